Background: an optimization exercise with open tools, aiming at small area, a short achievable clock period and few clock cycles per item. Do not read the settings as production practice.
Where RTL was checked, it was by simulation tests only, not by an equivalence proof against the original.
Runs are listed by start time; runs that overlapped did not see each other's results, and the first one shown may already differ from the original design.
Some runs may be left out. An edit can pass the tests and still lose a function that they never use.
No functional check of the RTL was part of runs 1 to 8, 11 to 17, 21, 24 and 29.

===== design/flow/run.sh =====
#!/bin/bash
# synth_recipe.tcl (not shown) runs the flow's synth.tcl, then flattens the netlist and writes it again
# the make line also repeats each setting of config.mk as NAME=value (left out here)
make -C /OpenROAD-flow-scripts/flow DESIGN_CONFIG=/design/flow/config.mk WORK_HOME=/design/flow/orfs CLKGATE_MAP_FILE= SYNTH_SCRIPT=/design/flow/synth_recipe.tcl finish

===== design/flow/config.mk =====
export PLATFORM = sky130hd
export DESIGN_NAME = k7ce
export DESIGN_NICKNAME = k7ce
export VERILOG_FILES = /design/flow/design.v
export SDC_FILE = /design/flow/constraint.sdc
export NUM_CORES = 4
export LEC_CHECK = 0
export CAP_MARGIN = 20
export CORE_MARGIN = 2
export CORE_UTILIZATION = 40
export PLACE_DENSITY = 0.6
export SLEW_MARGIN = 20

===== design/flow/constraint.sdc =====
create_clock -name core_clock -period 8.0 [get_ports {clk}]
set_input_delay 1.6000 -clock core_clock [delete_from_list [all_inputs] [get_ports {clk}]]
set_output_delay 1.6000 -clock core_clock [all_outputs]
set_load 0.01 [all_outputs]

===== design/flow/design.v =====
module k7ce (
    input  wire        clk,
    input  wire        rst,         
    input  wire        cmd_valid,
    output wire        cmd_ready,
    input  wire [15:0] cmd_word,
    output reg         out_valid,
    input  wire        out_ready,
    output reg  [7:0]  out_byte,
    output wire [1:0]  st,
    output wire [7:0]  err,
    output wire        fault
);
    localparam KEY_MAX = 256;
    localparam [1:0] S_IDLE  = 2'd0,
                     S_RUN   = 2'd1,
                     S_FAULT = 2'd2;
    reg [1:0] state;
    reg [7:0] err_r;
    reg       mode;         
    reg [4:0] sm1;          
    reg       shbad;        
    reg [7:0] seed;
    reg       seedz;        
    reg [7:0] taps;
    reg       tapbad;
    reg       kempty;       
    reg [7:0] kend;         
    reg [7:0] km1;          
    reg       kone;         
    reg       keyovf;
    reg       keybad;
    reg       do_push, do_data, do_start;
    reg [7:0] arg_r;
    reg [5*KEY_MAX-1:0] ring;
    reg [4:0] tap;          
    reg [7:0] lfsr;
    reg       v1, v2;
    reg [7:0] b1, b2;
    assign st    = state;
    assign err   = err_r;
    assign fault = state[1];
    assign cmd_ready = ~(v2 | (v1 & do_data));
    wire take = cmd_valid & cmd_ready;
    wire [7:0] op  = cmd_word[15:8];
    wire [7:0] arg = cmd_word[7:0];
    wire arg0  = (arg == 8'h00);
    wire is_keypush  = (op == 8'h01);
    wire is_setshift = (op == 8'h02);
    wire is_setseed  = (op == 8'h03);
    wire is_tapadd   = (op == 8'h04);
    wire is_start    = (op[7:1] == 7'h04) & arg0;
    wire is_data     = (op == 8'h0A);
    wire is_end      = (op == 8'h0B) & arg0;
    wire is_rst      = (op == 8'h0F) & arg0;
    wire is_param = is_keypush | is_setshift | is_setseed | is_tapadd;
    wire legal    = is_param | is_start | is_data | is_end | is_rst;
    function is_alpha(input [7:0] c);
        is_alpha = (c >= 8'h41 && c <= 8'h5A) || (c >= 8'h61 && c <= 8'h7A);
    endfunction
    wire kfull   = ~kempty & (kend == 8'hFF);
    wire pstore  = do_push & ~kfull;
    wire [7:0] vflags = {2'b00,
                         tapbad,
                         seedz,
                         shbad,
                         keyovf | (do_push & kfull),
                         keybad | (pstore & ~is_alpha(arg_r)),
                         kempty & ~do_push};
    wire s_idle  = (state == S_IDLE);
    wire s_run   = (state == S_RUN);
    wire s_fault = state[1];
    wire ex_idle = take & ~rst & ~is_rst & s_idle;
    wire ex_run  = take & ~rst & ~is_rst & s_run;
    wire clr = rst | (take & is_rst) | (ex_run & is_end);
    always @(posedge clk) begin
        if (clr) begin
            state  <= S_IDLE;
            err_r  <= 8'h00;
        end else if (take & ~s_fault) begin
            if (!legal) begin
                state <= S_FAULT;
                err_r <= 8'h80;
            end else if (s_idle) begin
                if (is_start) begin
                    if (vflags != 8'h00) begin
                        state <= S_FAULT;
                        err_r <= vflags;
                    end else begin
                        state <= S_RUN;
                    end
                end else if (!is_param) begin
                    state <= S_FAULT;
                    err_r <= 8'h40;
                end
            end else begin
                if (!is_data) begin
                    state <= S_FAULT;
                    err_r <= 8'h40;
                end
            end
        end
    end
    always @(posedge clk) begin
        if (clr) begin
            shbad  <= 1'b1;
            seedz  <= 1'b1;
            taps   <= 8'h00;
            tapbad <= 1'b0;
        end else if (ex_idle) begin
            if (is_setshift)
                shbad <= (arg == 8'd0) || (arg > 8'd25);
            if (is_setseed)
                seedz <= arg0;
            if (is_tapadd) begin
                if (arg[7:3] == 5'd0)
                    taps <= taps | (8'd1 << arg[2:0]);
                else
                    tapbad <= 1'b1;
            end
        end
    end
    always @(posedge clk) begin
        if (ex_idle & is_setshift)
            sm1 <= arg[4:0] - 5'd1;
        if (ex_idle & is_setseed)
            seed <= arg;
        if (ex_idle & is_start)
            mode <= op[0];
    end
    always @(posedge clk) begin
        arg_r <= arg;
        if (rst) begin
            do_push  <= 1'b0;
            do_data  <= 1'b0;
            do_start <= 1'b0;
        end else begin
            do_push  <= ex_idle & is_keypush;
            do_data  <= ex_run & is_data;
            do_start <= ex_idle & is_start & (vflags == 8'h00);
        end
    end
    wire rot = do_data;
    wire [4:0] ring_in = do_push ? arg_r[4:0] : tap;
    always @(posedge clk) begin
        if (pstore | rot)
            ring <= {ring[5*KEY_MAX-6:0], ring_in};
    end
    always @(posedge clk) begin
        if (pstore) begin
            if (kempty)
                tap <= arg_r[4:0];
        end else if (rot) begin
            if (!kone)
                tap <= ring[5*km1 +: 5];
        end
    end
    always @(posedge clk) begin
        if (clr) begin
            kempty <= 1'b1;
            kone   <= 1'b0;
            kend   <= 8'd0;
            keyovf <= 1'b0;
            keybad <= 1'b0;
        end else if (do_push) begin
            if (kfull) begin
                keyovf <= 1'b1;
            end else begin
                kempty <= 1'b0;
                kone   <= kempty;
                if (!kempty) begin
                    kend <= kend + 8'd1;
                    km1  <= kend;
                end
                if (!is_alpha(arg_r))
                    keybad <= 1'b1;
            end
        end
    end
    reg [7:0] lfsr_next;
    reg [7:0] r;
    reg       fb;
    integer   n, p;
    always @(*) begin
        r = lfsr;
        for (n = 0; n < 8; n = n + 1) begin
            fb = 1'b0;
            for (p = 0; p < 8; p = p + 1)
                if (taps[p])
                    fb = fb ^ r[7 - p];
            r = {fb, r[7:1]};
        end
        lfsr_next = r;
    end
    wire [7:0] ks = {lfsr[0], lfsr[1], lfsr[2], lfsr[3],
                     lfsr[4], lfsr[5], lfsr[6], lfsr[7]};
    always @(posedge clk) begin
        if (do_start)
            lfsr <= seed;
        else if (do_data)
            lfsr <= lfsr_next;
    end
    wire [7:0] ksum  = {3'b000, tap} + {3'b000, sm1};
    wire [7:0] fwd_y = (arg_r + ksum) ^ ks;
    wire [7:0] rev_y = (arg_r ^ ks) - ksum;
    wire [7:0] y     = mode ? rev_y : fwd_y;
    wire pop = out_valid & out_ready;
    wire       q0v = pop ? v1 : out_valid;
    wire       q1v = pop ? v2 : v1;
    wire       q2v = pop ? 1'b0 : v2;
    wire [7:0] q0b = pop ? b1 : out_byte;
    wire [7:0] q1b = pop ? b2 : b1;
    always @(posedge clk) begin
        if (rst) begin
            out_valid <= 1'b0;
            v1        <= 1'b0;
            v2        <= 1'b0;
        end else begin
            out_valid <= q0v | do_data;
            v1        <= q1v | (q0v & do_data);
            v2        <= q2v | (q1v & do_data);
        end
        out_byte <= q0v ? q0b : y;
        b1       <= q1v ? q1b : y;
        b2       <= q2v ? b2  : y;
    end
endmodule

==> flow_metrics.env, run 1 <==
export IMPL_outcome="timing/DRC/antenna clean"
export IMPL_cts_resized=0
export IMPL_crit_fanout=18
export IMPL_synthSimpleGateAreaFrac_pct=1.81
export IMPL_arrival_ps=5480
export IMPL_syn_inst=2415
export IMPL_final_common_cell="edfxtp_1"
export IMPL_worstPathRequired_ps=8490
export IMPL_syn_area_um2=54500
export IMPL_cts_buffer_depth=3
export IMPL_grt_util_all_layers_pct=13.7
export IMPL_crit_path_start="taps[0]"
export IMPL_fin_tns_setup_ps=0
export IMPL_synth_xor_area_share_pct=1.45
export IMPL_rsz0062_at_grt="no"
export IMPL_drt_iter0_markers=2326
export IMPL_dp_hpwl_um=51900
export IMPL_ys_seq_area_share_pct=75.5
export IMPL_ys_async_sr_fraction_pct=0
export IMPL_period_minus_slack_ps=4990
export IMPL_synth_comb_area_leader="multiplexers"
export IMPL_synth_mux_area_share_pct=18.3
export IMPL_grt_pass1_vias=25591
export IMPL_grt_max_degree=192
export IMPL_fmax_ghz=0.200
export IMPL_synthAdderAreaFrac_pct=0.638
export IMPL_dr_total_vias=24272
export IMPL_path_cells="nand2_1 -> xor2_1 -> xnor2_1 -> xnor2_1 -> a211oi_1 -> o31ai_1 -> a311oi_2 -> o211a_1 -> or4_4 -> a21oi_2 -> xnor3_1 -> o21a_1 -> o31a_1"
export IMPL_grt_antenna_before_repair=0
export IMPL_final_net_count=2553
export IMPL_grt_ovfl_total=0
export IMPL_cp_slowest_cell="dfxtp_1"
export IMPL_mostFrequentLayoutCells="edfxtp_1 (1339), mux4_2 (425), clkbuf_16 (145)"
export IMPL_cts_tree="built"
export IMPL_boundaryPins=41
export IMPL_placed_area_um2=57000
export IMPL_tightest_slew_ps=1050
export IMPL_fin_crit_sh_pct=62.4
export IMPL_setup_viol=0
export IMPL_diodes=0
export IMPL_yosysWarnings=1
export IMPL_cts_max_level=4
export IMPL_path_buf_inv=0
export IMPL_cts_inserted_buffers=142
export IMPL_dpl_worst_slack_ps=2470
export IMPL_portBuffers=40
export IMPL_clkTransAtPathRegs_ps=60
export IMPL_firstDrtPassIters=5
export IMPL_critPathMostFrequentCell="xnor2_1"
export IMPL_gp_congestion=0.777
export IMPL_crit_path_end_kind="register"
export IMPL_numClockSinks=1386
export IMPL_syn_to_final_growth_pct=12.9
export IMPL_max_cap_violations=0
export IMPL_path_delay_family="compound AO/OA/AOI/OAI gates"
export IMPL_vias_per_cell=5.51
export IMPL_hp_start="ring[1219]"
export IMPL_dp_cells=4142
export IMPL_core_area_um2=135000
export IMPL_fin_ws_ps=3010
export IMPL_drive_gt1_share_pct=26.6
export IMPL_synth_cell_types=60
export IMPL_ys_ff_latch=1386
export IMPL_cp_start_kind="register"
export IMPL_synth_edff_count=1339
export IMPL_clk_latency_ps=740
export IMPL_row_count=135
export IMPL_critPathMaxStageDelay_ps=740
export IMPL_synth_fp_nets=2461
export IMPL_die_h_um=373
export IMPL_avgSynthCellArea_um2=22.6
export IMPL_path_class="register to register"
export IMPL_r2r_start="taps[0]"
export IMPL_cts_setup_buffers=0
export IMPL_antenna_left=0
export IMPL_die_w_um=373
export IMPL_layout_cells_non_filler=4405
export IMPL_routed_wl_um=95600
export IMPL_cts_hold_buf=0
export IMPL_nFillCells=11071
export IMPL_grt_pass1_wl_um=152000
export IMPL_slew_headroom_pct=28.2
export IMPL_hold_viol_final=0
export IMPL_fin_area_um2=61600
export IMPL_dieArea_um2=139000
export IMPL_finalMaxSlewViolations=0
export IMPL_wl_per_cell_um=21.7
export IMPL_drc_errors=0
export IMPL_synth_compound_area_share_pct=1.23
export IMPL_cts_root_buf="clkbuf_16"
export IMPL_min_path_type="register to register"
export IMPL_synth_ff_type="edfxtp_1"
export IMPL_start_util_pct=40.3
export IMPL_clock_skew_ps=19.5
path summary, 6_finish.rpt:
| kind | slack (ps) | depth (start not counted) | to |
|---|---|---|---|
| setup / recovery | 3010 | 13 | lfsr[7] |
| hold / removal | 430 | 0 | ring[1224] |
| setup reg to reg | 3010 | 13 | lfsr[7] |
| hold reg to reg | 430 | 0 | ring[1224] |
through the flow:
stage	hold slack, ps	util, %
3_3_place_gp	427	42.1
6_report	427	45.4
3_5_place_dp	428	42.1
5_1_grt	439	45.4
2_1_floorplan	421	-
4_1_cts	427	45.4
cells in the mapped netlist, types with 6 or more instances:
master / count / share of area, %
xnor2_1: 44 / 0.71
buf_1: 35 / 0.24
nand2_1: 70 / 0.48
mux4_2: 425 / 18
xnor3_1: 6 / 0.25
nand4_1: 7 / 0.080
nor2_1: 66 / 0.45
mux2_2: 32 / 0.66
buf_2: 8 / 0.073
mux2i_1: 7 / 0.13
or3_1: 6 / 0.069
edfxtp_1: 1339 / 74
nor3_1: 10 / 0.092
dfxtp_1: 47 / 1.7
nand2b_1: 9 / 0.10
o21ai_0: 15 / 0.14
clkbuf_1: 74 / 0.51
nand3_1: 10 / 0.092
buf_4: 6 / 0.083
a21o_1: 11 / 0.15
a21oi_1: 35 / 0.32
ha_1: 23 / 0.53
xor2_1: 28 / 0.45
inv_1: 20 / 0.14
sequential cells by signal, indices dropped and copies added, names as in the netlist, 2 cells and up:
register,count
arg_r,8
b1,8
b2,8
err_r,8
kend,8
km1,8
lfsr,8
out_byte,8
ring,1280
seed,8
sm1,5
state,2
tap,5
taps,8
cell type report:
class	instances	area, um2	area share [%]
Clock inverter	82	743	1.21
Inverter	23	86.3	0.140
Tap cell	1781	2230	3.62
Timing Repair Buffer	71	777	1.26
Clock buffer	179	3770	6.12
Multi-Input combinational cell	883	12800	20.8
Sequential cell	1386	41100	66.8
per-layer routing:
metal	GRT usage [%]	vias to the layer above	wire, um
li1	-	10371	-
met1	19.7	13113	44000
met2	21.3	627	45500
met3	2.58	161	4060
met4	4.27	0	2110
met5	0	-	0
cell families (layout without fill, tap and decap cells):
kind of cell,count (synthesis),in the layout
xor+xnor,79,79
compound gates,102,102
simple gates,212,212
flops,1386,1386
fa+ha+maj,26,26
mux,464,464
buf+inv,146,355
Power of run 1 is not shown: the default activity estimate is doubtful for this run.
==> inputs of run 2 (changes only) <==
--- a/design/flow/design.v
+++ b/design/flow/design.v
@@ -13,4 +13,5 @@
 );
     localparam KEY_MAX = 256;
+    localparam WPORTS  = 16;    
     localparam [1:0] S_IDLE  = 2'd0,
                      S_RUN   = 2'd1,
@@ -27,8 +28,11 @@
     reg       kempty;       
     reg [7:0] kend;         
-    reg [7:0] km1;          
-    reg       kone;         
     reg       keyovf;
     reg       keybad;
+    reg [7:0] wpos;         
+    reg [7:0] p0;           
+    reg [4:0] key0;         
+    reg [7:0] ra;           
+    reg [7:0] krem;         
     reg       do_push, do_data, do_start;
     reg [7:0] arg_r;
@@ -41,5 +45,8 @@
     assign err   = err_r;
     assign fault = state[1];
-    assign cmd_ready = ~(v2 | (v1 & do_data));
+    wire kfull   = ~kempty & (kend == 8'hFF);
+    wire wok     = (wpos < WPORTS);
+    wire pwait   = do_push & ~kfull & ~wok;
+    assign cmd_ready = ~(v2 | (v1 & do_data) | pwait);
     wire take = cmd_valid & cmd_ready;
     wire [7:0] op  = cmd_word[15:8];
@@ -59,6 +66,5 @@
         is_alpha = (c >= 8'h41 && c <= 8'h5A) || (c >= 8'h61 && c <= 8'h7A);
     endfunction
-    wire kfull   = ~kempty & (kend == 8'hFF);
-    wire pstore  = do_push & ~kfull;
+    wire pstore  = do_push & ~kfull & wok;
     wire [7:0] vflags = {2'b00,
                          tapbad,
@@ -130,5 +136,6 @@
     end
     always @(posedge clk) begin
-        arg_r <= arg;
+        if (!pwait)
+            arg_r <= arg;
         if (rst) begin
             do_push  <= 1'b0;
@@ -136,22 +143,36 @@
             do_start <= 1'b0;
         end else begin
-            do_push  <= ex_idle & is_keypush;
+            do_push  <= pwait | (ex_idle & is_keypush);
             do_data  <= ex_run & is_data;
             do_start <= ex_idle & is_start & (vflags == 8'h00);
         end
     end
-    wire rot = do_data;
-    wire [4:0] ring_in = do_push ? arg_r[4:0] : tap;
-    always @(posedge clk) begin
-        if (pstore | rot)
-            ring <= {ring[5*KEY_MAX-6:0], ring_in};
-    end
-    always @(posedge clk) begin
-        if (pstore) begin
-            if (kempty)
-                tap <= arg_r[4:0];
-        end else if (rot) begin
-            if (!kone)
-                tap <= ring[5*km1 +: 5];
+    integer i;
+    always @(posedge clk) begin
+        ring <= {ring[5*KEY_MAX-6:0], ring[5*KEY_MAX-1 -: 5]};
+        for (i = 0; i < WPORTS; i = i + 1)
+            if (pstore && wpos == i)
+                ring[5*i +: 5] <= arg_r[4:0];
+    end
+    wire wrap = (krem == 8'd0);
+    always @(posedge clk) begin
+        if (pstore & kempty)
+            key0 <= arg_r[4:0];
+        p0 <= (pstore & kempty) ? 8'd0 : p0 + 8'd1;
+        if (do_start) begin
+            tap  <= key0;
+            ra   <= p0;
+            krem <= kend;
+        end else if (do_data) begin
+            if (wrap) begin
+                tap  <= key0;
+                ra   <= p0;
+                krem <= kend;
+            end else begin
+                tap  <= ring[5*ra +: 5];
+                krem <= krem - 8'd1;
+            end
+        end else begin
+            ra <= ra + 8'd1;
         end
     end
@@ -159,18 +180,17 @@
         if (clr) begin
             kempty <= 1'b1;
-            kone   <= 1'b0;
             kend   <= 8'd0;
             keyovf <= 1'b0;
             keybad <= 1'b0;
-        end else if (do_push) begin
-            if (kfull) begin
+            wpos   <= 8'd0;
+        end else begin
+            if (!kempty && !pstore)
+                wpos <= wpos + 8'd1;
+            if (do_push & kfull)
                 keyovf <= 1'b1;
-            end else begin
+            if (pstore) begin
                 kempty <= 1'b0;
-                kone   <= kempty;
-                if (!kempty) begin
+                if (!kempty)
                     kend <= kend + 8'd1;
-                    km1  <= kend;
-                end
                 if (!is_alpha(arg_r))
                     keybad <= 1'b1;
@@ -178,19 +198,29 @@
         end
     end
+    reg [7:0] u;
+    reg [7:0] uc;
+    reg [7:0] w;
     reg [7:0] lfsr_next;
-    reg [7:0] r;
-    reg       fb;
-    integer   n, p;
+    integer   j, k, q;
     always @(*) begin
-        r = lfsr;
-        for (n = 0; n < 8; n = n + 1) begin
-            fb = 1'b0;
-            for (p = 0; p < 8; p = p + 1)
-                if (taps[p])
-                    fb = fb ^ r[7 - p];
-            r = {fb, r[7:1]};
-        end
-        lfsr_next = r;
-    end
+        uc = 8'd1;
+        for (j = 1; j < 8; j = j + 1) begin
+            uc[j] = 1'b0;
+            for (q = 0; q < j; q = q + 1)
+                uc[j] = uc[j] ^ (taps[q] & uc[j-1-q]);
+        end
+        for (j = 0; j < 8; j = j + 1) begin
+            w[j] = 1'b0;
+            for (k = j; k < 8; k = k + 1)
+                w[j] = w[j] ^ (taps[7+j-k] & lfsr[k]);
+        end
+        for (j = 0; j < 8; j = j + 1) begin
+            lfsr_next[j] = 1'b0;
+            for (k = 0; k <= j; k = k + 1)
+                lfsr_next[j] = lfsr_next[j] ^ (u[j-k] & w[k]);
+        end
+    end
+    always @(posedge clk)
+        u <= uc;
     wire [7:0] ks = {lfsr[0], lfsr[1], lfsr[2], lfsr[3],
                      lfsr[4], lfsr[5], lfsr[6], lfsr[7]};
==> run 2 against run 1 <==
  * Core utilization up 0.74 points
  * Final cell count grew 6.9%
  * Worst hold slack got worse by 99 ps
  * Design area fell by 17%
  * Sequential cell count rose by 35
  * Fmax grew 15%
  * Highest routed layer unchanged
  * Still clean on timing, DRC and antenna
  * Die area fell by 18%
==> flow_metrics.env, run 2 <==
export IMPL_numClockSinks=1421
export IMPL_grt_util_all_layers_pct=15.2
export IMPL_grt_pass1_wl_um=139000
export IMPL_worstPathRequired_ps=6400
export IMPL_dieArea_um2=114000
export IMPL_synth_common_cells="dfxtp_1 (1341), mux4_2 (264), mux2i_1 (172), nand2_1 (160), nor2_1 (122)"
export IMPL_outcome="timing/DRC/antenna clean"
export IMPL_yosysMostFrequentCell="dfxtp_1"
export IMPL_ys_async_sr_fraction_pct=0
export IMPL_min_path_type="register to register"
export IMPL_final_net_count=3177
export IMPL_start_util_pct=40.4
export IMPL_arrival_ps=2720
export IMPL_clk_latency_ps=730
export IMPL_setup_viol=0
export IMPL_antenna_left=0
export IMPL_period_minus_slack_ps=4320
export IMPL_max_cap_violations=0
export IMPL_dr_total_vias=23490
export IMPL_synth_area_top_cells="dfxtp_1 (60%), mux4_2 (13%), edfxtp_1 (5.4%)"
export IMPL_cts_setup_buffers=0
export IMPL_fin_tns_setup_ps=0
export IMPL_finalMaxSlewViolations=0
export IMPL_grt_antenna_before_repair=0
export IMPL_ys_seq_area_share_pct=65.5
export IMPL_cts_tree="built"
export IMPL_crit_fanout=11
export IMPL_ys_ff_latch=1421
export IMPL_crit_path_end_kind="output port"
export IMPL_final_common_cell="dfxtp_1"
export IMPL_fmax_ghz=0.232
export IMPL_syn_to_final_growth_pct=14.4
export IMPL_syn_area_um2=44700
export IMPL_drc_errors=0
export IMPL_dp_hpwl_um=52000
export IMPL_synth_top_area_share_pct=60.1
export IMPL_vias_per_cell=4.99
export IMPL_grt_pass1_vias=24505
export IMPL_die_h_um=338
export IMPL_rsz0062_at_grt="no"
export IMPL_routed_wl_um=85900
export IMPL_clkTransAtPathRegs_ps=60
export IMPL_drt_iter0_markers=1110
export IMPL_gp_congestion=0.757
export IMPL_nFillCells=9697
export IMPL_avgSynthCellArea_um2=14.5
export IMPL_cts_buffer_depth=3
export IMPL_portBuffers=40
export IMPL_synth_largest_area_cell="dfxtp_1"
export IMPL_fin_crit_sh_pct=54.0
export IMPL_slew_headroom_pct=29.4
export IMPL_synth_edff_count=80
export IMPL_clock_skew_ps=30.9
export IMPL_drive_gt1_share_pct=19.4
export IMPL_cts_hold_buf=0
export IMPL_synth_fp_nets=3130
export IMPL_mostFrequentLayoutCells="dfxtp_1 (1341), mux4_2 (264), mux2i_1 (172)"
export IMPL_path_class="register to output port"
export IMPL_synth_ff_type="dfxtp_1"
export IMPL_diodes=0
export IMPL_cts_root_buf="clkbuf_16"
export IMPL_cts_max_level=4
export IMPL_synth_cell_types=60
export IMPL_grt_ovfl_total=0
export IMPL_largest_reg_flops=1280
export IMPL_tightest_slew_ps=1060
export IMPL_seq_area_um2=29200
export IMPL_cts_resized=0
export IMPL_boundaryPins=41
export IMPL_syn_inst=3073
export IMPL_row_count=122
export IMPL_firstDrtPassIters=7
export IMPL_yosysWarnings=1
export IMPL_core_area_um2=111000
export IMPL_regMostFlops="ring"
export IMPL_die_w_um=338
export IMPL_multiInputGateArea_um2=14600
export IMPL_cp_start_kind="register"
export IMPL_cts_inserted_buffers=140
export IMPL_grt_max_degree=131
export IMPL_wl_per_cell_um=18.2
export IMPL_hold_viol_final=0
-- run 2: changes by cell type after synthesis, sizes merged, moves of 24 or more --
cell    delta
a21oi     +44
buf       +24
dfxtp   +1294
edfxtp  -1259
mux2      +73
mux2i    +165
mux4     -161
nand2     +89
nand3     +39
nor2      +59
o21ai     +25
o221ai    +80
o22ai     +45
xnor2     +33
-- run 2: worst paths after layout --
| check | startpoint | slack [ps] | endpoint | depth (start not counted) |
|---|---|---|---|---|
| max | wpos[4] | 3680 | cmd_ready | 4 |
| min | ring[865] | 330 | ring[870] | 0 |
| max reg2reg | ra[0] | 4110 | tap[4] | 9 |
| min reg2reg | ring[865] | 330 | ring[870] | 0 |
-- run 2: layer usage --
layer  share of wire (%)  up-vias  track usage [%]  wire length [um]
met2                  45      322             23.5             38600
met1                  49    11742             21.3             42100
met5                   0        -                0                 0
met3                 3.8      137             2.94              3270
li1                    -    11289                -                 -
met4                 2.3        0             5.17              1950
-- run 2: cell type report --
class,instances,area share (%)
multi-input cells,1460,28.6
repair buffers,67,1.30
flip-flops and latches,1421,57.2
inverters,30,0.228
clock buffers,207,8.14
clock inverters,34,0.840
well taps,1488,3.64
-- run 2: critical path, cell delays in order (launching register included) --
cell,delay (ps)
dfxtp_1,340
or4_1,660
o211ai_4,270
and2_1,200
clkdlybuf4s50_1,530
-- run 2: stage by stage --
stage | std cells | hold slack (ps) | setup slack, ps | util (%) | cell area (um2)
6_report | 4707 | 328 | 3680 | 46.2 | 51100
5_1_grt | 4707 | 334 | 3560 | 46.2 | 51100
4_1_cts | 4707 | 335 | 3610 | 46.2 | 51100
3_5_place_dp | 4466 | 331 | 3170 | 42.0 | 46500
3_3_place_gp | 4466 | 327 | 3200 | 42.0 | 46500
2_1_floorplan | 3073 | 326 | 4140 | - | 44700
-- run 2: cell families after synthesis --
kind of cell	synth area share (%)
flops	65.5
compound gates	4.56
xor+xnor	2.57
mux	19.8
simple gates	4.69
buf+inv	1.83
fa+ha+maj	1.09
Power of run 2 is not shown: the default activity estimate is doubtful for this run.
==> inputs of run 3 (changes only) <==
--- a/design/flow/design.v
+++ b/design/flow/design.v
@@ -3,5 +3,5 @@
     input  wire        rst,         
     input  wire        cmd_valid,
-    output wire        cmd_ready,
+    output reg         cmd_ready,
     input  wire [15:0] cmd_word,
     output reg         out_valid,
@@ -20,6 +20,7 @@
     reg [7:0] err_r;
     reg       mode;         
-    reg [4:0] sm1;          
+    reg [4:0] shift5;       
     reg       shbad;        
+    reg [7:0] soff;         
     reg [7:0] seed;
     reg       seedz;        
@@ -27,13 +28,14 @@
     reg       tapbad;
     reg       kempty;       
-    reg [7:0] kend;         
     reg       keyovf;
     reg       keybad;
     reg [7:0] wpos;         
-    reg [7:0] p0;           
+    reg [7:0] p0n;          
+    reg [7:0] ran;          
     reg [4:0] key0;         
-    reg [7:0] ra;           
-    reg [7:0] krem;         
+    reg       wok;          
+    reg       kfull;        
     reg       do_push, do_data, do_start;
+    reg       pwait;        
     reg [7:0] arg_r;
     reg [5*KEY_MAX-1:0] ring;
@@ -45,8 +47,4 @@
     assign err   = err_r;
     assign fault = state[1];
-    wire kfull   = ~kempty & (kend == 8'hFF);
-    wire wok     = (wpos < WPORTS);
-    wire pwait   = do_push & ~kfull & ~wok;
-    assign cmd_ready = ~(v2 | (v1 & do_data) | pwait);
     wire take = cmd_valid & cmd_ready;
     wire [7:0] op  = cmd_word[15:8];
@@ -129,22 +127,20 @@
     always @(posedge clk) begin
         if (ex_idle & is_setshift)
-            sm1 <= arg[4:0] - 5'd1;
+            shift5 <= arg[4:0];
         if (ex_idle & is_setseed)
             seed <= arg;
-        if (ex_idle & is_start)
+        if (ex_idle & is_start) begin
             mode <= op[0];
-    end
+            soff <= op[0] ? 8'd2 - {3'b000, shift5} : {3'b000, shift5} - 8'd1;
+        end
+    end
+    wire do_push_n  = ~rst & (pwait | (ex_idle & is_keypush));
+    wire do_data_n  = ~rst & ex_run & is_data;
     always @(posedge clk) begin
         if (!pwait)
             arg_r <= arg;
-        if (rst) begin
-            do_push  <= 1'b0;
-            do_data  <= 1'b0;
-            do_start <= 1'b0;
-        end else begin
-            do_push  <= pwait | (ex_idle & is_keypush);
-            do_data  <= ex_run & is_data;
-            do_start <= ex_idle & is_start & (vflags == 8'h00);
-        end
+        do_push  <= do_push_n;
+        do_data  <= do_data_n;
+        do_start <= ~rst & ex_idle & is_start & (vflags == 8'h00);
     end
     integer i;
@@ -155,45 +151,39 @@
                 ring[5*i +: 5] <= arg_r[4:0];
     end
-    wire wrap = (krem == 8'd0);
+    wire [5*KEY_MAX-1:0] ring_b = {ring[5*KEY_MAX-6:0], ring[5*KEY_MAX-1 -: 5]};
+    wire [4:0] rd = ring_b[5*ran +: 5];
+    wire wrap = (ran == wpos);    
     always @(posedge clk) begin
         if (pstore & kempty)
             key0 <= arg_r[4:0];
-        p0 <= (pstore & kempty) ? 8'd0 : p0 + 8'd1;
-        if (do_start) begin
-            tap  <= key0;
-            ra   <= p0;
-            krem <= kend;
+        p0n <= (pstore & kempty) ? 8'd1 : p0n + 8'd1;
+        if (do_start | (do_data & wrap)) begin
+            tap <= key0;
+            ran <= p0n;
         end else if (do_data) begin
-            if (wrap) begin
-                tap  <= key0;
-                ra   <= p0;
-                krem <= kend;
-            end else begin
-                tap  <= ring[5*ra +: 5];
-                krem <= krem - 8'd1;
-            end
+            tap <= rd;
         end else begin
-            ra <= ra + 8'd1;
-        end
-    end
-    always @(posedge clk) begin
+            ran <= ran + 8'd1;
+        end
+    end
+    wire       kempty_n = clr | (kempty & ~pstore);
+    wire [7:0] wpos_n   = clr ? 8'd0 : (kempty | pstore) ? wpos : wpos + 8'd1;
+    wire [7:0] p0n_n    = (pstore & kempty) ? 8'd1 : p0n + 8'd1;
+    wire       wok_n    = (wpos_n < WPORTS);
+    wire       kfull_n  = ~kempty_n & (wpos_n == p0n_n);
+    always @(posedge clk) begin
+        kempty <= kempty_n;
+        wpos   <= wpos_n;
+        wok    <= wok_n;
+        kfull  <= kfull_n;
+        pwait  <= do_push_n & ~kfull_n & ~wok_n;
         if (clr) begin
-            kempty <= 1'b1;
-            kend   <= 8'd0;
             keyovf <= 1'b0;
             keybad <= 1'b0;
-            wpos   <= 8'd0;
         end else begin
-            if (!kempty && !pstore)
-                wpos <= wpos + 8'd1;
             if (do_push & kfull)
                 keyovf <= 1'b1;
-            if (pstore) begin
-                kempty <= 1'b0;
-                if (!kempty)
-                    kend <= kend + 8'd1;
-                if (!is_alpha(arg_r))
-                    keybad <= 1'b1;
-            end
+            if (pstore & ~is_alpha(arg_r))
+                keybad <= 1'b1;
         end
     end
@@ -231,8 +221,8 @@
             lfsr <= lfsr_next;
     end
-    wire [7:0] ksum  = {3'b000, tap} + {3'b000, sm1};
-    wire [7:0] fwd_y = (arg_r + ksum) ^ ks;
-    wire [7:0] rev_y = (arg_r ^ ks) - ksum;
-    wire [7:0] y     = mode ? rev_y : fwd_y;
+    wire [7:0] ya   = mode ? (arg_r ^ ks) : arg_r;
+    wire [7:0] yc   = {{3{mode}}, tap ^ {5{mode}}};
+    wire [7:0] ysum = ya + soff + yc;
+    wire [7:0] y    = mode ? ysum : (ysum ^ ks);
     wire pop = out_valid & out_ready;
     wire       q0v = pop ? v1 : out_valid;
@@ -241,17 +231,14 @@
     wire [7:0] q0b = pop ? b1 : out_byte;
     wire [7:0] q1b = pop ? b2 : b1;
-    always @(posedge clk) begin
-        if (rst) begin
-            out_valid <= 1'b0;
-            v1        <= 1'b0;
-            v2        <= 1'b0;
-        end else begin
-            out_valid <= q0v | do_data;
-            v1        <= q1v | (q0v & do_data);
-            v2        <= q2v | (q1v & do_data);
-        end
-        out_byte <= q0v ? q0b : y;
-        b1       <= q1v ? q1b : y;
-        b2       <= q2v ? b2  : y;
+    wire v1_n = ~rst & (q1v | (q0v & do_data));
+    wire v2_n = ~rst & (q2v | (q1v & do_data));
+    always @(posedge clk) begin
+        out_valid <= ~rst & (q0v | do_data);
+        v1        <= v1_n;
+        v2        <= v2_n;
+        out_byte  <= q0v ? q0b : y;
+        b1        <= q1v ? q1b : y;
+        b2        <= q2v ? b2  : y;
+        cmd_ready <= ~(v2_n | (v1_n & do_data_n) | (do_push_n & ~kfull_n & ~wok_n));
     end
 endmodule
==> run 3 against run 2 <==
  * Die area decreased by 0.78%
  * Sequential share of layout area increased by 0.23 points
  * Worst hold slack got worse by 6.2 ps
  * Count of clock-buffer cells in the layout decreased by 13
  * Register-to-register slack got worse by 350 ps
==> flow_metrics.env, run 3 <==
export IMPL_boundaryPins=41
export IMPL_die_h_um=337
export IMPL_ys_seq_area_share_pct=65.7
export IMPL_cts_tree="built"
export IMPL_cts_root_buf="clkbuf_16"
export IMPL_largest_reg_flops=1280
export IMPL_core_area_um2=110000
export IMPL_hold_viol_final=0
export IMPL_syn_inst=2846
export IMPL_setup_viol=0
export IMPL_cts_resized=0
export IMPL_wl_per_cell_um=19.5
export IMPL_fin_crit_sh_pct=53.0
export IMPL_cts_setup_buffers=0
export IMPL_clock_skew_ps=33.8
export IMPL_portBuffers=40
export IMPL_ys_async_sr_fraction_pct=0
export IMPL_mostFrequentLayoutCells="dfxtp_1 (1337), mux4_2 (346), nand2_1 (141), clkbuf_16 (141), mux2_2 (99)"
export IMPL_rsz0062_at_grt="no"
export IMPL_avgSynthCellArea_um2=15.6
export IMPL_cts_hold_buf=0
export IMPL_dr_total_vias=22507
export IMPL_r2r_slack_ps=3760
export IMPL_outcome="timing/DRC/antenna clean"
export IMPL_antenna_left=0
export IMPL_routed_wl_um=87400
export IMPL_regMostFlops="ring"
export IMPL_cts_max_level=4
export IMPL_grt_pass1_wl_um=140000
export IMPL_crit_fanout=36
export IMPL_cts_inserted_buffers=138
export IMPL_syn_to_final_growth_pct=14.3
export IMPL_ys_ff_latch=1415
export IMPL_slew_headroom_pct=30.2
export IMPL_synth_area_top_cells="dfxtp_1 (60%), mux4_2 (18%), edfxtp_1 (5.3%)"
export IMPL_synth_top_area_share_pct=60.4
export IMPL_drive_gt1_share_pct=23.5
export IMPL_synth_edff_count=78
export IMPL_synth_largest_area_cell="dfxtp_1"
export IMPL_final_common_cell="dfxtp_1"
export IMPL_vias_per_cell=5.01
export IMPL_drc_errors=0
export IMPL_worstPathRequired_ps=8460
export IMPL_cp_start_kind="register"
export IMPL_synth_common_cells="dfxtp_1 (1337), mux4_2 (346), nand2_1 (141), mux2_2 (99), xnor2_1 (86)"
export IMPL_period_minus_slack_ps=4240
export IMPL_grt_antenna_before_repair=1
export IMPL_synth_cell_types=64
export IMPL_synth_ff_type="dfxtp_1"
export IMPL_grt_max_degree=128
export IMPL_grt_pass1_vias=24878
export IMPL_grt_ovfl_total=0
export IMPL_firstDrtPassIters=6
export IMPL_syn_area_um2=44300
export IMPL_min_path_type="register to register"
export IMPL_numClockSinks=1415
export IMPL_path_class="register to register"
export IMPL_row_count=122
export IMPL_start_util_pct=40.2
export IMPL_arrival_ps=4700
export IMPL_yosysMostFrequentCell="dfxtp_1"
export IMPL_cts_buffer_depth=3
export IMPL_tightest_slew_ps=1050
export IMPL_yosysWarnings=1
export IMPL_grt_util_all_layers_pct=15.7
export IMPL_fin_tns_setup_ps=0
export IMPL_clk_latency_ps=730
export IMPL_final_net_count=2947
export IMPL_drt_iter0_markers=1507
export IMPL_clkTransAtPathRegs_ps=60
export IMPL_synth_fp_nets=2892
export IMPL_dp_hpwl_um=53800
export IMPL_finalMaxSlewViolations=0
export IMPL_gp_congestion=0.820
export IMPL_crit_path_end_kind="register"
export IMPL_fmax_ghz=0.236
export IMPL_die_w_um=337
export IMPL_dieArea_um2=113000
export IMPL_max_cap_violations=0
[run 3: cell types whose count changed in the layout (fill, tap and decap cells not counted), moves of 11 or more]
cell | previous run | this run
nand4_1 | 17 | 6
o221ai_1 | 80 | 0
mux2i_1 | 172 | 75
nor2b_1 | 12 | 23
a221oi_1 | 0 | 17
nor2_1 | 122 | 70
ha_1 | 34 | 18
nand2_1 | 159 | 141
o22ai_1 | 47 | 7
a22oi_1 | 6 | 36
a21oi_1 | 80 | 51
nor3_1 | 31 | 16
mux4_2 | 264 | 346
[run 3: critical path: stages, from the launching register on]
cell	delay [ps]
edfxtp_1	590
buf_4	630
buf_4	650
mux4_2	590
mux4_2	460
o21ai_0	270
nand3b_1	190
o211ai_1	160
a21oi_1	60
or3_1	350
[run 3: final cells by class]
cell class	count	area, um2
repair buffers	70	676
multi-input cells	1241	14300
flip-flops and latches	1415	29100
clock inverters	48	537
well taps	1488	1860
fillers	9356	59700
inverters	35	131
clock buffers	194	4030
diodes	1	2.50
[run 3: worst paths after layout]
path,from,endpoint,cells past startpoint
setup / recovery,ran[1],tap[3],9
hold / removal,ring[1249],ring[1254],0
setup reg to reg,ran[1],tap[3],9
hold reg to reg,ring[1249],ring[1254],0
[run 3: per-layer routing]
layer	part of all wire [%]	up-vias	GRT usage, %
li1	-	10489	-
met1	45	11490	20.2
met2	49	375	26.5
met3	3.6	153	2.78
met4	2.4	0	5.67
met5	0	-	0
[run 3: kinds of logic after synthesis]
kind of cell | Yosys count | synth area share, %
AO/OA/AOI/OAI | 199 | 2.97
XOR/XNOR | 127 | 2.65
adder cells (fa/ha/maj) | 26 | 0.869
buffers and inverters | 190 | 2.10
flip-flops | 1415 | 65.7
multiplexers | 521 | 21.8
AND/OR/NAND/NOR | 368 | 3.94
[run 3: metrics by stage]
| stage | std cells | cell area [um2] | setup slack, ps | hold slack, ps | util (%) |
|---|---|---|---|---|---|
| after detailed placement | 4249 | 46100 | 3390 | 331 | 41.8 |
| after global placement | 4249 | 46100 | 3400 | 330 | 41.8 |
| after global routing | 4491 | 50700 | 3450 | 328 | 45.9 |
| final | 4492 | 50700 | 3760 | 322 | 45.9 |
| after floorplan | 2846 | 44300 | 4280 | 326 | - |
| after CTS | 4491 | 50700 | 3690 | 318 | 45.9 |
Power of run 3 is not shown: the default activity estimate is doubtful for this run.
==> inputs of run 4 (changes only) <==
--- a/design/flow/config.mk
+++ b/design/flow/config.mk
@@ -10,3 +10,4 @@
 export CORE_UTILIZATION = 40
 export PLACE_DENSITY = 0.6
+export SETUP_SLACK_MARGIN = 5
 export SLEW_MARGIN = 20
==> run 4 against run 3 <==
  * Fmax grew 37%
  * Count of clock-buffer cells in the layout grew 6
  * First-iteration DRC count shrank 0.53%
  * Sequential share of layout area shrank 2.4 points
  * Via count grew 3.9%
  * Design area grew 4.3%
  * Die area is the same
  * Synthesized cell count is the same
  * Final cell count grew 2.7%
  * Global-route usage grew 1.7 points
==> flow_metrics.env, run 4 <==
export IMPL_final_common_cell="dfxtp_1"
export IMPL_grt_antenna_before_repair=1
export IMPL_synth_xor_area_share_pct=2.65
export IMPL_row_count=122
export IMPL_dieArea_um2=113000
export IMPL_dr_total_vias=23395
export IMPL_synth_fp_nets=2892
export IMPL_cts_root_buf="clkbuf_16"
export IMPL_largest_reg_flops=1280
export IMPL_worstPathRequired_ps=8610
export IMPL_fin_area_um2=52900
export IMPL_numClockSinks=1415
export IMPL_cts_tree="built"
export IMPL_boundaryPins=41
export IMPL_dr_wl_met2_um=48400
export IMPL_setup_viol=0
export IMPL_synth_ff_type="dfxtp_1"
export IMPL_start_util_pct=40.2
export IMPL_hold_viol_final=0
export IMPL_fmax_ghz=0.322
export IMPL_crit_fanout=7
export IMPL_tightest_slew_ps=1010
export IMPL_grt_pass1_wl_um=152000
export IMPL_finalMaxSlewViolations=0
export IMPL_ys_ff_latch=1415
export IMPL_hold_ws_ps=337
export IMPL_synth_compound_area_share_pct=2.97
export IMPL_synth_comb_area_leader="multiplexers"
export IMPL_synthSimpleGateAreaFrac_pct=3.94
export IMPL_multiInputGateArea_um2=14700
export IMPL_cts_inserted_buffers=140
export IMPL_syn_inst=2846
export IMPL_vias_per_cell=5.07
export IMPL_drt_iter0_markers=1499
export IMPL_routed_wl_um=99000
export IMPL_min_path_type="register to register"
export IMPL_wl_met1_um=44100
export IMPL_top_layer="met4"
export IMPL_placed_area_um2=46200
export IMPL_cts_hold_buf=0
export IMPL_gp_congestion=0.829
export IMPL_synth_common_cells="dfxtp_1 (1337), mux4_2 (346), nand2_1 (141), mux2_2 (99), xnor2_1 (86)"
export IMPL_yosysWarnings=1
export IMPL_yosysMostFrequentCell="dfxtp_1"
export IMPL_core_area_um2=110000
export IMPL_cts_max_level=4
export IMPL_regMostFlops="ring"
export IMPL_synth_largest_area_cell="dfxtp_1"
export IMPL_avgSynthCellArea_um2=15.6
export IMPL_ys_seq_area_share_pct=65.7
export IMPL_grt_pass1_vias=25536
export IMPL_grt_util_all_layers_pct=17.4
export IMPL_crit_path_end_kind="register"
export IMPL_portBuffers=40
export IMPL_syn_area_um2=44300
export IMPL_synth_area_top_cells="dfxtp_1 (60%), mux4_2 (18%), edfxtp_1 (5.3%)"
export IMPL_wl_met3_um=4300
export IMPL_hp_start="ring[841]"
export IMPL_fin_crit_sh_pct=38.8
export IMPL_wl_per_cell_um=21.5
export IMPL_cp_start_kind="input pin"
export IMPL_seq_area_um2=29100
export IMPL_final_util_pct=47.9
export IMPL_period_minus_slack_ps=3110
export IMPL_drc_errors=0
export IMPL_outcome="timing/DRC/antenna clean"
export IMPL_rsz0062_at_grt="yes"
export IMPL_antenna_left=0
export IMPL_synth_mux_area_share_pct=21.8
export IMPL_cts_buffer_depth=3
export IMPL_synth_top_area_share_pct=60.4
export IMPL_arrival_ps=3720
export IMPL_clock_skew_ps=20.9
export IMPL_grt_ovfl_total=0
export IMPL_nFillCells=9232
export IMPL_final_net_count=3056
export IMPL_max_cap_violations=0
export IMPL_synth_edff_count=78
export IMPL_ys_async_sr_fraction_pct=0
export IMPL_die_h_um=337
export IMPL_syn_to_final_growth_pct=19.2
export IMPL_firstDrtPassIters=5
export IMPL_die_w_um=337
export IMPL_synthAdderAreaFrac_pct=0.869
export IMPL_dp_hpwl_um=54200
export IMPL_slew_headroom_pct=32.8
export IMPL_fin_tns_setup_ps=0
export IMPL_clk_latency_ps=750
export IMPL_drive_gt1_share_pct=28.9
export IMPL_clkTransAtPathRegs_ps=60
export IMPL_r2r_start="mode"
export IMPL_path_class="input pin to register"
export IMPL_crit_path_start="cmd_word[9]"
export IMPL_mostFrequentLayoutCells="dfxtp_1 (1333), mux4_2 (346), clkbuf_16 (153)"
export IMPL_grt_max_degree=74
export IMPL_synth_cell_types=64
[run 4: timing repair]
action / CTS / global route
setup buffers: 51 / 31
resized for setup: 155 / 80
pin swaps: 29 / 28
setup endpoints to repair: 97 / 42
gates cloned: 19 / 11
[run 4: kinds of logic after synthesis]
kind of cell,count (synthesis)
flops,1415
xor+xnor,127
fa+ha+maj,26
buf+inv,190
compound gates,199
mux,521
simple gates,368
[run 4: worst paths after layout]
check | end | slack [ps] | cells past startpoint
setup / recovery | cmd_ready | 4890 | 8
hold / removal | ring[846] | 340 | 0
setup reg to reg | out_byte[6] | 4910 | 12
hold reg to reg | ring[846] | 340 | 0
[run 4: per-stage QoR]
step	cells	worst slack, ps
global route	4612	4780
CTS	4570	4910
detailed placement	4244	3450
global placement	4244	3480
finish	4613	4890
floorplan	2846	4430
[run 4: metal layers]
| metal | global-route usage [%] | up-vias |
|---|---|---|
| met3 | 3.08 | 157 |
| met2 | 28.9 | 500 |
| met1 | 22.9 | 12017 |
| li1 | - | 10721 |
| met4 | 6.12 | 0 |
| met5 | 0 | - |
[run 4: critical path, stage by stage]
cell	delay, ps
dlygate4sd2_1	460
nand2_1	310
o41a_1	520
and2_4	170
a311oi_2	250
o22ai_1	130
a31oi_1	210
a211oi_1	60
[run 4: area by class of cell]
type	instances	share of cell area, %
sequential	1415	55.1
multi-input combinational	1243	27.9
clock buffer	200	7.69
timing repair buffer	175	4.32
tap	1488	3.52
clock inverter	56	1.24
inverter	35	0.272
antenna	1	0.00473
Power of run 4 is not shown: the default activity estimate is doubtful for this run.
==> inputs of run 5 (changes only) <==
--- a/design/flow/design.v
+++ b/design/flow/design.v
@@ -152,5 +152,13 @@
     end
     wire [5*KEY_MAX-1:0] ring_b = {ring[5*KEY_MAX-6:0], ring[5*KEY_MAX-1 -: 5]};
-    wire [4:0] rd = ring_b[5*ran +: 5];
+    wire [15:0] sel_lo = 16'd1 << ran[3:0];
+    wire [15:0] sel_hi = 16'd1 << ran[7:4];
+    reg  [4:0] rd;
+    integer m;
+    always @(*) begin
+        rd = 5'd0;
+        for (m = 0; m < KEY_MAX; m = m + 1)
+            rd = rd | (ring_b[5*m +: 5] & {5{sel_lo[m%16] & sel_hi[m/16]}});
+    end
     wire wrap = (ran == wpos);    
     always @(posedge clk) begin
==> run 5 against run 4 <==
  * Still clean
  * Die area is 1.8% lower
  * Sequential share of layout area is 0.18 points higher
  * Via count is 47% higher
  * Global-route usage is 15 points higher
  * Worst setup slack worse by 400 ps
  * Clock skew is 20 ps higher
  * Synthesized area is 1.8% lower
  * Routed wire length is 92% higher
  * Synthesized cell count is 26% higher
  * Final cell count is 14% higher
  * Register-to-register slack worse by 410 ps
  * Largest cell class unchanged
==> flow_metrics.env, run 5 <==
export IMPL_largest_reg_flops=1280
export IMPL_worstPathRequired_ps=8510
export IMPL_synth_ff_type="dfxtp_1"
export IMPL_drc_errors=0
export IMPL_antenna_left=0
export IMPL_final_common_cell="dfxtp_1"
export IMPL_max_cap_violations=0
export IMPL_min_path_type="register to register"
export IMPL_cp_start_kind="register"
export IMPL_grt_antenna_before_repair=10
export IMPL_critPathMaxStageDelay_ps=520
export IMPL_yosysMostFrequentCell="dfxtp_1"
export IMPL_outcome="timing/DRC/antenna clean"
export IMPL_ys_seq_area_share_pct=66.9
export IMPL_die_h_um=334
export IMPL_cts_hold_buf=0
export IMPL_nFillCells=9466
export IMPL_clock_skew_ps=40.5
export IMPL_path_class="register to register"
export IMPL_mostFrequentLayoutCells="dfxtp_1 (1335), a22oi_1 (281), nand2_1 (184)"
export IMPL_final_net_count=3782
export IMPL_die_w_um=334
export IMPL_rsz0062_at_grt="yes"
export IMPL_crit_fanout=52
export IMPL_wl_per_cell_um=36.2
export IMPL_grt_pass1_wl_um=256000
export IMPL_finalMaxSlewViolations=0
export IMPL_firstDrtPassIters=10
export IMPL_synth_area_top_cells="dfxtp_1 (62%), edfxtp_1 (5.4%), a22oi_1 (5.1%)"
export IMPL_cts_buffer_depth=3
export IMPL_portBuffers=40
export IMPL_setup_viol=0
export IMPL_critPathMostFrequentCell="buf_4"
export IMPL_synth_top_area_share_pct=61.5
export IMPL_synth_cell_types=81
export IMPL_path_delay_family="simple AND/OR/NAND/NOR gates"
export IMPL_avgSynthCellArea_um2=12.1
export IMPL_cts_root_buf="clkbuf_16"
export IMPL_arrival_ps=4020
export IMPL_path_cells="buf_4 -> buf_4 -> and3b_2 -> buf_12 -> a22oi_2 -> o22ai_1 -> or4_1 -> nor4_1 -> nand4_1 -> nor2_1 -> a31oi_1"
export IMPL_synth_common_cells="dfxtp_1 (1337), a22oi_1 (295), nand2_1 (188), nand3_1 (148), nor2_1 (140)"
export IMPL_grt_util_all_layers_pct=32.7
export IMPL_syn_inst=3582
export IMPL_start_util_pct=40.5
export IMPL_ys_ff_latch=1415
export IMPL_drt_iter0_markers=6113
export IMPL_dr_total_vias=34324
export IMPL_yosysWarnings=1
export IMPL_boundaryPins=41
export IMPL_dp_hpwl_um=120000
export IMPL_syn_to_final_growth_pct=21.0
export IMPL_grt_ovfl_total=0
export IMPL_row_count=120
export IMPL_gp_congestion=1.04
export IMPL_slew_headroom_pct=20.1
export IMPL_period_minus_slack_ps=3500
export IMPL_cp_slowest_cell="edfxtp_1"
export IMPL_fmax_ghz=0.286
export IMPL_cts_tree="built"
export IMPL_fin_crit_sh_pct=43.8
export IMPL_core_area_um2=108000
export IMPL_dieArea_um2=111000
export IMPL_synth_largest_area_cell="dfxtp_1"
export IMPL_grt_pass1_vias=32612
export IMPL_numClockSinks=1415
export IMPL_cts_inserted_buffers=141
export IMPL_vias_per_cell=6.54
export IMPL_clkTransAtPathRegs_ps=70
export IMPL_regMostFlops="ring"
export IMPL_syn_area_um2=43500
export IMPL_grt_max_degree=53
export IMPL_fin_tns_setup_ps=0
export IMPL_hold_viol_final=0
export IMPL_synth_fp_nets=3633
export IMPL_clk_latency_ps=790
export IMPL_routed_wl_um=190000
export IMPL_crit_path_end_kind="register"
export IMPL_synth_edff_count=78
export IMPL_drive_gt1_share_pct=19.4
export IMPL_cts_max_level=4
export IMPL_ys_async_sr_fraction_pct=0
export IMPL_path_buf_inv=3
export IMPL_tightest_slew_ps=1200
run 5: logic make-up after synthesis:
kind of cell               synth area share, %
muxes                                     3.05
adders and majority gates                 1.03
xor gates and xnor gates                  2.70
DFF                                       66.9
and+or+nand+nor                           9.01
buffers and inverters                     2.79
AOI/OAI and AO/OA                         14.5
run 5: final cells by class:
class                   instances  area [um2]  share of cell area (%)
clock buffers                 199        4150                    7.88
repair buffers                249        2550                    4.84
diodes                          6        15.0                  0.0285
flip-flops and latches       1415       29100                    55.3
multi-input cells            1892       14300                    27.1
clock inverters                55         676                    1.28
inverters                      32         123                   0.233
well taps                    1403        1760                    3.33
run 5: metal layers:
| metal | share of wire (%) | wire length [um] | vias up | track usage [%] |
|---|---|---|---|---|
| li1 | - | - | 13599 | - |
| met1 | 37 | 70500 | 16671 | 40.4 |
| met2 | 40 | 75300 | 3093 | 45.8 |
| met3 | 15 | 28100 | 953 | 14.4 |
| met4 | 8.4 | 16000 | 8 | 22.0 |
| met5 | 0.094 | 178 | - | 0.999 |
run 5: worst paths after layout:
check / slack [ps] / start / depth (start not counted) / end
hold / removal: 330 / ring[977] / 0 / ring[982]
hold reg to reg: 330 / ring[977] / 0 / ring[982]
setup / recovery: 4500 / ran[3] / 11 / tap[1]
setup reg to reg: 4500 / ran[3] / 11 / tap[1]
run 5: repair_timing:
| item | in CTS | in global routing |
|---|---|---|
| setup buffers | 90 | 33 |
| resized for setup | 262 | 99 |
| pin swaps | 35 | 39 |
| gates cloned | 8 | 2 |
| endpoints found under the setup margin | 88 | 42 |
run 5: per-stage QoR:
stage               hold WS [ps]  utilization [%]  cells  worst slack [ps]  cell area (um2)
global route                 332             49.0   5246              4550            52700
CTS                          327             48.4   5210              4620            52000
floorplan                    323                -   3582              4630            43800
finish                       329             49.0   5251              4500            52700
global placement             332             42.3   4857              3320            45500
detailed placement           335             42.3   4858              3270            45500
run 5: worst register-to-register path: stages, from the launching register on:
cell      delay [ps]
edfxtp_1         520
buf_4            240
buf_4            170
and3b_2          230
buf_12           190
a22oi_2          540
o22ai_1          140
or4_1            500
nor4_1           260
nand4_1          140
nor2_1           200
a31oi_1          110
Power of run 5 is not shown: the default activity estimate is doubtful for this run.
==> inputs of run 6 (changes only) <==
--- a/design/flow/design.v
+++ b/design/flow/design.v
@@ -152,13 +152,5 @@
     end
     wire [5*KEY_MAX-1:0] ring_b = {ring[5*KEY_MAX-6:0], ring[5*KEY_MAX-1 -: 5]};
-    wire [15:0] sel_lo = 16'd1 << ran[3:0];
-    wire [15:0] sel_hi = 16'd1 << ran[7:4];
-    reg  [4:0] rd;
-    integer m;
-    always @(*) begin
-        rd = 5'd0;
-        for (m = 0; m < KEY_MAX; m = m + 1)
-            rd = rd | (ring_b[5*m +: 5] & {5{sel_lo[m%16] & sel_hi[m/16]}});
-    end
+    wire [4:0] rd = ring_b[5*ran +: 5];
     wire wrap = (ran == wpos);    
     always @(posedge clk) begin
--- a/design/flow/config.mk
+++ b/design/flow/config.mk
@@ -9,4 +9,6 @@
 export CORE_MARGIN = 2
 export CORE_UTILIZATION = 40
+export CTS_BUF_LIST = sky130_fd_sc_hd__clkbuf_4 sky130_fd_sc_hd__clkbuf_8
+export CTS_CLUSTER_SIZE = 30
 export PLACE_DENSITY = 0.6
 export SETUP_SLACK_MARGIN = 5
==> run 6 against run 5 <==
  * Still clean
  * Critical path depth stayed put
  * Worst hold slack lost 9.4 ps
  * Synthesized area increased by 1.9%
  * Die area rose by 1.8%
  * Worst setup slack improved by 320 ps
  * Design area down 0.45%
==> flow_metrics.env, run 6 <==
export IMPL_cts_tree="built"
export IMPL_vias_per_cell=5.05
export IMPL_cts_inserted_buffers=212
export IMPL_grt_util_all_layers_pct=17.3
export IMPL_hp_start="ring[529]"
export IMPL_die_w_um=337
export IMPL_fin_tns_setup_ps=0
export IMPL_boundaryPins=41
export IMPL_setup_viol=0
export IMPL_grt_pass1_vias=26038
export IMPL_dr_total_vias=23819
export IMPL_cts_root_buf="clkbuf_8"
export IMPL_path_class="register to register"
export IMPL_synth_fp_nets=2892
export IMPL_dieArea_um2=113000
export IMPL_final_common_cell="dfxtp_1"
export IMPL_placed_area_um2=46200
export IMPL_grt_antenna_before_repair=2
export IMPL_crit_fanout=15
export IMPL_ys_ff_latch=1415
export IMPL_numClockSinks=1415
export IMPL_synth_ff_type="dfxtp_1"
export IMPL_routed_wl_um=99200
export IMPL_min_path_type="register to register"
export IMPL_cp_slowest_cell="mux4_2"
export IMPL_period_minus_slack_ps=3190
export IMPL_avgSynthCellArea_um2=15.6
export IMPL_syn_to_final_growth_pct=18.3
export IMPL_regMostFlops="ring"
export IMPL_dp_cells=4244
export IMPL_core_area_um2=110000
export IMPL_final_net_count=3099
export IMPL_tightest_slew_ps=947
export IMPL_gp_congestion=0.829
export IMPL_largest_reg_flops=1280
export IMPL_syn_area_um2=44300
export IMPL_ys_async_sr_fraction_pct=0
export IMPL_fin_crit_sh_pct=39.8
export IMPL_synth_edff_count=78
export IMPL_fin_area_um2=52400
export IMPL_worst_r2r_endpoint="tap[3]"
export IMPL_finalMaxSlewViolations=0
export IMPL_mostFrequentLayoutCells="dfxtp_1 (1330), mux4_2 (346), clkbuf_8 (286)"
export IMPL_syn_inst=2846
export IMPL_start_util_pct=40.2
export IMPL_dp_hpwl_um=54200
export IMPL_die_h_um=337
export IMPL_outcome="timing/DRC/antenna clean"
export IMPL_multiInputGateArea_um2=14600
export IMPL_antenna_left=0
export IMPL_slew_headroom_pct=35.3
export IMPL_r2r_start="ran[1]"
export IMPL_path_cells="buf_4 -> buf_8 -> buf_16 -> mux4_2 -> mux2i_1 -> o21ai_0 -> nand2_1 -> nor2_1 -> a311oi_1 -> a211oi_2 -> or3_1"
export IMPL_synth_area_top_cells="dfxtp_1 (60%), mux4_2 (18%), edfxtp_1 (5.3%)"
export IMPL_hold_depth=0
export IMPL_hold_viol_final=0
export IMPL_critPathMaxStageDelay_ps=520
export IMPL_seq_area_um2=29100
export IMPL_nFillCells=9336
export IMPL_synth_top_area_share_pct=60.4
export IMPL_drc_errors=0
export IMPL_worstPathRequired_ps=8620
export IMPL_wl_per_cell_um=21.0
export IMPL_reg2reg_depth=11
export IMPL_max_cap_violations=0
export IMPL_portBuffers=40
export IMPL_rsz0062_at_grt="yes"
export IMPL_drive_gt1_share_pct=31.8
export IMPL_layout_cells_non_filler=4720
export IMPL_hold_ws_ps=319
export IMPL_synth_largest_area_cell="dfxtp_1"
export IMPL_clk_latency_ps=880
export IMPL_yosysMostFrequentCell="dfxtp_1"
export IMPL_ys_seq_area_share_pct=65.7
export IMPL_yosysWarnings=1
export IMPL_arrival_ps=3810
export IMPL_cts_buffer_depth=3
export IMPL_crit_path_end_kind="register"
export IMPL_hold_end="ring[534]"
export IMPL_row_count=122
export IMPL_clock_skew_ps=38.5
export IMPL_synth_common_cells="dfxtp_1 (1337), mux4_2 (346), nand2_1 (141), mux2_2 (99), xnor2_1 (86)"
export IMPL_firstDrtPassIters=5
export IMPL_drt_iter0_markers=1546
export IMPL_cp_start_kind="register"
export IMPL_r2r_slack_ps=4810
export IMPL_cts_max_level=4
export IMPL_fmax_ghz=0.314
export IMPL_clkTransAtPathRegs_ps=70
export IMPL_grt_max_degree=75
export IMPL_grt_pass1_wl_um=152000
export IMPL_grt_ovfl_total=0
export IMPL_synth_cell_types=64
==> run 6: layout make-up <==
type | instances | area share [%]
inverters | 35 | 0.272
flip-flops and latches | 1415 | 55.5
diodes | 2 | 0.00954
well taps | 1488 | 3.55
clock buffers | 341 | 8.29
multi-input cells | 1243 | 27.8
clock inverters | 50 | 1.06
repair buffers | 146 | 3.48
==> run 6: worst max-delay path by stage <==
stage / start / to / slack, ps / cells past startpoint
floorplan: cmd_word[12] / err_r[7] / 4430 / 8
global route: ran[0] / tap[3] / 4760 / 8
detailed placement: cmd_word[2] / cmd_ready / 3450 / 9
finish: ran[1] / tap[3] / 4810 / 11
global placement: cmd_word[1] / cmd_ready / 3480 / 9
CTS: ran[1] / tap[3] / 4770 / 9
==> run 6: worst max-delay path: cells and delay by family (launching register included) <==
kind            cells  cell delay [ps]
mux                 2              790
flops               1              430
buf+inv             3              500
compound gates      3              630
simple gates        3              560
==> run 6: kinds of logic after synthesis <==
group | Yosys count | share of synthesized area [%]
compound gates | 199 | 2.97
simple gates | 368 | 3.94
mux | 521 | 21.8
xor+xnor | 127 | 2.65
fa+ha+maj | 26 | 0.869
buf+inv | 190 | 2.10
flops | 1415 | 65.7
==> run 6: per-layer routing <==
layer	track usage (%)	vias to the layer above	wire length, um
met2	28.3	624	48000
met5	0	-	0
met3	3.35	191	4490
met4	6.39	0	2530
met1	22.9	12163	44200
li1	-	10841	-
==> run 6: repair_timing <==
action | 4_1_cts | 5_1_grt
cloned | 15 | 10
hold buffers | 0 | 0
setup buffers | 43 | 14
pin swaps | 20 | 19
setup endpoints to repair | 91 | 51
hold endpoints to repair | 0 | 0
resized for setup | 158 | 57
==> run 6: stage by stage <==
| stage | setup WS (ps) | util (%) |
|---|---|---|
| floorplan | 4430 | - |
| global placement | 3480 | 41.8 |
| detailed placement | 3450 | 41.8 |
| CTS | 4770 | 47.1 |
| global route | 4760 | 47.5 |
| finish | 4810 | 47.5 |
Power of run 6 is not shown: the default activity estimate is doubtful for this run.
==> inputs of run 7 (changes only) <==
--- a/design/flow/config.mk
+++ b/design/flow/config.mk
@@ -9,6 +9,6 @@
 export CORE_MARGIN = 2
 export CORE_UTILIZATION = 40
-export CTS_BUF_LIST = sky130_fd_sc_hd__clkbuf_4 sky130_fd_sc_hd__clkbuf_8
-export CTS_CLUSTER_SIZE = 30
+export CTS_CLUSTER_DIAMETER = 100
+export CTS_CLUSTER_SIZE = 22
 export PLACE_DENSITY = 0.6
 export SETUP_SLACK_MARGIN = 5
==> run 7 against run 6 <==
  * Worst setup slack better by 81 ps
  * First-iteration DRC count is 9.5% lower
  * Critical path type unchanged
  * Non-clock buffer count up 32
  * Synthesized area is the same
  * Largest cell class unchanged
==> flow_metrics.env, run 7 <==
export IMPL_die_h_um=337
export IMPL_nFillCells=9453
export IMPL_numClockSinks=1415
export IMPL_synth_ff_type="dfxtp_1"
export IMPL_die_w_um=337
export IMPL_grt_pass1_wl_um=146000
export IMPL_yosysMostFrequentCell="dfxtp_1"
export IMPL_crit_path_end_kind="register"
export IMPL_firstDrtPassIters=6
export IMPL_synth_edff_count=78
export IMPL_grt_util_all_layers_pct=16.6
export IMPL_rsz0062_at_grt="yes"
export IMPL_min_path_type="register to register"
export IMPL_synth_area_top_cells="dfxtp_1 (60%), mux4_2 (18%), edfxtp_1 (5.3%)"
export IMPL_boundaryPins=41
export IMPL_largest_reg_flops=1280
export IMPL_hold_end="ring[428]"
export IMPL_synth_largest_area_cell="dfxtp_1"
export IMPL_grt_pass1_vias=24614
export IMPL_grt_antenna_before_repair=1
export IMPL_clkTransAtPathRegs_ps=100
export IMPL_start_util_pct=40.2
export IMPL_critPathMaxStageDelay_ps=510
export IMPL_ys_ff_latch=1415
export IMPL_regMostFlops="ring"
export IMPL_cts_inserted_buffers=74
export IMPL_avgSynthCellArea_um2=15.6
export IMPL_hold_ws_ps=330
export IMPL_row_count=122
export IMPL_setup_viol=0
export IMPL_yosysWarnings=1
export IMPL_hold_viol_final=0
export IMPL_syn_inst=2846
export IMPL_dpl_worst_slack_ps=3450
export IMPL_vias_per_cell=5.14
export IMPL_critPathMostFrequentCell="buf_12"
export IMPL_slew_headroom_pct=37.7
export IMPL_outcome="timing/DRC/antenna clean"
export IMPL_multiInputGateArea_um2=14600
export IMPL_cp_slowest_cell="mux4_2"
export IMPL_syn_area_um2=44300
export IMPL_fin_ws_ps=4890
export IMPL_cts_hold_buf=0
export IMPL_ys_seq_area_share_pct=65.7
export IMPL_synth_cell_types=64
export IMPL_crit_fanout=15
export IMPL_synth_common_cells="dfxtp_1 (1337), mux4_2 (346), nand2_1 (141), mux2_2 (99), xnor2_1 (86)"
export IMPL_tightest_slew_ps=933
export IMPL_dieArea_um2=113000
export IMPL_seq_area_um2=29100
export IMPL_drc_errors=0
export IMPL_final_net_count=2992
export IMPL_synth_fp_nets=2892
export IMPL_clk_latency_ps=660
export IMPL_dr_total_vias=22898
export IMPL_hold_depth=0
export IMPL_wl_per_cell_um=21.8
export IMPL_worstPathRequired_ps=8410
export IMPL_final_common_cell="dfxtp_1"
export IMPL_grt_ovfl_total=0
export IMPL_worst_r2r_endpoint="tap[3]"
export IMPL_fmax_ghz=0.322
export IMPL_cts_root_buf="clkbuf_16"
export IMPL_fin_crit_sh_pct=38.8
export IMPL_routed_wl_um=97200
export IMPL_hp_start="ring[423]"
export IMPL_drive_gt1_share_pct=25.3
export IMPL_gp_congestion=0.829
export IMPL_path_cells="buf_12 -> buf_12 -> buf_16 -> mux4_2 -> mux2i_1 -> o21ai_1 -> nand2_1 -> nor2_1 -> a311oi_1 -> a211oi_2 -> or3_1"
export IMPL_path_class="register to register"
export IMPL_syn_to_final_growth_pct=12.8
export IMPL_max_cap_violations=0
export IMPL_antenna_left=0
export IMPL_r2r_slack_ps=4890
export IMPL_portBuffers=40
export IMPL_grt_max_degree=75
export IMPL_ys_async_sr_fraction_pct=0
export IMPL_synth_top_area_share_pct=60.4
export IMPL_cts_max_level=3
export IMPL_mostFrequentLayoutCells="dfxtp_1 (1334), mux4_2 (346), nand2_1 (135)"
export IMPL_fin_tns_setup_ps=0
export IMPL_cts_buffer_depth=3
export IMPL_dp_hpwl_um=54200
export IMPL_cts_tree="built"
export IMPL_cp_start_kind="register"
export IMPL_period_minus_slack_ps=3110
export IMPL_core_area_um2=110000
export IMPL_clock_skew_ps=30.9
export IMPL_arrival_ps=3520
export IMPL_r2r_start="ran[1]"
export IMPL_finalMaxSlewViolations=0
export IMPL_reg2reg_depth=11
export IMPL_drt_iter0_markers=1399
-- run 7: layout make-up --
| cell class | instances | share of cell area [%] |
|---|---|---|
| clock inverters | 7 | 0.180 |
| multi-input cells | 1242 | 29.3 |
| well taps | 1488 | 3.72 |
| clock buffers | 88 | 3.85 |
| flip-flops and latches | 1415 | 58.2 |
| diodes | 2 | 0.0100 |
| repair buffers | 178 | 4.43 |
| inverters | 35 | 0.288 |
-- run 7: logic make-up (layout without fill, tap and decap cells) --
kind of cell / after synthesis / in the layout / synth area share [%]
DFF: 1415 / 1415 / 65.7
muxes: 521 / 521 / 21.8
and+or+nand+nor: 368 / 369 / 3.94
AOI/OAI and AO/OA: 199 / 199 / 2.97
buffers and inverters: 190 / 308 / 2.10
xor gates and xnor gates: 127 / 127 / 2.65
adders and majority gates: 26 / 26 / 0.869
other: 0 / 2 / 0
-- run 7: what timing repair did --
action / 4_1_cts / 5_1_grt
cloned: 14 / 17
pin swaps: 28 / 29
resized for setup: 127 / 75
setup buffers: 50 / 32
setup endpoints to repair: 101 / 41
-- run 7: critical path: cells and delay by family, from the launching register on --
kind                   cells  cell delay, ps
buffers and inverters      3             440
AO/OA/AOI/OAI              3             590
AND/OR/NAND/NOR            3             540
flip-flops                 1             450
multiplexers               2             810
-- run 7: worst max path at each step --
stage            startpoint        end  cells after the start
2_1_floorplan  cmd_word[12]   err_r[7]                      8
3_3_place_gp    cmd_word[1]  cmd_ready                      9
3_5_place_dp    cmd_word[2]  cmd_ready                      9
4_1_cts              ran[1]     tap[3]                      9
5_1_grt              ran[1]     tap[3]                      9
6_report             ran[1]     tap[3]                     11
-- run 7: per-layer routing --
layer  up-vias  wire length [um]  GRT usage, %
li1      10508                 -             -
met1     11799             43800          22.3
met2       448             47400          28.3
met3       143              3590          2.02
met4         0              2430          4.78
met5         -                 0             0
-- run 7: through the flow --
step           utilization [%]  cell area, um2  instances
2_1_floorplan                -           44500       2846
3_3_place_gp              41.8           46200       4244
3_5_place_dp              41.8           46200       4244
4_1_cts                   44.6           49200       4403
5_1_grt                   45.3           50000       4453
6_report                  45.3           50000       4455
Power of run 7 is not shown: the default activity estimate is doubtful for this run.
==> inputs of run 8 (changes only) <==
--- a/design/flow/config.mk
+++ b/design/flow/config.mk
@@ -10,5 +10,5 @@
 export CORE_UTILIZATION = 40
 export CTS_CLUSTER_DIAMETER = 100
-export CTS_CLUSTER_SIZE = 22
+export CTS_CLUSTER_SIZE = 27
 export PLACE_DENSITY = 0.6
 export SETUP_SLACK_MARGIN = 5
==> run 8 against run 7 <==
  * Still clean on timing, DRC and antenna
  * Critical path depth decreased by 2
  * Synthesized cell count unchanged
  * Routed wire length decreased by 2.8%
  * Via count decreased by 1.5%
  * First-iteration DRC count increased by 13%
  * Non-clock buffer count decreased by 34
==> flow_metrics.env, run 8 <==
export IMPL_outcome="timing/DRC/antenna clean"
export IMPL_wl_per_cell_um=21.5
export IMPL_regMostFlops="ring"
export IMPL_max_cap_violations=0
export IMPL_drive_gt1_share_pct=24.0
export IMPL_crit_path_start="ran[3]"
export IMPL_reg2reg_depth=9
export IMPL_worstPathRequired_ps=8440
export IMPL_rsz0062_at_grt="yes"
export IMPL_dieArea_um2=113000
export IMPL_cp_endpoint="tap[3]"
export IMPL_vias_per_cell=5.13
export IMPL_setup_viol=0
export IMPL_slew_headroom_pct=35.7
export IMPL_grt_busiest_layer="met2"
export IMPL_synth_ff_type="dfxtp_1"
export IMPL_row_count=122
export IMPL_cts_tree="built"
export IMPL_grt_antenna_before_repair=2
export IMPL_syn_inst=2846
export IMPL_ys_async_sr_fraction_pct=0
export IMPL_cts_max_level=2
export IMPL_fin_tns_setup_ps=0
export IMPL_fmax_ghz=0.312
export IMPL_synthAdderAreaFrac_pct=0.869
export IMPL_cts_buffer_depth=3
export IMPL_die_w_um=337
export IMPL_largest_reg_flops=1280
export IMPL_clock_skew_ps=54.6
export IMPL_yosysMostFrequentCell="dfxtp_1"
export IMPL_gp_congestion=0.829
export IMPL_placed_area_um2=46200
export IMPL_grt_ovfl_total=0
export IMPL_cts_root_buf="clkbuf_16"
export IMPL_period_minus_slack_ps=3200
export IMPL_crit_path_end_kind="register"
export IMPL_syn_to_final_growth_pct=10.7
export IMPL_hold_viol_final=0
export IMPL_crit_fanout=31
export IMPL_cp_slowest_cell="edfxtp_1"
export IMPL_firstDrtPassIters=5
export IMPL_synth_fp_nets=2892
export IMPL_synth_top_area_share_pct=60.4
export IMPL_fin_crit_sh_pct=40.0
export IMPL_worst_r2r_endpoint="tap[3]"
export IMPL_finalMaxSlewViolations=0
export IMPL_avgSynthCellArea_um2=15.6
export IMPL_syn_area_um2=44300
export IMPL_synthSimpleGateAreaFrac_pct=3.94
export IMPL_final_util_pct=44.5
export IMPL_final_common_cell="dfxtp_1"
export IMPL_tightest_slew_ps=940
export IMPL_synth_cell_types=64
export IMPL_clkTransAtPathRegs_ps=120
export IMPL_grt_util_all_layers_pct=16.4
export IMPL_use_met3_pct=1.90
export IMPL_gr_usage_met1_pct=22.4
export IMPL_ys_ff_latch=1415
export IMPL_fin_area_um2=49100
export IMPL_path_cells="buf_12 -> nor2b_4 -> buf_4 -> a22oi_1 -> nand2_1 -> nor2_1 -> a311oi_1 -> a211oi_2 -> or3_1"
export IMPL_routed_wl_um=94500
export IMPL_synth_mux_area_share_pct=21.8
export IMPL_synth_xor_area_share_pct=2.65
export IMPL_diodes=0
export IMPL_yosysWarnings=1
export IMPL_portBuffers=40
export IMPL_min_path_type="register to register"
export IMPL_grt_max_degree=75
export IMPL_critPathMaxStageDelay_ps=530
export IMPL_cts_inserted_buffers=58
export IMPL_synth_comb_area_leader="multiplexers"
export IMPL_cp_start_kind="register"
export IMPL_synth_area_top_cells="dfxtp_1 (60%), mux4_2 (18%), edfxtp_1 (5.3%)"
export IMPL_clk_latency_ps=700
export IMPL_r2r_slack_ps=4800
export IMPL_mostFrequentLayoutCells="dfxtp_1 (1333), mux4_2 (346), nand2_1 (135)"
export IMPL_core_area_um2=110000
export IMPL_final_net_count=2942
export IMPL_r2r_start="ran[3]"
export IMPL_arrival_ps=3640
export IMPL_dr_total_vias=22561
export IMPL_grt_pass1_vias=24249
export IMPL_start_util_pct=40.2
export IMPL_synth_compound_area_share_pct=2.97
export IMPL_grtUsageMet2_pct=28.0
export IMPL_drc_errors=0
export IMPL_grt_pass1_wl_um=145000
export IMPL_drt_iter0_markers=1579
export IMPL_boundaryPins=41
export IMPL_synth_largest_area_cell="dfxtp_1"
export IMPL_die_h_um=337
export IMPL_hp_start="ring[950]"
export IMPL_synth_edff_count=78
export IMPL_dp_hpwl_um=54200
export IMPL_ys_seq_area_share_pct=65.7
export IMPL_antenna_left=0
export IMPL_numClockSinks=1415
export IMPL_path_class="register to register"
export IMPL_synth_common_cells="dfxtp_1 (1337), mux4_2 (346), nand2_1 (141), mux2_2 (99), xnor2_1 (86)"
run 8: cell counts after synthesis:
Identical to the previous run, type by type.
run 8: through the flow:
stage | worst slack (ps) | hold slack [ps] | cells
after detailed placement | 3450 | 331 | 4244
after CTS | 4740 | 320 | 4377
final | 4800 | 327 | 4399
after global placement | 3480 | 329 | 4244
after floorplan | 4430 | 326 | 2846
after global routing | 4780 | 338 | 4399
run 8: cell families (layout without fill, tap and decap cells):
kind of cell    count (synthesis)  count (layout)
xor+xnor                      127             127
flops                        1415            1415
mux                           521             521
fa+ha+maj                      26              26
simple gates                  368             369
buf+inv                       190             254
compound gates                199             199
run 8: worst min-delay path by stage:
stage / to / cells after the start
3_5_place_dp: ring[1211] / 0
6_report: ring[955] / 0
3_3_place_gp: ring[1016] / 0
2_1_floorplan: ring[100] / 0
5_1_grt: ring[955] / 0
4_1_cts: ring[955] / 0
run 8: critical path, delay by kind of cell (launching register included):
family	cells	cell delay (ps)
AO/OA/AOI/OAI	3	590
flip-flops	1	530
buffers and inverters	2	770
AND/OR/NAND/NOR	4	980
run 8: timing repair:
item | CTS | global route
hold buffers | 0 | 0
gates cloned | 14 | 5
setup buffers | 44 | 16
gates resized for setup | 131 | 83
pin swaps | 27 | 26
endpoints found under the setup margin | 101 | 54
run 8: per-layer routing:
layer  wire length [um]  vias up
li1                   -    10386
met1              43000    11700
met2              46400      355
met3               3040      120
met4               2020        0
met5                  0        -
run 8: layout make-up:
class                   instances  area, um2
multi-input cells            1242      14600
well taps                    1488       1860
flip-flops and latches       1415      29100
inverters                      35        144
fillers                      9530      61300
repair buffers                144       1720
clock inverters                 4       78.8
clock buffers                  71       1500
Power of run 8 is not shown: the default activity estimate is doubtful for this run.
==> inputs of run 9 (changes only) <==
--- a/design/flow/design.v
+++ b/design/flow/design.v
@@ -171,4 +171,6 @@
     wire [7:0] p0n_n    = (pstore & kempty) ? 8'd1 : p0n + 8'd1;
     wire       wok_n    = (wpos_n < WPORTS);
+    wire [7:0] wpos_c   = (kempty | pstore) ? wpos : wpos + 8'd1;
+    wire       wok_c    = (wpos_c < WPORTS);   
     wire       kfull_n  = ~kempty_n & (wpos_n == p0n_n);
     always @(posedge clk) begin
@@ -240,5 +242,6 @@
         b1        <= q1v ? q1b : y;
         b2        <= q2v ? b2  : y;
-        cmd_ready <= ~(v2_n | (v1_n & do_data_n) | (do_push_n & ~kfull_n & ~wok_n));
+        cmd_ready <= ~(v2_n | (v1_n & take & s_run) |
+                       ((pwait | (take & s_idle)) & ~wok_c));
     end
 endmodule
--- a/design/flow/config.mk
+++ b/design/flow/config.mk
@@ -10,5 +10,5 @@
 export CORE_UTILIZATION = 40
 export CTS_CLUSTER_DIAMETER = 100
-export CTS_CLUSTER_SIZE = 27
+export CTS_CLUSTER_SIZE = 22
 export PLACE_DENSITY = 0.6
 export SETUP_SLACK_MARGIN = 5
==> run 9 against run 8 <==
  * Count of clock-buffer cells in the layout increased by 14
  * Worst hold slack improved by 14 ps
  * Register-to-register slack improved by 140 ps
==> flow_metrics.env, run 9 <==
export IMPL_vias_per_cell=5.18
export IMPL_avgSynthCellArea_um2=15.3
export IMPL_dr_total_vias=23241
export IMPL_final_common_cell="dfxtp_1"
export IMPL_hold_ws_ps=341
export IMPL_die_w_um=337
export IMPL_ys_async_sr_fraction_pct=0
export IMPL_critPathMaxStageDelay_ps=540
export IMPL_clkTransAtPathRegs_ps=90
export IMPL_syn_to_final_growth_pct=12.9
export IMPL_r2r_start="mode"
export IMPL_cp_start_kind="input pin"
export IMPL_synth_area_top_cells="dfxtp_1 (60%), mux4_2 (16%), edfxtp_1 (5.3%)"
export IMPL_drt_iter0_markers=1429
export IMPL_synth_cell_types=71
export IMPL_firstDrtPassIters=5
export IMPL_cts_tree="built"
export IMPL_final_net_count=3031
export IMPL_clk_latency_ps=660
export IMPL_nFillCells=9551
export IMPL_seq_area_um2=29100
export IMPL_crit_fanout=5
export IMPL_multiInputGateArea_um2=14900
export IMPL_antenna_left=0
export IMPL_hp_start="ring[867]"
export IMPL_ys_seq_area_share_pct=65.5
export IMPL_path_cells="buf_6 -> or4_4 -> or3_4 -> o31ai_4 -> buf_12 -> nor2_1 -> a31oi_1 -> o21ai_1 -> and4_4 -> nor4_4"
export IMPL_boundaryPins=41
export IMPL_yosysWarnings=1
export IMPL_setup_viol=0
export IMPL_gp_congestion=0.831
export IMPL_drc_errors=0
export IMPL_portBuffers=40
export IMPL_worstPathRequired_ps=8580
export IMPL_grt_antenna_before_repair=1
export IMPL_grt_ovfl_total=0
export IMPL_fmax_ghz=0.308
export IMPL_dp_hpwl_um=55400
export IMPL_outcome="timing/DRC/antenna clean"
export IMPL_routed_wl_um=96300
export IMPL_syn_area_um2=44500
export IMPL_min_path_type="register to register"
export IMPL_cts_buffer_depth=3
export IMPL_drive_gt1_share_pct=24.5
export IMPL_crit_path_end_kind="register"
export IMPL_grt_pass1_wl_um=148000
export IMPL_period_minus_slack_ps=3240
export IMPL_synth_top_area_share_pct=60.2
export IMPL_dieArea_um2=114000
export IMPL_row_count=122
export IMPL_regMostFlops="ring"
export IMPL_synth_fp_nets=2951
export IMPL_clock_skew_ps=36.7
export IMPL_cts_hold_buf=0
export IMPL_numClockSinks=1415
export IMPL_layout_cells_non_filler=4489
export IMPL_fin_tns_setup_ps=0
export IMPL_cp_slowest_cell="or4_4"
export IMPL_grt_util_all_layers_pct=16.8
export IMPL_grt_pass1_vias=24966
export IMPL_dp_cells=4298
export IMPL_grt_max_degree=61
export IMPL_slew_headroom_pct=46.5
export IMPL_synth_common_cells="dfxtp_1 (1337), mux4_2 (322), nand2_1 (153), mux2_2 (107), mux2i_1 (90)"
export IMPL_yosysMostFrequentCell="dfxtp_1"
export IMPL_finalMaxSlewViolations=0
export IMPL_core_area_um2=111000
export IMPL_cts_max_level=3
export IMPL_fin_crit_sh_pct=40.5
export IMPL_diodes=0
export IMPL_max_cap_violations=0
export IMPL_hold_viol_final=0
export IMPL_wl_per_cell_um=21.4
export IMPL_final_util_pct=45.4
export IMPL_synth_ff_type="dfxtp_1"
export IMPL_synth_edff_count=78
export IMPL_cts_inserted_buffers=74
export IMPL_cts_root_buf="clkbuf_16"
export IMPL_arrival_ps=3820
export IMPL_start_util_pct=40.2
export IMPL_rsz0062_at_grt="yes"
export IMPL_mostFrequentLayoutCells="dfxtp_1 (1334), mux4_2 (322), nand2_1 (148)"
export IMPL_crit_path_start="cmd_word[12]"
export IMPL_die_h_um=337
export IMPL_largest_reg_flops=1280
export IMPL_ys_ff_latch=1415
export IMPL_tightest_slew_ps=802
export IMPL_synth_largest_area_cell="dfxtp_1"
export IMPL_path_class="input pin to register"
export IMPL_syn_inst=2905
## run 9: changes by cell type in the layout (fill, tap and decap cells not counted), sizes merged, moves of 11 or more
cell | previous run | this run
clkbuf | 86 | 97
buf | 98 | 115
nand3 | 52 | 32
a21oi | 51 | 68
mux4 | 346 | 322
mux2i | 76 | 90
dlygate4sd2 | 9 | 28
o21ai | 36 | 25
nand2 | 141 | 153
a22oi | 36 | 63
## run 9: critical path, delay by kind of cell
family	cells	cell delay (ps)
AO/OA/AOI/OAI	3	620
buffers and inverters	2	270
AND/OR/NAND/NOR	5	1330
## run 9: worst paths after layout
path / end / slack [ps] / cells past startpoint
worst max-delay path: pwait / 4760 / 10
worst min-delay path: ring[872] / 340 / 0
worst max register to register: b1[7] / 4940 / 12
worst min register to register: ring[872] / 340 / 0
## run 9: layer usage
layer	up-vias	GRT usage, %	routed length (um)	part of all wire [%]
li1	10668	-	-	-
met1	11998	22.6	43500	45
met2	437	27.9	46500	48
met3	136	2.83	3900	4.1
met4	2	4.80	2310	2.4
met5	-	0	13	0.014
## run 9: kinds of logic (layout without fill, tap and decap cells)
logic type                 Yosys count  count (layout)  synth area share, %
and+or+nand+nor                    376             376                 3.99
AOI/OAI and AO/OA                  247             247                 3.77
muxes                              519             519                 21.0
DFF                               1415            1415                 65.5
buffers and inverters              194             290                 2.13
adders and majority gates           27              27                0.889
xor gates and xnor gates           127             127                 2.71
## run 9: area by class of cell
type	instances	share of cell area [%]
multi-input cells	1296	29.7
well taps	1488	3.71
repair buffers	165	4.34
inverters	33	0.247
clock inverters	7	0.179
clock buffers	85	3.83
flip-flops and latches	1415	58.0
## run 9: what timing repair did
item / in CTS / in global routing
endpoints found under the hold margin: 0 / 0
gates cloned: 19 / 9
setup endpoints to repair: 104 / 66
pin swaps: 28 / 30
setup buffers: 42 / 29
resized for setup: 127 / 83
## run 9: per-stage QoR
step	setup WS, ps	instance area, um2
after floorplan	4470	44500
after global placement	3590	46200
after detailed placement	3470	46200
after CTS	4770	49500
after global routing	4710	50200
final	4760	50200
Testbench counts for the RTL of run 9, summed over its fixed seeds: cycles 65,243, bytes 28,492.
Power of run 9 is not shown: the default activity estimate is doubtful for this run.
==> inputs of run 10 (changes only) <==
--- a/design/flow/config.mk
+++ b/design/flow/config.mk
@@ -8,8 +8,8 @@
 export CAP_MARGIN = 20
 export CORE_MARGIN = 2
-export CORE_UTILIZATION = 40
+export CORE_UTILIZATION = 60
 export CTS_CLUSTER_DIAMETER = 100
 export CTS_CLUSTER_SIZE = 22
-export PLACE_DENSITY = 0.6
+export PLACE_DENSITY = 0.75
 export SETUP_SLACK_MARGIN = 5
 export SLEW_MARGIN = 20
==> run 10 against run 9 <==
  * Register-to-register slack gained 70 ps
  * Synthesized cell count is the same
  * Core utilization grew 22 points
  * Critical path depth is the same
  * First-iteration DRC count grew 22%
  * Count of clock-buffer cells in the layout grew 2
  * Die area shrank 33%
  * Worst setup slack gained 85 ps
  * Highest routed layer is now met4
==> flow_metrics.env, run 10 <==
export IMPL_nFillCells=4879
export IMPL_setup_viol=0
export IMPL_ys_seq_area_share_pct=65.5
export IMPL_mostFrequentLayoutCells="dfxtp_1 (1332), mux4_2 (322), nand2_1 (148)"
export IMPL_worstPathRequired_ps=8520
export IMPL_tightest_slew_ps=880
export IMPL_rsz0062_at_grt="yes"
export IMPL_clk_latency_ps=650
export IMPL_syn_to_final_growth_pct=11.2
export IMPL_min_path_type="register to register"
export IMPL_synth_cell_types=71
export IMPL_synth_ff_type="dfxtp_1"
export IMPL_wl_per_cell_um=23.6
export IMPL_dr_total_vias=23501
export IMPL_syn_area_um2=44500
export IMPL_hold_viol_final=0
export IMPL_crit_path_end_kind="register"
export IMPL_period_minus_slack_ps=3160
export IMPL_numClockSinks=1415
export IMPL_firstDrtPassIters=5
export IMPL_path_class="input pin to register"
export IMPL_die_w_um=276
export IMPL_antenna_left=0
export IMPL_yosysMostFrequentCell="dfxtp_1"
export IMPL_die_h_um=276
export IMPL_fin_crit_sh_pct=39.5
export IMPL_synth_largest_area_cell="dfxtp_1"
export IMPL_cts_root_buf="clkbuf_16"
export IMPL_cp_start_kind="input pin"
export IMPL_drc_errors=0
export IMPL_routed_wl_um=93300
export IMPL_synth_edff_count=78
export IMPL_diodes=0
export IMPL_final_util_pct=67.5
export IMPL_dieArea_um2=76300
export IMPL_crit_fanout=6
export IMPL_cts_inserted_buffers=74
export IMPL_fin_tns_setup_ps=0
export IMPL_clock_skew_ps=18.3
export IMPL_largest_reg_flops=1280
export IMPL_yosysWarnings=1
export IMPL_synth_fp_nets=2951
export IMPL_grt_ovfl_total=0
export IMPL_grt_util_all_layers_pct=23.9
export IMPL_clkTransAtPathRegs_ps=90
export IMPL_synth_area_top_cells="dfxtp_1 (60%), mux4_2 (16%), edfxtp_1 (5.3%)"
export IMPL_dp_hpwl_um=52100
export IMPL_drt_iter0_markers=1737
export IMPL_ys_ff_latch=1415
export IMPL_arrival_ps=3670
export IMPL_final_common_cell="dfxtp_1"
export IMPL_cts_hold_buf=0
export IMPL_portBuffers=40
export IMPL_ys_async_sr_fraction_pct=0
export IMPL_fmax_ghz=0.317
export IMPL_vias_per_cell=5.94
export IMPL_synth_top_area_share_pct=60.2
export IMPL_row_count=99
export IMPL_synth_common_cells="dfxtp_1 (1337), mux4_2 (322), nand2_1 (153), mux2_2 (107), mux2i_1 (90)"
export IMPL_slew_headroom_pct=41.2
export IMPL_grt_pass1_vias=24843
export IMPL_cts_tree="built"
export IMPL_drive_gt1_share_pct=24.1
export IMPL_grt_max_degree=60
export IMPL_avgSynthCellArea_um2=15.3
export IMPL_gp_congestion=0.861
export IMPL_core_area_um2=73200
export IMPL_grt_pass1_wl_um=144000
export IMPL_regMostFlops="ring"
export IMPL_outcome="timing/DRC/antenna clean"
export IMPL_final_net_count=3029
export IMPL_cts_max_level=3
export IMPL_grt_antenna_before_repair=1
export IMPL_finalMaxSlewViolations=0
export IMPL_syn_inst=2905
export IMPL_max_cap_violations=0
export IMPL_start_util_pct=60.7
export IMPL_boundaryPins=41
export IMPL_cts_buffer_depth=3
-- run 10: cell counts after synthesis --
Identical to the previous run, type by type.
-- run 10: repair_timing --
| item | CTS | global route |
|---|---|---|
| setup buffers | 41 | 28 |
| pin swaps | 32 | 25 |
| setup endpoints to repair | 94 | 47 |
| cloned | 16 | 13 |
| hold endpoints to repair | 0 | 0 |
| gates resized for setup | 115 | 71 |
-- run 10: path summary, 6_finish.rpt --
check	start	endpoint	slack [ps]	cells past startpoint
setup / recovery	cmd_word[12]	pwait	4840	10
hold / removal	ring[992]	ring[997]	340	0
setup reg to reg	mode	b1[7]	5010	11
hold reg to reg	ring[992]	ring[997]	340	0
-- run 10: critical path: stages --
cell and delay (ps):
buf_6 90, or4_4 530, or3_4 350, o31ai_4 310
buf_12 160, buf_4 110, nand2_1 50, o211ai_1 170
and4_4 270, nor4_4 40
-- run 10: cell families after synthesis --
kind of cell	Yosys count	share of synthesized area [%]
multiplexers	519	21.0
AND/OR/NAND/NOR	376	3.99
adder cells (fa/ha/maj)	27	0.889
XOR/XNOR	127	2.71
flip-flops	1415	65.5
buffers and inverters	194	2.13
AO/OA/AOI/OAI	247	3.77
-- run 10: routing by layer --
metal  routed length [um]  part of all wire [%]  track usage, %  up-vias
li1                     -                     -               -    10652
met1                40100                    43            32.7    12080
met2                46000                    49            40.4      615
met3                 4790                   5.1            3.34      154
met4                 2500                   2.7            6.75        0
met5                    0                     0               0        -
-- run 10: area by class of cell --
type                    count  area [um2]  share of cell area [%]
repair buffers            163        2130                    4.32
clock inverters             5        78.8                   0.159
multi-input cells        1296       14800                    29.9
flip-flops and latches   1415       29100                    58.9
clock buffers              87        1990                    4.02
well taps                 959        1200                    2.43
inverters                  33         124                   0.251
-- run 10: per-stage QoR --
stage / hold WS [ps] / cells / worst slack [ps] / cell area [um2]
finish: 339 / 3958 / 4840 / 49400
global placement: 329 / 3768 / 3580 / 45600
detailed placement: 331 / 3768 / 3490 / 45600
floorplan: 326 / 2905 / 4470 / 44500
global route: 348 / 3958 / 4740 / 49400
CTS: 348 / 3917 / 4830 / 48700
Power of run 10 is not shown: the default activity estimate is doubtful for this run.
==> inputs of run 11 (changes only) <==
--- a/design/flow/design.v
+++ b/design/flow/design.v
@@ -22,5 +22,4 @@
     reg [4:0] shift5;       
     reg       shbad;        
-    reg [7:0] soff;         
     reg [7:0] seed;
     reg       seedz;        
@@ -32,11 +31,11 @@
     reg [7:0] wpos;         
     reg [7:0] p0n;          
-    reg [7:0] ran;          
-    reg [4:0] key0;         
+    reg [7:0] qp;           
     reg       wok;          
     reg       kfull;        
     reg       do_push, do_data, do_start;
     reg       pwait;        
-    reg [7:0] arg_r;
+    reg [7:0] arg_r;        
+    reg [7:0] ks_r;         
     reg [5*KEY_MAX-1:0] ring;
     reg [4:0] tap;          
@@ -130,14 +129,17 @@
         if (ex_idle & is_setseed)
             seed <= arg;
-        if (ex_idle & is_start) begin
+        if (ex_idle & is_start)
             mode <= op[0];
-            soff <= op[0] ? 8'd2 - {3'b000, shift5} : {3'b000, shift5} - 8'd1;
-        end
     end
     wire do_push_n  = ~rst & (pwait | (ex_idle & is_keypush));
     wire do_data_n  = ~rst & ex_run & is_data;
-    always @(posedge clk) begin
+    wire [7:0] soff = mode ? 8'd2 - {3'b000, shift5} : {3'b000, shift5} - 8'd1;
+    wire [7:0] ks   = {lfsr[0], lfsr[1], lfsr[2], lfsr[3],
+                       lfsr[4], lfsr[5], lfsr[6], lfsr[7]};
+    wire       rrun = s_run & mode;
+    always @(posedge clk) begin
+        ks_r <= ks;
         if (!pwait)
-            arg_r <= arg;
+            arg_r <= (rrun ? (arg ^ ks) : arg) + (s_run ? soff : 8'd0);
         do_push  <= do_push_n;
         do_data  <= do_data_n;
@@ -151,19 +153,17 @@
                 ring[5*i +: 5] <= arg_r[4:0];
     end
-    wire [5*KEY_MAX-1:0] ring_b = {ring[5*KEY_MAX-6:0], ring[5*KEY_MAX-1 -: 5]};
-    wire [4:0] rd = ring_b[5*ran +: 5];
-    wire wrap = (ran == wpos);    
-    always @(posedge clk) begin
-        if (pstore & kempty)
-            key0 <= arg_r[4:0];
+    wire [4:0] rd   = ring[5*qp +: 5];
+    wire       wrap = (qp == wpos);    
+    wire       ld   = do_start | do_data;
+    always @(posedge clk) begin
         p0n <= (pstore & kempty) ? 8'd1 : p0n + 8'd1;
-        if (do_start | (do_data & wrap)) begin
-            tap <= key0;
-            ran <= p0n;
-        end else if (do_data) begin
-            tap <= rd;
-        end else begin
-            ran <= ran + 8'd1;
-        end
+        if (ld)
+            tap <= rd ^ {5{mode}};
+        if (ex_idle & is_start)
+            qp <= (pstore & kempty) ? 8'd0 : p0n;
+        else if (ld)
+            qp <= wrap ? p0n : qp;
+        else
+            qp <= qp + 8'd1;
     end
     wire       kempty_n = clr | (kempty & ~pstore);
@@ -215,16 +215,12 @@
     always @(posedge clk)
         u <= uc;
-    wire [7:0] ks = {lfsr[0], lfsr[1], lfsr[2], lfsr[3],
-                     lfsr[4], lfsr[5], lfsr[6], lfsr[7]};
-    always @(posedge clk) begin
-        if (do_start)
+    always @(posedge clk) begin
+        if (ex_idle & is_start)
             lfsr <= seed;
-        else if (do_data)
+        else if (ex_run & is_data)
             lfsr <= lfsr_next;
     end
-    wire [7:0] ya   = mode ? (arg_r ^ ks) : arg_r;
-    wire [7:0] yc   = {{3{mode}}, tap ^ {5{mode}}};
-    wire [7:0] ysum = ya + soff + yc;
-    wire [7:0] y    = mode ? ysum : (ysum ^ ks);
+    wire [7:0] ysum = arg_r + {{3{mode}}, tap};
+    wire [7:0] y    = mode ? ysum : (ysum ^ ks_r);
     wire pop = out_valid & out_ready;
     wire       q0v = pop ? v1 : out_valid;
==> run 11 against run 10 <==
  * Final cell count rose by 7.8%
  * Fmax fell by 0.48%
  * Critical endpoint unchanged
  * Clock skew rose by 17 ps
  * First-iteration DRC count rose by 12%
  * Still clean
==> flow_metrics.env, run 11 <==
export IMPL_synth_edff_count=67
export IMPL_rsz0062_at_grt="yes"
export IMPL_portBuffers=40
export IMPL_die_w_um=280
export IMPL_outcome="timing/DRC/antenna clean"
export IMPL_fmax_ghz=0.315
export IMPL_vias_per_cell=6.13
export IMPL_numClockSinks=1412
export IMPL_reg2reg_depth=12
export IMPL_dr_total_vias=26148
export IMPL_tightest_slew_ps=915
export IMPL_syn_to_final_growth_pct=11.2
export IMPL_r2r_start="qp[0]"
export IMPL_cts_inserted_buffers=74
export IMPL_ys_ff_latch=1412
export IMPL_crit_path_start="cmd_word[8]"
export IMPL_dp_hpwl_um=57400
export IMPL_cts_hold_buf=0
export IMPL_antenna_left=0
export IMPL_setup_viol=0
export IMPL_clock_skew_ps=35.3
export IMPL_grt_antenna_before_repair=0
export IMPL_cts_buffer_depth=3
export IMPL_synth_largest_area_cell="dfxtp_1"
export IMPL_synth_cell_types=80
export IMPL_routed_wl_um=105000
export IMPL_dieArea_um2=78400
export IMPL_max_cap_violations=0
export IMPL_ys_async_sr_fraction_pct=0
export IMPL_synth_top_area_share_pct=58.9
export IMPL_hold_viol_final=0
export IMPL_gp_congestion=0.874
export IMPL_worst_r2r_endpoint="tap[3]"
export IMPL_wl_per_cell_um=24.7
export IMPL_synth_fp_nets=3222
export IMPL_fin_ws_ps=4830
export IMPL_fin_crit_sh_pct=39.6
export IMPL_die_h_um=280
export IMPL_yosysMostFrequentCell="dfxtp_1"
export IMPL_synth_common_cells="dfxtp_1 (1345), mux2i_1 (250), nand2_1 (130), mux4_2 (124), nor2_1 (109)"
export IMPL_grt_pass1_wl_um=160000
export IMPL_hold_ws_ps=324
export IMPL_yosysWarnings=1
export IMPL_drc_errors=0
export IMPL_largest_reg_flops=1280
export IMPL_diodes=0
export IMPL_worstPathRequired_ps=8520
export IMPL_path_class="input pin to register"
export IMPL_firstDrtPassIters=5
export IMPL_crit_fanout=8
export IMPL_avgSynthCellArea_um2=14.4
export IMPL_cts_max_level=3
export IMPL_syn_inst=3175
export IMPL_drive_gt1_share_pct=18.2
export IMPL_period_minus_slack_ps=3170
export IMPL_finalMaxSlewViolations=0
export IMPL_slew_headroom_pct=38.5
export IMPL_r2r_slack_ps=4830
export IMPL_fin_tns_setup_ps=0
export IMPL_core_area_um2=75700
export IMPL_boundaryPins=41
export IMPL_clk_latency_ps=660
export IMPL_synth_ff_type="dfxtp_1"
export IMPL_mostFrequentLayoutCells="dfxtp_1 (1341), mux2i_1 (248), mux4_2 (129)"
export IMPL_cp_start_kind="input pin"
export IMPL_drt_iter0_markers=1944
export IMPL_grt_util_all_layers_pct=26.5
export IMPL_crit_path_end_kind="register"
export IMPL_min_path_type="register to register"
export IMPL_final_net_count=3321
export IMPL_grt_pass1_vias=27034
export IMPL_synth_area_top_cells="dfxtp_1 (59%), mux4_2 (6.1%), mux2i_1 (5.5%)"
export IMPL_final_common_cell="dfxtp_1"
export IMPL_cp_endpoint="pwait"
export IMPL_arrival_ps=3690
export IMPL_syn_area_um2=45700
export IMPL_clkTransAtPathRegs_ps=90
export IMPL_row_count=101
export IMPL_grt_max_degree=65
export IMPL_dpl_worst_slack_ps=3110
export IMPL_grt_ovfl_total=0
export IMPL_hp_start="ring[1177]"
export IMPL_cts_tree="built"
export IMPL_ys_seq_area_share_pct=63.3
export IMPL_cts_root_buf="clkbuf_16"
export IMPL_regMostFlops="ring"
export IMPL_start_util_pct=60.3
==> run 11: cell types whose count changed after synthesis, sizes merged, moves of 18 or more <==
cell,before,now
nand2,153,130
nor3,16,62
a21oi,68,86
clkbuf,66,85
o22ai,10,80
o221ai,5,68
mux4,322,214
a211oi,6,30
nor4,12,37
nor2,79,110
a22oi,63,2
mux2i,90,250
==> run 11: kinds of logic after synthesis <==
| family | share of synthesized area [%] |
|---|---|
| AOI/OAI and AO/OA | 5.48 |
| and+or+nand+nor | 5.21 |
| DFF | 63.3 |
| buffers and inverters | 3.35 |
| adders and majority gates | 0.772 |
| muxes | 19.1 |
| xor gates and xnor gates | 2.79 |
==> run 11: through the flow <==
stage / cells / utilization, % / instance area (um2)
detailed placement: 4045 / 61.2 / 46300
finish: 4268 / 67.1 / 50800
global route: 4268 / 67.1 / 50800
global placement: 4045 / 61.2 / 46300
CTS: 4213 / 66.0 / 50000
floorplan: 3175 / - / 45900
==> run 11: worst max-delay path, cell delays in order <==
cell	delay (ps)
clkdlybuf4s15_1	380
nand3_2	190
o41ai_4	420
buf_6	180
nor2_2	50
xor2_1	150
or4_4	430
a211oi_4	200
nor4_1	70
==> run 11: per-layer routing <==
metal / track usage, % / up-vias / wire [um]
met5: 0 / - / 0
li1: - / 11808 / -
met2: 44.6 / 782 / 51300
met4: 8.75 / 0 / 3250
met3: 3.77 / 190 / 5740
met1: 35.4 / 13368 / 45000
==> run 11: layout make-up <==
| type | count | area [um2] |
|---|---|---|
| clock inverter | 6 | 87.6 |
| timing repair buffer | 194 | 2580 |
| clock buffer | 86 | 1960 |
| fill | 5104 | 24900 |
| sequential | 1412 | 28900 |
| inverter | 26 | 120 |
| tap | 978 | 1220 |
| timing repair inverter | 1 | 8.76 |
| multi-input combinational | 1565 | 15900 |
==> run 11: what timing repair did <==
action                                  in CTS  in global routing
gates resized for setup                    198                 65
pin swaps                                   31                 38
endpoints found under the setup margin     111                 55
setup buffers                               46                 48
cloned                                      30                  7
==> run 11: worst min path at each step <==
stage,slack [ps],cells after the start,to
3_3_place_gp,330,0,ring[333]
4_1_cts,330,0,ring[795]
3_5_place_dp,330,0,ring[91]
2_1_floorplan,320,0,ring[1010]
6_report,320,0,ring[1182]
5_1_grt,340,0,ring[316]
Power of run 11 is not shown: the default activity estimate is doubtful for this run.
==> inputs of run 12 (changes only) <==
--- a/design/flow/design.v
+++ b/design/flow/design.v
@@ -159,5 +159,5 @@
         p0n <= (pstore & kempty) ? 8'd1 : p0n + 8'd1;
         if (ld)
-            tap <= rd ^ {5{mode}};
+            tap <= rd;
         if (ex_idle & is_start)
             qp <= (pstore & kempty) ? 8'd0 : p0n;
@@ -221,5 +221,5 @@
             lfsr <= lfsr_next;
     end
-    wire [7:0] ysum = arg_r + {{3{mode}}, tap};
+    wire [7:0] ysum = arg_r + {{3{mode}}, tap ^ {5{mode}}};
     wire [7:0] y    = mode ? ysum : (ysum ^ ks_r);
     wire pop = out_valid & out_ready;
==> run 12 against run 11 <==
  * Worst setup slack gained 110 ps
  * Fmax grew 3.7%
  * Synthesized cell count shrank 13%
  * Final cell count shrank 11%
  * Non-clock buffer count shrank 68
  * Highest routed layer is now met5
  * Synthesized area shrank 3.4%
  * Sequential cell count is the same
  * Global-route usage shrank 3.8 points
  * Critical path type is now register to register
  * Critical path depth shrank 1
  * Count of clock-buffer cells in the layout is the same
  * Via count shrank 15%
  * Sequential share of layout area grew 2.3 points
==> flow_metrics.env, run 12 <==
export IMPL_wl_met3_um=3290
export IMPL_tightest_slew_ps=962
export IMPL_grt_pass1_wl_um=134000
export IMPL_drive_gt1_share_pct=25.4
export IMPL_dr_wl_met2_um=41300
export IMPL_synth_area_top_cells="dfxtp_1 (61%), mux4_2 (20%), edfxtp_1 (4.6%)"
export IMPL_min_path_type="register to register"
export IMPL_slew_headroom_pct=35.9
export IMPL_clk_latency_ps=630
export IMPL_fin_crit_sh_pct=38.2
export IMPL_cp_start_kind="register"
export IMPL_vias_per_cell=5.84
export IMPL_boundaryPins=41
export IMPL_r2r_slack_ps=4940
export IMPL_top_layer="met5"
export IMPL_synth_common_cells="dfxtp_1 (1345), mux4_2 (400), nand2_1 (146), nor2_1 (87), xnor2_1 (87)"
export IMPL_synth_edff_count=67
export IMPL_rsz0062_at_grt="yes"
export IMPL_clock_skew_ps=31.0
export IMPL_avgSynthCellArea_um2=15.9
export IMPL_ys_ff_latch=1412
export IMPL_start_util_pct=60.6
export IMPL_cts_root_buf="clkbuf_16"
export IMPL_outcome="timing/DRC/antenna clean"
export IMPL_regMostFlops="ring"
export IMPL_grt_antenna_before_repair=2
export IMPL_synth_ff_type="dfxtp_1"
export IMPL_period_minus_slack_ps=3060
export IMPL_wl_met1_um=37600
export IMPL_drc_errors=0
export IMPL_grt_util_all_layers_pct=22.6
export IMPL_numClockSinks=1412
export IMPL_final_common_cell="dfxtp_1"
export IMPL_cts_max_level=3
export IMPL_reg2reg_depth=8
export IMPL_dp_hpwl_um=49000
export IMPL_synth_top_area_share_pct=61.0
export IMPL_die_w_um=275
export IMPL_grt_pass1_vias=23701
export IMPL_max_cap_violations=0
export IMPL_fmax_ghz=0.327
export IMPL_syn_area_um2=44100
export IMPL_crit_fanout=11
export IMPL_synth_largest_area_cell="dfxtp_1"
export IMPL_arrival_ps=3420
export IMPL_row_count=99
export IMPL_yosysWarnings=1
export IMPL_ys_async_sr_fraction_pct=0
export IMPL_dr_total_vias=22233
export IMPL_grt_ovfl_total=0
export IMPL_diodes=0
export IMPL_cts_tree="built"
export IMPL_hold_viol_final=0
export IMPL_clkTransAtPathRegs_ps=100
export IMPL_core_area_um2=72800
export IMPL_grt_max_degree=86
export IMPL_setup_viol=0
export IMPL_cts_hold_buf=0
export IMPL_final_net_count=2883
export IMPL_firstDrtPassIters=7
export IMPL_worstPathRequired_ps=8360
export IMPL_hold_depth=0
export IMPL_die_h_um=275
export IMPL_crit_path_end_kind="register"
export IMPL_antenna_left=0
export IMPL_cts_inserted_buffers=74
export IMPL_wl_per_cell_um=22.0
export IMPL_largest_reg_flops=1280
export IMPL_dieArea_um2=75700
export IMPL_synth_cell_types=54
export IMPL_ys_seq_area_share_pct=65.6
export IMPL_syn_to_final_growth_pct=10.6
export IMPL_drt_iter0_markers=1653
export IMPL_mostFrequentLayoutCells="dfxtp_1 (1342), mux4_2 (400), nand2_1 (145)"
export IMPL_synth_fp_nets=2820
export IMPL_routed_wl_um=83900
export IMPL_hold_ws_ps=337
export IMPL_syn_inst=2773
export IMPL_gp_congestion=0.901
export IMPL_yosysMostFrequentCell="dfxtp_1"
export IMPL_cts_buffer_depth=3
export IMPL_path_class="register to register"
export IMPL_portBuffers=40
export IMPL_finalMaxSlewViolations=0
export IMPL_fin_tns_setup_ps=0
## run 12: cell count changes in the layout (fill, tap and decap cells not counted), moves of 16 or more
cell,change
nand2_1,+22
mux4_1,-85
a21oi_1,-40
mux2i_1,-221
nor3_1,-46
mux4_2,+271
o22ai_1,-62
nor4_1,-18
o221ai_1,-61
buf_4,-53
nor2_1,-21
a211oi_1,-16
## run 12: layer usage
layer,global-route usage (%),vias to the layer above
li1,-,10145
met1,31.9,11476
met2,37.7,493
met3,2.69,117
met4,6.12,2
met5,0,-
## run 12: cell families after synthesis
logic type / count (synthesis) / share of synthesized area, %
flip-flops: 1412 / 65.6
multiplexers: 512 / 23.2
AND/OR/NAND/NOR: 371 / 3.82
buffers and inverters: 173 / 1.80
AO/OA/AOI/OAI: 146 / 2.00
XOR/XNOR: 132 / 2.81
adder cells (fa/ha/maj): 27 / 0.800
## run 12: critical path, stage by stage, from the launching register on
cell and delay [ps]:
edfxtp_1 390, buf_12 150, buf_6 180, buf_16 170, mux4_2 520, mux4_2 510
mux4_2 560, nand3b_1 140, nand3_2 130
## run 12: final timing paths
path,start,end
setup / recovery,qp[0],tap[1]
hold reg to reg,ring[936],ring[941]
setup reg to reg,qp[0],tap[1]
hold / removal,ring[936],ring[941]
## run 12: cell type report
type | count | area [um2]
Clock inverter | 3 | 48.8
Timing Repair Buffer | 126 | 1810
Inverter | 32 | 123
Tap cell | 959 | 1200
Clock buffer | 86 | 1920
Fill cell | 4815 | 24000
Sequential cell | 1412 | 28900
Multi-Input combinational cell | 1190 | 14800
## run 12: repair_timing
action / CTS / global route
gates resized for setup: 149 / 67
cloned: 22 / 4
setup endpoints to repair: 113 / 78
hold endpoints to repair: 0 / 0
pin swaps: 16 / 20
setup buffers: 30 / 12
## run 12: stage by stage
step / cells / utilization [%] / worst slack, ps / area [um2]
after floorplan: 2773 / - / 4710 / 44300
after global placement: 3650 / 62.3 / 3410 / 45400
after detailed placement: 3651 / 62.3 / 3270 / 45400
after CTS: 3792 / 66.6 / 4870 / 48500
after global routing: 3808 / 67.0 / 4910 / 48800
final: 3808 / 67.0 / 4940 / 48800
Power of run 12 is not shown: the default activity estimate is doubtful for this run.
==> inputs of run 13 (changes only) <==
--- a/design/flow/design.v
+++ b/design/flow/design.v
@@ -41,6 +41,6 @@
     reg [4:0] tap;          
     reg [7:0] lfsr;
-    reg       v1, v2;
-    reg [7:0] b1, b2;
+    reg       v1;
+    reg [7:0] b1;
     assign st    = state;
     assign err   = err_r;
@@ -133,5 +133,8 @@
     end
     wire do_push_n  = ~rst & (pwait | (ex_idle & is_keypush));
-    wire do_data_n  = ~rst & ex_run & is_data;
+    wire pop   = out_valid & out_ready;
+    wire stall = do_data & v1 & ~pop;
+    wire go    = do_data & ~stall;
+    wire do_data_n  = ~rst & (stall | (ex_run & is_data));
     wire [7:0] soff = mode ? 8'd2 - {3'b000, shift5} : {3'b000, shift5} - 8'd1;
     wire [7:0] ks   = {lfsr[0], lfsr[1], lfsr[2], lfsr[3],
@@ -139,6 +142,7 @@
     wire       rrun = s_run & mode;
     always @(posedge clk) begin
-        ks_r <= ks;
-        if (!pwait)
+        if (!stall)
+            ks_r <= ks;
+        if (!pwait && !stall)
             arg_r <= (rrun ? (arg ^ ks) : arg) + (s_run ? soff : 8'd0);
         do_push  <= do_push_n;
@@ -155,5 +159,5 @@
     wire [4:0] rd   = ring[5*qp +: 5];
     wire       wrap = (qp == wpos);    
-    wire       ld   = do_start | do_data;
+    wire       ld   = do_start | go;
     always @(posedge clk) begin
         p0n <= (pstore & kempty) ? 8'd1 : p0n + 8'd1;
@@ -223,20 +227,14 @@
     wire [7:0] ysum = arg_r + {{3{mode}}, tap ^ {5{mode}}};
     wire [7:0] y    = mode ? ysum : (ysum ^ ks_r);
-    wire pop = out_valid & out_ready;
     wire       q0v = pop ? v1 : out_valid;
-    wire       q1v = pop ? v2 : v1;
-    wire       q2v = pop ? 1'b0 : v2;
+    wire       q1v = pop ? 1'b0 : v1;
     wire [7:0] q0b = pop ? b1 : out_byte;
-    wire [7:0] q1b = pop ? b2 : b1;
-    wire v1_n = ~rst & (q1v | (q0v & do_data));
-    wire v2_n = ~rst & (q2v | (q1v & do_data));
-    always @(posedge clk) begin
-        out_valid <= ~rst & (q0v | do_data);
+    wire v1_n = ~rst & (q1v | (q0v & go));
+    always @(posedge clk) begin
+        out_valid <= ~rst & (q0v | go);
         v1        <= v1_n;
-        v2        <= v2_n;
         out_byte  <= q0v ? q0b : y;
-        b1        <= q1v ? q1b : y;
-        b2        <= q2v ? b2  : y;
-        cmd_ready <= ~(v2_n | (v1_n & take & s_run) |
+        b1        <= q1v ? b1  : y;
+        cmd_ready <= ~((v1_n & (stall | (take & s_run))) |
                        ((pwait | (take & s_idle)) & ~wok_c));
     end
==> run 13 against run 12 <==
  * Non-clock buffer count up 9
  * Sequential cell count is 9 lower
  * Global-route usage down 0.42 points
  * Largest cell class unchanged
  * Final cell count is 0.34% lower
  * Register-to-register slack got worse by 210 ps
  * Die area decreased by 0.56%
  * Via count is 0.52% lower
  * Worst hold slack gained 3.1 ps
  * Count of clock-buffer cells in the layout shrank 5
==> flow_metrics.env, run 13 <==
export IMPL_wl_per_cell_um=22.0
export IMPL_wl_met3_um=3420
export IMPL_synth_fp_nets=2807
export IMPL_tightest_slew_ps=1020
export IMPL_drive_gt1_share_pct=25.1
export IMPL_cts_buffer_depth=3
export IMPL_final_common_cell="dfxtp_1"
export IMPL_largest_reg_flops=1280
export IMPL_outcome="timing/DRC/antenna clean"
export IMPL_mostFrequentLayoutCells="dfxtp_1 (1334), mux4_2 (398), nand2_1 (140)"
export IMPL_syn_to_final_growth_pct=10.4
export IMPL_grt_pass1_vias=23284
export IMPL_multiInputGateArea_um2=14600
export IMPL_grt_pass1_wl_um=131000
export IMPL_dieArea_um2=75300
export IMPL_row_count=99
export IMPL_period_minus_slack_ps=3270
export IMPL_fin_ws_ps=4730
export IMPL_portBuffers=40
export IMPL_die_h_um=274
export IMPL_drc_errors=0
export IMPL_crit_path_end_kind="register"
export IMPL_finalMaxSlewViolations=0
export IMPL_synth_largest_area_cell="dfxtp_1"
export IMPL_synth_edff_count=67
export IMPL_arrival_ps=3640
export IMPL_slew_headroom_pct=32.2
export IMPL_fin_crit_sh_pct=40.9
export IMPL_die_w_um=274
export IMPL_dr_total_vias=22117
export IMPL_ys_ff_latch=1403
export IMPL_path_cells="buf_12 -> buf_16 -> buf_4 -> clkbuf_16 -> buf_4 -> buf_12 -> mux4_2 -> mux4_2 -> mux2i_2 -> mux4_2 -> o21ai_4"
export IMPL_synth_common_cells="dfxtp_1 (1336), mux4_2 (398), nand2_1 (143), xnor2_1 (98), nor2_1 (89)"
export IMPL_vias_per_cell=5.83
export IMPL_rsz0062_at_grt="yes"
export IMPL_wl_met1_um=37900
export IMPL_syn_inst=2760
export IMPL_hold_viol_final=0
export IMPL_clkTransAtPathRegs_ps=90
export IMPL_synth_cell_types=61
export IMPL_nFillCells=4859
export IMPL_synth_area_top_cells="dfxtp_1 (61%), mux4_2 (20%), edfxtp_1 (4.6%)"
export IMPL_max_cap_violations=0
export IMPL_top_layer="met4"
export IMPL_synth_ff_type="dfxtp_1"
export IMPL_grt_util_all_layers_pct=22.2
export IMPL_dr_wl_met2_um=40100
export IMPL_antenna_left=0
export IMPL_ys_async_sr_fraction_pct=0
export IMPL_final_net_count=2873
export IMPL_cts_root_buf="clkbuf_16"
export IMPL_min_path_type="register to register"
export IMPL_critPathMaxStageDelay_ps=500
export IMPL_core_area_um2=72700
export IMPL_ys_seq_area_share_pct=65.6
export IMPL_critPathMostFrequentCell="mux4_2"
export IMPL_cp_slowest_cell="mux4_2"
export IMPL_clk_latency_ps=640
export IMPL_grt_max_degree=76
export IMPL_cts_max_level=3
export IMPL_drt_iter0_markers=1668
export IMPL_routed_wl_um=83400
export IMPL_syn_area_um2=43900
export IMPL_cts_hold_buf=0
export IMPL_clock_skew_ps=27.3
export IMPL_regMostFlops="ring"
export IMPL_firstDrtPassIters=5
export IMPL_grt_ovfl_total=0
export IMPL_setup_viol=0
export IMPL_dp_hpwl_um=48200
export IMPL_crit_fanout=8
export IMPL_start_util_pct=60.3
export IMPL_path_class="register to register"
export IMPL_worstPathRequired_ps=8370
export IMPL_avgSynthCellArea_um2=15.9
export IMPL_diodes=0
export IMPL_yosysMostFrequentCell="dfxtp_1"
export IMPL_cts_tree="built"
export IMPL_cp_start_kind="register"
export IMPL_grt_antenna_before_repair=0
export IMPL_dpl_worst_slack_ps=3610
export IMPL_numClockSinks=1403
export IMPL_synth_top_area_share_pct=61.0
export IMPL_seq_area_um2=28800
export IMPL_fin_tns_setup_ps=0
export IMPL_yosysWarnings=1
export IMPL_boundaryPins=41
export IMPL_fmax_ghz=0.306
export IMPL_gp_congestion=0.866
export IMPL_cts_inserted_buffers=73
run 13: cells by family after synthesis:
kind of cell / count (synthesis) / synth area share [%]
flip-flops: 1403 / 65.6
multiplexers: 501 / 23.0
AND/OR/NAND/NOR: 353 / 3.64
buffers and inverters: 182 / 1.91
AO/OA/AOI/OAI: 157 / 2.15
XOR/XNOR: 136 / 2.93
adder cells (fa/ha/maj): 28 / 0.827
run 13: stage by stage:
step           area (um2)  cells  util [%]  hold WS [ps]
2_1_floorplan       44000   2760         -           326
3_3_place_gp        45000   3632      62.0           329
3_5_place_dp        45000   3632      62.0           331
4_1_cts             47900   3753      65.8           331
5_1_grt             48400   3795      66.6           342
6_report            48400   3795      66.6           340
run 13: cell type report:
cell class,instances,share of cell area [%]
Multi-Input combinational cell,1177,30.1
Clock buffer,81,3.83
Sequential cell,1403,59.4
Clock inverter,4,0.101
Tap cell,959,2.48
Inverter,36,0.300
Timing Repair Buffer,135,3.79
run 13: per-layer routing:
| metal | up-vias | track usage (%) |
|---|---|---|
| met2 | 501 | 36.2 |
| met1 | 11382 | 31.6 |
| li1 | 10104 | - |
| met5 | - | 0 |
| met3 | 130 | 3.17 |
| met4 | 0 | 5.92 |
run 13: worst max-delay path, delay by kind of cell (launching register included):
kind | cells | cell delay (ps)
mux | 4 | 1500
buf+inv | 6 | 910
flops | 1 | 440
compound gates | 1 | 110
run 13: final timing paths:
kind	startpoint	endpoint	slack (ps)	cells past startpoint
hold / removal	ring[759]	ring[764]	340	0
setup / recovery	qp[0]	tap[3]	4730	11
setup reg to reg	qp[0]	tap[3]	4730	11
hold reg to reg	ring[759]	ring[764]	340	0
run 13: repair_timing:
| action | in CTS | in global routing |
|---|---|---|
| pin swaps | 17 | 24 |
| setup buffers | 18 | 35 |
| cloned | 18 | 7 |
| endpoints found under the setup margin | 108 | 61 |
| resized for setup | 127 | 45 |
Power of run 13 is not shown: the default activity estimate is doubtful for this run.
==> inputs of run 14 (changes only) <==
--- a/design/flow/design.v
+++ b/design/flow/design.v
@@ -129,5 +129,5 @@
         if (ex_idle & is_setseed)
             seed <= arg;
-        if (ex_idle & is_start)
+        if (s_idle)
             mode <= op[0];
     end
@@ -164,5 +164,5 @@
         if (ld)
             tap <= rd;
-        if (ex_idle & is_start)
+        if (s_idle)
             qp <= (pstore & kempty) ? 8'd0 : p0n;
         else if (ld)
@@ -220,5 +220,5 @@
         u <= uc;
     always @(posedge clk) begin
-        if (ex_idle & is_start)
+        if (s_idle)
             lfsr <= seed;
         else if (ex_run & is_data)
==> run 14 against run 13 <==
  * Register-to-register slack better by 160 ps
  * Design area is 0.20% higher
  * Clock skew is 1.1 ps higher
  * Critical path type unchanged
  * Synthesized area down 0.54%
  * Routed wire length is 1.8% lower
  * Via count decreased by 2.2%
  * First-iteration DRC count is 7.0% lower
  * Synthesized cell count decreased by 2.4%
  * Still clean on timing, DRC and antenna
  * Largest cell class unchanged
==> flow_metrics.env, run 14 <==
export IMPL_crit_fanout=4
export IMPL_numClockSinks=1403
export IMPL_synth_area_top_cells="dfxtp_1 (61%), mux4_2 (21%), edfxtp_1 (4.6%)"
export IMPL_clkTransAtPathRegs_ps=100
export IMPL_grt_pass1_wl_um=130000
export IMPL_drt_iter0_markers=1552
export IMPL_synth_fp_nets=2740
export IMPL_dpl_worst_slack_ps=3510
export IMPL_grt_pass1_vias=23223
export IMPL_fin_tns_setup_ps=0
export IMPL_grt_util_all_layers_pct=22.1
export IMPL_clk_latency_ps=650
export IMPL_worstPathRequired_ps=8380
export IMPL_setup_viol=0
export IMPL_dr_total_vias=21638
export IMPL_syn_inst=2693
export IMPL_crit_path_end_kind="register"
export IMPL_gp_congestion=0.844
export IMPL_clock_skew_ps=28.4
export IMPL_grt_ovfl_total=0
export IMPL_die_w_um=274
export IMPL_yosysWarnings=1
export IMPL_fin_ws_ps=4890
export IMPL_largest_reg_flops=1280
export IMPL_avgSynthCellArea_um2=16.2
export IMPL_antenna_left=0
export IMPL_diodes=0
export IMPL_hold_ws_ps=336
export IMPL_drive_gt1_share_pct=26.1
export IMPL_synth_top_area_share_pct=61.3
export IMPL_cp_slowest_cell="mux4_2"
export IMPL_final_common_cell="dfxtp_1"
export IMPL_reg2reg_depth=10
export IMPL_vias_per_cell=5.79
export IMPL_regMostFlops="ring"
export IMPL_arrival_ps=3490
export IMPL_placed_area_um2=44900
export IMPL_synth_ff_type="dfxtp_1"
export IMPL_die_h_um=274
export IMPL_cts_root_buf="clkbuf_16"
export IMPL_synth_cell_types=53
export IMPL_outcome="timing/DRC/antenna clean"
export IMPL_finalMaxSlewViolations=0
export IMPL_cp_endpoint="tap[1]"
export IMPL_cp_num_cells=10
export IMPL_cts_inserted_buffers=73
export IMPL_critPathMaxStageDelay_ps=540
export IMPL_firstDrtPassIters=5
export IMPL_ys_async_sr_fraction_pct=0
export IMPL_routed_wl_um=81900
export IMPL_fin_crit_sh_pct=38.9
export IMPL_boundaryPins=41
export IMPL_path_buf_inv=4
export IMPL_synth_largest_area_cell="dfxtp_1"
export IMPL_final_net_count=2819
export IMPL_path_cells="buf_6 -> buf_12 -> buf_16 -> buf_8 -> mux4_2 -> mux4_2 -> mux4_2 -> nor2b_4 -> a211oi_2 -> a21oi_2"
export IMPL_syn_area_um2=43600
export IMPL_fmax_ghz=0.321
export IMPL_drc_errors=0
export IMPL_portBuffers=40
export IMPL_syn_to_final_growth_pct=11.2
export IMPL_fin_area_um2=48500
export IMPL_wl_per_cell_um=21.9
export IMPL_cp_start_kind="register"
export IMPL_mostFrequentLayoutCells="dfxtp_1 (1333), mux4_2 (415), nand2_1 (132)"
export IMPL_crit_path_start="qp[0]"
export IMPL_path_class="register to register"
export IMPL_r2r_slack_ps=4890
export IMPL_row_count=98
export IMPL_r2r_start="qp[0]"
export IMPL_critPathMostFrequentCell="mux4_2"
export IMPL_core_area_um2=71700
export IMPL_hold_viol_final=0
export IMPL_max_cap_violations=0
export IMPL_cts_tree="built"
export IMPL_dieArea_um2=74900
export IMPL_rsz0062_at_grt="yes"
export IMPL_cts_buffer_depth=3
export IMPL_period_minus_slack_ps=3110
export IMPL_grt_max_degree=83
export IMPL_synth_edff_count=67
export IMPL_cts_max_level=3
export IMPL_ys_seq_area_share_pct=65.9
export IMPL_start_util_pct=60.8
export IMPL_cts_hold_buf=0
export IMPL_grt_antenna_before_repair=0
export IMPL_dp_hpwl_um=44900
export IMPL_ys_ff_latch=1403
export IMPL_path_delay_family="multiplexers"
export IMPL_worst_r2r_endpoint="tap[1]"
export IMPL_synth_common_cells="dfxtp_1 (1336), mux4_2 (415), nand2_1 (135), xnor2_1 (97), nor2_1 (82)"
export IMPL_slew_headroom_pct=38.4
export IMPL_min_path_type="register to register"
export IMPL_yosysMostFrequentCell="dfxtp_1"
export IMPL_tightest_slew_ps=923
-- run 14: cell types whose count changed after synthesis, moves of 7 or more --
cell / delta
mux4_2: +17
nand2_1: -8
buf_2: -16
mux2i_1: -14
a31oi_1: -7
clkbuf_1: +12
a21oi_1: -11
nor2_1: -7
-- run 14: how the worst min path moves through the flow --
stage,start,endpoint,slack (ps),cells past startpoint
6_report,ring[541],ring[546],340,0
3_3_place_gp,ring[457],ring[462],330,0
5_1_grt,ring[1158],ring[1163],350,0
3_5_place_dp,ring[371],ring[376],330,0
2_1_floorplan,ring[1010],ring[1015],330,0
4_1_cts,ring[1207],ring[1212],330,0
-- run 14: per-layer routing --
layer  GRT usage, %  vias up  wire (um)
met1           31.1    11245      37000
met2           36.5      380      40400
met3           3.23       91       3180
li1               -     9922          -
met4           5.46        0       1340
met5              0        -          0
-- run 14: timing repair --
item                       CTS  global route
resized for setup          107            50
setup endpoints to repair   82            40
pin swaps                   12            20
gates cloned                24            10
setup buffers               27            21
-- run 14: metrics by stage --
step | std cells | util (%)
2_1_floorplan | 2693 | -
3_3_place_gp | 3565 | 62.6
3_5_place_dp | 3565 | 62.6
4_1_cts | 3707 | 66.9
5_1_grt | 3738 | 67.6
6_report | 3738 | 67.6
-- run 14: area by class of cell --
type / count / area (um2)
inverter: 34 / 130
timing repair buffer: 136 / 2000
fill: 4692 / 23200
sequential: 1403 / 28800
clock inverter: 5 / 78.8
clock buffer: 86 / 1940
multi-input combinational: 1124 / 14400
tap: 950 / 1190
-- run 14: logic make-up after synthesis --
group | Yosys count | synth area share (%)
flops | 1403 | 65.9
mux | 504 | 23.7
simple gates | 331 | 3.41
buf+inv | 167 | 1.67
xor+xnor | 134 | 2.82
compound gates | 127 | 1.71
fa+ha+maj | 27 | 0.809
Power of run 14 is not shown: the default activity estimate is doubtful for this run.
==> inputs of run 15 (changes only) <==
--- a/design/flow/design.v
+++ b/design/flow/design.v
@@ -22,5 +22,4 @@
     reg [4:0] shift5;       
     reg       shbad;        
-    reg [7:0] seed;
     reg       seedz;        
     reg [7:0] taps;
@@ -127,6 +126,4 @@
         if (ex_idle & is_setshift)
             shift5 <= arg[4:0];
-        if (ex_idle & is_setseed)
-            seed <= arg;
         if (s_idle)
             mode <= op[0];
@@ -220,6 +217,6 @@
         u <= uc;
     always @(posedge clk) begin
-        if (s_idle)
-            lfsr <= seed;
+        if (ex_idle & is_setseed)
+            lfsr <= arg;
         else if (ex_run & is_data)
             lfsr <= lfsr_next;
==> run 15 against run 14 <==
  * First-iteration DRC count fell by 0.45%
  * Critical endpoint is now tap[0]
  * Via count rose by 2.4%
  * Critical path depth did not move
  * Synthesized cell count rose by 1.2%
  * Critical path type unchanged
  * Still clean on timing, DRC and antenna
  * Core utilization up 0.59 points
  * Count of clock-buffer cells in the layout shrank 2
  * Synthesized area fell by 0.26%
  * Fmax is 1.6% lower
  * Routed wire length grew 4.5%
  * Clock skew shrank 6.9 ps
==> flow_metrics.env, run 15 <==
export IMPL_outcome="timing/DRC/antenna clean"
export IMPL_synthAdderAreaFrac_pct=0.811
export IMPL_crit_path_start="qp[0]"
export IMPL_crit_fanout=8
export IMPL_core_area_um2=71600
export IMPL_grt_antenna_before_repair=0
export IMPL_fmax_ghz=0.316
export IMPL_portBuffers=40
export IMPL_max_cap_violations=0
export IMPL_drive_gt1_share_pct=26.8
export IMPL_min_path_type="register to register"
export IMPL_syn_area_um2=43500
export IMPL_nFillCells=4652
export IMPL_synth_area_top_cells="dfxtp_1 (61%), mux4_2 (21%), edfxtp_1 (4.1%)"
export IMPL_synth_largest_area_cell="dfxtp_1"
export IMPL_synth_comb_area_leader="multiplexers"
export IMPL_grt_busiest_layer="met2"
export IMPL_antenna_left=0
export IMPL_synth_xor_area_share_pct=2.77
export IMPL_grt_pass1_wl_um=137000
export IMPL_arrival_ps=3510
export IMPL_cts_max_level=3
export IMPL_final_common_cell="dfxtp_1"
export IMPL_synth_mux_area_share_pct=23.4
export IMPL_yosysMostFrequentCell="dfxtp_1"
export IMPL_dieArea_um2=74700
export IMPL_dr_total_vias=22161
export IMPL_synth_ff_type="dfxtp_1"
export IMPL_gr_usage_met1_pct=33.2
export IMPL_regMostFlops="ring"
export IMPL_fin_tns_setup_ps=0
export IMPL_ys_ff_latch=1395
export IMPL_final_net_count=2866
export IMPL_largest_reg_flops=1280
export IMPL_ys_seq_area_share_pct=65.5
export IMPL_multiInputGateArea_um2=14700
export IMPL_synthSimpleGateAreaFrac_pct=3.65
export IMPL_clock_skew_ps=21.6
export IMPL_rsz0062_at_grt="yes"
export IMPL_synth_common_cells="dfxtp_1 (1336), mux4_2 (406), nand2_1 (150), xnor2_1 (92), nor2_1 (79)"
export IMPL_numClockSinks=1395
export IMPL_hold_end="ring[505]"
export IMPL_synth_top_area_share_pct=61.5
export IMPL_diodes=0
export IMPL_r2r_slack_ps=4840
export IMPL_drc_errors=0
export IMPL_cts_root_buf="clkbuf_16"
export IMPL_syn_to_final_growth_pct=12.3
export IMPL_reg2reg_depth=10
export IMPL_period_minus_slack_ps=3160
export IMPL_avgSynthCellArea_um2=16.0
export IMPL_slew_headroom_pct=21.1
export IMPL_setup_viol=0
export IMPL_worst_r2r_endpoint="tap[0]"
export IMPL_die_w_um=273
export IMPL_tightest_slew_ps=1180
export IMPL_r2r_start="qp[0]"
export IMPL_synth_fp_nets=2773
export IMPL_hold_depth=0
export IMPL_cts_tree="built"
export IMPL_grt_pass1_vias=23858
export IMPL_synth_cell_types=58
export IMPL_drt_iter0_markers=1545
export IMPL_synth_compound_area_share_pct=2.16
export IMPL_boundaryPins=41
export IMPL_crit_path_end_kind="register"
export IMPL_die_h_um=273
export IMPL_cts_buffer_depth=3
export IMPL_yosysWarnings=1
export IMPL_grt_util_all_layers_pct=23.5
export IMPL_syn_inst=2726
export IMPL_hold_viol_final=0
export IMPL_vias_per_cell=5.86
export IMPL_row_count=98
export IMPL_dp_hpwl_um=47000
export IMPL_clkTransAtPathRegs_ps=90
export IMPL_gp_congestion=0.846
export IMPL_start_util_pct=60.8
export IMPL_firstDrtPassIters=5
export IMPL_hp_start="ring[500]"
export IMPL_grtUsageMet2_pct=39.1
export IMPL_worstPathRequired_ps=8350
export IMPL_wl_per_cell_um=22.6
export IMPL_grt_max_degree=89
export IMPL_path_class="register to register"
export IMPL_cp_start_kind="register"
export IMPL_ys_async_sr_fraction_pct=0
export IMPL_synth_edff_count=59
export IMPL_grt_ovfl_total=0
export IMPL_mostFrequentLayoutCells="dfxtp_1 (1333), mux4_2 (406), nand2_1 (145)"
export IMPL_use_met3_pct=2.93
export IMPL_routed_wl_um=85600
export IMPL_fin_crit_sh_pct=39.5
export IMPL_clk_latency_ps=650
export IMPL_finalMaxSlewViolations=0
export IMPL_seq_area_um2=28500
export IMPL_cts_inserted_buffers=73
## run 15: layout make-up
type / instances / area share, %
Sequential cell: 1395 / 58.4
Clock buffer: 84 / 3.91
Tap cell: 950 / 2.43
Multi-Input combinational cell: 1166 / 30.1
Timing Repair Buffer: 150 / 4.78
Clock inverter: 4 / 0.0871
Inverter: 33 / 0.266
## run 15: what timing repair did
| action | in CTS | in global routing |
|---|---|---|
| pin swaps | 20 | 26 |
| setup buffers | 41 | 21 |
| cloned | 34 | 2 |
| resized for setup | 162 | 50 |
| setup endpoints to repair | 106 | 53 |
| hold buffers | 0 | 0 |
## run 15: worst max-delay path, stage by stage, from the launching register on
cell and delay, ps:
edfxtp_1 380, buf_6 140, buf_12 130, buf_16 140, buf_8 130, buf_16 150, mux4_2 430, mux4_2 480
mux4_2 580, mux2i_1 190, a21oi_2 90
## run 15: per-stage QoR
step                      cell area (um2)  worst slack [ps]  std cells  utilization (%)  hold WS (ps)
after global routing                48900              4750       3782             68.2           336
after floorplan                     43700              4410       2726                -           326
after global placement              44800              3010       3596             62.5           330
final                               48900              4840       3782             68.2           336
after CTS                           48400              4800       3759             67.7           335
after detailed placement            44800              2930       3596             62.5           331
## run 15: logic make-up (layout without fill, tap and decap cells)
group | after synthesis | after routing
buffers and inverters | 168 | 271
xor gates and xnor gates | 128 | 128
DFF | 1395 | 1395
muxes | 499 | 499
AOI/OAI and AO/OA | 160 | 162
adders and majority gates | 27 | 27
and+or+nand+nor | 349 | 350
## run 15: worst max-delay path by stage
stage | depth (start not counted) | endpoint
floorplan | 9 | kfull
global placement | 9 | kfull
detailed placement | 9 | kfull
CTS | 10 | tap[0]
global route | 10 | tap[0]
finish | 10 | tap[0]
## run 15: routing by layer
metal  up-vias  wire, um
met3       116      3060
met2       446     42300
met5         -         0
met4         0      1900
li1      10090         -
met1     11509     38300
Power of run 15 is not shown: the default activity estimate is doubtful for this run.
==> inputs of run 16 (changes only) <==
--- a/design/flow/design.v
+++ b/design/flow/design.v
@@ -22,4 +22,5 @@
     reg [4:0] shift5;       
     reg       shbad;        
+    reg [7:0] seed;
     reg       seedz;        
     reg [7:0] taps;
@@ -126,4 +127,6 @@
         if (ex_idle & is_setshift)
             shift5 <= arg[4:0];
+        if (ex_idle & is_setseed)
+            seed <= arg;
         if (s_idle)
             mode <= op[0];
@@ -217,6 +220,6 @@
         u <= uc;
     always @(posedge clk) begin
-        if (ex_idle & is_setseed)
-            lfsr <= arg;
+        if (s_idle)
+            lfsr <= seed;
         else if (ex_run & is_data)
             lfsr <= lfsr_next;
--- a/design/flow/config.mk
+++ b/design/flow/config.mk
@@ -8,8 +8,8 @@
 export CAP_MARGIN = 20
 export CORE_MARGIN = 2
-export CORE_UTILIZATION = 60
+export CORE_UTILIZATION = 70
 export CTS_CLUSTER_DIAMETER = 100
 export CTS_CLUSTER_SIZE = 22
-export PLACE_DENSITY = 0.75
+export PLACE_DENSITY = 0.85
 export SETUP_SLACK_MARGIN = 5
 export SLEW_MARGIN = 20
==> run 16 against run 15 <==
  * Non-clock buffer count is 31 lower
  * Die area is 14% lower
  * Sequential share of layout area is 1.4 points higher
  * Critical path type unchanged
  * Critical endpoint is now tap[3]
  * Largest cell class unchanged
==> flow_metrics.env, run 16 <==
export IMPL_hold_depth=0
export IMPL_drc_errors=0
export IMPL_synth_common_cells="dfxtp_1 (1336), mux4_2 (415), nand2_1 (135), xnor2_1 (97), nor2_1 (82)"
export IMPL_fin_tns_setup_ps=0
export IMPL_cts_tree="built"
export IMPL_ys_ff_latch=1403
export IMPL_boundaryPins=41
export IMPL_finalMaxSlewViolations=0
export IMPL_fin_crit_sh_pct=40.2
export IMPL_arrival_ps=3580
export IMPL_grt_util_all_layers_pct=30.0
export IMPL_syn_area_um2=43600
export IMPL_cts_inserted_buffers=73
export IMPL_synth_fp_nets=2740
export IMPL_antenna_left=0
export IMPL_fmax_ghz=0.311
export IMPL_yosysMostFrequentCell="dfxtp_1"
export IMPL_period_minus_slack_ps=3220
export IMPL_nFillCells=3249
export IMPL_clk_latency_ps=680
export IMPL_final_net_count=2802
export IMPL_clock_skew_ps=50.4
export IMPL_regMostFlops="ring"
export IMPL_crit_path_end_kind="register"
export IMPL_cts_max_level=3
export IMPL_yosysWarnings=1
export IMPL_cts_buffer_depth=3
export IMPL_tightest_slew_ps=882
export IMPL_slew_headroom_pct=41.0
export IMPL_max_cap_violations=0
export IMPL_reg2reg_depth=9
export IMPL_syn_to_final_growth_pct=10.3
export IMPL_hold_viol_final=0
export IMPL_routed_wl_um=94500
export IMPL_worstPathRequired_ps=8370
export IMPL_syn_inst=2693
export IMPL_outcome="timing/DRC/antenna clean"
export IMPL_mostFrequentLayoutCells="dfxtp_1 (1334), mux4_2 (415), nand2_1 (132)"
export IMPL_cts_hold_buf=0
export IMPL_dr_total_vias=22594
export IMPL_grt_pass1_vias=24453
export IMPL_grt_max_degree=93
export IMPL_drive_gt1_share_pct=25.5
export IMPL_multiInputGateArea_um2=14400
export IMPL_core_area_um2=61700
export IMPL_synth_largest_area_cell="dfxtp_1"
export IMPL_avgSynthCellArea_um2=16.2
export IMPL_synth_area_top_cells="dfxtp_1 (61%), mux4_2 (21%), edfxtp_1 (4.6%)"
export IMPL_numClockSinks=1403
export IMPL_synth_edff_count=67
export IMPL_cts_root_buf="clkbuf_16"
export IMPL_grt_antenna_before_repair=1
export IMPL_firstDrtPassIters=6
export IMPL_ys_seq_area_share_pct=65.9
export IMPL_grt_pass1_wl_um=146000
export IMPL_row_count=91
export IMPL_wl_per_cell_um=26.2
export IMPL_largest_reg_flops=1280
export IMPL_portBuffers=40
export IMPL_die_h_um=254
export IMPL_dieArea_um2=64300
export IMPL_start_util_pct=70.7
export IMPL_vias_per_cell=6.26
export IMPL_synth_top_area_share_pct=61.3
export IMPL_crit_fanout=14
export IMPL_dp_hpwl_um=45900
export IMPL_grt_ovfl_total=0
export IMPL_drt_iter0_markers=1846
export IMPL_path_class="register to register"
export IMPL_final_common_cell="dfxtp_1"
export IMPL_setup_viol=0
export IMPL_ys_async_sr_fraction_pct=0
export IMPL_seq_area_um2=28800
export IMPL_min_path_type="register to register"
export IMPL_gp_congestion=0.868
export IMPL_clkTransAtPathRegs_ps=90
export IMPL_rsz0062_at_grt="yes"
export IMPL_synth_ff_type="dfxtp_1"
export IMPL_synth_cell_types=53
export IMPL_cp_start_kind="register"
export IMPL_die_w_um=254
==> run 16: through the flow <==
| stage | std cells | worst slack [ps] | utilization [%] | cell area (um2) | hold slack, ps |
|---|---|---|---|---|---|
| 3_3_place_gp | 3451 | 3590 | 72.5 | 44800 | 330 |
| 6_report | 3611 | 4780 | 78.0 | 48100 | 323 |
| 2_1_floorplan | 2693 | 4780 | - | 43800 | 326 |
| 3_5_place_dp | 3451 | 3530 | 72.5 | 44800 | 331 |
| 5_1_grt | 3610 | 4710 | 78.0 | 48100 | 333 |
| 4_1_cts | 3593 | 4840 | 77.5 | 47800 | 328 |
==> run 16: final cells by class <==
cell class | instances | area share [%]
multi-input cells | 1124 | 30.0
repair buffers | 119 | 3.60
flip-flops and latches | 1403 | 59.8
clock inverters | 5 | 0.166
clock buffers | 88 | 4.00
diodes | 1 | 0.00520
well taps | 837 | 2.18
inverters | 34 | 0.265
==> run 16: final timing paths <==
kind,to,from,slack [ps]
hold / removal,ring[97],ring[92],320
setup reg to reg,tap[3],qp[0],4780
hold reg to reg,ring[97],ring[92],320
setup / recovery,tap[3],qp[0],4780
==> run 16: kinds of logic after synthesis <==
family	after synthesis	synth area share (%)
and+or+nand+nor	331	3.41
adders and majority gates	27	0.809
muxes	504	23.7
DFF	1403	65.9
AOI/OAI and AO/OA	127	1.71
buffers and inverters	167	1.67
xor gates and xnor gates	134	2.82
==> run 16: worst max-delay path, cell delays in order, from the launching register on <==
cell and delay (ps):
edfxtp_1 420, buf_6 210, buf_16 200, mux4_2 530
mux4_2 520, nor2b_1 220, a211oi_2 280, a21oi_1 110
a21oi_2 250, mux2i_1 170
==> run 16: repair_timing <==
action / in CTS / in global routing
gates resized for setup: 94 / 37
endpoints found under the setup margin: 81 / 44
setup buffers: 28 / 15
gates cloned: 21 / 2
pin swaps: 14 / 14
==> run 16: routing by layer <==
layer	GRT usage [%]	wire length, um	share of wire, %	vias up
met3	3.94	4640	4.9	215
met2	51.6	48800	52	776
met4	12.2	3480	3.7	2
li1	-	-	-	9886
met5	0	13	0.014	-
met1	38.9	37500	40	11715
Power of run 16 is not shown: the default activity estimate is doubtful for this run.
==> inputs of run 17 (changes only) <==
--- a/design/flow/design.v
+++ b/design/flow/design.v
@@ -22,5 +22,4 @@
     reg [4:0] shift5;       
     reg       shbad;        
-    reg [7:0] seed;
     reg       seedz;        
     reg [7:0] taps;
@@ -127,6 +126,4 @@
         if (ex_idle & is_setshift)
             shift5 <= arg[4:0];
-        if (ex_idle & is_setseed)
-            seed <= arg;
         if (s_idle)
             mode <= op[0];
@@ -220,6 +217,6 @@
         u <= uc;
     always @(posedge clk) begin
-        if (s_idle)
-            lfsr <= seed;
+        if (ex_idle & is_setseed)
+            lfsr <= arg;
         else if (ex_run & is_data)
             lfsr <= lfsr_next;
==> run 17 against run 16 <==
  * Core utilization grew 0.49 points
  * Final cell count up 1.3%
  * Clock skew down 19 ps
  * Highest routed layer is now met4
  * Routed wire length rose by 3.9%
  * Fmax fell by 0.94%
  * Critical endpoint unchanged
  * Sequential cell count down 8
  * Design area up 0.44%
==> flow_metrics.env, run 17 <==
export IMPL_ys_async_sr_fraction_pct=0
export IMPL_r2r_slack_ps=4750
export IMPL_path_class="register to register"
export IMPL_finalMaxSlewViolations=0
export IMPL_reg2reg_depth=9
export IMPL_diodes=0
export IMPL_hold_viol_final=0
export IMPL_slew_headroom_pct=13.8
export IMPL_arrival_ps=3640
export IMPL_drc_errors=0
export IMPL_clk_latency_ps=660
export IMPL_clock_skew_ps=31.3
export IMPL_ys_ff_latch=1395
export IMPL_yosysWarnings=1
export IMPL_core_area_um2=61600
export IMPL_cts_max_level=3
export IMPL_largest_reg_flops=1280
export IMPL_final_common_cell="dfxtp_1"
export IMPL_syn_inst=2726
export IMPL_rsz0062_at_grt="yes"
export IMPL_grt_ovfl_total=0
export IMPL_boundaryPins=41
export IMPL_fin_crit_sh_pct=40.6
export IMPL_worstPathRequired_ps=8390
export IMPL_fin_tns_setup_ps=0
export IMPL_drt_iter0_markers=1932
export IMPL_grt_util_all_layers_pct=29.7
export IMPL_avgSynthCellArea_um2=16.0
export IMPL_vias_per_cell=6.37
export IMPL_dp_hpwl_um=48100
export IMPL_cts_root_buf="clkbuf_16"
export IMPL_seq_area_um2=28500
export IMPL_gp_congestion=0.897
export IMPL_row_count=91
export IMPL_syn_area_um2=43500
export IMPL_min_path_type="register to register"
export IMPL_setup_viol=0
export IMPL_grt_max_degree=74
export IMPL_regMostFlops="ring"
export IMPL_clkTransAtPathRegs_ps=100
export IMPL_cts_inserted_buffers=73
export IMPL_synth_top_area_share_pct=61.5
export IMPL_numClockSinks=1395
export IMPL_final_net_count=2850
export IMPL_crit_path_start="qp[0]"
export IMPL_grt_pass1_wl_um=145000
export IMPL_die_h_um=253
export IMPL_max_cap_violations=0
export IMPL_portBuffers=40
export IMPL_synth_fp_nets=2773
export IMPL_fmax_ghz=0.308
export IMPL_cp_endpoint="tap[3]"
export IMPL_start_util_pct=70.7
export IMPL_dieArea_um2=64200
export IMPL_hp_start="ring[610]"
export IMPL_cts_buffer_depth=3
export IMPL_synth_ff_type="dfxtp_1"
export IMPL_crit_path_end_kind="register"
export IMPL_grt_antenna_before_repair=0
export IMPL_synth_cell_types=58
export IMPL_dr_total_vias=23282
export IMPL_outcome="timing/DRC/antenna clean"
export IMPL_mostFrequentLayoutCells="dfxtp_1 (1333), mux4_2 (406), nand2_1 (145)"
export IMPL_synth_area_top_cells="dfxtp_1 (61%), mux4_2 (21%), edfxtp_1 (4.1%)"
export IMPL_die_w_um=253
export IMPL_worst_r2r_endpoint="tap[3]"
export IMPL_synth_common_cells="dfxtp_1 (1336), mux4_2 (406), nand2_1 (150), xnor2_1 (92), nor2_1 (79)"
export IMPL_crit_fanout=7
export IMPL_wl_per_cell_um=26.9
export IMPL_final_util_pct=78.5
export IMPL_cts_tree="built"
export IMPL_yosysMostFrequentCell="dfxtp_1"
export IMPL_syn_to_final_growth_pct=11.1
export IMPL_synth_edff_count=59
export IMPL_r2r_start="qp[0]"
export IMPL_grt_pass1_vias=24450
export IMPL_critPathMostFrequentCell="mux4_2"
export IMPL_ys_seq_area_share_pct=65.5
export IMPL_multiInputGateArea_um2=14600
export IMPL_firstDrtPassIters=6
export IMPL_period_minus_slack_ps=3250
export IMPL_cp_slowest_cell="mux4_2"
export IMPL_cts_hold_buf=0
export IMPL_antenna_left=0
export IMPL_drive_gt1_share_pct=25.8
export IMPL_synth_largest_area_cell="dfxtp_1"
export IMPL_path_cells="buf_4 -> buf_12 -> buf_16 -> clkbuf_16 -> mux4_2 -> mux4_2 -> mux4_2 -> o22ai_2 -> o22ai_1"
export IMPL_nFillCells=3116
export IMPL_cp_start_kind="register"
export IMPL_tightest_slew_ps=1290
export IMPL_critPathMaxStageDelay_ps=540
export IMPL_routed_wl_um=98200
## run 17: timing repair
| action | CTS | global route |
|---|---|---|
| setup endpoints to repair | 106 | 64 |
| pin swaps | 13 | 9 |
| resized for setup | 138 | 48 |
| setup buffers | 33 | 15 |
| gates cloned | 17 | 14 |
## run 17: how the worst min path moves through the flow
stage,to,slack (ps),cells after the start
after floorplan,ring[1015],330,0
after global placement,ring[420],330,0
after detailed placement,ring[819],330,0
after CTS,ring[615],340,0
after global routing,ring[615],340,0
final,ring[615],340,0
## run 17: logic make-up (layout without fill, tap and decap cells)
logic type	Yosys count	count (layout)	share of synthesized area, %
adders and majority gates	27	27	0.811
muxes	499	499	23.4
and+or+nand+nor	349	349	3.65
DFF	1395	1395	65.5
buffers and inverters	168	262	1.73
xor gates and xnor gates	128	128	2.77
AOI/OAI and AO/OA	160	160	2.16
## run 17: area by class of cell
class | instances | area share [%]
Timing Repair Buffer | 137 | 4.23
Sequential cell | 1395 | 59.0
Clock inverter | 6 | 0.171
Inverter | 33 | 0.269
Tap cell | 837 | 2.17
Multi-Input combinational cell | 1163 | 30.2
Clock buffer | 86 | 3.97
## run 17: metal layers
| layer | up-vias | share of wire [%] | track usage (%) |
|---|---|---|---|
| li1 | 10054 | - | - |
| met1 | 12100 | 39 | 39.3 |
| met2 | 866 | 52 | 50.8 |
| met3 | 262 | 4.7 | 4.29 |
| met4 | 0 | 4.1 | 10.4 |
| met5 | - | 0 | 0 |
## run 17: worst max-delay path, delay by kind of cell (launching register included)
| family | cells | cell delay (ps) |
|---|---|---|
| DFF | 1 | 360 |
| buffers and inverters | 4 | 620 |
| AOI/OAI and AO/OA | 2 | 410 |
| muxes | 3 | 1580 |
## run 17: per-stage QoR
| stage | setup WS, ps | cells | hold WS, ps | cell area (um2) |
|---|---|---|---|---|
| CTS | 4770 | 3628 | 339 | 47700 |
| floorplan | 4410 | 2726 | 326 | 43700 |
| global placement | 3520 | 3486 | 330 | 44600 |
| global route | 4700 | 3657 | 340 | 48300 |
| finish | 4750 | 3657 | 336 | 48300 |
| detailed placement | 3430 | 3486 | 331 | 44600 |
Power of run 17 is not shown: the default activity estimate is doubtful for this run.
==> inputs of run 18 (changes only) <==
--- a/design/flow/design.v
+++ b/design/flow/design.v
@@ -31,4 +31,5 @@
     reg [7:0] p0n;          
     reg [7:0] qp;           
+    reg [1:0] qpn;          
     reg       wok;          
     reg       kfull;        
@@ -154,17 +155,35 @@
                 ring[5*i +: 5] <= arg_r[4:0];
     end
-    wire [4:0] rd   = ring[5*qp +: 5];
+    reg  [5*KEY_MAX/4-1:0] lvl1;
+    integer g;
+    always @(*) begin
+        for (g = 0; g < KEY_MAX/4; g = g + 1)
+            if (g % 2 == 0)
+                case (qp[1:0])
+                    2'd0: lvl1[5*g +: 5] = ring[5*(4*g+0) +: 5];
+                    2'd1: lvl1[5*g +: 5] = ring[5*(4*g+1) +: 5];
+                    2'd2: lvl1[5*g +: 5] = ring[5*(4*g+2) +: 5];
+                    default: lvl1[5*g +: 5] = ring[5*(4*g+3) +: 5];
+                endcase
+            else
+                case (qpn)
+                    2'd3: lvl1[5*g +: 5] = ring[5*(4*g+0) +: 5];
+                    2'd2: lvl1[5*g +: 5] = ring[5*(4*g+1) +: 5];
+                    2'd1: lvl1[5*g +: 5] = ring[5*(4*g+2) +: 5];
+                    default: lvl1[5*g +: 5] = ring[5*(4*g+3) +: 5];
+                endcase
+    end
+    wire [4:0] rd   = lvl1[5*qp[7:2] +: 5];
     wire       wrap = (qp == wpos);    
     wire       ld   = do_start | go;
+    wire [7:0] qp_n = s_idle ? ((pstore & kempty) ? 8'd0 : p0n) :
+                      ld     ? (wrap ? p0n : qp) :
+                               qp + 8'd1;
     always @(posedge clk) begin
         p0n <= (pstore & kempty) ? 8'd1 : p0n + 8'd1;
         if (ld)
             tap <= rd;
-        if (s_idle)
-            qp <= (pstore & kempty) ? 8'd0 : p0n;
-        else if (ld)
-            qp <= wrap ? p0n : qp;
-        else
-            qp <= qp + 8'd1;
+        qp  <= qp_n;
+        qpn <= ~qp_n[1:0];
     end
     wire       kempty_n = clr | (kempty & ~pstore);
--- a/design/flow/config.mk
+++ b/design/flow/config.mk
@@ -8,8 +8,8 @@
 export CAP_MARGIN = 20
 export CORE_MARGIN = 2
-export CORE_UTILIZATION = 70
+export CORE_UTILIZATION = 60
 export CTS_CLUSTER_DIAMETER = 100
 export CTS_CLUSTER_SIZE = 22
-export PLACE_DENSITY = 0.85
+export PLACE_DENSITY = 0.75
 export SETUP_SLACK_MARGIN = 5
 export SLEW_MARGIN = 20
==> run 18 against run 17 <==
  * Non-clock buffer count rose by 5
  * Still clean
  * Register-to-register slack better by 280 ps
  * Largest cell class unchanged
  * Highest routed layer unchanged
  * Critical path type is now input pin to register
  * Synthesized cell count is 18% higher
  * First-iteration DRC count is 69% higher
  * Worst hold slack is essentially flat
  * Clock skew down 2.7 ps
  * Global-route usage decreased by 2.3 points
  * Die area grew 17%
  * Via count grew 13%
==> flow_metrics.env, run 18 <==
export IMPL_cts_root_buf="clkbuf_16"
export IMPL_routed_wl_um=105000
export IMPL_grtUsageMet2_pct=44.9
export IMPL_syn_to_final_growth_pct=10.4
export IMPL_firstDrtPassIters=7
export IMPL_row_count=98
export IMPL_finalMaxSlewViolations=0
export IMPL_tightest_slew_ps=947
export IMPL_drc_errors=0
export IMPL_clkTransAtPathRegs_ps=90
export IMPL_synth_xor_area_share_pct=2.90
export IMPL_slew_headroom_pct=36.6
export IMPL_setup_viol=0
export IMPL_outcome="timing/DRC/antenna clean"
export IMPL_mostFrequentLayoutCells="dfxtp_1 (1334), nand2_1 (269), mux4_2 (193)"
export IMPL_grt_ovfl_total=0
export IMPL_synth_comb_area_leader="multiplexers"
export IMPL_clock_skew_ps=28.7
export IMPL_grt_antenna_before_repair=2
export IMPL_synth_edff_count=57
export IMPL_syn_inst=3222
export IMPL_avgSynthCellArea_um2=13.5
export IMPL_cp_start_kind="input pin"
export IMPL_path_class="input pin to register"
export IMPL_grt_max_degree=81
export IMPL_ys_ff_latch=1397
export IMPL_final_net_count=3282
export IMPL_gp_congestion=0.874
export IMPL_ys_seq_area_share_pct=65.4
export IMPL_final_common_cell="dfxtp_1"
export IMPL_period_minus_slack_ps=2980
export IMPL_synth_largest_area_cell="dfxtp_1"
export IMPL_syn_area_um2=43600
export IMPL_rsz0062_at_grt="yes"
export IMPL_fmax_ghz=0.335
export IMPL_cts_hold_buf=0
export IMPL_fin_tns_setup_ps=0
export IMPL_wl_per_cell_um=25.0
export IMPL_drive_gt1_share_pct=16.5
export IMPL_cts_inserted_buffers=73
export IMPL_synthSimpleGateAreaFrac_pct=5.37
export IMPL_fin_crit_sh_pct=37.3
export IMPL_synth_compound_area_share_pct=8.77
export IMPL_crit_path_end_kind="register"
export IMPL_clk_latency_ps=660
export IMPL_synth_fp_nets=3272
export IMPL_max_cap_violations=0
export IMPL_dp_hpwl_um=57000
export IMPL_synth_area_top_cells="dfxtp_1 (62%), mux4_2 (10%), edfxtp_1 (3.9%)"
export IMPL_regMostFlops="ring"
export IMPL_die_h_um=274
export IMPL_synth_top_area_share_pct=61.5
export IMPL_use_met3_pct=4.54
export IMPL_drt_iter0_markers=3262
export IMPL_synth_common_cells="dfxtp_1 (1340), nand2_1 (272), mux4_2 (193), a222oi_1 (141), nor2_1 (115)"
export IMPL_synth_ff_type="dfxtp_1"
export IMPL_vias_per_cell=6.27
export IMPL_synth_cell_types=77
export IMPL_cts_tree="built"
export IMPL_antenna_left=0
export IMPL_hold_viol_final=0
export IMPL_worstPathRequired_ps=8410
export IMPL_dieArea_um2=74800
export IMPL_dr_total_vias=26350
export IMPL_yosysMostFrequentCell="dfxtp_1"
export IMPL_crit_fanout=8
export IMPL_ys_async_sr_fraction_pct=0
export IMPL_start_util_pct=60.8
export IMPL_cts_buffer_depth=3
export IMPL_grt_pass1_vias=26904
export IMPL_boundaryPins=41
export IMPL_portBuffers=40
export IMPL_grt_pass1_wl_um=158000
export IMPL_cts_max_level=3
export IMPL_grt_util_all_layers_pct=27.4
export IMPL_die_w_um=274
export IMPL_largest_reg_flops=1280
export IMPL_gr_usage_met1_pct=37.3
export IMPL_synth_mux_area_share_pct=13.9
export IMPL_yosysWarnings=1
export IMPL_synthAdderAreaFrac_pct=0.895
export IMPL_arrival_ps=3390
export IMPL_min_path_type="register to register"
export IMPL_grt_busiest_layer="met2"
export IMPL_numClockSinks=1397
export IMPL_core_area_um2=71700
==> run 18: cell types whose count changed after synthesis, sizes merged, moves of 46 or more <==
cell    previous run  this run
a21oi             48       103
buf               61       123
a22oi              3        49
mux2i             18        69
a222oi             0       141
mux4             406       193
nand2            150       272
==> run 18: worst paths after layout <==
check / from / to / slack, ps / cells after the start
setup / recovery: cmd_valid / lfsr[0] / 5020 / 6
hold / removal: ring[1188] / ring[1193] / 340 / 0
setup reg to reg: qp[1] / tap[1] / 5030 / 9
hold reg to reg: ring[1188] / ring[1193] / 340 / 0
==> run 18: per-stage QoR <==
stage / util [%] / worst slack (ps) / hold WS [ps] / cells / cell area [um2]
floorplan: - / 4720 / 326 / 3222 / 43800
global placement: 62.2 / 3570 / 327 / 4035 / 44600
detailed placement: 62.2 / 3530 / 331 / 4035 / 44600
CTS: 66.3 / 4980 / 339 / 4167 / 47600
global route: 67.1 / 4960 / 347 / 4201 / 48200
finish: 67.1 / 5020 / 336 / 4202 / 48200
==> run 18: cell families (layout without fill, tap and decap cells) <==
family / Yosys count / after routing
DFF: 1397 / 1397
and+or+nand+nor: 537 / 537
AOI/OAI and AO/OA: 516 / 516
muxes: 354 / 354
buffers and inverters: 254 / 281
xor gates and xnor gates: 134 / 134
adders and majority gates: 30 / 30
other: 0 / 3
==> run 18: per-layer routing <==
layer	wire, um	vias up
li1	-	11715
met2	49700	1078
met1	44300	13357
met3	7850	200
met5	0	-
met4	3330	0
==> run 18: final cells by class <==
type | instances | area, um2
Sequential cell | 1397 | 28600
Fill cell | 4885 | 23600
Multi-Input combinational cell | 1571 | 14300
Clock buffer | 87 | 1940
Timing Repair Buffer | 142 | 1920
Tap cell | 950 | 1190
Inverter | 47 | 199
Clock inverter | 5 | 81.3
Antenna cell | 3 | 7.51
==> run 18: what timing repair did <==
item / 4_1_cts / 5_1_grt
setup buffers: 31 / 24
cloned: 9 / 8
pin swaps: 12 / 34
gates resized for setup: 115 / 62
endpoints found under the hold margin: 0 / 0
setup endpoints to repair: 91 / 49
==> run 18: critical path, cell delays in order <==
cell	delay, ps
clkdlybuf4s50_1	530
nand2_2	150
nor2_1	210
and2_1	190
nand3_1	320
mux2_2	390
Testbench counts for the RTL of run 18, summed over its fixed seeds: cycles 65,243, bytes 28,492.
Power of run 18 is not shown: the default activity estimate is doubtful for this run.
==> inputs of run 19 (changes only) <==
--- a/design/flow/config.mk
+++ b/design/flow/config.mk
@@ -10,5 +10,5 @@
 export CORE_UTILIZATION = 60
 export CTS_CLUSTER_DIAMETER = 100
-export CTS_CLUSTER_SIZE = 22
+export CTS_CLUSTER_SIZE = 26
 export PLACE_DENSITY = 0.75
 export SETUP_SLACK_MARGIN = 5
==> run 19 against run 18 <==
  * Synthesized area is the same
  * Die area is the same
  * Count of clock-buffer cells in the layout shrank 19
  * Non-clock buffer count shrank 3
  * Still clean
  * Highest routed layer unchanged
  * Sequential share of layout area grew 0.73 points
  * Critical path depth grew 4
==> flow_metrics.env, run 19 <==
export IMPL_fin_crit_sh_pct=38.1
export IMPL_syn_area_um2=43600
export IMPL_routed_wl_um=104000
export IMPL_ys_ff_latch=1397
export IMPL_final_net_count=3265
export IMPL_avgSynthCellArea_um2=13.5
export IMPL_dp_cells=4035
export IMPL_boundaryPins=41
export IMPL_drc_errors=0
export IMPL_final_common_cell="dfxtp_1"
export IMPL_grt_max_degree=81
export IMPL_clock_skew_ps=22.1
export IMPL_wl_per_cell_um=24.8
export IMPL_outcome="timing/DRC/antenna clean"
export IMPL_grt_ovfl_total=0
export IMPL_critPathMostFrequentCell="nand2_1"
export IMPL_portBuffers=40
export IMPL_layout_cells_non_filler=4178
export IMPL_cp_slowest_cell="buf_16"
export IMPL_clk_latency_ps=680
export IMPL_hold_viol_final=0
export IMPL_path_cells="inv_1 -> ha_4 -> buf_16 -> a222oi_1 -> nand2_1 -> nand2_1 -> mux4_2 -> o21ai_1 -> o211ai_1 -> a32oi_1"
export IMPL_grt_antenna_before_repair=2
export IMPL_grt_util_all_layers_pct=27.2
export IMPL_die_w_um=274
export IMPL_syn_inst=3222
export IMPL_core_area_um2=71700
export IMPL_largest_reg_flops=1280
export IMPL_tightest_slew_ps=911
export IMPL_yosysWarnings=1
export IMPL_die_h_um=274
export IMPL_synth_common_cells="dfxtp_1 (1340), nand2_1 (272), mux4_2 (193), a222oi_1 (141), nor2_1 (115)"
export IMPL_worstPathRequired_ps=8500
export IMPL_fmax_ghz=0.328
export IMPL_syn_to_final_growth_pct=9.10
export IMPL_nFillCells=4905
export IMPL_synth_area_top_cells="dfxtp_1 (62%), mux4_2 (10%), edfxtp_1 (3.9%)"
export IMPL_gp_congestion=0.874
export IMPL_row_count=98
export IMPL_start_util_pct=60.8
export IMPL_slew_headroom_pct=39.3
export IMPL_dp_hpwl_um=57000
export IMPL_synth_largest_area_cell="dfxtp_1"
export IMPL_synth_fp_nets=3272
export IMPL_synth_top_area_share_pct=61.5
export IMPL_synth_ff_type="dfxtp_1"
export IMPL_arrival_ps=3550
export IMPL_synth_edff_count=57
export IMPL_yosysMostFrequentCell="dfxtp_1"
export IMPL_cts_tree="built"
export IMPL_grt_pass1_wl_um=157000
export IMPL_min_path_type="register to register"
export IMPL_dr_total_vias=26136
export IMPL_clkTransAtPathRegs_ps=100
export IMPL_drive_gt1_share_pct=15.6
export IMPL_ys_seq_area_share_pct=65.4
export IMPL_crit_fanout=80
export IMPL_cts_max_level=2
export IMPL_path_delay_family="compound AO/OA/AOI/OAI gates"
export IMPL_finalMaxSlewViolations=0
export IMPL_path_class="register to register"
export IMPL_hold_ws_ps=342
export IMPL_grt_pass1_vias=26834
export IMPL_cts_inserted_buffers=59
export IMPL_critPathMaxStageDelay_ps=450
export IMPL_setup_viol=0
export IMPL_crit_path_end_kind="register"
export IMPL_synth_cell_types=77
export IMPL_path_buf_inv=2
export IMPL_vias_per_cell=6.26
export IMPL_firstDrtPassIters=7
export IMPL_ys_async_sr_fraction_pct=0
export IMPL_fin_tns_setup_ps=0
export IMPL_regMostFlops="ring"
export IMPL_cts_root_buf="clkbuf_16"
export IMPL_numClockSinks=1397
export IMPL_period_minus_slack_ps=3050
export IMPL_max_cap_violations=0
export IMPL_cp_start_kind="register"
export IMPL_cts_buffer_depth=3
export IMPL_rsz0062_at_grt="yes"
export IMPL_antenna_left=0
export IMPL_dieArea_um2=74800
export IMPL_mostFrequentLayoutCells="dfxtp_1 (1333), nand2_1 (269), mux4_2 (193)"
export IMPL_drt_iter0_markers=3228
-- run 19: changes by cell type in the layout (fill, tap and decap cells not counted), moves of 3 or more --
cell             change
a21oi_2              -4
clkbuf_16           -20
dlymetal6s2s_1       +5
buf_4                +3
dlygate4sd2_1       -11
clkdlybuf4s15_1      +5
a21oi_1              +4
-- run 19: path summary, 6_finish.rpt --
check,start,end,slack [ps],cells after the start
min,ring[196],ring[201],340,0
max reg2reg,qp[0],tap[3],4950,10
min reg2reg,ring[196],ring[201],340,0
max,qp[0],tap[3],4950,10
-- run 19: through the flow --
step                area (um2)  setup WS (ps)  utilization (%)
finish                   47600           4950             66.3
global route             47600           4880             66.3
CTS                      47200           4970             65.8
detailed placement       44600           3530             62.2
global placement         44600           3570             62.2
floorplan                43800           4720                -
-- run 19: area by class of cell --
type	instances	area (um2)	area share, %
clock inverter	4	57.6	0.121
inverter	47	196	0.413
timing repair buffer	139	1840	3.88
multi-input combinational	1571	14200	29.9
sequential	1397	28600	60.0
clock buffer	68	1510	3.17
antenna	2	5.00	0.0105
tap	950	1190	2.50
-- run 19: what timing repair did --
action,4_1_cts,5_1_grt
gates cloned,10,5
setup buffers,34,20
setup endpoints to repair,89,59
hold buffers,0,0
gates resized for setup,109,56
endpoints found under the hold margin,0,0
pin swaps,13,24
-- run 19: per-layer routing --
layer | GRT usage [%] | share of wire, %
met5 | 0 | 0
met4 | 9.55 | 3.2
met3 | 3.69 | 6.5
met2 | 44.4 | 48
met1 | 37.4 | 43
-- run 19: worst reg2reg max path, stage by stage (launching register included) --
cell and delay [ps]:
dfxtp_4 380, inv_1 160, ha_4 280, buf_16 450, a222oi_1 190, nand2_1 100
nand2_1 60, mux4_2 450, o21ai_1 430, o211ai_1 160, a32oi_1 210
-- run 19: logic make-up after synthesis --
family	count (synthesis)	share of synthesized area [%]
flops	1397	65.4
buf+inv	254	2.69
compound gates	516	8.77
xor+xnor	134	2.90
mux	354	13.9
simple gates	537	5.37
fa+ha+maj	30	0.895
Power of run 19 is not shown: the default activity estimate is doubtful for this run.
==> inputs of run 20 (changes only) <==
--- a/design/flow/config.mk
+++ b/design/flow/config.mk
@@ -6,10 +6,10 @@
 export NUM_CORES = 4
 export LEC_CHECK = 0
-export CAP_MARGIN = 20
+export CAP_MARGIN = 5
 export CORE_MARGIN = 2
 export CORE_UTILIZATION = 60
 export CTS_CLUSTER_DIAMETER = 100
-export CTS_CLUSTER_SIZE = 26
+export CTS_CLUSTER_SIZE = 22
 export PLACE_DENSITY = 0.75
 export SETUP_SLACK_MARGIN = 5
-export SLEW_MARGIN = 20
+export SLEW_MARGIN = 5
==> run 20 against run 19 <==
  * Worst setup slack improved by 64 ps
  * Clock skew rose by 6.6 ps
  * Critical endpoint is now lfsr[0]
  * Sequential cell count did not move
  * First-iteration DRC count rose by 1.1%
  * Die area did not move
==> flow_metrics.env, run 20 <==
export IMPL_grt_ovfl_total=0
export IMPL_start_util_pct=60.8
export IMPL_min_path_type="register to register"
export IMPL_routed_wl_um=105000
export IMPL_rsz0062_at_grt="yes"
export IMPL_yosysMostFrequentCell="dfxtp_1"
export IMPL_final_common_cell="dfxtp_1"
export IMPL_gp_congestion=0.874
export IMPL_syn_area_um2=43600
export IMPL_synth_cell_types=77
export IMPL_vias_per_cell=6.27
export IMPL_cts_max_level=3
export IMPL_crit_path_end_kind="register"
export IMPL_syn_to_final_growth_pct=10.4
export IMPL_hold_viol_final=0
export IMPL_clk_latency_ps=660
export IMPL_ys_ff_latch=1397
export IMPL_grt_util_all_layers_pct=27.4
export IMPL_crit_fanout=8
export IMPL_cts_buffer_depth=3
export IMPL_setup_viol=0
export IMPL_grt_pass1_vias=26904
export IMPL_ys_async_sr_fraction_pct=0
export IMPL_cp_start_kind="input pin"
export IMPL_outcome="timing/DRC/antenna clean"
export IMPL_slew_headroom_pct=36.6
export IMPL_top_layer="met4"
export IMPL_firstDrtPassIters=7
export IMPL_grt_antenna_before_repair=2
export IMPL_dpl_worst_slack_ps=3530
export IMPL_die_h_um=274
export IMPL_ys_seq_area_share_pct=65.4
export IMPL_drc_errors=0
export IMPL_cts_root_buf="clkbuf_16"
export IMPL_syn_inst=3222
export IMPL_max_cap_violations=0
export IMPL_die_w_um=274
export IMPL_clkTransAtPathRegs_ps=90
export IMPL_drt_iter0_markers=3262
export IMPL_synth_fp_nets=3272
export IMPL_grt_max_degree=81
export IMPL_dieArea_um2=74800
export IMPL_fin_tns_setup_ps=0
export IMPL_wl_per_cell_um=25.0
export IMPL_row_count=98
export IMPL_synth_largest_area_cell="dfxtp_1"
export IMPL_dp_hpwl_um=57000
export IMPL_largest_reg_flops=1280
export IMPL_core_area_um2=71700
export IMPL_dr_total_vias=26350
export IMPL_drive_gt1_share_pct=16.5
export IMPL_portBuffers=40
export IMPL_wl_met1_um=44300
export IMPL_regMostFlops="ring"
export IMPL_synth_edff_count=57
export IMPL_avgSynthCellArea_um2=13.5
export IMPL_cts_tree="built"
export IMPL_final_net_count=3282
export IMPL_mostFrequentLayoutCells="dfxtp_1 (1334), nand2_1 (269), mux4_2 (193)"
export IMPL_dr_wl_met2_um=49700
export IMPL_finalMaxSlewViolations=0
export IMPL_arrival_ps=3390
export IMPL_grt_pass1_wl_um=158000
export IMPL_yosysWarnings=1
export IMPL_path_class="input pin to register"
export IMPL_synth_ff_type="dfxtp_1"
export IMPL_boundaryPins=41
export IMPL_fmax_ghz=0.335
export IMPL_synth_area_top_cells="dfxtp_1 (62%), mux4_2 (10%), edfxtp_1 (3.9%)"
export IMPL_synth_common_cells="dfxtp_1 (1340), nand2_1 (272), mux4_2 (193), a222oi_1 (141), nor2_1 (115)"
export IMPL_tightest_slew_ps=947
export IMPL_clock_skew_ps=28.7
export IMPL_wl_met3_um=7850
export IMPL_fin_crit_sh_pct=37.3
export IMPL_synth_top_area_share_pct=61.5
export IMPL_antenna_left=0
export IMPL_cts_inserted_buffers=73
export IMPL_fin_ws_ps=5020
export IMPL_numClockSinks=1397
export IMPL_period_minus_slack_ps=2980
export IMPL_worstPathRequired_ps=8410
run 20: cell counts after synthesis:
No cell type changed its count.
run 20: timing repair:
item	4_1_cts	5_1_grt
gates cloned	9	8
setup buffers	31	24
endpoints found under the setup margin	91	49
gates resized for setup	115	62
pin swaps	12	34
hold buffers	0	0
run 20: layout make-up:
type	count	area (um2)
flip-flops and latches	1397	28600
well taps	950	1190
inverters	47	199
multi-input cells	1571	14300
diodes	3	7.51
fillers	4885	23600
clock buffers	87	1940
repair buffers	142	1920
clock inverters	5	81.3
run 20: cells by family after synthesis:
family,Yosys count,share of synthesized area (%)
muxes,354,13.9
adders and majority gates,30,0.895
and+or+nand+nor,537,5.37
DFF,1397,65.4
buffers and inverters,254,2.69
AOI/OAI and AO/OA,516,8.77
xor gates and xnor gates,134,2.90
run 20: stage by stage:
stage / std cells / hold WS, ps / cell area, um2 / util (%)
6_report: 4202 / 336 / 48200 / 67.1
5_1_grt: 4201 / 347 / 48200 / 67.1
4_1_cts: 4167 / 339 / 47600 / 66.3
3_5_place_dp: 4035 / 331 / 44600 / 62.2
3_3_place_gp: 4035 / 327 / 44600 / 62.2
2_1_floorplan: 3222 / 326 / 43800 / -
run 20: final timing paths:
| check | start | to | slack (ps) | cells after the start |
|---|---|---|---|---|
| max | cmd_valid | lfsr[0] | 5020 | 6 |
| min reg2reg | ring[1188] | ring[1193] | 340 | 0 |
| max reg2reg | qp[1] | tap[1] | 5030 | 9 |
| min | ring[1188] | ring[1193] | 340 | 0 |
run 20: layer usage:
layer	vias to the layer above	track usage (%)
met1	13357	37.3
met2	1078	44.9
li1	11715	-
met4	0	9.09
met5	-	0
met3	200	4.54
run 20: worst max-delay path, stage by stage:
cell             delay [ps]
clkdlybuf4s50_1         530
nand2_2                 150
nor2_1                  210
and2_1                  190
nand3_1                 320
mux2_2                  390
Power of run 20 is not shown: the default activity estimate is doubtful for this run.
==> inputs of run 21 (changes only) <==
--- a/design/flow/design.v
+++ b/design/flow/design.v
@@ -31,5 +31,6 @@
     reg [7:0] p0n;          
     reg [7:0] qp;           
-    reg [1:0] qpn;          
+    reg [15:0] qlo;         
+    reg [15:0] qhi;         
     reg       wok;          
     reg       kfull;        
@@ -155,24 +156,17 @@
                 ring[5*i +: 5] <= arg_r[4:0];
     end
-    reg  [5*KEY_MAX/4-1:0] lvl1;
-    integer g;
+    reg [5*KEY_MAX/16-1:0] grp;
+    reg [4:0] rd;
+    integer g, m;
     always @(*) begin
-        for (g = 0; g < KEY_MAX/4; g = g + 1)
-            if (g % 2 == 0)
-                case (qp[1:0])
-                    2'd0: lvl1[5*g +: 5] = ring[5*(4*g+0) +: 5];
-                    2'd1: lvl1[5*g +: 5] = ring[5*(4*g+1) +: 5];
-                    2'd2: lvl1[5*g +: 5] = ring[5*(4*g+2) +: 5];
-                    default: lvl1[5*g +: 5] = ring[5*(4*g+3) +: 5];
-                endcase
-            else
-                case (qpn)
-                    2'd3: lvl1[5*g +: 5] = ring[5*(4*g+0) +: 5];
-                    2'd2: lvl1[5*g +: 5] = ring[5*(4*g+1) +: 5];
-                    2'd1: lvl1[5*g +: 5] = ring[5*(4*g+2) +: 5];
-                    default: lvl1[5*g +: 5] = ring[5*(4*g+3) +: 5];
-                endcase
-    end
-    wire [4:0] rd   = lvl1[5*qp[7:2] +: 5];
+        for (g = 0; g < KEY_MAX/16; g = g + 1) begin
+            grp[5*g +: 5] = 5'd0;
+            for (m = 0; m < 16; m = m + 1)
+                grp[5*g +: 5] = grp[5*g +: 5] | (ring[5*(16*g+m) +: 5] & {5{qlo[m]}});
+        end
+        rd = 5'd0;
+        for (g = 0; g < KEY_MAX/16; g = g + 1)
+            rd = rd | (grp[5*g +: 5] & {5{qhi[g]}});
+    end
     wire       wrap = (qp == wpos);    
     wire       ld   = do_start | go;
@@ -185,5 +179,6 @@
             tap <= rd;
         qp  <= qp_n;
-        qpn <= ~qp_n[1:0];
+        qlo <= 16'd1 << qp_n[3:0];
+        qhi <= 16'd1 << qp_n[7:4];
     end
     wire       kempty_n = clr | (kempty & ~pstore);
--- a/design/flow/config.mk
+++ b/design/flow/config.mk
@@ -6,5 +6,5 @@
 export NUM_CORES = 4
 export LEC_CHECK = 0
-export CAP_MARGIN = 5
+export CAP_MARGIN = 20
 export CORE_MARGIN = 2
 export CORE_UTILIZATION = 60
@@ -13,3 +13,3 @@
 export PLACE_DENSITY = 0.75
 export SETUP_SLACK_MARGIN = 5
-export SLEW_MARGIN = 5
+export SLEW_MARGIN = 20
==> run 21 against run 20 <==
  * Still clean
  * Worst hold slack better by 4.4 ps
  * Final cell count down 1.1%
  * First-iteration DRC count down 19%
  * Global-route usage up 1.8 points
  * Fmax down 6.9%
  * Clock skew down 7.6 ps
  * Sequential share of layout area up 4.8 points
  * Largest cell class unchanged
  * Highest routed layer unchanged
==> flow_metrics.env, run 21 <==
export IMPL_outcome="timing/DRC/antenna clean"
export IMPL_final_util_pct=66.3
export IMPL_synth_mux_area_share_pct=2.03
export IMPL_slew_headroom_pct=43.1
export IMPL_ys_ff_latch=1427
export IMPL_fin_crit_sh_pct=40.0
export IMPL_cts_inserted_buffers=74
export IMPL_synth_common_cells="dfxtp_1 (1376), a221oi_1 (249), a22o_1 (239), a22oi_1 (183), nand2_1 (158)"
export IMPL_finalMaxSlewViolations=0
export IMPL_yosysMostFrequentCell="dfxtp_1"
export IMPL_core_area_um2=68600
export IMPL_synth_area_top_cells="dfxtp_1 (66%), a221oi_1 (5.3%), a22o_1 (5.0%)"
export IMPL_dieArea_um2=71300
export IMPL_tightest_slew_ps=848
export IMPL_grt_pass1_vias=27066
export IMPL_synth_top_area_share_pct=66.4
export IMPL_gp_congestion=0.887
export IMPL_largest_reg_flops=1280
export IMPL_seq_area_um2=29100
export IMPL_worstPathRequired_ps=8550
export IMPL_fin_tns_setup_ps=0
export IMPL_synth_ff_type="dfxtp_1"
export IMPL_ys_async_sr_fraction_pct=0
export IMPL_clock_skew_ps=21.1
export IMPL_antenna_left=0
export IMPL_hold_viol_final=0
export IMPL_multiInputGateArea_um2=12000
export IMPL_synth_xor_area_share_pct=2.97
export IMPL_routed_wl_um=107000
export IMPL_crit_fanout=7
export IMPL_firstDrtPassIters=6
export IMPL_mostFrequentLayoutCells="dfxtp_1 (1357), a221oi_1 (245), a22o_1 (238)"
export IMPL_drt_iter0_markers=2645
export IMPL_path_class="input pin to register"
export IMPL_setup_viol=0
export IMPL_grt_util_all_layers_pct=29.2
export IMPL_grt_ovfl_total=0
export IMPL_fmax_ghz=0.312
export IMPL_yosysWarnings=1
export IMPL_die_w_um=267
export IMPL_period_minus_slack_ps=3200
export IMPL_cts_buffer_depth=3
export IMPL_dp_hpwl_um=61800
export IMPL_fin_area_um2=45500
export IMPL_syn_to_final_growth_pct=9.59
export IMPL_grt_pass1_wl_um=161000
export IMPL_synth_comb_area_leader="compound AO/OA/AOI/OAI gates"
export IMPL_drive_gt1_share_pct=10.2
export IMPL_cts_root_buf="clkbuf_16"
export IMPL_vias_per_cell=6.38
export IMPL_largest_registers="ring (1280), qhi (16), qlo (16)"
export IMPL_synth_largest_area_cell="dfxtp_1"
export IMPL_syn_inst=3221
export IMPL_rsz0062_at_grt="yes"
export IMPL_drc_errors=0
export IMPL_boundaryPins=41
export IMPL_synthSimpleGateAreaFrac_pct=6.14
export IMPL_nFillCells=4843
export IMPL_crit_path_end_kind="register"
export IMPL_syn_area_um2=41500
export IMPL_synthAdderAreaFrac_pct=0.850
export IMPL_ys_seq_area_share_pct=70.1
export IMPL_synth_edff_count=51
export IMPL_max_cap_violations=0
export IMPL_dr_total_vias=26506
export IMPL_final_common_cell="dfxtp_1"
export IMPL_grt_antenna_before_repair=1
export IMPL_die_h_um=267
export IMPL_portBuffers=40
export IMPL_min_path_type="register to register"
export IMPL_synth_fp_nets=3268
export IMPL_numClockSinks=1427
export IMPL_clk_latency_ps=650
export IMPL_clkTransAtPathRegs_ps=90
export IMPL_grt_max_degree=56
export IMPL_synth_compound_area_share_pct=15.9
export IMPL_synth_cell_types=75
export IMPL_row_count=96
export IMPL_fin_ws_ps=4800
export IMPL_cts_max_level=3
export IMPL_final_net_count=3258
export IMPL_wl_per_cell_um=25.7
export IMPL_placed_area_um2=42900
export IMPL_arrival_ps=3750
export IMPL_cts_tree="built"
export IMPL_avgSynthCellArea_um2=12.9
export IMPL_regMostFlops="ring"
export IMPL_cp_start_kind="input pin"
export IMPL_start_util_pct=60.5
export IMPL_dpl_worst_slack_ps=3580
[run 21: cell types whose count changed after synthesis, sizes merged, moves of 51 or more]
cell,change
a21oi,-51
a221oi,+234
a222oi,-141
a22o,+237
a22oi,+134
buf,-81
clkbuf,+61
mux2i,-64
mux4,-193
nand2,-114
nand4,+85
[run 21: final timing paths]
kind	from	endpoint	slack, ps	cells after the start
worst max-delay path	cmd_word[1]	pwait	4800	9
worst max register to register	qlo[6]	tap[3]	4980	7
worst min register to register	ring[202]	ring[207]	340	0
worst min-delay path	ring[202]	ring[207]	340	0
[run 21: cells by family (layout without fill, tap and decap cells)]
logic type | count (synthesis) | count (layout)
AOI/OAI and AO/OA | 830 | 830
xor gates and xnor gates | 133 | 133
adders and majority gates | 27 | 27
buffers and inverters | 217 | 221
DFF | 1427 | 1427
muxes | 75 | 75
other | 0 | 1
and+or+nand+nor | 512 | 512
[run 21: repair_timing]
item	4_1_cts	5_1_grt
setup buffers	23	13
gates cloned	1	0
gates resized for setup	99	63
hold buffers	0	0
pin swaps	17	18
endpoints found under the setup margin	127	65
[run 21: layout make-up]
class | count | area share, %
Timing Repair Buffer | 100 | 2.14
Antenna cell | 1 | 0.00550
Clock inverter | 5 | 0.151
Inverter | 30 | 0.278
Sequential cell | 1427 | 64.1
Tap cell | 931 | 2.56
Multi-Input combinational cell | 1577 | 26.5
Clock buffer | 85 | 4.30
Timing Repair inverter | 1 | 0.0138
[run 21: stage by stage]
| stage | instances | hold WS (ps) |
|---|---|---|
| 6_report | 4157 | 340 |
| 3_3_place_gp | 4029 | 332 |
| 3_5_place_dp | 4029 | 337 |
| 4_1_cts | 4143 | 340 |
| 5_1_grt | 4156 | 345 |
| 2_1_floorplan | 3221 | 331 |
[run 21: worst max-delay path, cell delays in order]
cell	delay, ps
buf_2	160
or3_4	420
nor4_4	350
a41o_4	290
nor2_4	40
mux2_4	270
a311oi_2	280
a211oi_2	90
nor4_2	260
[run 21: routing by layer]
layer  up-vias  part of all wire (%)  GRT usage, %
li1      11837                     -             -
met1     13230                    41          38.9
met2      1198                    48          48.5
met3       241                   7.5          4.57
met4         0                   3.5          10.1
met5         -                     0             0
Power of run 21 is not shown: the default activity estimate is doubtful for this run.
==> inputs of run 22 (changes only) <==
--- a/design/flow/design.v
+++ b/design/flow/design.v
@@ -75,6 +75,6 @@
     wire s_run   = (state == S_RUN);
     wire s_fault = state[1];
-    wire ex_idle = take & ~rst & ~is_rst & s_idle;
-    wire ex_run  = take & ~rst & ~is_rst & s_run;
+    wire ex_idle = take & ~rst & s_idle;
+    wire ex_run  = take & ~rst & s_run;
     wire clr = rst | (take & is_rst) | (ex_run & is_end);
     always @(posedge clk) begin
@@ -189,4 +189,5 @@
     wire       wok_c    = (wpos_c < WPORTS);   
     wire       kfull_n  = ~kempty_n & (wpos_n == p0n_n);
+    wire       kfull_c  = ~(kempty & ~pstore) & (wpos_c == p0n_n);
     always @(posedge clk) begin
         kempty <= kempty_n;
@@ -194,5 +195,5 @@
         wok    <= wok_n;
         kfull  <= kfull_n;
-        pwait  <= do_push_n & ~kfull_n & ~wok_n;
+        pwait  <= do_push_n & ~kfull_c & ~wok_c;
         if (clr) begin
             keyovf <= 1'b0;
@@ -231,7 +232,7 @@
         u <= uc;
     always @(posedge clk) begin
-        if (ex_idle & is_setseed)
+        if (take & s_idle & is_setseed)
             lfsr <= arg;
-        else if (ex_run & is_data)
+        else if (take & s_run)
             lfsr <= lfsr_next;
     end
--- a/design/flow/config.mk
+++ b/design/flow/config.mk
@@ -10,5 +10,5 @@
 export CORE_UTILIZATION = 60
 export CTS_CLUSTER_DIAMETER = 100
-export CTS_CLUSTER_SIZE = 22
+export CTS_CLUSTER_SIZE = 26
 export PLACE_DENSITY = 0.75
 export SETUP_SLACK_MARGIN = 5
==> run 22 against run 21 <==
  * Die area fell by 0.36%
  * Worst setup slack improved by 180 ps
  * Register-to-register slack improved by 30 ps
  * Count of clock-buffer cells in the layout fell by 19
  * Synthesized area fell by 0.36%
  * Core utilization fell by 0.88 points
  * Non-clock buffer count fell by 9
==> flow_metrics.env, run 22 <==
export IMPL_drive_gt1_share_pct=8.60
export IMPL_dp_cells=3976
export IMPL_period_minus_slack_ps=3030
export IMPL_grt_pass1_vias=26670
export IMPL_mostFrequentLayoutCells="dfxtp_1 (1356), a221oi_1 (240), a22o_1 (237)"
export IMPL_cts_hold_buf=0
export IMPL_slew_headroom_pct=35.9
export IMPL_fmax_ghz=0.330
export IMPL_outcome="timing/DRC/antenna clean"
export IMPL_routed_wl_um=104000
export IMPL_setup_viol=0
export IMPL_firstDrtPassIters=6
export IMPL_crit_path_start="cmd_word[14]"
export IMPL_synth_fp_nets=3266
export IMPL_cp_endpoint="lfsr[2]"
export IMPL_hold_viol_final=0
export IMPL_rsz0062_at_grt="yes"
export IMPL_syn_inst=3219
export IMPL_worstPathRequired_ps=8420
export IMPL_dieArea_um2=71000
export IMPL_r2r_start="qlo[5]"
export IMPL_worst_r2r_endpoint="tap[1]"
export IMPL_grt_max_degree=55
export IMPL_synth_cell_types=65
export IMPL_fin_ws_ps=4970
export IMPL_largest_reg_flops=1280
export IMPL_fin_tns_setup_ps=0
export IMPL_synth_area_top_cells="dfxtp_1 (67%), a221oi_1 (5.1%), a22o_1 (5.1%)"
export IMPL_crit_fanout=4
export IMPL_clk_latency_ps=700
export IMPL_cts_buffer_depth=3
export IMPL_grt_ovfl_total=0
export IMPL_cts_tree="built"
export IMPL_ys_ff_latch=1427
export IMPL_grt_antenna_before_repair=1
export IMPL_dp_hpwl_um=58900
export IMPL_grt_pass1_wl_um=158000
export IMPL_yosysMostFrequentCell="dfxtp_1"
export IMPL_r2r_slack_ps=5010
export IMPL_numClockSinks=1427
export IMPL_synth_common_cells="dfxtp_1 (1376), a221oi_1 (242), a22o_1 (239), a22oi_1 (193), nand2_1 (159)"
export IMPL_gp_congestion=0.873
export IMPL_syn_area_um2=41300
export IMPL_regMostFlops="ring"
export IMPL_cts_max_level=2
export IMPL_final_common_cell="dfxtp_1"
export IMPL_path_class="input pin to register"
export IMPL_avgSynthCellArea_um2=12.8
export IMPL_arrival_ps=3450
export IMPL_layout_cells_non_filler=4079
export IMPL_largest_registers="ring (1280), qhi (16), qlo (16)"
export IMPL_wl_per_cell_um=25.6
export IMPL_boundaryPins=41
export IMPL_synth_edff_count=51
export IMPL_clock_skew_ps=44.5
export IMPL_synth_ff_type="dfxtp_1"
export IMPL_yosysWarnings=1
export IMPL_finalMaxSlewViolations=0
export IMPL_cts_root_buf="clkbuf_16"
export IMPL_min_path_type="register to register"
export IMPL_cts_inserted_buffers=60
export IMPL_portBuffers=40
export IMPL_final_net_count=3235
export IMPL_row_count=96
export IMPL_synth_top_area_share_pct=66.6
export IMPL_drc_errors=0
export IMPL_antenna_left=0
export IMPL_drt_iter0_markers=2311
export IMPL_dr_total_vias=26217
export IMPL_core_area_um2=68300
export IMPL_max_cap_violations=0
export IMPL_vias_per_cell=6.43
export IMPL_synth_largest_area_cell="dfxtp_1"
export IMPL_reg2reg_depth=6
export IMPL_crit_path_end_kind="register"
export IMPL_ys_async_sr_fraction_pct=0
export IMPL_hold_ws_ps=318
export IMPL_start_util_pct=60.5
export IMPL_die_w_um=266
export IMPL_syn_to_final_growth_pct=8.14
export IMPL_dpl_worst_slack_ps=3760
export IMPL_grt_util_all_layers_pct=28.7
export IMPL_tightest_slew_ps=961
export IMPL_cp_start_kind="input pin"
export IMPL_fin_crit_sh_pct=37.8
export IMPL_die_h_um=266
export IMPL_clkTransAtPathRegs_ps=100
export IMPL_ys_seq_area_share_pct=70.3
run 22: through the flow:
step	instance area (um2)	util [%]
5_1_grt	44700	65.4
3_3_place_gp	42500	62.2
2_1_floorplan	41500	-
3_5_place_dp	42500	62.2
6_report	44700	65.4
4_1_cts	44400	64.9
run 22: routing by layer:
| metal | GRT usage, % | up-vias | wire (um) |
|---|---|---|---|
| met1 | 39.3 | 13170 | 45200 |
| met5 | 0 | - | 16 |
| met4 | 10.0 | 2 | 3500 |
| met2 | 46.5 | 1081 | 48600 |
| met3 | 4.30 | 218 | 7190 |
| li1 | - | 11746 | - |
run 22: cells by family (layout without fill, tap and decap cells):
group                      count (synthesis)  after routing  share of synthesized area (%)
muxes                                     71             71                           1.93
xor gates and xnor gates                 132            132                           2.97
AOI/OAI and AO/OA                        835            836                           16.0
adders and majority gates                 28             28                          0.878
DFF                                     1427           1427                           70.3
other                                      0              1                              0
buffers and inverters                    214            190                           2.01
and+or+nand+nor                          512            512                           5.91
run 22: layout make-up:
| cell class | count | area [um2] |
|---|---|---|
| Antenna cell | 1 | 2.50 |
| Clock buffer | 66 | 1520 |
| Tap cell | 882 | 1100 |
| Timing Repair Buffer | 91 | 957 |
| Clock inverter | 4 | 67.6 |
| Sequential cell | 1427 | 29100 |
| Multi-Input combinational cell | 1579 | 11800 |
| Inverter | 29 | 119 |
| Fill cell | 4943 | 23600 |
run 22: how the worst min path moves through the flow:
stage          cells past startpoint  slack [ps]         end  startpoint
2_1_floorplan                      0         330  ring[1008]  ring[1003]
3_3_place_gp                       0         330   ring[498]   ring[493]
3_5_place_dp                       0         340  ring[1271]  ring[1266]
4_1_cts                            0         320  ring[1213]  ring[1208]
5_1_grt                            0         330  ring[1213]  ring[1208]
6_report                           0         320  ring[1228]  ring[1223]
run 22: worst max-delay path, stage by stage:
cell,delay [ps]
dlygate4sd2_1,240
or4_4,540
nor2_4,130
and2_4,160
nand2_2,50
or3_4,420
mux2_4,310
run 22: repair_timing:
item                       4_1_cts  5_1_grt
gates cloned                     1        0
setup endpoints to repair      121       56
hold endpoints to repair         0        0
pin swaps                        7        9
setup buffers                   16       15
gates resized for setup         79       52
Testbench counts for the RTL of run 22, summed over its fixed seeds: cycles 65,243, bytes 28,492.
Power of run 22 is not shown: the default activity estimate is doubtful for this run.
==> inputs of run 23 (changes only) <==
--- a/design/flow/config.mk
+++ b/design/flow/config.mk
@@ -10,5 +10,5 @@
 export CORE_UTILIZATION = 60
 export CTS_CLUSTER_DIAMETER = 100
-export CTS_CLUSTER_SIZE = 26
+export CTS_CLUSTER_SIZE = 22
 export PLACE_DENSITY = 0.75
 export SETUP_SLACK_MARGIN = 5
==> run 23 against run 22 <==
  * Critical path depth is 2 higher
  * Register-to-register slack improved by 30 ps
  * Still clean
  * Worst setup slack improved by 61 ps
  * Global-route usage grew 0.24 points
  * Non-clock buffer count grew 1
  * Design area is 0.79% higher
  * Count of clock-buffer cells in the layout increased by 16
  * First-iteration DRC count up 2.9%
  * Largest cell class unchanged
  * Sequential share of layout area down 0.51 points
  * Highest routed layer is now met4
  * Final cell count up 0.44%
  * Synthesized cell count did not move
==> flow_metrics.env, run 23 <==
export IMPL_core_area_um2=68300
export IMPL_synthSimpleGateAreaFrac_pct=5.91
export IMPL_placed_area_um2=42500
export IMPL_seq_area_um2=29100
export IMPL_synthAdderAreaFrac_pct=0.878
export IMPL_regMostFlops="ring"
export IMPL_final_common_cell="dfxtp_1"
export IMPL_finalMaxSlewViolations=0
export IMPL_worstPathRequired_ps=8580
export IMPL_grt_antenna_before_repair=1
export IMPL_slew_headroom_pct=36.1
export IMPL_outcome="timing/DRC/antenna clean"
export IMPL_crit_fanout=11
export IMPL_drive_gt1_share_pct=9.24
export IMPL_synth_largest_area_cell="dfxtp_1"
export IMPL_fin_crit_sh_pct=37.1
export IMPL_multiInputGateArea_um2=11800
export IMPL_largest_registers="ring (1280), qhi (16), qlo (16)"
export IMPL_grt_pass1_vias=26876
export IMPL_synth_area_top_cells="dfxtp_1 (67%), a221oi_1 (5.1%), a22o_1 (5.1%)"
export IMPL_tightest_slew_ps=959
export IMPL_synth_ff_type="dfxtp_1"
export IMPL_row_count=96
export IMPL_hold_viol_final=0
export IMPL_max_cap_violations=0
export IMPL_grt_util_all_layers_pct=28.9
export IMPL_layout_cells_non_filler=4097
export IMPL_final_net_count=3251
export IMPL_synth_edff_count=51
export IMPL_drt_iter0_markers=2377
export IMPL_routed_wl_um=105000
export IMPL_die_w_um=266
export IMPL_crit_path_end_kind="register"
export IMPL_avgSynthCellArea_um2=12.8
export IMPL_cts_tree="built"
export IMPL_antenna_left=0
export IMPL_synth_comb_area_leader="compound AO/OA/AOI/OAI gates"
export IMPL_setup_viol=0
export IMPL_synth_common_cells="dfxtp_1 (1376), a221oi_1 (242), a22o_1 (239), a22oi_1 (193), nand2_1 (159)"
export IMPL_clkTransAtPathRegs_ps=90
export IMPL_period_minus_slack_ps=2970
export IMPL_hold_depth=0
export IMPL_ys_seq_area_share_pct=70.3
export IMPL_rsz0062_at_grt="yes"
export IMPL_syn_inst=3219
export IMPL_cts_max_level=3
export IMPL_critPathMaxStageDelay_ps=500
export IMPL_nFillCells=4870
export IMPL_fin_area_um2=45100
export IMPL_dp_hpwl_um=58900
export IMPL_grt_pass1_wl_um=158000
export IMPL_arrival_ps=3540
export IMPL_portBuffers=40
export IMPL_path_class="input pin to register"
export IMPL_path_cells="dlygate4sd2_1 -> nand4b_1 -> o31a_1 -> o32ai_2 -> a211oi_2 -> buf_4 -> o21ai_4 -> or3_1 -> a21oi_1"
export IMPL_synth_compound_area_share_pct=16.0
export IMPL_yosysMostFrequentCell="dfxtp_1"
export IMPL_synth_mux_area_share_pct=1.93
export IMPL_mostFrequentLayoutCells="dfxtp_1 (1356), a221oi_1 (240), a22o_1 (239)"
export IMPL_dr_total_vias=26419
export IMPL_largest_reg_flops=1280
export IMPL_cts_root_buf="clkbuf_16"
export IMPL_hp_start="ring[1183]"
export IMPL_synth_xor_area_share_pct=2.97
export IMPL_synth_top_area_share_pct=66.6
export IMPL_wl_per_cell_um=25.7
export IMPL_vias_per_cell=6.45
export IMPL_clock_skew_ps=17.8
export IMPL_fmax_ghz=0.337
export IMPL_cts_buffer_depth=3
export IMPL_numClockSinks=1427
export IMPL_min_path_type="register to register"
export IMPL_die_h_um=266
export IMPL_grt_max_degree=55
export IMPL_synth_cell_types=65
export IMPL_dieArea_um2=71000
export IMPL_cts_inserted_buffers=74
export IMPL_cts_hold_buf=0
export IMPL_firstDrtPassIters=6
export IMPL_cp_start_kind="input pin"
export IMPL_syn_area_um2=41300
export IMPL_start_util_pct=60.5
export IMPL_synth_fp_nets=3266
export IMPL_drc_errors=0
export IMPL_worst_r2r_endpoint="tap[3]"
export IMPL_ys_async_sr_fraction_pct=0
export IMPL_boundaryPins=41
export IMPL_grt_ovfl_total=0
export IMPL_clk_latency_ps=650
export IMPL_fin_tns_setup_ps=0
export IMPL_yosysWarnings=1
export IMPL_hold_end="ring[1188]"
export IMPL_cp_slowest_cell="dlygate4sd2_1"
export IMPL_diodes=0
export IMPL_dp_cells=3976
export IMPL_ys_ff_latch=1427
export IMPL_syn_to_final_growth_pct=9.00
export IMPL_hold_ws_ps=342
export IMPL_r2r_slack_ps=5040
export IMPL_r2r_start="qlo[14]"
export IMPL_reg2reg_depth=8
export IMPL_gp_congestion=0.873
==> run 23: how the worst max path moves through the flow <==
stage                 start       end  slack (ps)
3_3_place_gp    cmd_word[5]  err_r[0]        3780
4_1_cts         cmd_word[3]  err_r[0]        4880
2_1_floorplan  cmd_word[12]   lfsr[2]        4620
6_report        cmd_word[8]  err_r[2]        5030
5_1_grt         cmd_word[8]  err_r[0]        4910
3_5_place_dp    cmd_word[5]  err_r[0]        3760
==> run 23: cells by family (layout without fill, tap and decap cells) <==
| family | Yosys count | after routing |
|---|---|---|
| buffers and inverters | 214 | 209 |
| multiplexers | 71 | 71 |
| AND/OR/NAND/NOR | 512 | 512 |
| AO/OA/AOI/OAI | 835 | 836 |
| XOR/XNOR | 132 | 132 |
| flip-flops | 1427 | 1427 |
| adder cells (fa/ha/maj) | 28 | 28 |
==> run 23: area by class of cell <==
type,count,share of cell area [%]
tap,882,2.45
sequential,1427,64.7
clock buffer,82,4.25
multi-input combinational,1579,26.1
timing repair inverter,1,0.0111
inverter,29,0.264
clock inverter,5,0.161
timing repair buffer,92,2.09
==> run 23: stage by stage <==
step                      setup WS [ps]  utilization [%]
after global routing               4910             65.9
after global placement             3780             62.2
after floorplan                    4620                -
final                              5030             65.9
after CTS                          4880             65.6
after detailed placement           3760             62.2
==> run 23: layer usage <==
metal  share of wire (%)  track usage, %  wire length (um)  vias to the layer above
met5                   0               0                 0                        -
met4                 3.6            11.8              3810                        0
met3                 7.1            4.11              7450                      256
met1                  43            39.7             45400                    13234
met2                  46            46.3             48500                     1143
li1                    -               -                 -                    11786
==> run 23: what timing repair did <==
| item | CTS | global route |
|---|---|---|
| pin swaps | 10 | 14 |
| gates cloned | 1 | 1 |
| resized for setup | 82 | 43 |
| endpoints found under the setup margin | 121 | 61 |
| setup buffers | 16 | 16 |
==> run 23: critical path, delay by kind of cell <==
family                 cells  cell delay, ps
AOI/OAI and AO/OA          5             770
and+or+nand+nor            2             500
buffers and inverters      2             680
Power of run 23 is not shown: the default activity estimate is doubtful for this run.
==> inputs of run 24 (changes only) <==
--- a/design/flow/design.v
+++ b/design/flow/design.v
@@ -133,5 +133,5 @@
     wire do_push_n  = ~rst & (pwait | (ex_idle & is_keypush));
     wire pop   = out_valid & out_ready;
-    wire stall = do_data & v1 & ~pop;
+    wire stall = do_data & v1;
     wire go    = do_data & ~stall;
     wire do_data_n  = ~rst & (stall | (ex_run & is_data));
==> run 24 against run 23 <==
  * Worst setup slack worse by 25 ps
  * Sequential share of layout area is 0.063 points higher
  * Clock skew is 12 ps higher
  * Fmax is 0.82% lower
  * Critical path depth is 2 lower
  * Global-route usage hardly changed
  * Design area is 0.11% lower
  * Count of clock-buffer cells in the layout is 4 higher
  * Final cell count is 0.29% lower
  * Routed wire length is 0.28% lower
  * Synthesized cell count is 0.53% lower
  * Register-to-register slack worse by 30 ps
  * Largest cell class unchanged
  * Highest routed layer unchanged
==> flow_metrics.env, run 24 <==
export IMPL_path_class="register to register"
export IMPL_start_util_pct=60.6
export IMPL_fin_ws_ps=5010
export IMPL_cts_tree="built"
export IMPL_outcome="timing/DRC/antenna clean"
export IMPL_cp_start_kind="register"
export IMPL_clkTransAtPathRegs_ps=100
export IMPL_grt_pass1_vias=26688
export IMPL_clk_latency_ps=650
export IMPL_finalMaxSlewViolations=0
export IMPL_mostFrequentLayoutCells="dfxtp_1 (1358), a22o_1 (256), a221oi_1 (256)"
export IMPL_ys_seq_area_share_pct=70.1
export IMPL_yosysWarnings=1
export IMPL_worstPathRequired_ps=8320
export IMPL_synth_area_top_cells="dfxtp_1 (66%), a221oi_1 (5.5%), a22o_1 (5.4%)"
export IMPL_gp_congestion=0.871
export IMPL_arrival_ps=3310
export IMPL_seq_area_um2=29100
export IMPL_setup_viol=0
export IMPL_grt_pass1_wl_um=158000
export IMPL_regMostFlops="ring"
export IMPL_path_cells="buf_6 -> a22o_1 -> a221oi_1 -> nand4_1 -> a22o_1 -> a221oi_1 -> nand4_1"
export IMPL_tightest_slew_ps=814
export IMPL_cts_buffer_depth=3
export IMPL_grt_max_degree=46
export IMPL_clock_skew_ps=30.3
export IMPL_drive_gt1_share_pct=9.15
export IMPL_synth_top_area_share_pct=66.4
export IMPL_yosysMostFrequentCell="dfxtp_1"
export IMPL_synth_fp_nets=3249
export IMPL_grt_antenna_before_repair=1
export IMPL_hold_viol_final=0
export IMPL_antenna_left=0
export IMPL_multiInputGateArea_um2=11800
export IMPL_drc_errors=0
export IMPL_ys_ff_latch=1427
export IMPL_die_h_um=267
export IMPL_dp_hpwl_um=61300
export IMPL_cts_root_buf="clkbuf_16"
export IMPL_crit_path_end_kind="register"
export IMPL_firstDrtPassIters=7
export IMPL_synth_ff_type="dfxtp_1"
export IMPL_cts_max_level=3
export IMPL_ys_async_sr_fraction_pct=0
export IMPL_diodes=0
export IMPL_path_buf_inv=1
export IMPL_dpl_worst_slack_ps=3490
export IMPL_min_path_type="register to register"
export IMPL_syn_area_um2=41500
export IMPL_synth_common_cells="dfxtp_1 (1376), a221oi_1 (260), a22o_1 (256), a22oi_1 (155), nand2_1 (145)"
export IMPL_largest_registers="ring (1280), qhi (16), qlo (16)"
export IMPL_drt_iter0_markers=2810
export IMPL_avgSynthCellArea_um2=13.0
export IMPL_numClockSinks=1427
export IMPL_fmax_ghz=0.334
export IMPL_max_cap_violations=0
export IMPL_dieArea_um2=71200
export IMPL_path_delay_family="compound AO/OA/AOI/OAI gates"
export IMPL_cts_inserted_buffers=74
export IMPL_critPathMaxStageDelay_ps=570
export IMPL_grt_util_all_layers_pct=28.9
export IMPL_core_area_um2=68500
export IMPL_final_net_count=3234
export IMPL_syn_inst=3202
export IMPL_portBuffers=40
export IMPL_boundaryPins=41
export IMPL_grt_ovfl_total=0
export IMPL_fin_crit_sh_pct=37.4
export IMPL_crit_fanout=45
export IMPL_fin_tns_setup_ps=0
export IMPL_wl_per_cell_um=25.7
export IMPL_synth_cell_types=63
export IMPL_final_common_cell="dfxtp_1"
export IMPL_rsz0062_at_grt="no"
export IMPL_cp_slowest_cell="dfxtp_4"
export IMPL_synth_largest_area_cell="dfxtp_1"
export IMPL_dr_total_vias=26461
export IMPL_routed_wl_um=105000
export IMPL_syn_to_final_growth_pct=8.54
export IMPL_fin_area_um2=45000
export IMPL_nFillCells=4937
export IMPL_vias_per_cell=6.48
export IMPL_placed_area_um2=42600
export IMPL_slew_headroom_pct=45.4
export IMPL_final_util_pct=65.7
export IMPL_largest_reg_flops=1280
export IMPL_die_w_um=267
export IMPL_row_count=96
export IMPL_synth_edff_count=51
export IMPL_period_minus_slack_ps=2990
## run 24: path summary, 6_finish.rpt
check / cells after the start / slack (ps) / to / start
max: 7 / 5010 / tap[3] / qlo[15]
min: 0 / 340 / ring[156] / ring[151]
max reg2reg: 7 / 5010 / tap[3] / qlo[15]
min reg2reg: 0 / 340 / ring[156] / ring[151]
## run 24: per-stage QoR
step                cells  hold slack [ps]
floorplan            3202              331
global placement     3964              332
detailed placement   3964              336
CTS                  4075              339
global route         4085              345
finish               4085              344
## run 24: final cells by class
| cell class | instances | area share, % |
|---|---|---|
| clock inverters | 6 | 0.158 |
| clock buffers | 86 | 4.31 |
| multi-input cells | 1564 | 26.2 |
| inverters | 27 | 0.225 |
| repair buffers | 93 | 1.88 |
| well taps | 882 | 2.45 |
| flip-flops and latches | 1427 | 64.8 |
## run 24: timing repair
action                                  CTS  global route
cloned                                    3             0
hold buffers                              0             0
endpoints found under the setup margin   80            51
pin swaps                                12            11
endpoints found under the hold margin     0             0
gates resized for setup                  60            35
setup buffers                            16            10
## run 24: worst reg2reg max path, cell delays in order (launching register included)
cell	delay [ps]
dfxtp_4	570
buf_6	390
a22o_1	290
a221oi_1	300
nand4_1	210
a22o_1	320
a221oi_1	280
nand4_1	310
## run 24: kinds of logic (layout without fill, tap and decap cells)
family          count (synthesis)  in the layout  synth area share, %
mux                            80             80                 2.15
compound gates                823            823                 15.8
xor+xnor                      132            132                 2.99
flops                        1427           1427                 70.1
simple gates                  499            502                 5.93
fa+ha+maj                      27             27                0.851
buf+inv                       214            212                 2.13
## run 24: layer usage
| metal | GRT usage (%) | vias up | wire length [um] |
|---|---|---|---|
| met5 | 0 | - | 0 |
| met4 | 9.99 | 0 | 3160 |
| met3 | 4.39 | 208 | 7730 |
| met2 | 46.6 | 1160 | 48500 |
| met1 | 39.9 | 13309 | 45500 |
| li1 | - | 11784 | - |
Power of run 24 is not shown: the default activity estimate is doubtful for this run.
==> inputs of run 25 (changes only) <==
--- a/design/flow/design.v
+++ b/design/flow/design.v
@@ -133,5 +133,5 @@
     wire do_push_n  = ~rst & (pwait | (ex_idle & is_keypush));
     wire pop   = out_valid & out_ready;
-    wire stall = do_data & v1;
+    wire stall = do_data & v1 & ~pop;
     wire go    = do_data & ~stall;
     wire do_data_n  = ~rst & (stall | (ex_run & is_data));
--- a/design/flow/config.mk
+++ b/design/flow/config.mk
@@ -11,4 +11,5 @@
 export CTS_CLUSTER_DIAMETER = 100
 export CTS_CLUSTER_SIZE = 22
+export GPL_TIMING_DRIVEN = 0
 export PLACE_DENSITY = 0.75
 export SETUP_SLACK_MARGIN = 5
==> run 25 against run 24 <==
  * Count of clock-buffer cells in the layout fell by 5
  * Synthesized cell count rose by 0.53%
  * Final cell count rose by 4.5%
==> flow_metrics.env, run 25 <==
export IMPL_outcome="timing/DRC/antenna clean"
export IMPL_grt_max_degree=24
export IMPL_fmax_ghz=0.321
export IMPL_cp_start_kind="register"
export IMPL_cts_tree="built"
export IMPL_clock_skew_ps=25.8
export IMPL_dp_hpwl_um=91400
export IMPL_crit_path_end_kind="register"
export IMPL_largest_reg_flops=1280
export IMPL_fin_crit_sh_pct=38.9
export IMPL_cts_max_level=3
export IMPL_grt_pass1_vias=28271
export IMPL_synth_cell_types=65
export IMPL_setup_viol=0
export IMPL_synthSimpleGateAreaFrac_pct=5.91
export IMPL_wl_per_cell_um=31.6
export IMPL_synth_ff_type="dfxtp_1"
export IMPL_arrival_ps=3400
export IMPL_mostFrequentLayoutCells="dfxtp_1 (1372), a221oi_1 (238), a22o_1 (237)"
export IMPL_cp_slowest_cell="clkbuf_4"
export IMPL_portBuffers=39
export IMPL_grt_antenna_before_repair=7
export IMPL_final_net_count=3421
export IMPL_path_delay_family="buffers and inverters"
export IMPL_synth_mux_area_share_pct=1.93
export IMPL_die_h_um=266
export IMPL_synth_edff_count=51
export IMPL_synth_largest_area_cell="dfxtp_1"
export IMPL_path_buf_inv=3
export IMPL_gp_congestion=0.984
export IMPL_dieArea_um2=71000
export IMPL_synth_fp_nets=3266
export IMPL_grt_util_all_layers_pct=37.5
export IMPL_ys_ff_latch=1427
export IMPL_antenna_left=0
export IMPL_routed_wl_um=135000
export IMPL_worstPathRequired_ps=8290
export IMPL_min_path_type="register to register"
export IMPL_cts_inserted_buffers=74
export IMPL_grt_ovfl_total=0
export IMPL_rsz0062_at_grt="yes"
export IMPL_yosysMostFrequentCell="dfxtp_1"
export IMPL_synth_compound_area_share_pct=16.0
export IMPL_drc_errors=0
export IMPL_synth_area_top_cells="dfxtp_1 (67%), a221oi_1 (5.1%), a22o_1 (5.1%)"
export IMPL_crit_path_start="qlo[0]"
export IMPL_cts_buffer_depth=3
export IMPL_drive_gt1_share_pct=13.4
export IMPL_syn_inst=3219
export IMPL_largest_registers="ring (1280), qhi (16), qlo (16)"
export IMPL_synth_top_area_share_pct=66.6
export IMPL_regMostFlops="ring"
export IMPL_dr_total_vias=28530
export IMPL_period_minus_slack_ps=3110
export IMPL_firstDrtPassIters=6
export IMPL_syn_area_um2=41300
export IMPL_nFillCells=4821
export IMPL_clkTransAtPathRegs_ps=90
export IMPL_final_common_cell="dfxtp_1"
export IMPL_hold_ws_ps=342
export IMPL_avgSynthCellArea_um2=12.8
export IMPL_drt_iter0_markers=3501
export IMPL_ys_seq_area_share_pct=70.3
export IMPL_syn_to_final_growth_pct=11.4
export IMPL_hold_viol_final=0
export IMPL_synth_xor_area_share_pct=2.97
export IMPL_row_count=96
export IMPL_die_w_um=266
export IMPL_synthAdderAreaFrac_pct=0.878
export IMPL_ys_async_sr_fraction_pct=0
export IMPL_cts_hold_buf=0
export IMPL_core_area_um2=68300
export IMPL_path_class="register to register"
export IMPL_vias_per_cell=6.68
export IMPL_max_cap_violations=0
export IMPL_slew_headroom_pct=42.1
export IMPL_synth_comb_area_leader="compound AO/OA/AOI/OAI gates"
export IMPL_r2r_start="qlo[0]"
export IMPL_numClockSinks=1427
export IMPL_critPathMostFrequentCell="nand4_1"
export IMPL_clk_latency_ps=660
export IMPL_yosysWarnings=1
export IMPL_fin_tns_setup_ps=0
export IMPL_grt_pass1_wl_um=193000
export IMPL_crit_fanout=10
export IMPL_start_util_pct=60.5
export IMPL_path_cells="clkbuf_2 -> clkbuf_4 -> buf_2 -> a22oi_1 -> nand4_1 -> o21ai_0 -> nand4_1 -> nor2_1 -> nand4_1"
export IMPL_cts_root_buf="clkbuf_16"
export IMPL_synth_common_cells="dfxtp_1 (1376), a221oi_1 (242), a22o_1 (239), a22oi_1 (193), nand2_1 (159)"
export IMPL_finalMaxSlewViolations=0
export IMPL_hp_start="ring[702]"
export IMPL_critPathMaxStageDelay_ps=380
export IMPL_boundaryPins=41
export IMPL_tightest_slew_ps=868
-- run 25: logic make-up (layout without fill, tap and decap cells) --
logic type,after synthesis,after routing
and+or+nand+nor,512,512
xor gates and xnor gates,132,132
muxes,71,71
other,0,2
adders and majority gates,28,28
AOI/OAI and AO/OA,835,835
DFF,1427,1427
buffers and inverters,214,380
-- run 25: layout make-up --
| class | instances | area (um2) | share of cell area [%] |
|---|---|---|---|
| multi-input cells | 1578 | 11900 | 25.8 |
| inverters | 29 | 114 | 0.247 |
| clock inverters | 6 | 67.6 | 0.147 |
| flip-flops and latches | 1427 | 29100 | 63.1 |
| diodes | 2 | 5.00 | 0.0109 |
| clock buffers | 81 | 1920 | 4.17 |
| well taps | 882 | 1100 | 2.40 |
| repair buffers | 79 | 639 | 1.39 |
| plain buffers | 185 | 1230 | 2.67 |
-- run 25: metrics by stage --
stage / util (%) / cell area, um2 / worst slack (ps) / instances
finish: 67.4 / 46100 / 4890 / 4269
global route: 67.4 / 46100 / 4940 / 4267
global placement: 63.0 / 43000 / 3810 / 4140
CTS: 67.1 / 45900 / 4890 / 4262
detailed placement: 63.1 / 43100 / 3740 / 4143
floorplan: - / 41500 / 4620 / 3219
-- run 25: worst paths after layout --
path / end / slack (ps) / cells past startpoint
setup / recovery: tap[3] / 4890 / 9
hold / removal: ring[707] / 340 / 0
setup reg to reg: tap[3] / 4890 / 9
hold reg to reg: ring[707] / 340 / 0
-- run 25: what timing repair did --
item                                    CTS  global route
gates cloned                              0             0
pin swaps                                22            33
gates resized for setup                 340           118
setup buffers                            32             5
endpoints found under the setup margin  116            58
-- run 25: routing by layer --
metal	up-vias	global-route usage, %	wire [um]	share of wire, %
met1	14265	48.9	52500	39
met2	1725	58.0	59500	44
li1	12119	-	-	-
met5	-	0	13	0.0097
met4	2	23.3	9720	7.2
met3	419	7.27	12900	9.6
Testbench counts for the RTL of run 25, summed over its fixed seeds: cycles 65,243, bytes 28,492.
Power of run 25 is not shown: the default activity estimate is doubtful for this run.
==> inputs of run 26 (changes only) <==
--- a/design/flow/config.mk
+++ b/design/flow/config.mk
@@ -9,7 +9,7 @@
 export CORE_MARGIN = 2
 export CORE_UTILIZATION = 60
+export CTS_BUF_LIST = sky130_fd_sc_hd__clkbuf_8 sky130_fd_sc_hd__clkbuf_16
 export CTS_CLUSTER_DIAMETER = 100
 export CTS_CLUSTER_SIZE = 22
-export GPL_TIMING_DRIVEN = 0
 export PLACE_DENSITY = 0.75
 export SETUP_SLACK_MARGIN = 5
==> run 26 against run 25 <==
  * Still clean
  * Fmax grew 4.6%
  * Non-clock buffer count shrank 172
  * First-iteration DRC count shrank 31%
  * Sequential cell count is the same
  * Register-to-register slack gained 160 ps
  * Critical path depth is the same
  * Design area shrank 2.2%
  * Via count shrank 7.3%
  * Core utilization shrank 1.5 points
  * Worst hold slack is essentially flat
  * Final cell count shrank 4.0%
  * Die area is the same
  * Critical path type is now input pin to register
  * Largest cell class unchanged
==> flow_metrics.env, run 26 <==
export IMPL_outcome="timing/DRC/antenna clean"
export IMPL_cts_max_level=3
export IMPL_ys_seq_area_share_pct=70.3
export IMPL_hp_start="ring[1183]"
export IMPL_min_path_type="register to register"
export IMPL_grtUsageMet2_pct=46.3
export IMPL_fin_tns_setup_ps=0
export IMPL_synth_common_cells="dfxtp_1 (1376), a221oi_1 (242), a22o_1 (239), a22oi_1 (193), nand2_1 (159)"
export IMPL_dieArea_um2=71000
export IMPL_arrival_ps=3550
export IMPL_synth_fp_nets=3266
export IMPL_grt_antenna_before_repair=1
export IMPL_diodes=0
export IMPL_hold_viol_final=0
export IMPL_setup_viol=0
export IMPL_portBuffers=40
export IMPL_crit_path_start="cmd_word[8]"
export IMPL_max_cap_violations=0
export IMPL_ys_async_sr_fraction_pct=0
export IMPL_grt_max_degree=55
export IMPL_avgSynthCellArea_um2=12.8
export IMPL_synth_top_area_share_pct=66.6
export IMPL_die_h_um=266
export IMPL_fin_crit_sh_pct=37.2
export IMPL_die_w_um=266
export IMPL_period_minus_slack_ps=2980
export IMPL_finalMaxSlewViolations=0
export IMPL_row_count=96
export IMPL_clock_skew_ps=17.5
export IMPL_synth_largest_area_cell="dfxtp_1"
export IMPL_drt_iter0_markers=2425
export IMPL_grt_busiest_layer="met2"
export IMPL_yosysMostFrequentCell="dfxtp_1"
export IMPL_clkTransAtPathRegs_ps=90
export IMPL_slew_headroom_pct=36.3
export IMPL_numClockSinks=1427
export IMPL_nFillCells=4870
export IMPL_use_met3_pct=4.11
export IMPL_syn_inst=3219
export IMPL_dr_total_vias=26448
export IMPL_synth_area_top_cells="dfxtp_1 (67%), a221oi_1 (5.1%), a22o_1 (5.1%)"
export IMPL_synth_cell_types=65
export IMPL_grt_pass1_wl_um=158000
export IMPL_syn_area_um2=41300
export IMPL_dp_cells=3976
export IMPL_dp_hpwl_um=58900
export IMPL_cts_inserted_buffers=74
export IMPL_cts_buffer_depth=3
export IMPL_fmax_ghz=0.336
export IMPL_grt_ovfl_total=0
export IMPL_crit_fanout=11
export IMPL_tightest_slew_ps=956
export IMPL_cts_hold_buf=0
export IMPL_gp_congestion=0.873
export IMPL_synth_ff_type="dfxtp_1"
export IMPL_wl_per_cell_um=25.7
export IMPL_grt_pass1_vias=26876
export IMPL_clk_latency_ps=650
export IMPL_drive_gt1_share_pct=9.24
export IMPL_routed_wl_um=105000
export IMPL_mostFrequentLayoutCells="dfxtp_1 (1356), a221oi_1 (240), a22o_1 (239)"
export IMPL_synth_edff_count=51
export IMPL_cts_tree="built"
export IMPL_crit_path_end_kind="register"
export IMPL_largest_registers="ring (1280), qhi (16), qlo (16)"
export IMPL_path_class="input pin to register"
export IMPL_cts_root_buf="clkbuf_16"
export IMPL_regMostFlops="ring"
export IMPL_largest_reg_flops=1280
export IMPL_cp_start_kind="input pin"
export IMPL_core_area_um2=68300
export IMPL_syn_to_final_growth_pct=9.00
export IMPL_grt_util_all_layers_pct=28.9
export IMPL_gr_usage_met1_pct=39.7
export IMPL_vias_per_cell=6.46
export IMPL_layout_cells_non_filler=4097
export IMPL_antenna_left=0
export IMPL_final_common_cell="dfxtp_1"
export IMPL_r2r_start="qlo[14]"
export IMPL_ys_ff_latch=1427
export IMPL_firstDrtPassIters=6
export IMPL_yosysWarnings=1
export IMPL_boundaryPins=41
export IMPL_start_util_pct=60.5
export IMPL_worstPathRequired_ps=8580
export IMPL_final_net_count=3251
export IMPL_drc_errors=0
export IMPL_rsz0062_at_grt="yes"
==> run 26: cell types whose count changed in the layout (fill, tap and decap cells not counted), moves of 16 or more <==
cell / change
dfxtp_4: +16
clkbuf_1: -22
clkbuf_2: -34
buf_2: -64
buf_4: -18
dfxtp_1: -16
clkbuf_4: -32
==> run 26: logic make-up after synthesis <==
family	count (synthesis)	synth area share [%]
flip-flops	1427	70.3
AO/OA/AOI/OAI	835	16.0
AND/OR/NAND/NOR	512	5.91
buffers and inverters	214	2.01
XOR/XNOR	132	2.97
multiplexers	71	1.93
adder cells (fa/ha/maj)	28	0.878
==> run 26: what timing repair did <==
action | 4_1_cts | 5_1_grt
setup buffers | 16 | 16
pin swaps | 10 | 14
endpoints found under the hold margin | 0 | 0
cloned | 1 | 1
endpoints found under the setup margin | 121 | 61
gates resized for setup | 82 | 43
==> run 26: cell type report <==
class	count	area, um2	share of cell area, %
repair inverters	1	5.00	0.0111
clock inverters	11	95.1	0.211
multi-input cells	1579	11800	26.1
clock buffers	76	1890	4.20
inverters	29	119	0.264
flip-flops and latches	1427	29100	64.7
well taps	882	1100	2.45
repair buffers	92	940	2.09
==> run 26: critical path, stage by stage <==
cell and delay [ps]:
dlygate4sd2_1 510, nand4b_1 180, o31a_1 170, o32ai_2 100, a211oi_2 290, buf_4 180, o21ai_4 60, or3_1 320
a21oi_1 150
==> run 26: final timing paths <==
kind | endpoint | slack [ps] | depth (start not counted)
min | ring[1188] | 340 | 0
max reg2reg | tap[3] | 5050 | 8
min reg2reg | ring[1188] | 340 | 0
max | err_r[2] | 5020 | 9
==> run 26: metal layers <==
layer	part of all wire (%)	vias up
met5	0	-
met4	3.7	0
met3	7.1	266
met2	46	1157
met1	43	13247
li1	-	11778
==> run 26: per-stage QoR <==
step	cell area (um2)	util [%]	worst slack, ps	hold slack (ps)
5_1_grt	45100	65.9	4910	351
3_3_place_gp	42500	62.2	3780	332
6_report	45100	65.9	5020	343
2_1_floorplan	41500	-	4620	331
3_5_place_dp	42500	62.2	3760	337
4_1_cts	44800	65.6	4880	344
Power of run 26 is not shown: the default activity estimate is doubtful for this run.
==> inputs of run 27 (changes only) <==
--- a/design/flow/design.v
+++ b/design/flow/design.v
@@ -31,6 +31,7 @@
     reg [7:0] p0n;          
     reg [7:0] qp;           
-    reg [15:0] qlo;         
-    reg [15:0] qhi;         
+    reg [7:0] qa;           
+    reg [7:0] qb;           
+    reg [3:0] qc;           
     reg       wok;          
     reg       kfull;        
@@ -133,5 +134,5 @@
     wire do_push_n  = ~rst & (pwait | (ex_idle & is_keypush));
     wire pop   = out_valid & out_ready;
-    wire stall = do_data & v1 & ~pop;
+    wire stall = do_data & v1;
     wire go    = do_data & ~stall;
     wire do_data_n  = ~rst & (stall | (ex_run & is_data));
@@ -156,16 +157,22 @@
                 ring[5*i +: 5] <= arg_r[4:0];
     end
-    reg [5*KEY_MAX/16-1:0] grp;
+    reg [5*KEY_MAX/8-1:0]  l1;
+    reg [5*KEY_MAX/64-1:0] l2;
     reg [4:0] rd;
     integer g, m;
     always @(*) begin
-        for (g = 0; g < KEY_MAX/16; g = g + 1) begin
-            grp[5*g +: 5] = 5'd0;
-            for (m = 0; m < 16; m = m + 1)
-                grp[5*g +: 5] = grp[5*g +: 5] | (ring[5*(16*g+m) +: 5] & {5{qlo[m]}});
+        for (g = 0; g < KEY_MAX/8; g = g + 1) begin
+            l1[5*g +: 5] = 5'd0;
+            for (m = 0; m < 8; m = m + 1)
+                l1[5*g +: 5] = l1[5*g +: 5] | (ring[5*(8*g+m) +: 5] & {5{qa[m]}});
+        end
+        for (g = 0; g < KEY_MAX/64; g = g + 1) begin
+            l2[5*g +: 5] = 5'd0;
+            for (m = 0; m < 8; m = m + 1)
+                l2[5*g +: 5] = l2[5*g +: 5] | (l1[5*(8*g+m) +: 5] & {5{qb[m]}});
         end
         rd = 5'd0;
-        for (g = 0; g < KEY_MAX/16; g = g + 1)
-            rd = rd | (grp[5*g +: 5] & {5{qhi[g]}});
+        for (g = 0; g < 4; g = g + 1)
+            rd = rd | (l2[5*g +: 5] & {5{qc[g]}});
     end
     wire       wrap = (qp == wpos);    
@@ -179,6 +186,7 @@
             tap <= rd;
         qp  <= qp_n;
-        qlo <= 16'd1 << qp_n[3:0];
-        qhi <= 16'd1 << qp_n[7:4];
+        qa  <= 8'd1 << qp_n[2:0];
+        qb  <= 8'd1 << qp_n[5:3];
+        qc  <= 4'd1 << qp_n[7:6];
     end
     wire       kempty_n = clr | (kempty & ~pstore);
--- a/design/flow/config.mk
+++ b/design/flow/config.mk
@@ -9,5 +9,4 @@
 export CORE_MARGIN = 2
 export CORE_UTILIZATION = 60
-export CTS_BUF_LIST = sky130_fd_sc_hd__clkbuf_8 sky130_fd_sc_hd__clkbuf_16
 export CTS_CLUSTER_DIAMETER = 100
 export CTS_CLUSTER_SIZE = 22
==> run 27 against run 26 <==
  * Register-to-register slack better by 40 ps
  * Fmax down 0.20%
  * Count of clock-buffer cells in the layout is 8 higher
  * Clock skew up 9.5 ps
  * Sequential share of layout area is essentially flat
  * First-iteration DRC count is 1.0% higher
  * Worst setup slack got worse by 6.1 ps
  * Critical path depth is 8 lower
  * Still clean on timing, DRC and antenna
==> flow_metrics.env, run 27 <==
export IMPL_outcome="timing/DRC/antenna clean"
export IMPL_fin_tns_setup_ps=0
export IMPL_grt_pass1_wl_um=152000
export IMPL_tightest_slew_ps=1030
export IMPL_critPathMaxStageDelay_ps=380
export IMPL_path_buf_inv=1
export IMPL_numClockSinks=1415
export IMPL_path_cells="dlygate4sd2_1"
export IMPL_routed_wl_um=97100
export IMPL_ys_ff_latch=1415
export IMPL_regMostFlops="ring"
export IMPL_cts_max_level=3
export IMPL_mostFrequentLayoutCells="dfxtp_1 (1346), a22oi_1 (731), nand4_1 (184)"
export IMPL_final_common_cell="dfxtp_1"
export IMPL_firstDrtPassIters=6
export IMPL_yosysMostFrequentCell="dfxtp_1"
export IMPL_die_h_um=266
export IMPL_crit_fanout=3
export IMPL_fin_area_um2=44600
export IMPL_vias_per_cell=6.31
export IMPL_grt_antenna_before_repair=0
export IMPL_antenna_left=0
export IMPL_synth_ff_type="dfxtp_1"
export IMPL_start_util_pct=60.3
export IMPL_ys_seq_area_share_pct=69.9
export IMPL_period_minus_slack_ps=2980
export IMPL_path_delay_family="flip-flops"
export IMPL_clkTransAtPathRegs_ps=90
export IMPL_synth_largest_area_cell="dfxtp_1"
export IMPL_gp_congestion=0.849
export IMPL_cts_inserted_buffers=74
export IMPL_syn_area_um2=41200
export IMPL_cp_start_kind="register"
export IMPL_arrival_ps=1380
export IMPL_synth_cell_types=68
export IMPL_cts_buffer_depth=3
export IMPL_dieArea_um2=70800
export IMPL_drt_iter0_markers=2450
export IMPL_dr_total_vias=26070
export IMPL_synth_fp_nets=3325
export IMPL_clk_latency_ps=640
export IMPL_min_path_type="register to register"
export IMPL_cts_root_buf="clkbuf_16"
export IMPL_ys_async_sr_fraction_pct=0
export IMPL_drc_errors=0
export IMPL_synth_area_top_cells="dfxtp_1 (66%), a22oi_1 (13%), edfxtp_1 (3.7%)"
export IMPL_slew_headroom_pct=31.1
export IMPL_crit_path_end_kind="output port"
export IMPL_cts_tree="built"
export IMPL_rsz0062_at_grt="yes"
export IMPL_dp_hpwl_um=54300
export IMPL_yosysWarnings=1
export IMPL_syn_to_final_growth_pct=8.22
export IMPL_max_cap_violations=0
export IMPL_layout_cells_non_filler=4130
export IMPL_hold_viol_final=0
export IMPL_fin_crit_sh_pct=37.3
export IMPL_synth_top_area_share_pct=66.2
export IMPL_wl_per_cell_um=23.5
export IMPL_synth_edff_count=51
export IMPL_path_class="register to output port"
export IMPL_finalMaxSlewViolations=0
export IMPL_drive_gt1_share_pct=7.98
export IMPL_final_net_count=3279
export IMPL_grt_ovfl_total=0
export IMPL_syn_inst=3278
export IMPL_clock_skew_ps=27.1
export IMPL_core_area_um2=68300
export IMPL_boundaryPins=41
export IMPL_synth_common_cells="dfxtp_1 (1364), a22oi_1 (731), nand4_1 (184), clkbuf_1 (181), nand2_1 (151)"
export IMPL_avgSynthCellArea_um2=12.6
export IMPL_row_count=96
export IMPL_worstPathRequired_ps=6400
export IMPL_fmax_ghz=0.335
export IMPL_portBuffers=40
export IMPL_setup_viol=0
export IMPL_cp_slowest_cell="dfxtp_1"
export IMPL_grt_util_all_layers_pct=27.0
export IMPL_die_w_um=266
export IMPL_hold_ws_ps=340
export IMPL_largest_reg_flops=1280
export IMPL_grt_pass1_vias=27097
export IMPL_dp_cells=4015
export IMPL_grt_max_degree=153
export IMPL_placed_area_um2=42300
[run 27: layout make-up]
| cell class | instances | area [um2] |
|---|---|---|
| diodes | 1 | 2.50 |
| clock buffers | 84 | 1930 |
| clock inverters | 7 | 83.8 |
| fillers | 4869 | 23700 |
| inverters | 30 | 113 |
| multi-input cells | 1634 | 11700 |
| flip-flops and latches | 1415 | 28900 |
| well taps | 882 | 1100 |
| repair buffers | 77 | 785 |
[run 27: logic make-up after synthesis]
kind of cell	share of synthesized area, %
AO/OA/AOI/OAI	15.1
flip-flops	69.9
AND/OR/NAND/NOR	6.77
multiplexers	2.14
buffers and inverters	2.19
adder cells (fa/ha/maj)	0.856
XOR/XNOR	3.00
[run 27: what timing repair did]
| item | CTS | global route |
|---|---|---|
| cloned | 2 | 1 |
| hold buffers | 0 | 0 |
| gates resized for setup | 44 | 25 |
| endpoints found under the setup margin | 80 | 47 |
| pin swaps | 6 | 6 |
| setup buffers | 16 | 4 |
[run 27: worst paths after layout]
kind,start,end,slack (ps),depth (start not counted)
hold reg to reg,ring[407],ring[412],340,0
setup / recovery,cmd_ready,cmd_ready,5020,1
setup reg to reg,qa[0],tap[0],5090,7
hold / removal,ring[407],ring[412],340,0
[run 27: layer usage]
metal	up-vias	part of all wire, %	track usage [%]
met2	933	48	44.6
met5	-	0	0
met4	0	2.5	9.03
li1	11876	-	-
met1	13093	44	36.5
met3	168	5.9	4.06
[run 27: through the flow]
| step | setup WS, ps | utilization [%] |
|---|---|---|
| after CTS | 4940 | 65.1 |
| after detailed placement | 3750 | 61.9 |
| after global placement | 3810 | 61.9 |
| after floorplan | 4720 | - |
| after global routing | 4980 | 65.3 |
| final | 5020 | 65.3 |
Testbench counts for the RTL of run 27, summed over its fixed seeds: cycles 65,243, bytes 28,492.
Power of run 27 is not shown: the default activity estimate is doubtful for this run.
==> inputs of run 28 (changes only) <==
--- a/design/flow/config.mk
+++ b/design/flow/config.mk
@@ -10,5 +10,5 @@
 export CORE_UTILIZATION = 60
 export CTS_CLUSTER_DIAMETER = 100
-export CTS_CLUSTER_SIZE = 22
+export CTS_CLUSTER_SIZE = 26
 export PLACE_DENSITY = 0.75
 export SETUP_SLACK_MARGIN = 5
==> run 28 against run 27 <==
  * Routed wire length fell by 0.65%
  * Critical endpoint is now fault
  * Synthesized area stayed put
  * Via count decreased by 0.71%
  * Worst hold slack worse by 18 ps
  * First-iteration DRC count rose by 9.6%
  * Synthesized cell count unchanged
  * Non-clock buffer count up 6
  * Worst setup slack improved by 23 ps
  * Still clean on timing, DRC and antenna
  * Core utilization fell by 0.63 points
  * Die area did not move
  * Count of clock-buffer cells in the layout down 17
  * Sequential share of layout area grew 0.63 points
==> flow_metrics.env, run 28 <==
export IMPL_path_buf_inv=1
export IMPL_dr_total_vias=25886
export IMPL_path_class="register to output port"
export IMPL_ys_ff_latch=1415
export IMPL_rsz0062_at_grt="no"
export IMPL_synth_compound_area_share_pct=15.1
export IMPL_ys_async_sr_fraction_pct=0
export IMPL_synth_cell_types=68
export IMPL_clock_skew_ps=42.5
export IMPL_wl_per_cell_um=23.5
export IMPL_final_net_count=3270
export IMPL_grt_pass1_vias=26760
export IMPL_yosysMostFrequentCell="dfxtp_1"
export IMPL_dp_hpwl_um=54300
export IMPL_cts_buffer_depth=3
export IMPL_cp_start_kind="register"
export IMPL_fin_crit_sh_pct=37.0
export IMPL_synth_ff_type="dfxtp_1"
export IMPL_clkTransAtPathRegs_ps=110
export IMPL_drc_errors=0
export IMPL_setup_viol=0
export IMPL_antenna_left=0
export IMPL_synth_largest_area_cell="dfxtp_1"
export IMPL_yosysWarnings=1
export IMPL_cts_inserted_buffers=60
export IMPL_drive_gt1_share_pct=7.61
export IMPL_final_common_cell="dfxtp_1"
export IMPL_regMostFlops="ring"
export IMPL_synth_area_top_cells="dfxtp_1 (66%), a22oi_1 (13%), edfxtp_1 (3.7%)"
export IMPL_cp_slowest_cell="dfxtp_4"
export IMPL_path_delay_family="flip-flops"
export IMPL_drt_iter0_markers=2686
export IMPL_crit_path_end_kind="output port"
export IMPL_fin_tns_setup_ps=0
export IMPL_synthSimpleGateAreaFrac_pct=6.77
export IMPL_synth_fp_nets=3325
export IMPL_synth_common_cells="dfxtp_1 (1364), a22oi_1 (731), nand4_1 (184), clkbuf_1 (181), nand2_1 (151)"
export IMPL_worstPathRequired_ps=6400
export IMPL_syn_inst=3278
export IMPL_slew_headroom_pct=32.3
export IMPL_grt_pass1_wl_um=151000
export IMPL_core_area_um2=68300
export IMPL_mostFrequentLayoutCells="dfxtp_1 (1346), a22oi_1 (731), nand4_1 (184)"
export IMPL_row_count=96
export IMPL_finalMaxSlewViolations=0
export IMPL_largest_reg_flops=1280
export IMPL_synth_mux_area_share_pct=2.14
export IMPL_cts_root_buf="clkbuf_16"
export IMPL_cts_max_level=2
export IMPL_firstDrtPassIters=8
export IMPL_vias_per_cell=6.29
export IMPL_cts_tree="built"
export IMPL_synth_edff_count=51
export IMPL_clk_latency_ps=680
export IMPL_grt_util_all_layers_pct=26.7
export IMPL_routed_wl_um=96500
export IMPL_crit_fanout=6
export IMPL_cts_hold_buf=0
export IMPL_fmax_ghz=0.338
export IMPL_grt_max_degree=153
export IMPL_start_util_pct=60.3
export IMPL_final_util_pct=64.7
export IMPL_tightest_slew_ps=1020
export IMPL_dieArea_um2=70800
export IMPL_critPathMaxStageDelay_ps=410
export IMPL_outcome="timing/DRC/antenna clean"
export IMPL_grt_ovfl_total=0
export IMPL_avgSynthCellArea_um2=12.6
export IMPL_path_cells="dlygate4sd2_1"
export IMPL_hold_viol_final=0
export IMPL_die_h_um=266
export IMPL_syn_area_um2=41200
export IMPL_period_minus_slack_ps=2960
export IMPL_synth_comb_area_leader="compound AO/OA/AOI/OAI gates"
export IMPL_die_w_um=266
export IMPL_numClockSinks=1415
export IMPL_synth_top_area_share_pct=66.2
export IMPL_portBuffers=40
export IMPL_boundaryPins=41
export IMPL_synth_xor_area_share_pct=3.00
export IMPL_gp_congestion=0.849
export IMPL_ys_seq_area_share_pct=69.9
export IMPL_grt_antenna_before_repair=1
export IMPL_syn_to_final_growth_pct=7.18
export IMPL_arrival_ps=1360
export IMPL_synthAdderAreaFrac_pct=0.856
export IMPL_min_path_type="register to register"
export IMPL_max_cap_violations=0
export IMPL_diodes=0
run 28: cell counts after synthesis:
No cell type changed its count.
run 28: layout make-up:
cell class	instances	area [um2]
Clock inverter	3	41.3
Multi-Input combinational cell	1633	11700
Fill cell	4955	24100
Clock buffer	67	1530
Inverter	30	113
Timing Repair Buffer	83	812
Tap cell	882	1100
Sequential cell	1415	28900
run 28: cell families (layout without fill, tap and decap cells):
logic type,Yosys count,in the layout
adders and majority gates,27,27
AOI/OAI and AO/OA,855,856
xor gates and xnor gates,129,129
muxes,79,79
and+or+nand+nor,542,542
buffers and inverters,231,183
DFF,1415,1415
run 28: timing repair:
action / CTS / global route
endpoints found under the setup margin: 80 / 64
gates cloned: 1 / 0
setup buffers: 20 / 7
resized for setup: 42 / 32
pin swaps: 5 / 5
endpoints found under the hold margin: 0 / 0
run 28: layer usage:
layer  share of wire, %  global-route usage [%]
met1                 44                    36.2
met2                 48                    44.6
met3                5.9                    3.91
met4                2.6                    7.94
met5              0.011                       0
run 28: path summary, 6_finish.rpt:
| path | start | endpoint | slack (ps) | cells after the start |
|---|---|---|---|---|
| worst min register to register | ring[634] | ring[639] | 320 | 0 |
| worst max register to register | qa[2] | tap[1] | 5100 | 7 |
| worst min-delay path | ring[634] | ring[639] | 320 | 0 |
| worst max-delay path | state[1] | fault | 5040 | 1 |
run 28: through the flow:
| stage | hold slack, ps | worst slack, ps | cell area [um2] | instances |
|---|---|---|---|---|
| 2_1_floorplan | 331 | 4720 | 41400 | 3278 |
| 3_3_place_gp | 333 | 3810 | 42300 | 4015 |
| 3_5_place_dp | 335 | 3750 | 42300 | 4015 |
| 4_1_cts | 321 | 4830 | 44100 | 4106 |
| 5_1_grt | 339 | 4990 | 44200 | 4113 |
| 6_report | 323 | 5040 | 44200 | 4113 |
Power of run 28 is not shown: the default activity estimate is doubtful for this run.
==> inputs of run 29 (changes only) <==
--- a/design/flow/design.v
+++ b/design/flow/design.v
@@ -214,5 +214,4 @@
         end
     end
-    reg [7:0] u;
     reg [7:0] uc;
     reg [7:0] w;
@@ -234,9 +233,7 @@
             lfsr_next[j] = 1'b0;
             for (k = 0; k <= j; k = k + 1)
-                lfsr_next[j] = lfsr_next[j] ^ (u[j-k] & w[k]);
-        end
-    end
-    always @(posedge clk)
-        u <= uc;
+                lfsr_next[j] = lfsr_next[j] ^ (uc[j-k] & w[k]);
+        end
+    end
     always @(posedge clk) begin
         if (take & s_idle & is_setseed)
==> run 29 against run 28 <==
  * Count of clock-buffer cells in the layout up 3
  * First-iteration DRC count decreased by 16%
  * Routed wire length decreased by 2.2%
  * Critical path type is now register to register
  * Critical endpoint is now tap[1]
  * Highest routed layer is now met4
==> flow_metrics.env, run 29 <==
export IMPL_min_path_type="register to register"
export IMPL_dr_wl_met2_um=44800
export IMPL_clkTransAtPathRegs_ps=100
export IMPL_numClockSinks=1408
export IMPL_yosysWarnings=1
export IMPL_drc_errors=0
export IMPL_rsz0062_at_grt="yes"
export IMPL_top_layer="met4"
export IMPL_wl_met3_um=6310
export IMPL_period_minus_slack_ps=3070
export IMPL_gp_congestion=0.836
export IMPL_crit_path_end_kind="register"
export IMPL_hold_ws_ps=335
export IMPL_setup_viol=0
export IMPL_syn_to_final_growth_pct=7.19
export IMPL_synth_area_top_cells="dfxtp_1 (66%), a22oi_1 (13%), edfxtp_1 (3.7%)"
export IMPL_drt_iter0_markers=2266
export IMPL_arrival_ps=3470
export IMPL_worstPathRequired_ps=8400
export IMPL_path_class="register to register"
export IMPL_grt_pass1_wl_um=148000
export IMPL_cts_inserted_buffers=60
export IMPL_boundaryPins=41
export IMPL_yosysMostFrequentCell="dfxtp_1"
export IMPL_regMostFlops="ring"
export IMPL_clock_skew_ps=31.8
export IMPL_avgSynthCellArea_um2=12.6
export IMPL_dp_hpwl_um=52700
export IMPL_synth_largest_area_cell="dfxtp_1"
export IMPL_grt_ovfl_total=0
export IMPL_clk_latency_ps=680
export IMPL_grt_antenna_before_repair=0
export IMPL_outcome="timing/DRC/antenna clean"
export IMPL_final_net_count=3225
export IMPL_synth_edff_count=51
export IMPL_final_common_cell="dfxtp_1"
export IMPL_cp_start_kind="register"
export IMPL_start_util_pct=60.8
export IMPL_largest_reg_flops=1280
export IMPL_cts_hold_buf=0
export IMPL_hold_viol_final=0
export IMPL_ys_ff_latch=1408
export IMPL_ys_async_sr_fraction_pct=0
export IMPL_synth_top_area_share_pct=66.1
export IMPL_fmax_ghz=0.326
export IMPL_diodes=0
export IMPL_ys_seq_area_share_pct=69.9
export IMPL_die_h_um=266
export IMPL_syn_area_um2=41100
export IMPL_nFillCells=4923
export IMPL_fin_tns_setup_ps=0
export IMPL_die_w_um=266
export IMPL_firstDrtPassIters=6
export IMPL_core_area_um2=67500
export IMPL_routed_wl_um=94400
export IMPL_synth_common_cells="dfxtp_1 (1357), a22oi_1 (731), clkbuf_1 (188), nand4_1 (184), nand2_1 (120)"
export IMPL_synth_cell_types=63
export IMPL_portBuffers=40
export IMPL_cts_max_level=2
export IMPL_slew_headroom_pct=30.8
export IMPL_tightest_slew_ps=1040
export IMPL_fin_crit_sh_pct=38.4
export IMPL_grt_pass1_vias=26458
export IMPL_dr_total_vias=25684
export IMPL_max_cap_violations=0
export IMPL_cts_tree="built"
export IMPL_syn_inst=3249
export IMPL_synth_fp_nets=3296
export IMPL_finalMaxSlewViolations=0
export IMPL_row_count=95
export IMPL_wl_met1_um=40900
export IMPL_wl_per_cell_um=23.2
export IMPL_vias_per_cell=6.32
export IMPL_grt_max_degree=142
export IMPL_dieArea_um2=70600
export IMPL_antenna_left=0
export IMPL_mostFrequentLayoutCells="dfxtp_1 (1335), a22oi_1 (730), nand4_1 (184)"
export IMPL_synth_ff_type="dfxtp_1"
export IMPL_drive_gt1_share_pct=7.84
export IMPL_cts_buffer_depth=3
export IMPL_crit_fanout=112
export IMPL_grt_util_all_layers_pct=26.1
export IMPL_cts_root_buf="clkbuf_16"
## run 29: changes by cell type in the layout (fill, tap and decap cells not counted), moves of 5 or more
cell,before,now
a22o_1,1,6
buf_4,33,17
nor2b_1,15,22
nand2b_1,20,13
a21oi_2,3,8
nor3_1,8,14
nand2_1,149,118
a21oi_1,42,37
dfxtp_1,1346,1335
## run 29: per-stage QoR
step	util (%)	cell area [um2]	setup slack, ps	cells
finish	65.2	44000	4930	4062
global route	65.2	44000	4940	4062
CTS	65.0	43900	4980	4054
detailed placement	62.3	42100	3660	3972
global placement	62.3	42100	3680	3972
floorplan	-	41200	4580	3249
## run 29: final timing paths
kind / start / endpoint / slack (ps) / depth (start not counted)
setup reg to reg: qa[6] / tap[1] / 4930 / 7
hold reg to reg: ring[666] / ring[671] / 340 / 0
hold / removal: ring[666] / ring[671] / 340 / 0
setup / recovery: qa[6] / tap[1] / 4930 / 7
## run 29: kinds of logic after synthesis
kind of cell             count (synthesis)  synth area share, %
multiplexers                            80                 2.18
XOR/XNOR                               128                 3.04
adder cells (fa/ha/maj)                 27                0.859
AND/OR/NAND/NOR                        526                 6.63
flip-flops                            1408                 69.9
buffers and inverters                  226                 2.17
AO/OA/AOI/OAI                          854                 15.3
## run 29: cell type report
class,count,area (um2),share of cell area (%)
Sequential cell,1408,28800,65.3
Multi-Input combinational cell,1616,11800,26.8
Clock buffer,70,1560,3.54
Tap cell,873,1090,2.48
Timing Repair Buffer,66,664,1.51
Inverter,26,97.6,0.222
Clock inverter,3,76.3,0.173
## run 29: routing by layer
metal	track usage [%]	up-vias
met5	0	-
met4	7.18	0
met1	35.6	12848
met2	43.6	942
li1	-	11718
met3	3.80	176
## run 29: repair_timing
action,4_1_cts,5_1_grt
setup buffers,8,8
setup endpoints to repair,76,41
gates cloned,1,0
resized for setup,63,45
pin swaps,7,11
## run 29: worst max-delay path, stage by stage (launching register included)
cell and delay [ps]:
dfxtp_4 570, buf_12 320, a22oi_1 360, nand4_1 130, a22oi_1 280, nand4_1 270, a22oi_1 390, nand2_1 170
Power of run 29 is not shown: the default activity estimate is doubtful for this run.

-- re-timing with driven ports --
The results above use ideal ports. As a check the final layouts listed here were re-extracted and re-timed, cells and wires unchanged. Step 1 sets driving cells, clkbuf_16 on the clock port and buf_2 on the other inputs (assumed; they add their load-dependent delay and slew). Step 2, shift: input delay + t, output delay - t, t = (earliest + latest rising clock arrival at the registers) / 2. This alone moves slack from input paths to output paths. Three values: no drivers, after step 1, after step 2; two values: the first two.
| run | t, ns | setup slack, ns | worst setup path at the end | latest minus earliest clock arrival (ns) |
|---|---|---|---|---|
| run 1 | 0.803 | 3.011 / 3.011 / 2.363 | input to register | 0.027 / 0.027 |
| run 2 | 0.780 | 3.680 / 3.617 / 3.164 | input to register | 0.038 / 0.039 |
| run 3 | 0.785 | 3.756 / 3.756 / 3.370 | input to register | 0.036 / 0.036 |
| run 4 | 0.810 | 4.894 / 4.908 / 4.135 | input to register | 0.022 / 0.022 |
| run 5 | 0.838 | 4.498 / 4.498 / 4.250 | input to register | 0.050 / 0.050 |
| run 6 | 0.927 | 4.814 / 4.814 / 4.129 | input to register | 0.050 / 0.051 |
| run 7 | 0.721 | 4.894 / 4.894 / 4.302 | input to register | 0.040 / 0.040 |
| run 8 | 0.744 | 4.797 / 4.797 / 4.237 | input to register | 0.055 / 0.055 |
| run 9 | 0.706 | 4.758 / 4.793 / 4.086 | input to register | 0.037 / 0.037 |
| run 10 | 0.703 | 4.843 / 4.875 / 4.172 | input to register | 0.023 / 0.022 |
| run 11 | 0.712 | 4.828 / 4.833 / 4.152 | input to register | 0.045 / 0.044 |
| run 12 | 0.680 | 4.940 / 4.940 / 4.324 | input to register | 0.040 / 0.039 |
| run 13 | 0.691 | 4.728 / 4.728 / 4.370 | input to register | 0.028 / 0.028 |
| run 14 | 0.695 | 4.887 / 4.887 / 4.397 | input to register | 0.030 / 0.029 |
| run 15 | 0.699 | 4.837 / 4.837 / 4.319 | input to register | 0.033 / 0.034 |
| run 16 | 0.712 | 4.784 / 4.784 / 4.369 | input to register | 0.065 / 0.064 |
| run 17 | 0.714 | 4.754 / 4.754 / 4.155 | input to register | 0.043 / 0.043 |
| run 18 | 0.714 | 5.018 / 4.973 / 4.345 | input to register | 0.032 / 0.031 |
| run 19 | 0.740 | 4.954 / 4.933 / 4.324 | input to register | 0.030 / 0.030 |
| run 20 | 0.714 | 5.018 / 4.973 / 4.345 | input to register | 0.032 / 0.031 |
| run 21 | 0.700 | 4.796 / 4.840 / 4.141 | input to register | 0.031 / 0.031 |
| run 22 | 0.746 | 4.974 / 4.967 / 4.277 | input to register | 0.048 / 0.048 |
| run 23 | 0.700 | 5.034 / 4.995 / 4.368 | input to register | 0.026 / 0.025 |
| run 24 | 0.706 | 5.010 / 4.965 / 4.383 | input to register | 0.033 / 0.033 |
| run 25 | 0.722 | 4.887 / 4.887 / 4.366 | input to register | 0.027 / 0.027 |
| run 26 | 0.700 | 5.025 / 4.995 / 4.358 | input to register | 0.025 / 0.024 |
| run 27 | 0.696 | 5.019 / 4.953 / 4.385 | input to register | 0.031 / 0.031 |
| run 28 | 0.724 | 5.042 / 4.971 / 4.325 | input to register | 0.051 / 0.051 |
| run 29 | 0.728 | 4.928 / 4.928 / 4.336 | input to register | 0.032 / 0.032 |
After both steps setup and hold are still met in every run listed. The setup slack of run 4, which loses most, moves by +0.014 ns with the drivers and by -0.759 ns with both steps.
